What follows belongs to an exercise in optimizing a design on an open flow for small area, a short achievable clock period and few clock cycles; a production flow would make more cautious choices.
Function was checked by simulation only, so behaviour that the tests miss may differ from the original.
Runs are listed by start time; runs that overlapped did not see each other's results, and the first one shown may already differ from the original design.
Some runs may be left out. An edit can pass the tests and still lose a function that they never use.

$ cat config.mk
export PLATFORM = sky130hd
export DESIGN_NAME = qr_frontend
export DESIGN_NICKNAME = qr_frontend
export VERILOG_FILES = /design/flow/design.v
export SDC_FILE = /design/flow/constraint.sdc
export NUM_CORES = 4
export LEC_CHECK = 0
export CAP_MARGIN = 20
export CORE_MARGIN = 2
export CORE_UTILIZATION = 40
export PLACE_DENSITY = 0.6
export SLEW_MARGIN = 20
$ cat constraint.sdc
create_clock -name core_clock -period 11.0 [get_ports {clk}]
set_input_delay 2.2000 -clock core_clock [delete_from_list [all_inputs] [get_ports {clk}]]
set_output_delay 2.2000 -clock core_clock [all_outputs]
set_load 0.01 [all_outputs]
$ cat design.v
module qr_align_rom (
    input  wire [5:0] version,
    output reg  [2:0] n_r,
    output reg  [7:0] s_r,
    output reg  [4:0] st_r
);
  always @(*) begin
    case (version)
      6'd1: begin n_r = 3'd1; s_r = 8'd0; st_r = 5'd0; end
      6'd2: begin n_r = 3'd2; s_r = 8'd18; st_r = 5'd0; end
      6'd3: begin n_r = 3'd2; s_r = 8'd22; st_r = 5'd0; end
      6'd4: begin n_r = 3'd2; s_r = 8'd26; st_r = 5'd0; end
      6'd5: begin n_r = 3'd2; s_r = 8'd30; st_r = 5'd0; end
      6'd6: begin n_r = 3'd2; s_r = 8'd34; st_r = 5'd0; end
      6'd7: begin n_r = 3'd3; s_r = 8'd22; st_r = 5'd16; end
      6'd8: begin n_r = 3'd3; s_r = 8'd24; st_r = 5'd18; end
      6'd9: begin n_r = 3'd3; s_r = 8'd26; st_r = 5'd20; end
      6'd10: begin n_r = 3'd3; s_r = 8'd28; st_r = 5'd22; end
      6'd11: begin n_r = 3'd3; s_r = 8'd30; st_r = 5'd24; end
      6'd12: begin n_r = 3'd3; s_r = 8'd32; st_r = 5'd26; end
      6'd13: begin n_r = 3'd3; s_r = 8'd34; st_r = 5'd28; end
      6'd14: begin n_r = 3'd4; s_r = 8'd26; st_r = 5'd20; end
      6'd15: begin n_r = 3'd4; s_r = 8'd26; st_r = 5'd22; end
      6'd16: begin n_r = 3'd4; s_r = 8'd26; st_r = 5'd24; end
      6'd17: begin n_r = 3'd4; s_r = 8'd30; st_r = 5'd24; end
      6'd18: begin n_r = 3'd4; s_r = 8'd30; st_r = 5'd26; end
      6'd19: begin n_r = 3'd4; s_r = 8'd30; st_r = 5'd28; end
      6'd20: begin n_r = 3'd4; s_r = 8'd34; st_r = 5'd28; end
      6'd21: begin n_r = 3'd5; s_r = 8'd28; st_r = 5'd22; end
      6'd22: begin n_r = 3'd5; s_r = 8'd26; st_r = 5'd24; end
      6'd23: begin n_r = 3'd5; s_r = 8'd30; st_r = 5'd24; end
      6'd24: begin n_r = 3'd5; s_r = 8'd28; st_r = 5'd26; end
      6'd25: begin n_r = 3'd5; s_r = 8'd32; st_r = 5'd26; end
      6'd26: begin n_r = 3'd5; s_r = 8'd30; st_r = 5'd28; end
      6'd27: begin n_r = 3'd5; s_r = 8'd34; st_r = 5'd28; end
      6'd28: begin n_r = 3'd6; s_r = 8'd26; st_r = 5'd24; end
      6'd29: begin n_r = 3'd6; s_r = 8'd30; st_r = 5'd24; end
      6'd30: begin n_r = 3'd6; s_r = 8'd26; st_r = 5'd26; end
      6'd31: begin n_r = 3'd6; s_r = 8'd30; st_r = 5'd26; end
      6'd32: begin n_r = 3'd6; s_r = 8'd34; st_r = 5'd26; end
      6'd33: begin n_r = 3'd6; s_r = 8'd30; st_r = 5'd28; end
      6'd34: begin n_r = 3'd6; s_r = 8'd34; st_r = 5'd28; end
      6'd35: begin n_r = 3'd7; s_r = 8'd30; st_r = 5'd24; end
      6'd36: begin n_r = 3'd7; s_r = 8'd24; st_r = 5'd26; end
      6'd37: begin n_r = 3'd7; s_r = 8'd28; st_r = 5'd26; end
      6'd38: begin n_r = 3'd7; s_r = 8'd32; st_r = 5'd26; end
      6'd39: begin n_r = 3'd7; s_r = 8'd26; st_r = 5'd28; end
      6'd40: begin n_r = 3'd7; s_r = 8'd30; st_r = 5'd28; end
      default: begin n_r = 3'd1; s_r = 8'd0; st_r = 5'd0; end
    endcase
  end
endmodule
module qr_fcw_rom (
    input  wire [4:0]  idx,
    output reg  [14:0] fcw
);
  always @(*) begin
    case (idx)
      5'd0: fcw = 15'h5412;
      5'd1: fcw = 15'h5125;
      5'd2: fcw = 15'h5E7C;
      5'd3: fcw = 15'h5B4B;
      5'd4: fcw = 15'h45F9;
      5'd5: fcw = 15'h40CE;
      5'd6: fcw = 15'h4F97;
      5'd7: fcw = 15'h4AA0;
      5'd8: fcw = 15'h77C4;
      5'd9: fcw = 15'h72F3;
      5'd10: fcw = 15'h7DAA;
      5'd11: fcw = 15'h789D;
      5'd12: fcw = 15'h662F;
      5'd13: fcw = 15'h6318;
      5'd14: fcw = 15'h6C41;
      5'd15: fcw = 15'h6976;
      5'd16: fcw = 15'h1689;
      5'd17: fcw = 15'h13BE;
      5'd18: fcw = 15'h1CE7;
      5'd19: fcw = 15'h19D0;
      5'd20: fcw = 15'h0762;
      5'd21: fcw = 15'h0255;
      5'd22: fcw = 15'h0D0C;
      5'd23: fcw = 15'h083B;
      5'd24: fcw = 15'h355F;
      5'd25: fcw = 15'h3068;
      5'd26: fcw = 15'h3F31;
      5'd27: fcw = 15'h3A06;
      5'd28: fcw = 15'h24B4;
      5'd29: fcw = 15'h2183;
      5'd30: fcw = 15'h2EDA;
      5'd31: fcw = 15'h2BED;
      default: fcw = 15'h0000;
    endcase
  end
endmodule
module qr_mask_pred (
    input  wire [2:0] m,
    input  wire [7:0] i,
    input  wire [7:0] j,
    output reg        p
);
  wire [15:0] prod  = i * j;
  wire [15:0] pm3   = prod % 16'd3;
  wire [1:0]  p3    = pm3[1:0];
  wire        p2    = prod[0];
  wire [8:0]  ipj   = i + j;
  wire [7:0]  idiv2 = i >> 1;
  wire [7:0]  jdiv3 = j / 3;
  wire [8:0]  q1    = idiv2 + jdiv3;
  wire [9:0]  s2    = {8'd0, p3} + {2'd0, i} + {2'd0, j};
  wire [16:0] s3    = {15'd0, p3} + {1'b0, prod};
  always @(*) begin
    case (m)
      3'd0: p = ({1'b0, p2} + p3) == 2'd0;
      3'd1: p = q1[0] == 1'b0;
      3'd2: p = s2[0] == 1'b0;
      3'd3: p = s3[0] == 1'b0;
      3'd4: p = i[0] == 1'b0;
      3'd5: p = ipj[0] == 1'b0;
      3'd6: p = (ipj % 3) == 0;
      default: p = (j % 3) == 0;
    endcase
  end
endmodule
module qr_func_map (
    input  wire [7:0] r,
    input  wire [7:0] c,
    input  wire [7:0] L,
    input  wire       has_vinfo,
    input  wire [2:0] n,
    input  wire [7:0] a1,
    input  wire [7:0] a2,
    input  wire [7:0] a3,
    input  wire [7:0] a4,
    input  wire [7:0] a5,
    input  wire [7:0] a6,
    output wire       is_data
);
  wire [7:0] lm8  = L - 8'd8;
  wire [7:0] lm9  = L - 8'd9;
  wire [7:0] lm11 = L - 8'd11;
  wire corner = (r < 8 && c < 8) || (r < 8 && c >= lm8) || (r >= lm8 && c < 8);
  wire timing = (r == 8'd6) || (c == 8'd6);
  wire format = (r == 8'd8 && (c <= 8'd8 || c >= lm8)) ||
                (c == 8'd8 && (r <= 8'd8 || r >= lm8));
  wire vinfo = has_vinfo &&
               ((r <= 8'd5 && c >= lm11 && c <= lm9) ||
                (c <= 8'd5 && r >= lm11 && r <= lm9));
  wire [7:0] a [0:6];
  assign a[0] = 8'd6;
  assign a[1] = a1;
  assign a[2] = a2;
  assign a[3] = a3;
  assign a[4] = a4;
  assign a[5] = a5;
  assign a[6] = a6;
  wire [2:0] last = n - 3'd1;
  reg [6:0] rn, cn;
  reg       align;
  integer k, m;
  always @(*) begin
    for (k = 0; k < 7; k = k + 1) begin
      rn[k] = (k < n) && ({1'b0, r} + 9'd2 >= {1'b0, a[k]}) && ({1'b0, r} <= {1'b0, a[k]} + 9'd2);
      cn[k] = (k < n) && ({1'b0, c} + 9'd2 >= {1'b0, a[k]}) && ({1'b0, c} <= {1'b0, a[k]} + 9'd2);
    end
    align = 1'b0;
    for (k = 0; k < 7; k = k + 1)
      for (m = 0; m < 7; m = m + 1)
        if (rn[k] && cn[m] &&
            !((k == 0 && m == 0) || (k == 0 && m == {29'd0, last}) || (k == {29'd0, last} && m == 0)))
          align = 1'b1;
  end
  assign is_data = !(corner || timing || format || vinfo || align);
endmodule
module qr_frontend (
    input  wire       clk,
    input  wire       rst,
    input  wire       start,
    input  wire [5:0] version,
    output wire       busy,
    output wire       grid_re,
    output wire [7:0] grid_row,
    output wire [7:0] grid_col,
    input  wire       grid_bit,
    output reg        fmt_valid,
    output reg  [1:0] fmt_level,
    output reg  [2:0] fmt_mask,
    output reg  [4:0] fmt_fidx,
    output reg  [4:0] fmt_fdist,
    output reg        cw_valid,
    output reg  [7:0] cw_data
);
  localparam S_IDLE   = 3'd0;
  localparam S_FREAD  = 3'd1;
  localparam S_FWAIT  = 3'd2;
  localparam S_FSRCH  = 3'd3;
  localparam S_SCAN   = 3'd4;
  localparam S_DRAIN1 = 3'd5;
  localparam S_DRAIN2 = 3'd6;
  reg [2:0] state;
  assign busy = (state != S_IDLE);
  reg  [5:0] ver;
  reg  [7:0] L;
  reg  [2:0] n_al;
  reg  [7:0] al [1:6];
  wire [2:0] rom_n;
  wire [7:0] rom_s;
  wire [4:0] rom_st;
  qr_align_rom u_align_rom (.version(version), .n_r(rom_n), .s_r(rom_s), .st_r(rom_st));
  reg  [7:0] al_init [1:6];
  integer ai;
  always @(*) begin
    al_init[1] = rom_s;
    for (ai = 2; ai < 7; ai = ai + 1)
      al_init[ai] = al_init[ai-1] + {3'd0, rom_st};
  end
  reg  [4:0]  fk;         
  reg  [29:0] fbits;      
  reg  [7:0]  f_row, f_col;
  always @(*) begin
    if (fk < 5'd6) begin
      f_row = 8'd8;  f_col = {3'd0, fk};
    end else if (fk == 5'd6) begin
      f_row = 8'd8;  f_col = 8'd7;
    end else if (fk < 5'd15) begin
      f_row = 8'd8;  f_col = L - 8'd15 + {3'd0, fk};
    end else if (fk < 5'd22) begin
      f_row = L - 8'd1 - ({3'd0, fk} - 8'd15);  f_col = 8'd8;
    end else if (fk == 5'd22) begin
      f_row = 8'd8;  f_col = 8'd8;
    end else if (fk == 5'd23) begin
      f_row = 8'd7;  f_col = 8'd8;
    end else begin
      f_row = 8'd29 - {3'd0, fk};  f_col = 8'd8;
    end
  end
  reg  [4:0]  fs_idx;
  reg  [4:0]  best_idx;
  reg  [5:0]  best_dist;
  wire [14:0] fcw;
  qr_fcw_rom u_fcw_rom (.idx(fs_idx), .fcw(fcw));
  wire [14:0] dh = fbits[29:15] ^ fcw;
  wire [14:0] dv = fbits[14:0]  ^ fcw;
  reg  [5:0]  fdist;
  integer b;
  always @(*) begin
    fdist = 6'd0;
    for (b = 0; b < 15; b = b + 1)
      fdist = fdist + {5'd0, dh[b]} + {5'd0, dv[b]};
  end
  reg  [7:0] sr;          
  reg  [7:0] sc;          
  reg        lsel;         
  reg        up;          
  wire [7:0] scol = sc - {7'd0, lsel};
  wire is_data;
  qr_func_map u_func_map (
      .r(sr), .c(scol), .L(L), .has_vinfo(ver >= 6'd7), .n(n_al),
      .a1(al[1]), .a2(al[2]), .a3(al[3]), .a4(al[4]), .a5(al[5]), .a6(al[6]),
      .is_data(is_data));
  wire mpred;
  qr_mask_pred u_mask_pred (.m(fmt_mask), .i(sr), .j(scol), .p(mpred));
  wire scan_rd  = (state == S_SCAN) && is_data;
  wire at_edge  = up ? (sr == 8'd0) : (sr == L - 8'd1);
  wire scan_end = lsel && at_edge && (sc == 8'd1);
  assign grid_re  = (state == S_FREAD) || scan_rd;
  assign grid_row = (state == S_FREAD) ? f_row : sr;
  assign grid_col = (state == S_FREAD) ? f_col : scol;
  reg       frd_q;       
  reg       srd_q;       
  reg       mp_q;        
  reg [6:0] sh;          
  reg [2:0] nbits;       
  integer k;
  always @(posedge clk) begin
    if (rst) begin
      state     <= S_IDLE;
      fmt_valid <= 1'b0;
      cw_valid  <= 1'b0;
      frd_q     <= 1'b0;
      srd_q     <= 1'b0;
    end else begin
      fmt_valid <= 1'b0;
      cw_valid  <= 1'b0;
      frd_q     <= (state == S_FREAD);
      srd_q     <= scan_rd;
      mp_q      <= mpred;
      if (frd_q)
        fbits <= {fbits[28:0], grid_bit};
      if (srd_q) begin
        if (nbits == 3'd7) begin
          cw_valid <= 1'b1;
          cw_data  <= {sh, grid_bit ^ mp_q};
        end
        sh    <= {sh[5:0], grid_bit ^ mp_q};
        nbits <= nbits + 3'd1;
      end
      case (state)
        S_IDLE: begin
          if (start) begin
            ver   <= version;
            L     <= {version, 2'b00} + 8'd17;
            n_al  <= rom_n;
            al[1] <= rom_s;
            for (k = 2; k < 7; k = k + 1)
              al[k] <= al_init[k];
            fk    <= 5'd0;
            state <= S_FREAD;
          end
        end
        S_FREAD: begin
          fk <= fk + 5'd1;
          if (fk == 5'd29)
            state <= S_FWAIT;
        end
        S_FWAIT: begin
          fs_idx    <= 5'd0;
          best_idx  <= 5'd0;
          best_dist <= 6'd31;
          state     <= S_FSRCH;
        end
        S_FSRCH: begin
          if (fdist < best_dist) begin
            best_idx  <= fs_idx;
            best_dist <= fdist;
          end
          fs_idx <= fs_idx + 5'd1;
          if (fs_idx == 5'd31) begin
            fmt_valid <= 1'b1;
            if (fdist < best_dist) begin
              fmt_fidx  <= fs_idx;
              fmt_fdist <= fdist[4:0];
              fmt_level <= fs_idx[4:3] ^ 2'b10;
              fmt_mask  <= fs_idx[2:0] ^ 3'b101;
            end else begin
              fmt_fidx  <= best_idx;
              fmt_fdist <= best_dist[4:0];
              fmt_level <= best_idx[4:3] ^ 2'b10;
              fmt_mask  <= best_idx[2:0] ^ 3'b101;
            end
            sr    <= L - 8'd1;
            sc    <= L - 8'd1;
            lsel   <= 1'b0;
            up    <= 1'b1;
            nbits <= 3'd0;
            state <= S_SCAN;
          end
        end
        S_SCAN: begin
          if (!lsel) begin
            lsel <= 1'b1;
          end else begin
            lsel <= 1'b0;
            if (at_edge) begin
              up <= !up;
              sc <= (sc == 8'd8) ? 8'd5 : sc - 8'd2;
            end else begin
              sr <= up ? sr - 8'd1 : sr + 8'd1;
            end
          end
          if (scan_end)
            state <= S_DRAIN1;
        end
        S_DRAIN1: state <= S_DRAIN2;
        S_DRAIN2: state <= S_IDLE;
        default:  state <= S_IDLE;
      endcase
    end
  end
endmodule
$ cat run.sh
#!/bin/bash
# synth_recipe.tcl (not shown) runs the flow's synth.tcl, then flattens the netlist and writes it again
# the make line also repeats each setting of config.mk as NAME=value (left out here)
make -C /OpenROAD-flow-scripts/flow DESIGN_CONFIG=/design/flow/config.mk WORK_HOME=/design/flow/orfs CLKGATE_MAP_FILE= SYNTH_SCRIPT=/design/flow/synth_recipe.tcl finish
==> impl_metrics.yaml, run 1 <==
synthesis:
  synth_cell_types: 102
  synthCells: 2328
  synth-seq-cells: 171
  synth_ff_type: "edfxtp_1"
  syn_avg_cell_area_um2: 8.88
  synth-seq-area-share_pct: 23.8
  synth_async_sr_flop_share_pct: 0
  syn-num-nets: 2719
  syn_area_mm2: 0.0207
  synth_edf_count: 149
  yosysWarnings: 9
final_layout:
  final.fill_count: 4918
  final_cell_mix: "ha_1 (317), inv_1 (180), nor2_1 (161), edfxtp_1 (149), a21oi_1 (149)"
  drive_above_1_share_pct: 5.04
  layout_commonest_cell: "ha_1"
  area_delta_synth_final_pct: 8.91
  antennaDiodeCount: 0
  layout.nets: 2739
  final_util_pct: 44.0
placed_design:
  place_ws_ns: 0.748
  dp_hpwl_um: 42400
  port_buffers: 52
  place_congestion: 0.914
grt:
  grt_pass1_wl_um: 88300
  grt_usage_pct: 20.6
  grt_remaining_overflow: 0
  antenna_found_initial: 0
  grt_start_max_net_pins: 50
  grt_pass1_vias: 16640
clocking:
  path_clk_slew_ns: 0.07
  cts_setup_buffers: 0
  htree_levels: 4
  clk_path_buf_depth: 2
  tritoncts: "built"
  postCtsHoldBufs: 0
  clock_sinks: 171
  numCtsBuffers: 17
  clock_latency_ns: 0.46
  cts_root_buf: "clkbuf_16"
setup_path:
  path_class: "reg2reg"
  max_stage_delay_ns: 0.59
  reg2reg_slack_ns: 0.78
  slowest_stage: "fa_1"
  startpoint_type: "flip-flop"
  path_common_cell: "ha_1"
  worst-path-max-fanout: 13
  cp.required_ns: 11.19
  end_kind: "flip-flop"
  cp.arrival_ns: 10.41
outcome:
  status: "no timing/DRC/antenna violations"
die:
  start_util_pct: 40.4
  io-pin-count: 53
  die_area_mm2: 0.0535
  die_h_um: 231
  rows: 83
  core_mm2: 0.0512
  die_w_um: 231
sta:
  fmax_mhz: 97.8
  grt_setup_unrepaired: "false"
  post-route-period-util_pct: 92.9
  hold_ws_ns: 0.426
  fin_ws_ns: 0.777
  relSlewSlack_pct: 30.5
  finalHoldViolations: 0
  setup_violations: 0
  skew_ns: 0.00717
  period_needed_ns: 10.22
  setup_tns_ns: 0
  drv_slew: 0
  tightest_slew_ns: 1.03
route:
  vias: 17256
  wl_per_cell_um: 18.0
  drtIter0Drc: 1093
  drtPass1Iterations: 5
  antenna_left: 0
  drc: 0
  vias_per_cell: 5.67
  postRouteWirelength_um: 54900
job:
  drv_cap: 0
worst_hold_path:
  hp-class: "reg2reg"
-- layer usage --
| layer | GRT usage [%] | up-vias | share of wire, % |
|---|---|---|---|
| met1 | 27.7 | 8265 | 45 |
| met2 | 34.1 | 450 | 47 |
| met5 | 0 | - | 0 |
| li1 | - | 8431 | - |
| met4 | 6.67 | 0 | 3.1 |
| met3 | 2.63 | 110 | 4.4 |
-- cell families (layout without fill, tap and decap cells) --
kind of cell,count (synthesis),count (layout),share of synthesized area (%)
simple gates,727,727,17.9
compound gates,560,560,17.9
fa+ha+maj,381,381,25.4
buf+inv,269,302,5.15
xor+xnor,191,191,8.23
flops,171,171,23.8
mux,29,29,1.68
-- path summary, 6_finish.rpt --
path | start | endpoint | cells past startpoint
max | lsel$_SDFFCE_PN0P_ | mp_q$_DFFE_PN_ | 35
min | sh[6]$_DFFE_PP_ | cw_data[7]$_DFFE_PP_ | 0
max reg2reg | lsel$_SDFFCE_PN0P_ | mp_q$_DFFE_PN_ | 35
min reg2reg | sh[6]$_DFFE_PP_ | cw_data[7]$_DFFE_PP_ | 0
-- state kept, by name, summed over array words and instances (netlist names), 3 cells and up --
| register | cells |
|---|---|
| fmt_fidx | 3 |
| al | 35 |
| L | 4 |
| sc | 8 |
| cw_data | 8 |
| fcw | 15 |
| best_dist | 6 |
| fmt_fdist | 5 |
| sh | 7 |
| nbits | 3 |
| fbits | 30 |
| sr | 8 |
| state | 3 |
| best_idx | 5 |
| fs_idx | 5 |
| fk | 5 |
| fmt_mask | 3 |
| ver | 6 |
| n_al | 3 |
-- final cells by class --
class | count | area (um2) | share of cell area [%]
tap | 680 | 851 | 3.78
inverter | 186 | 698 | 3.10
sequential | 171 | 4910 | 21.8
clock buffer | 19 | 433 | 1.92
clock inverter | 13 | 115 | 0.511
multi-input combinational | 1888 | 14800 | 65.5
timing repair buffer | 84 | 761 | 3.38
-- through the flow --
| step | std cells | cell area (um2) |
|---|---|---|
| floorplan | 2328 | 20700 |
| global placement | 3009 | 21900 |
| detailed placement | 3009 | 21900 |
| CTS | 3041 | 22500 |
| global route | 3041 | 22500 |
| finish | 3041 | 22500 |
-- synth_stat cells, drive strengths merged (26+ instances only) --
master	n	area, um2
ha	317	3970
nor2	163	617
o21a	26	195
clkbuf	58	218
and2	40	250
nand2b	61	382
fa	64	1280
nand3	81	405
edfxtp	149	4470
xor2	56	490
a21o	48	360
nand2	145	544
a21oi	152	768
nor2b	74	463
nor3	60	305
inv	185	694
xnor2	134	1190
o21ai	131	663
-- critical path, delay by kind of cell (launching register included) --
family,cells,cell delay [ns]
adder cells (fa/ha/maj),10,3.62
flip-flops,1,0.45
AND/OR/NAND/NOR,6,1.66
multiplexers,1,0.40
AO/OA/AOI/OAI,13,2.91
XOR/XNOR,1,0.44
buffers and inverters,4,0.47
-- what timing repair did --
action                                 CTS  global route
gates resized for setup                  0             4
setup endpoints to repair                0             1
endpoints found under the hold margin    0             0
Testbench counts, summed over its fixed seeds: cycles 1,463,860.
Power of run 1 is not shown: the default activity estimate is doubtful for this run.
==> run 2: changes to the inputs <==
==> design.v (replaced) <==
module qr_align_rom (
    input  wire [5:0] version,
    output reg  [4:0] step,
    output reg  [1:0] r3i,
    output reg  [1:0] c3i,
    output reg        cpi
);
  always @(*) begin
    case (version)
      6'd1: begin step = 5'd31; r3i = 2'd2; c3i = 2'd1; cpi = 1'b1; end
      6'd2: begin step = 5'd31; r3i = 2'd0; c3i = 2'd2; cpi = 1'b0; end
      6'd3: begin step = 5'd31; r3i = 2'd1; c3i = 2'd0; cpi = 1'b0; end
      6'd4: begin step = 5'd31; r3i = 2'd2; c3i = 2'd1; cpi = 1'b1; end
      6'd5: begin step = 5'd31; r3i = 2'd0; c3i = 2'd2; cpi = 1'b0; end
      6'd6: begin step = 5'd31; r3i = 2'd1; c3i = 2'd0; cpi = 1'b0; end
      6'd7: begin step = 5'd16; r3i = 2'd2; c3i = 2'd1; cpi = 1'b1; end
      6'd8: begin step = 5'd18; r3i = 2'd0; c3i = 2'd2; cpi = 1'b0; end
      6'd9: begin step = 5'd20; r3i = 2'd1; c3i = 2'd0; cpi = 1'b0; end
      6'd10: begin step = 5'd22; r3i = 2'd2; c3i = 2'd1; cpi = 1'b1; end
      6'd11: begin step = 5'd24; r3i = 2'd0; c3i = 2'd2; cpi = 1'b0; end
      6'd12: begin step = 5'd26; r3i = 2'd1; c3i = 2'd0; cpi = 1'b0; end
      6'd13: begin step = 5'd28; r3i = 2'd2; c3i = 2'd1; cpi = 1'b1; end
      6'd14: begin step = 5'd20; r3i = 2'd0; c3i = 2'd2; cpi = 1'b0; end
      6'd15: begin step = 5'd22; r3i = 2'd1; c3i = 2'd0; cpi = 1'b0; end
      6'd16: begin step = 5'd24; r3i = 2'd2; c3i = 2'd1; cpi = 1'b1; end
      6'd17: begin step = 5'd24; r3i = 2'd0; c3i = 2'd2; cpi = 1'b0; end
      6'd18: begin step = 5'd26; r3i = 2'd1; c3i = 2'd0; cpi = 1'b0; end
      6'd19: begin step = 5'd28; r3i = 2'd2; c3i = 2'd1; cpi = 1'b1; end
      6'd20: begin step = 5'd28; r3i = 2'd0; c3i = 2'd2; cpi = 1'b0; end
      6'd21: begin step = 5'd22; r3i = 2'd1; c3i = 2'd0; cpi = 1'b0; end
      6'd22: begin step = 5'd24; r3i = 2'd2; c3i = 2'd1; cpi = 1'b1; end
      6'd23: begin step = 5'd24; r3i = 2'd0; c3i = 2'd2; cpi = 1'b0; end
      6'd24: begin step = 5'd26; r3i = 2'd1; c3i = 2'd0; cpi = 1'b0; end
      6'd25: begin step = 5'd26; r3i = 2'd2; c3i = 2'd1; cpi = 1'b1; end
      6'd26: begin step = 5'd28; r3i = 2'd0; c3i = 2'd2; cpi = 1'b0; end
      6'd27: begin step = 5'd28; r3i = 2'd1; c3i = 2'd0; cpi = 1'b0; end
      6'd28: begin step = 5'd24; r3i = 2'd2; c3i = 2'd1; cpi = 1'b1; end
      6'd29: begin step = 5'd24; r3i = 2'd0; c3i = 2'd2; cpi = 1'b0; end
      6'd30: begin step = 5'd26; r3i = 2'd1; c3i = 2'd0; cpi = 1'b0; end
      6'd31: begin step = 5'd26; r3i = 2'd2; c3i = 2'd1; cpi = 1'b1; end
      6'd32: begin step = 5'd26; r3i = 2'd0; c3i = 2'd2; cpi = 1'b0; end
      6'd33: begin step = 5'd28; r3i = 2'd1; c3i = 2'd0; cpi = 1'b0; end
      6'd34: begin step = 5'd28; r3i = 2'd2; c3i = 2'd1; cpi = 1'b1; end
      6'd35: begin step = 5'd24; r3i = 2'd0; c3i = 2'd2; cpi = 1'b0; end
      6'd36: begin step = 5'd26; r3i = 2'd1; c3i = 2'd0; cpi = 1'b0; end
      6'd37: begin step = 5'd26; r3i = 2'd2; c3i = 2'd1; cpi = 1'b1; end
      6'd38: begin step = 5'd26; r3i = 2'd0; c3i = 2'd2; cpi = 1'b0; end
      6'd39: begin step = 5'd28; r3i = 2'd1; c3i = 2'd0; cpi = 1'b0; end
      6'd40: begin step = 5'd28; r3i = 2'd2; c3i = 2'd1; cpi = 1'b1; end
      default: begin step = 5'd31; r3i = 2'd0; c3i = 2'd0; cpi = 1'b0; end
    endcase
  end
endmodule
module qr_fcw_rom (
    input  wire [4:0]  idx,
    output wire [14:0] fcw
);
  assign fcw = ({15{idx[0]}} & 15'h0537) ^
               ({15{idx[1]}} & 15'h0A6E) ^
               ({15{idx[2]}} & 15'h11EB) ^
               ({15{idx[3]}} & 15'h23D6) ^
               ({15{idx[4]}} & 15'h429B) ^ 15'h5412;
endmodule
module qr_mask_pred (
    input  wire [2:0] m,
    input  wire       i0,
    input  wire       i1,
    input  wire [1:0] i3,
    input  wire       j0,
    input  wire       jd,
    input  wire [1:0] j3,
    output reg        p
);
  wire iz   = (i3 == 2'd0);
  wire jz   = (j3 == 2'd0);
  wire ij1  = (i3 == j3) && !iz;              
  wire ij0  = iz || jz;                       
  wire ipj0 = (i3 == 2'd0 && j3 == 2'd0) || (i3 == 2'd1 && j3 == 2'd2) ||
              (i3 == 2'd2 && j3 == 2'd1);     
  always @(*) begin
    case (m)
      3'd0: p = !(i0 && j0) && ij0;
      3'd1: p = !(i1 ^ jd);
      3'd2: p = !(ij1 ^ i0 ^ j0);
      3'd3: p = !(ij1 ^ (i0 && j0));
      3'd4: p = !i0;
      3'd5: p = !(i0 ^ j0);
      3'd6: p = ipj0;
      default: p = jz;
    endcase
  end
endmodule
module qr_func_map (
    input  wire [9:0] rf,
    input  wire [9:0] cf,
    output wire       nd
);
  wire rM = rf[9] & ~rf[8];    
  wire cM = cf[9] & ~cf[8];
  wire corner = (rf[2] & (cf[2] | cf[6])) | (rf[6] & cf[2]);
  wire timing = rf[1];
  wire format = (rf[3] & (cf[4] | cf[6])) | (cf[3] & (rf[4] | rf[6]));
  wire vinfo  = (rf[0] & cf[7]) | (cf[0] & rf[7]);
  wire align  = (rM & (cf[5] | cf[9])) | (rf[5] & cM) | (rf[8] & cf[9]);
  assign nd = corner | timing | format | vinfo | align;
endmodule
module qr_frontend (
    input  wire       clk,
    input  wire       rst,
    input  wire       start,
    input  wire [5:0] version,
    output wire       busy,
    output wire       grid_re,
    output wire [7:0] grid_row,
    output wire [7:0] grid_col,
    input  wire       grid_bit,
    output reg        fmt_valid,
    output reg  [1:0] fmt_level,
    output reg  [2:0] fmt_mask,
    output reg  [4:0] fmt_fidx,
    output reg  [4:0] fmt_fdist,
    output reg        cw_valid,
    output reg  [7:0] cw_data
);
  localparam S_IDLE = 3'd0;
  localparam S_FMT  = 3'd1;    
  localparam S_SRCH = 3'd2;    
  localparam S_SCAN = 3'd3;
  localparam S_DR1  = 3'd4;
  localparam S_DR2  = 3'd5;
  localparam S_DR3  = 3'd6;
  reg  [2:0] state;
  reg        busy_r;
  assign busy = busy_r;
  reg  [5:0] ver;
  reg  [4:0] fk;
  reg  [7:0] r;           
  reg  [7:0] g;           
  reg        re;          
  assign grid_row = r;
  assign grid_col = g;
  assign grid_re  = re;
  wire [4:0] step;
  wire [1:0] r3i, c3i;
  wire       cpi;
  qr_align_rom u_rom (.version(ver), .step(step), .r3i(r3i), .c3i(c3i), .cpi(cpi));
  wire       v1 = (ver == 6'd1);
  wire       vi = (ver >= 6'd7);
  wire [5:0] ver1 = ver + 6'd1;
  wire [5:0] ver2 = ver + 6'd2;
  wire [5:0] ver4 = ver + 6'd4;
  reg        gbq;         
  reg        mpq;         
  reg        rv1, rv2;    
  reg  [14:0] H;          
  reg  [14:0] A;          
  reg  [3:0]  ndis;       
  reg  [3:0]  p1;
  reg  [2:0]  p2;
  reg         s2v;
  reg  [3:0]  best;
  wire [14:0] fcw;
  qr_fcw_rom u_fcw (.idx(fk), .fcw(fcw));
  wire [14:0] fx = A & (H ^ fcw);
  wire [3:0]  pc1 = fx[0] + fx[1] + fx[2] + fx[3] + fx[4] + fx[5] + fx[6] + fx[7];
  wire [2:0]  pc2 = fx[8] + fx[9] + fx[10] + fx[11] + fx[12] + fx[13] + fx[14];
  wire [3:0]  sum = p1 + {1'b0, p2};
  wire [4:0]  t2  = fk - 5'd1;
  wire        take = s2v && ((t2 == 5'd0) || (sum < best));
  reg  [7:0] cR;          
  reg  [2:0] pp;          
  reg  [4:0] mc;          
  reg  [1:0] c3;          
  reg        cpar;        
  reg  [3:0] rb;          
  reg  [4:0] m;           
  reg        mlast;       
  reg  [1:0] r3;          
  reg        up;          
  reg        lsel;        
  reg        TL;          
  wire       lowr = (r[7:4] == 4'd0);
  wire [3:0] rl   = r[3:0];
  wire       at_edge = up ? (r == 8'd0) : (rb == 4'd0);
  function [9:0] rowf;
    input [1:0] dsel;     
    input       lowr_;
    input [3:0] rl_;
    input [3:0] rb_;
    input [4:0] m_;
    input       mlast_;
    input       v1_, vi_;
    reg   [4:0] x;        
    reg   [4:0] b;        
    reg         sml, bandp;
    begin
      if (!lowr_)
        x = 5'd31;
      else if (dsel == 2'd1)
        x = (rl_ == 4'd0) ? 5'd31 : {1'b0, rl_} - 5'd1;
      else if (dsel == 2'd2)
        x = {1'b0, rl_} + 5'd1;
      else
        x = {1'b0, rl_};
      if (rb_ == 4'd12)
        b = (dsel == 2'd2) ? 5'd11 : 5'd16;
      else if (dsel == 2'd1)
        b = {1'b0, rb_} + 5'd1;
      else if (dsel == 2'd2)
        b = {1'b0, rb_} - 5'd1;
      else
        b = {1'b0, rb_};
      sml = (x <= 5'd8);
      if (dsel == 2'd1)
        bandp = (m_ >= 5'd1) && (m_ <= 5'd5);
      else if (dsel == 2'd2)
        bandp = (m_ <= 5'd3) || mlast_;
      else
        bandp = (m_ <= 5'd4);
      rowf[0] = (x <= 5'd5);
      rowf[1] = (x == 5'd6);
      rowf[2] = (x <= 5'd7);
      rowf[3] = (x == 5'd8);
      rowf[4] = sml;
      rowf[5] = (x >= 5'd4) && sml;
      rowf[6] = (b <= 5'd7);
      rowf[7] = vi_ && (b >= 5'd8) && (b <= 5'd10);
      rowf[8] = !v1_ && (b >= 5'd4) && (b <= 5'd8);
      rowf[9] = !v1_ && (x > 5'd10) && bandp;    
    end
  endfunction
  wire [9:0] rf_mv = rowf(up ? 2'd1 : 2'd2, lowr, rl, rb, m, mlast, v1, vi);
  wire [9:0] rf_ed = rowf(2'd0, lowr, rl, rb, m, mlast, v1, vi);
  wire       chi   = (cR[7:4] != 4'd0);           
  wire [3:0] cl    = cR[3:0];
  wire       cge12 = chi || (cl >= 4'd12);
  wire       cge14 = chi || (cl >= 4'd14);
  wire [2:0] ppn   = pp + 3'd1;
  wire [9:0] cf_r, cf_l, cfn_r, cfn_l;
  assign cf_r[0] = !chi && (cl <= 4'd5);
  assign cf_r[1] = 1'b0;
  assign cf_r[2] = !chi && (cl <= 4'd7);
  assign cf_r[3] = !chi && (cl == 4'd8);
  assign cf_r[4] = !chi && (cl <= 4'd8);
  assign cf_r[5] = !chi && (cl >= 4'd4) && (cl <= 4'd8);
  assign cf_r[6] = (pp <= 3'd3);
  assign cf_r[7] = vi && ((pp == 3'd4) || (pp == 3'd5));
  assign cf_r[8] = !v1 && (pp >= 3'd2) && (pp <= 3'd4);
  assign cf_r[9] = !v1 && cge12 && (mc <= 5'd4);
  assign cf_l[0] = !chi && (cl <= 4'd6);
  assign cf_l[1] = 1'b0;
  assign cf_l[2] = !chi && (cl <= 4'd8);
  assign cf_l[3] = 1'b0;
  assign cf_l[4] = !chi && (cl <= 4'd9);
  assign cf_l[5] = !chi && (cl >= 4'd5) && (cl <= 4'd9);
  assign cf_l[6] = (pp <= 3'd3);
  assign cf_l[7] = vi && (pp == 3'd4);
  assign cf_l[8] = !v1 && (pp >= 3'd2) && (pp <= 3'd3);
  assign cf_l[9] = !v1 && cge12 && (mc >= 5'd1) && (mc <= 5'd5);
  assign cfn_r[0] = !chi && (cl <= 4'd8);
  assign cfn_r[1] = 1'b0;
  assign cfn_r[2] = !chi && (cl <= 4'd8);
  assign cfn_r[3] = !chi && (cl == 4'd10);
  assign cfn_r[4] = !chi && (cl <= 4'd10);
  assign cfn_r[5] = !chi && ((cl == 4'd8) || (cl == 4'd10));
  assign cfn_r[6] = (ppn <= 3'd3);
  assign cfn_r[7] = vi && ((ppn == 3'd4) || (ppn == 3'd5));
  assign cfn_r[8] = !v1 && (ppn >= 3'd2) && (ppn <= 3'd4);
  assign cfn_r[9] = !v1 && cge14 && (mc >= 5'd2) && (mc <= 5'd6);
  assign cfn_l[0] = !chi && (cl <= 4'd8);
  assign cfn_l[1] = 1'b0;
  assign cfn_l[2] = !chi && (cl <= 4'd10);
  assign cfn_l[3] = 1'b0;
  assign cfn_l[4] = !chi && (cl <= 4'd10);
  assign cfn_l[5] = !chi && ((cl == 4'd8) || (cl == 4'd10));
  assign cfn_l[6] = (ppn <= 3'd3);
  assign cfn_l[7] = vi && (ppn == 3'd4);
  assign cfn_l[8] = !v1 && (ppn >= 3'd2) && (ppn <= 3'd3);
  assign cfn_l[9] = !v1 && cge14 && (mc >= 5'd3) && (mc <= 5'd7);
  wire nd_mr, nd_ml, nd_er, nd_el;
  qr_func_map u_mr (.rf(rf_mv), .cf(cf_r),  .nd(nd_mr));
  qr_func_map u_ml (.rf(rf_mv), .cf(cf_l),  .nd(nd_ml));
  qr_func_map u_er (.rf(rf_ed), .cf(cfn_r), .nd(nd_er));
  qr_func_map u_el (.rf(rf_ed), .cf(cfn_l), .nd(nd_el));
  wire go_left = !lsel && TL;
  wire dR = at_edge ? !nd_er : !nd_mr;
  wire dL = at_edge ? !nd_el : !nd_ml;
  wire last_pair = (cR == 8'd1);
  wire scan_end = last_pair && !go_left &&
                  (at_edge || (!up && (rb != 4'd12) && !dR && !dL));
  wire [7:0] cRm1 = cR - 8'd1;
  wire [7:0] cRn  = (cR == 8'd8) ? 8'd5 : cR - 8'd2;
  wire [7:0] cRnm1 = (cR == 8'd8) ? 8'd4 : cR - 8'd3;
  wire [1:0] j3 = lsel ? ((c3 == 2'd0) ? 2'd2 : c3 - 2'd1) : c3;
  wire       jd = lsel ? (cpar ^ (c3 == 2'd0)) : cpar;
  wire       mp;
  qr_mask_pred u_mp (.m(fmt_mask), .i0(r[0]), .i1(r[1]), .i3(r3),
                     .j0(g[0]), .jd(jd), .j3(j3), .p(mp));
  reg [2:0] nbits;
  wire scanning = (state == S_SCAN);
  always @(posedge clk) begin
    fmt_valid <= 1'b0;
    cw_valid  <= 1'b0;
    gbq <= grid_bit ^ mpq;
    mpq <= scanning && re && mp;
    rv1 <= scanning && re;
    rv2 <= rv1;
    if (rv2) begin
      cw_data <= {cw_data[6:0], gbq};
      nbits   <= nbits + 3'd1;
      if (nbits == 3'd7)
        cw_valid <= 1'b1;
    end
    case (state)
      S_IDLE: begin
        ver <= version;
        if (start) begin
          busy_r <= 1'b1;
          state  <= S_FMT;
          fk     <= 5'd0;
          r      <= 8'd8;
          g      <= 8'd0;
          re     <= 1'b1;
          ndis   <= 4'd0;
        end
      end
      S_FMT: begin
        fk <= fk + 5'd1;
        if (fk <= 5'd13) begin
          if (g == 8'd5)      g <= 8'd7;
          else if (g == 8'd7) g <= {ver2, 2'b01};           
          else                g <= g + 8'd1;
        end else if (fk == 5'd14) begin
          r <= 8'd0;
          g <= 8'd8;
        end else begin
          if (r == 8'd5)      r <= 8'd7;
          else if (r == 8'd8) r <= {ver2, 2'b10};           
          else                r <= r + 8'd1;
        end
        re <= (fk <= 5'd28);
        if (fk >= 5'd2 && fk <= 5'd16)
          H <= {H[13:0], gbq};
        if (fk >= 5'd17) begin
          H    <= {H[0], H[14:1]};
          A    <= {~(gbq ^ H[0]), A[14:1]};
          ndis <= ndis + {3'd0, gbq ^ H[0]};
        end
        if (fk == 5'd31) begin
          state <= S_SRCH;
          r     <= {ver4, 2'b00};                           
          rb    <= 4'd0;
          m     <= 5'd8;
          mlast <= 1'b0;
          r3    <= r3i;
          cR    <= {ver4, 2'b10};                           
          pp    <= 3'd7;
          mc    <= 5'd10;
          c3    <= c3i;
          cpar  <= cpi;
          up    <= 1'b0;
          lsel  <= 1'b1;
          TL    <= 1'b0;
        end
      end
      S_SRCH: begin
        fk <= fk + 5'd1;
        if (fk == 5'd31)
          state <= S_SCAN;
      end
      S_SCAN: begin
        if (go_left) begin
          g    <= cRm1;
          lsel <= 1'b1;
          re   <= 1'b1;
        end else if (scan_end) begin
          re    <= 1'b0;
          state <= S_DR1;
        end else begin
          if (at_edge) begin
            up   <= !up;
            cR   <= cRn;
            pp   <= (pp == 3'd6) ? 3'd6 : ppn;
            mc   <= (mc < 5'd2) ? mc + step - 5'd2 : mc - 5'd2;
            if (cR == 8'd8) begin
              cpar <= !cpar;
            end else begin
              c3   <= (c3 == 2'd2) ? 2'd0 : c3 + 2'd1;
              cpar <= cpar ^ (c3 != 2'd2);
            end
            g <= dR ? cRn : cRnm1;
          end else begin
            if (up) begin
              r     <= r - 8'd1;
              rb    <= (rb >= 4'd11) ? 4'd12 : rb + 4'd1;
              m     <= (m == 5'd0) ? step - 5'd1 : m - 5'd1;
              mlast <= (m == 5'd0);
              r3    <= (r3 == 2'd0) ? 2'd2 : r3 - 2'd1;
            end else begin
              r     <= r + 8'd1;
              rb    <= (rb != 4'd12) ? rb - 4'd1 :
                       (r == {ver1, 2'b00}) ? 4'd11 : 4'd12;   
              m     <= mlast ? 5'd0 : m + 5'd1;
              mlast <= (m + 5'd2 == step);
              r3    <= (r3 == 2'd2) ? 2'd0 : r3 + 2'd1;
            end
            g <= dR ? cR : cRm1;
          end
          lsel <= !dR;
          re   <= dR || dL;
          TL   <= dL;
        end
      end
      S_DR1: state <= S_DR2;
      S_DR2: state <= S_DR3;
      S_DR3: begin
        state  <= S_IDLE;
        busy_r <= 1'b0;
      end
      default: begin
        state  <= S_IDLE;
        busy_r <= 1'b0;
      end
    endcase
    s2v <= (state == S_SRCH);
    if (state == S_SRCH) begin
      p1 <= pc1;
      p2 <= pc2;
    end
    if (take) begin
      best      <= sum;
      fmt_fidx  <= t2;
      fmt_level <= t2[4:3] ^ 2'b10;
      fmt_mask  <= t2[2:0] ^ 3'b101;
      fmt_fdist <= {sum, 1'b0} + {1'b0, ndis};
    end
    if (s2v && t2 == 5'd31) begin
      fmt_valid <= 1'b1;
      nbits     <= 3'd0;
    end
    if (rst) begin
      state     <= S_IDLE;
      busy_r    <= 1'b0;
      re        <= 1'b0;
      fmt_valid <= 1'b0;
      cw_valid  <= 1'b0;
      rv1       <= 1'b0;
      rv2       <= 1'b0;
      s2v       <= 1'b0;
    end
  end
endmodule
==> run 2 against run 1 <==
Net effect:
- global-route usage down 0.66 points
- fmax up 120%
- clock skew up 0.0033 ns
- sequential share of layout area up 11 points
- non-clock buffer count down 26
- via count down 47%
- clock-buffer cell count down 1
- wire length down 46%
- first-iteration DRC count down 30%
==> impl_metrics.yaml, run 2 <==
sta:
  skew_ns: 0.0105
  relSlewSlack_pct: 35.5
  finalHoldViolations: 0
  setup_tns_ns: 0
  drv_slew: 0
  setup_violations: 0
  period_needed_ns: 4.59
  hold_ws_ns: 0.443
  tightest_slew_ns: 0.961
  grt_setup_unrepaired: "false"
  fmax_mhz: 218
  post-route-period-util_pct: 41.7
placed_design:
  port_buffers: 52
  place_congestion: 0.935
  dp_hpwl_um: 21900
die:
  die_h_um: 174
  die_w_um: 174
  rows: 62
  io-pin-count: 53
  start_util_pct: 40.5
  die_area_mm2: 0.0303
  core_mm2: 0.0286
job:
  drv_cap: 0
clocking:
  clock_latency_ns: 0.44
  cts_root_buf: "clkbuf_16"
  clk_path_buf_depth: 2
  path_clk_slew_ns: 0.07
  tritoncts: "built"
  clock_sinks: 149
  postCtsHoldBufs: 0
  cts.repair.resized: 0
  numCtsBuffers: 17
  htree_levels: 4
  cts_setup_buffers: 0
synthesis:
  synthCells: 1223
  post-synth-top-count-cell: "edfxtp_1"
  synthTopCellsByArea: "edfxtp_1 (33%), ha_1 (10%), xnor2_1 (4.8%)"
  synth_edf_count: 127
  synth-seq-cells: 149
  synth_cell_types: 94
  yosysWarnings: 3
  synth_commonest_cells: "edfxtp_1 (127), nand2_1 (103), nor2_1 (101)"
  synth_async_sr_flop_share_pct: 0
  synth_ff_type: "edfxtp_1"
  synthDominantCellAreaShare_pct: 32.9
  syn_avg_cell_area_um2: 9.47
  yosysTopAreaCell: "edfxtp_1"
  synth-seq-area-share_pct: 36.7
  syn_area_mm2: 0.0116
  syn-num-nets: 1339
route:
  drc: 0
  antenna_left: 0
  vias_per_cell: 5.60
  drtIter0Drc: 770
  wl_per_cell_um: 18.3
  vias: 9121
  drtPass1Iterations: 5
  postRouteWirelength_um: 29800
setup_path:
  worst-path-max-fanout: 18
  path_delay_family: "compound AO/OA/AOI/OAI gates"
  r2r_end: "r[1]$_DFFE_PP_"
  crit_start: "r[0]$_DFFE_PP_"
  crit_chain: "inv_1 > ha_1 > nand3b_1 > o31ai_4 > o211ai_2 > a211oi_2 > and3_1 > a31oi_4 > a41oi_4 > nor2_2 > nor2_1"
  path_class: "reg2reg"
  reg2reg_slack_ns: 6.41
  worst-path-stages: 11
  end_kind: "flip-flop"
  slowest_stage: "edfxtp_1"
  r2r-start: "r[0]$_DFFE_PP_"
  cp.arrival_ns: 4.65
  path_buf_inv: 1
  r2r_cells: 11
  cp.required_ns: 11.06
  max_stage_delay_ns: 0.68
  startpoint_type: "flip-flop"
  crit_path_end: "r[1]$_DFFE_PP_"
grt:
  grt_pass1_wl_um: 47900
  grt_usage_pct: 19.9
  grt_pass1_vias: 8608
  grt_remaining_overflow: 0
  antenna_found_initial: 0
  grt_start_max_net_pins: 40
final_layout:
  area_delta_synth_final_pct: 11.4
  layout_commonest_cell: "edfxtp_1"
  final.fill_count: 2709
  layout.nets: 1349
  final_cell_mix: "edfxtp_1 (127), nand2_1 (103), nor2_1 (100), ha_1 (95), a21oi_1 (79)"
  antennaDiodeCount: 0
  drive_above_1_share_pct: 6.50
  final_util_pct: 45.1
outcome:
  status: "no timing/DRC/antenna violations"
worst_hold_path:
  hp-class: "reg2reg"
[run 2: cell count changes in the layout (fill, tap and decap cells not counted), sizes merged, moves of 61 or more]
cell   previous run  this run
o21ai           131        67
xnor2           134        63
a21oi           152        82
ha              317        95
nor2            163       102
inv             188        82
[run 2: how the worst min path moves through the flow]
stage,start,endpoint,slack (ns),depth (start not counted)
after floorplan,mpq$_DFF_P_,gbq$_DFF_P_,0.41,1
after global placement,rv1$_SDFF_PP0_,rv2$_SDFF_PP0_,0.42,1
after detailed placement,rv1$_SDFF_PP0_,rv2$_SDFF_PP0_,0.42,1
after CTS,rv1$_SDFF_PP0_,rv2$_SDFF_PP0_,0.44,1
after global routing,A[10]$_DFFE_PP_,A[9]$_DFFE_PP_,0.46,0
final,rv1$_SDFF_PP0_,rv2$_SDFF_PP0_,0.44,1
[run 2: metal layers]
metal	routed length (um)	part of all wire, %	vias to the layer above	global-route usage [%]
met4	466	1.6	0	5.85
met1	14700	49	4398	28.9
met2	13100	44	258	30.3
met3	1560	5.2	33	3.48
li1	-	-	4432	-
met5	0	0	-	0
[run 2: cell families after synthesis]
group	after synthesis	share of synthesized area (%)
multiplexers	46	4.19
XOR/XNOR	107	8.09
adder cells (fa/ha/maj)	106	12.2
flip-flops	149	36.7
buffers and inverters	146	5.59
AND/OR/NAND/NOR	375	16.1
AO/OA/AOI/OAI	294	17.2
[run 2: worst reg2reg max path, delay by kind of cell, from the launching register on]
kind	cells	cell delay, ns
AO/OA/AOI/OAI	5	1.60
adder cells (fa/ha/maj)	1	0.36
buffers and inverters	1	0.20
flip-flops	1	0.68
AND/OR/NAND/NOR	4	1.38
[run 2: cell type report]
type	instances	area [um2]	share of cell area, %
multi-input cells	928	6700	51.9
inverters	79	297	2.30
well taps	384	480	3.72
flip-flops and latches	149	4250	33.0
repair buffers	58	566	4.38
clock inverters	14	174	1.35
clock buffers	18	429	3.33
[run 2: per-stage QoR]
stage               setup WS [ns]  instances  cell area, um2
floorplan                    6.71       1223           11600
global placement             6.18       1598           12300
detailed placement           6.21       1598           12300
CTS                          6.43       1630           12900
global route                 6.12       1630           12900
finish                       6.41       1630           12900
Testbench counts for the RTL of run 2, summed over its fixed seeds: cycles 1,399,396.
Power of run 2 is not shown: the default activity estimate is doubtful for this run.
==> run 3: changes to the inputs <==
==> design.v (replaced) <==
module qr_align_rom (
    input  wire [5:0] version,
    output wire [3:0] sm1
);
  assign sm1 =
      (version <= 6'd6) ? 4'd14 :
      (version <= 6'd7) ? 4'd7 :
      (version <= 6'd8) ? 4'd8 :
      (version <= 6'd9) ? 4'd9 :
      (version <= 6'd10) ? 4'd10 :
      (version <= 6'd11) ? 4'd11 :
      (version <= 6'd12) ? 4'd12 :
      (version <= 6'd13) ? 4'd13 :
      (version <= 6'd14) ? 4'd9 :
      (version <= 6'd15) ? 4'd10 :
      (version <= 6'd17) ? 4'd11 :
      (version <= 6'd18) ? 4'd12 :
      (version <= 6'd20) ? 4'd13 :
      (version <= 6'd21) ? 4'd10 :
      (version <= 6'd23) ? 4'd11 :
      (version <= 6'd25) ? 4'd12 :
      (version <= 6'd27) ? 4'd13 :
      (version <= 6'd29) ? 4'd11 :
      (version <= 6'd32) ? 4'd12 :
      (version <= 6'd34) ? 4'd13 :
      (version <= 6'd35) ? 4'd11 :
      (version <= 6'd38) ? 4'd12 :
      4'd13;
endmodule
module qr_fcw_rom (
    input  wire [4:0]  idx,
    output reg  [14:0] fdelta
);
  always @(*) begin
    if (!idx[0])      fdelta = 15'h0537;
    else if (!idx[1]) fdelta = 15'h0F59;
    else if (!idx[2]) fdelta = 15'h1EB2;
    else if (!idx[3]) fdelta = 15'h3D64;
    else              fdelta = 15'h7FFF;
  end
endmodule
module qr_mask_pred (
    input  wire [2:0] m,
    input  wire       i0,
    input  wire       i1,
    input  wire [1:0] i3,
    input  wire       j0,
    input  wire [1:0] j3,
    input  wire       jd,
    output reg        p
);
  wire iz   = (i3 == 2'd0);
  wire jz   = (j3 == 2'd0);
  wire ij1  = (i3 == j3) && !iz;              
  wire ij0  = iz || jz;                       
  wire ipj0 = (iz && jz) || (i3 == 2'd1 && j3 == 2'd2) ||
              (i3 == 2'd2 && j3 == 2'd1);     
  always @(*) begin
    case (m)
      3'd0: p = !(i0 && j0) && ij0;
      3'd1: p = !(i1 ^ jd);
      3'd2: p = !(ij1 ^ i0 ^ j0);
      3'd3: p = !(ij1 ^ (i0 && j0));
      3'd4: p = !i0;
      3'd5: p = !(i0 ^ j0);
      3'd6: p = ipj0;
      default: p = jz;
    endcase
  end
endmodule
module qr_func_map (
    input  wire [9:0] rf,
    input  wire [9:0] cf,
    output wire       nd
);
  wire rM = rf[9] & ~rf[8];    
  wire cM = cf[9] & ~cf[8];
  wire corner = (rf[2] & (cf[2] | cf[6])) | (rf[6] & cf[2]);
  wire timing = rf[1];
  wire format = (rf[3] & (cf[4] | cf[6])) | (cf[3] & (rf[4] | rf[6]));
  wire vinfo  = (rf[0] & cf[7]) | (cf[0] & rf[7]);
  wire align  = (rM & (cf[5] | cf[9])) | (rf[5] & cM) | (rf[8] & cf[9]);
  assign nd = corner | timing | format | vinfo | align;
endmodule
module qr_frontend (
    input  wire       clk,
    input  wire       rst,
    input  wire       start,
    input  wire [5:0] version,
    output wire       busy,
    output wire       grid_re,
    output wire [7:0] grid_row,
    output wire [7:0] grid_col,
    input  wire       grid_bit,
    output reg        fmt_valid,
    output reg  [1:0] fmt_level,
    output reg  [2:0] fmt_mask,
    output reg  [4:0] fmt_fidx,
    output reg  [4:0] fmt_fdist,
    output reg        cw_valid,
    output reg  [7:0] cw_data
);
  localparam S_IDLE = 3'd0;
  localparam S_FMT  = 3'd1;    
  localparam S_SRCH = 3'd2;    
  localparam S_SCAN = 3'd3;
  localparam S_DR1  = 3'd4;
  localparam S_DR2  = 3'd5;
  localparam S_DR3  = 3'd6;
  reg  [2:0] state;
  reg        busy_r;
  assign busy = busy_r;
  wire       st_idle = (state == S_IDLE);
  wire       st_fmt  = (state == S_FMT);
  wire       st_srch = (state == S_SRCH);
  wire       st_scan = (state == S_SCAN);
  reg  [5:0] ver;
  reg  [4:0] fk;
  reg  [7:0] ro;          
  reg  [7:0] g;           
  reg        re;          
  assign grid_row = ro;
  assign grid_col = g;
  assign grid_re  = re;
  wire [3:0] sm1_w;
  reg  [3:0] sm1;         
  qr_align_rom u_rom (.version(ver), .sm1(sm1_w));
  wire [3:0] sm2 = sm1 - 4'd1;
  reg  [1:0] vm3;         
  wire [2:0] vm3x = {vm3, ver[3'd5 - fk[2:0]]};
  wire [1:0] vm3n = (vm3x >= 3'd3) ? vm3x[1:0] - 2'd3 : vm3x[1:0];
  wire [1:0] r3i  = (vm3 == 2'd2) ? 2'd0 : vm3 + 2'd1;                   
  wire [2:0] c6i  = (vm3 == 2'd1) ? 3'd4 : (vm3 == 2'd2) ? 3'd2 : 3'd0;  
  wire       v1 = (ver == 6'd1);
  wire       vi = (ver >= 6'd7);
  wire [5:0] ver2 = ver + 6'd2;
  wire [5:0] ver4 = ver + 6'd4;
  reg        gbq;         
  reg        mpq;         
  reg        rv1, rv2;    
  reg  [14:0] H;
  reg  [14:0] A;          
  reg  [3:0]  ndis;       
  reg  [3:0]  p1;
  reg  [2:0]  p2;
  reg         s2v, s3v;
  reg  [3:0]  best;
  wire [14:0] fdelta;
  qr_fcw_rom u_fcw (.idx(fk), .fdelta(fdelta));
  wire [14:0] fx  = A & (H ^ 15'h5412);
  wire [3:0]  pc1 = fx[0] + fx[1] + fx[2] + fx[3] + fx[4] + fx[5] + fx[6] + fx[7];
  wire [2:0]  pc2 = fx[8] + fx[9] + fx[10] + fx[11] + fx[12] + fx[13] + fx[14];
  wire [3:0]  sum = p1 + {1'b0, p2};
  wire [4:0]  t2  = st_scan ? 5'd31 : fk - 5'd1;         
  wire        take = s2v && ((st_srch && fk == 5'd1) || (sum < best));
  reg  [7:0] sr;          
  reg  [7:0] cR;          
  reg  [2:0] pp;          
  reg  [3:0] mh;          
  reg  [2:0] c6;          
  reg  [2:0] gj;          
  reg  [3:0] rb;          
  reg  [4:0] m;           
  reg        ml1;         
  reg        ml2;         
  reg  [1:0] r3;          
  reg        up;          
  reg        lsel;        
  reg        TL;          
  reg  [1:0] NX;          
  reg  [1:0] TN;          
  reg        E;           
  function [2:0] jres;
    input [2:0] x;
    input [2:0] d;
    reg   [2:0] y;
    begin
      case ({d, x})
        {3'd0, 3'd0}: jres = 3'd0;
        {3'd0, 3'd1}: jres = 3'd1;
        {3'd0, 3'd2}: jres = 3'd2;
        {3'd0, 3'd3}: jres = 3'd4;
        {3'd0, 3'd4}: jres = 3'd5;
        {3'd0, 3'd5}: jres = 3'd6;
        {3'd1, 3'd0}: jres = 3'd6;
        {3'd1, 3'd1}: jres = 3'd0;
        {3'd1, 3'd2}: jres = 3'd1;
        {3'd1, 3'd3}: jres = 3'd2;
        {3'd1, 3'd4}: jres = 3'd4;
        {3'd1, 3'd5}: jres = 3'd5;
        {3'd2, 3'd0}: jres = 3'd5;
        {3'd2, 3'd1}: jres = 3'd6;
        {3'd2, 3'd2}: jres = 3'd0;
        {3'd2, 3'd3}: jres = 3'd1;
        {3'd2, 3'd4}: jres = 3'd2;
        {3'd2, 3'd5}: jres = 3'd4;
        {3'd3, 3'd0}: jres = 3'd4;
        {3'd3, 3'd1}: jres = 3'd5;
        {3'd3, 3'd2}: jres = 3'd6;
        {3'd3, 3'd3}: jres = 3'd0;
        {3'd3, 3'd4}: jres = 3'd1;
        {3'd3, 3'd5}: jres = 3'd2;
        {3'd4, 3'd0}: jres = 3'd2;
        {3'd4, 3'd1}: jres = 3'd4;
        {3'd4, 3'd2}: jres = 3'd5;
        {3'd4, 3'd3}: jres = 3'd6;
        {3'd4, 3'd4}: jres = 3'd0;
        {3'd4, 3'd5}: jres = 3'd1;
        default: jres = 3'd0;
      endcase
    end
  endfunction
  function [9:0] rowf;
    input integer k;      
    input [7:0] r_;
    input [3:0] rb_;
    input [4:0] m_;
    input       ml1_, ml2_;
    input       v1_, vi_;
    reg   [4:0] b;        
    reg         bandp;
    integer     bi;
    begin
      bi = rb_;
      bi = bi - k;
      if (rb_ == 4'd13 || bi > 10 || bi < 0)
        b = 5'd31;
      else
        b = bi[4:0];
      case (k)
        2:       bandp = (m_ <= 5'd2) || ml1_ || ml2_;
        1:       bandp = (m_ <= 5'd3) || ml1_;
        -1:      bandp = (m_ >= 5'd1) && (m_ <= 5'd5);
        -2:      bandp = (m_ >= 5'd2) && (m_ <= 5'd6);
        default: bandp = (m_ <= 5'd4);
      endcase
      rowf[0] = (r_ <= 5 - k);
      rowf[1] = (r_ == 6 - k);
      rowf[2] = (r_ <= 7 - k);
      rowf[3] = (r_ == 8 - k);
      rowf[4] = (r_ <= 8 - k);
      rowf[5] = (r_ >= 4 - k) && (r_ <= 8 - k);
      rowf[6] = (b <= 5'd7);
      rowf[7] = vi_ && (b >= 5'd8) && (b <= 5'd10);
      rowf[8] = !v1_ && (b >= 5'd4) && (b <= 5'd8);
      rowf[9] = !v1_ && (r_ > 10 - k) && bandp;    
    end
  endfunction
  wire [9:0] rf_p2 = rowf( 2, sr, rb, m, ml1, ml2, v1, vi);
  wire [9:0] rf_p1 = rowf( 1, sr, rb, m, ml1, ml2, v1, vi);
  wire [9:0] rf_m1 = rowf(-1, sr, rb, m, ml1, ml2, v1, vi);
  wire [9:0] rf_m2 = rowf(-2, sr, rb, m, ml1, ml2, v1, vi);
  wire [9:0] rf_2  = up ? rf_m2 : rf_p2;     
  wire [9:0] rf_1  = up ? rf_m1 : rf_p1;     
  wire [9:0] rf_t  = up ? 10'b00_0001_0101 : 10'b00_0100_0000;
  wire       chi   = (cR[7:4] != 4'd0);           
  wire [3:0] cl    = cR[3:0];
  wire       cge12 = chi || (cl >= 4'd12);
  wire       cge14 = chi || (cl >= 4'd14);
  wire       c8    = !chi && (cl == 4'd8);
  wire [2:0] ppn   = pp + 3'd1;
  wire       mh_le2 = (mh <= 4'd2);
  wire       mh_12  = (mh == 4'd1) || (mh == 4'd2);
  wire       mh_13  = (mh >= 4'd1) && (mh <= 4'd3);
  wire       mh_23  = (mh == 4'd2) || (mh == 4'd3);
  wire [9:0] cf_r, cf_l, cfn_r, cfn_l;
  assign cf_r[0] = !chi && (cl <= 4'd5);
  assign cf_r[1] = 1'b0;
  assign cf_r[2] = !chi && (cl <= 4'd7);
  assign cf_r[3] = c8;
  assign cf_r[4] = !chi && (cl <= 4'd8);
  assign cf_r[5] = !chi && (cl >= 4'd4) && (cl <= 4'd8);
  assign cf_r[6] = (pp <= 3'd3);
  assign cf_r[7] = vi && ((pp == 3'd4) || (pp == 3'd5));
  assign cf_r[8] = !v1 && (pp >= 3'd2) && (pp <= 3'd4);
  assign cf_r[9] = !v1 && cge12 && mh_le2;
  assign cf_l[0] = !chi && (cl <= 4'd6);
  assign cf_l[1] = 1'b0;
  assign cf_l[2] = !chi && (cl <= 4'd8);
  assign cf_l[3] = 1'b0;
  assign cf_l[4] = !chi && (cl <= 4'd9);
  assign cf_l[5] = !chi && (cl >= 4'd5) && (cl <= 4'd9);
  assign cf_l[6] = (pp <= 3'd3);
  assign cf_l[7] = vi && (pp == 3'd4);
  assign cf_l[8] = !v1 && (pp >= 3'd2) && (pp <= 3'd3);
  assign cf_l[9] = !v1 && cge12 && mh_12;
  assign cfn_r[0] = !chi && (cl <= 4'd8);
  assign cfn_r[1] = 1'b0;
  assign cfn_r[2] = !chi && (cl <= 4'd8);
  assign cfn_r[3] = !chi && (cl == 4'd10);
  assign cfn_r[4] = !chi && (cl <= 4'd10);
  assign cfn_r[5] = !chi && ((cl == 4'd8) || (cl == 4'd10));
  assign cfn_r[6] = (ppn <= 3'd3);
  assign cfn_r[7] = vi && ((ppn == 3'd4) || (ppn == 3'd5));
  assign cfn_r[8] = !v1 && (ppn >= 3'd2) && (ppn <= 3'd4);
  assign cfn_r[9] = !v1 && cge14 && mh_13;
  assign cfn_l[0] = !chi && (cl <= 4'd8);
  assign cfn_l[1] = 1'b0;
  assign cfn_l[2] = !chi && (cl <= 4'd10);
  assign cfn_l[3] = 1'b0;
  assign cfn_l[4] = !chi && (cl <= 4'd10);
  assign cfn_l[5] = !chi && ((cl == 4'd8) || (cl == 4'd10));
  assign cfn_l[6] = (ppn <= 3'd3);
  assign cfn_l[7] = vi && (ppn == 3'd4);
  assign cfn_l[8] = !v1 && (ppn >= 3'd2) && (ppn <= 3'd3);
  assign cfn_l[9] = !v1 && cge14 && mh_23;
  wire nd_2r, nd_2l, nd_1r, nd_1l, nd_tr, nd_tl;
  qr_func_map u_2r (.rf(rf_2), .cf(cf_r),  .nd(nd_2r));    
  qr_func_map u_2l (.rf(rf_2), .cf(cf_l),  .nd(nd_2l));
  qr_func_map u_1r (.rf(rf_1), .cf(cfn_r), .nd(nd_1r));    
  qr_func_map u_1l (.rf(rf_1), .cf(cfn_l), .nd(nd_1l));
  qr_func_map u_tr (.rf(rf_t), .cf(cfn_r), .nd(nd_tr));    
  qr_func_map u_tl (.rf(rf_t), .cf(cfn_l), .nd(nd_tl));
  wire go_left = !lsel && TL;
  wire go_turn = !go_left && E;
  wire go_move = !go_left && !E;
  wire last_pair = (cR == 8'd1);
  wire scan_end = last_pair && !up && (go_turn || (go_move && (NX == 2'b00) && (rb != 4'd13)));
  wire [7:0] cRm1  = cR - 8'd1;
  wire [7:0] cRn   = c8 ? 8'd5 : cR - 8'd2;
  wire [7:0] cRnm1 = c8 ? 8'd4 : cR - 8'd3;
  wire [7:0] srn   = up ? sr - 8'd1 : sr + 8'd1;
  wire [2:0] gj0   = jres(c6, 3'd0);
  wire [2:0] gj1   = jres(c6, 3'd1);
  wire [2:0] gjn   = c8 ? jres(c6, 3'd3) : jres(c6, 3'd2);
  wire [2:0] gjn1  = c8 ? jres(c6, 3'd4) : jres(c6, 3'd3);
  wire mp;
  qr_mask_pred u_mp (.m(fmt_mask), .i0(sr[0]), .i1(sr[1]), .i3(r3),
                     .j0(g[0]), .j3(gj[1:0]), .jd(gj[2]), .p(mp));
  reg [2:0] nbits;
  always @(posedge clk) begin
    fmt_valid <= 1'b0;
    cw_valid  <= 1'b0;
    gbq <= grid_bit ^ mpq;
    mpq <= st_scan && re && mp;
    rv1 <= st_scan && re;
    rv2 <= rv1;
    sm1 <= sm1_w;
    if (rv2) begin
      cw_data <= {cw_data[6:0], gbq};
      nbits   <= nbits + 3'd1;
      if (nbits == 3'd7)
        cw_valid <= 1'b1;
    end
    case (state)
      S_IDLE: begin
        ver  <= version;
        fk   <= 5'd0;
        ro   <= 8'd0;
        sr   <= 8'd0;
        g    <= 8'd8;
        ndis <= 4'd0;
        vm3  <= 2'd0;
        up   <= 1'b0;
        re   <= start;
        if (start) begin
          busy_r <= 1'b1;
          state  <= S_FMT;
        end
      end
      S_FMT: begin
        fk <= fk + 5'd1;
        if (fk <= 5'd5)
          vm3 <= vm3n;
        if (fk <= 5'd13) begin
          g <= 8'd8;
          if (fk == 5'd5) begin
            ro <= 8'd7;  sr <= 8'd7;
          end else if (fk == 5'd7) begin
            ro <= {ver2, 2'b10};  sr <= {ver2, 2'b10};        
          end else begin
            ro <= srn;  sr <= srn;
          end
        end else if (fk == 5'd14) begin
          ro <= 8'd8;
          g  <= {ver4, 2'b00};                                
          cR <= {ver4, 2'b00};
          sr <= {ver4, 2'b00};                                
        end else begin
          ro <= 8'd8;
          if (fk == 5'd22) begin
            g <= 8'd7;  cR <= 8'd7;
          end else if (fk == 5'd23) begin
            g <= 8'd5;  cR <= 8'd5;
          end else begin
            g <= cRm1;  cR <= cRm1;
          end
        end
        re <= (fk <= 5'd28);
        if (fk >= 5'd2 && fk <= 5'd16)
          H <= {gbq, H[14:1]};
        if (fk >= 5'd17) begin
          H    <= {H[0], H[14:1]};
          A    <= {~(gbq ^ H[0]), A[14:1]};
          ndis <= ndis + {3'd0, gbq ^ H[0]};
        end
        if (fk == 5'd31)
          state <= S_SRCH;
      end
      S_SRCH: begin
        fk <= fk + 5'd1;
        H  <= H ^ fdelta;
        re <= 1'b0;
        g  <= 8'd8;
        ro <= sr;
        rb   <= 4'd0;
        m    <= 5'd8;
        ml1  <= 1'b0;
        ml2  <= 1'b0;
        r3   <= r3i;
        cR   <= {ver4, 2'b10};                              
        pp   <= 3'd7;
        mh   <= 4'd5;
        c6   <= c6i;
        up   <= 1'b0;
        lsel <= 1'b1;
        TL   <= 1'b0;
        E    <= 1'b1;
        TN   <= 2'b11;                                      
        if (fk == 5'd31)
          state <= S_SCAN;
      end
      S_SCAN: begin
        ro <= sr;
        if (go_left) begin
          g    <= cRm1;
          gj   <= gj1;
          lsel <= 1'b1;
          re   <= 1'b1;
        end else if (go_turn) begin
          up   <= !up;
          cR   <= cRn;
          pp   <= (pp == 3'd6) ? 3'd6 : ppn;
          mh   <= (mh == 4'd0) ? sm1 : mh - 4'd1;
          c6   <= c8 ? ((c6 >= 3'd3) ? c6 - 3'd3 : c6 + 3'd3)
                     : ((c6 >= 3'd2) ? c6 - 3'd2 : c6 + 3'd4);
          g    <= TN[1] ? cRn : cRnm1;
          gj   <= TN[1] ? gjn : gjn1;
          lsel <= !TN[1];
          re   <= TN[1] || TN[0];
          TL   <= TN[0];
          NX   <= {!nd_tr, !nd_tl};
          E    <= 1'b0;
        end else begin
          ro <= srn;
          sr <= srn;
          if (up) begin
            rb  <= (rb >= 4'd12) ? 4'd13 : rb + 4'd1;
            m   <= (m == 5'd0) ? {sm1, 1'b1} : m - 5'd1;
            ml1 <= (m == 5'd0);
            ml2 <= ml1;
            r3  <= (r3 == 2'd0) ? 2'd2 : r3 - 2'd1;
            E   <= (sr == 8'd1);
          end else begin
            rb  <= (rb != 4'd13) ? rb - 4'd1 :
                   (sr == {ver, 2'b11}) ? 4'd12 : 4'd13;   
            m   <= ml1 ? 5'd0 : m + 5'd1;
            ml1 <= ml2;
            ml2 <= (m == {sm2, 1'b1});
            r3  <= (r3 == 2'd2) ? 2'd0 : r3 + 2'd1;
            E   <= (rb == 4'd1);
          end
          g    <= NX[1] ? cR : cRm1;
          gj   <= NX[1] ? gj0 : gj1;
          lsel <= !NX[1];
          re   <= NX[1] || NX[0];
          TL   <= NX[0];
          NX   <= {!nd_2r, !nd_2l};
          TN   <= {!nd_1r, !nd_1l};
        end
        if (scan_end) begin
          re    <= 1'b0;
          state <= S_DR1;
        end
      end
      S_DR1: begin
        re    <= 1'b0;
        g     <= 8'd8;
        ro    <= sr;
        state <= S_DR2;
      end
      S_DR2: begin
        re    <= 1'b0;
        g     <= 8'd8;
        ro    <= sr;
        state <= S_DR3;
      end
      S_DR3: begin
        re     <= 1'b0;
        g      <= 8'd8;
        ro     <= sr;
        state  <= S_IDLE;
        busy_r <= 1'b0;
      end
      default: begin
        state  <= S_IDLE;
        busy_r <= 1'b0;
      end
    endcase
    s2v <= st_srch;
    s3v <= st_scan && s2v;
    if (st_srch) begin
      p1 <= pc1;
      p2 <= pc2;
    end
    if (take) begin
      best      <= sum;
      fmt_fidx  <= t2;
      fmt_level <= t2[4:3] ^ 2'b10;
      fmt_mask  <= t2[2:0] ^ 3'b101;
    end
    if (s3v) begin
      fmt_fdist <= {best, 1'b0} + {1'b0, ndis};
      fmt_valid <= 1'b1;
      nbits     <= 3'd0;
    end
    if (rst) begin
      state     <= S_IDLE;
      busy_r    <= 1'b0;
      re        <= 1'b0;
      fmt_valid <= 1'b0;
      cw_valid  <= 1'b0;
      rv1       <= 1'b0;
      rv2       <= 1'b0;
      s2v       <= 1'b0;
      s3v       <= 1'b0;
    end
  end
endmodule
==> run 3 against run 2 <==
Net effect:
- utilization is essentially flat
- non-clock buffer count grew 5
- critical path depth decreased by 10
- register-to-register slack gained 1.1 ns
- highest routed layer unchanged
==> impl_metrics.yaml, run 3 <==
clocking:
  numCtsBuffers: 17
  clk_path_buf_depth: 2
  clock_sinks: 165
  htree_levels: 4
  cts.repair.resized: 0
  tritoncts: "built"
  cts_root_buf: "clkbuf_16"
  clock_latency_ns: 0.44
  path_clk_slew_ns: 0.07
  cts_setup_buffers: 0
  postCtsHoldBufs: 0
route:
  drtIter0Drc: 957
  drc: 0
  drtPass1Iterations: 5
  vias_per_cell: 5.74
  postRouteWirelength_um: 31900
  wl_per_cell_um: 18.6
  vias: 9844
  antenna_left: 0
sta:
  post-route-period-util_pct: 33.8
  tightest_slew_ns: 0.981
  setup_violations: 0
  finalHoldViolations: 0
  relSlewSlack_pct: 34.4
  grt_setup_unrepaired: "false"
  period_needed_ns: 3.72
  skew_ns: 0.0136
  drv_slew: 0
  fmax_mhz: 269
  setup_tns_ns: 0
final_layout:
  drive_above_1_share_pct: 6.04
  final_cell_mix: "edfxtp_1 (145), nand2_1 (143), nor2_1 (101), a21oi_1 (93), ha_1 (87)"
  layout_commonest_cell: "edfxtp_1"
  seq_area_mm2: 0.00475
  antennaDiodeCount: 0
  area_delta_synth_final_pct: 10.6
  multiInputGateArea_mm2: 0.00667
  final.fill_count: 2900
  layout.nets: 1418
job:
  drv_cap: 0
synthesis:
  synthDominantCellAreaShare_pct: 36.1
  synthCells: 1313
  synth_cell_types: 84
  synth-seq-cells: 165
  syn_avg_cell_area_um2: 9.19
  syn-num-nets: 1420
  syn_area_mm2: 0.0121
  yosysTopAreaCell: "edfxtp_1"
  post-synth-top-count-cell: "edfxtp_1"
  synthTopCellsByArea: "edfxtp_1 (36%), ha_1 (9.0%), nand2_1 (4.4%)"
  synth-seq-area-share_pct: 39.4
  synth_async_sr_flop_share_pct: 0
  yosysWarnings: 3
  synth_edf_count: 145
  synth_ff_type: "edfxtp_1"
  synth_commonest_cells: "edfxtp_1 (145), nand2_1 (143), nor2_1 (101)"
die:
  io-pin-count: 53
  start_util_pct: 40.7
  core_mm2: 0.0296
  die_area_mm2: 0.0316
  die_w_um: 178
  die_h_um: 178
  rows: 63
worst_hold_path:
  hp-start: "mpq$_DFF_P_"
  hp-class: "reg2reg"
  whs_endpoint: "gbq$_DFF_P_"
  hold_depth: 1
setup_path:
  r2r_cells: 6
  worst-path-max-fanout: 8
  cp.required_ns: 8.80
  end_kind: "output port"
  cp.arrival_ns: 1.52
  path_delay_family: "buffers and inverters"
  path_class: "reg2out"
  r2r_end: "fmt_fidx[2]$_DFFE_PP_"
  slowest_stage: "clkdlybuf4s50_1"
  crit_chain: "clkdlybuf4s50_1"
  max_stage_delay_ns: 0.59
  reg2reg_slack_ns: 7.50
  path_buf_inv: 1
  r2r-start: "state[1]$_SDFFE_PP0P_"
  startpoint_type: "flip-flop"
placed_design:
  port_buffers: 52
  dp_hpwl_um: 23100
  place_congestion: 0.960
grt:
  use_met2_pct: 31.7
  met1_usage_pct: 28.8
  busiest_layer: "met2"
  use_met3_pct: 4.07
  grt_usage_pct: 20.5
  antenna_found_initial: 0
  grt_start_max_net_pins: 42
  grt_remaining_overflow: 0
  grt_pass1_wl_um: 50300
  grt_pass1_vias: 9044
outcome:
  status: "no timing/DRC/antenna violations"
run 3: cells by family after synthesis:
kind of cell    Yosys count  share of synthesized area [%]
compound gates          350                           18.6
xor+xnor                 85                           6.23
fa+ha+maj                98                           10.8
buf+inv                 154                           5.34
flops                   165                           39.4
mux                      23                           2.07
simple gates            438                           17.6
run 3: metrics by stage:
step | setup WS, ns | instance area (um2) | std cells | util, % | hold slack, ns
floorplan | 7.87 | 12100 | 1313 | - | 0.409
global placement | 7.38 | 12800 | 1682 | 43.1 | 0.416
detailed placement | 7.20 | 12800 | 1682 | 43.1 | 0.425
CTS | 7.18 | 13300 | 1714 | 45.0 | 0.430
global route | 7.18 | 13300 | 1714 | 45.0 | 0.446
finish | 7.28 | 13300 | 1714 | 45.0 | 0.426
run 3: area by class of cell:
class | instances | share of cell area (%)
flip-flops and latches | 165 | 35.6
clock buffers | 22 | 3.64
clock inverters | 10 | 0.628
multi-input cells | 994 | 50.0
repair buffers | 63 | 4.52
well taps | 390 | 3.66
inverters | 70 | 1.97
run 3: how the worst max path moves through the flow:
stage | start | to | slack, ns | depth (start not counted)
final | fmt_mask[1]$_SDFFCE_PP1P_ | fmt_mask[1] | 7.28 | 1
after global routing | state[1]$_SDFFE_PP0P_ | fmt_mask[0]$_DFFE_PP_ | 7.18 | 6
after CTS | state[1]$_SDFFE_PP0P_ | fmt_mask[0]$_DFFE_PP_ | 7.18 | 6
after detailed placement | state[1]$_SDFFE_PP0P_ | fmt_fidx[0]$_DFFE_PP_ | 7.20 | 6
after global placement | state[1]$_SDFFE_PP0P_ | fmt_fidx[0]$_DFFE_PP_ | 7.38 | 6
after floorplan | H[0]$_DFFE_PP_ | p1[1]$_DFFE_PP_ | 7.87 | 10
run 3: routing by layer:
metal / up-vias / wire (um)
li1: 4754 / -
met1: 4707 / 14800
met2: 338 / 14500
met3: 45 / 2020
met4: 0 / 570
met5: - / 0
Testbench counts for the RTL of run 3, summed over its fixed seeds: cycles 1,399,396.
Power of run 3 is not shown: the default activity estimate is doubtful for this run.
==> run 4: changes to the inputs <==
==> flow/run.sh (new file) <==
#!/bin/bash
set -euo pipefail
export BUFFER_PORTS_ARGS="-buffer_cell sky130_fd_sc_hd__buf_2"
bash standard.sh > standard_flow.log 2>&1
==> standard.sh (new file) <==
#!/bin/bash
# synth_recipe.tcl (not shown) runs the flow's synth.tcl, then flattens the netlist and writes it again
# the make line also repeats each setting of config.mk as NAME=value (left out here)
make -C /OpenROAD-flow-scripts/flow DESIGN_CONFIG=/design/flow/config.mk WORK_HOME=/design/flow/orfs CLKGATE_MAP_FILE= SYNTH_SCRIPT=/design/flow/synth_recipe.tcl "${@:-finish}"
removed: run.sh
==> run 4 against run 3 <==
Net effect:
- wire length grew 2.4%
- non-clock buffer count is 1 lower
- flip-flop and latch count is the same
- cell count is essentially flat
- area after synthesis stayed put
- cell area down 2.1%
- die area is the same
- via count rose by 0.10%
- utilization shrank 0.94 points
- register-to-register slack worse by 0.24 ns
- critical endpoint is now fmt_mask[1]$_SDFFCE_PP1P_
==> impl_metrics.yaml, run 4 <==
sta:
  finalHoldViolations: 0
  post-route-period-util_pct: 34.0
  fin_ws_ns: 7.26
  setup_tns_ns: 0
  drv_slew: 0
  tightest_slew_ns: 1.11
  setup_violations: 0
  relSlewSlack_pct: 25.7
  period_needed_ns: 3.74
  grt_setup_unrepaired: "false"
  fmax_mhz: 268
  hold_ws_ns: 0.430
  skew_ns: 0.0111
synthesis:
  synth_edf_count: 145
  synth_cell_types: 84
  post-synth-top-count-cell: "edfxtp_1"
  synth-seq-area-share_pct: 39.4
  synth_async_sr_flop_share_pct: 0
  yosysTopAreaCell: "edfxtp_1"
  synthCells: 1313
  syn-num-nets: 1420
  synth_ff_type: "edfxtp_1"
  synthDominantCellAreaShare_pct: 36.1
  syn_avg_cell_area_um2: 9.19
  synth_commonest_cells: "edfxtp_1 (145), nand2_1 (143), nor2_1 (101)"
  yosysWarnings: 3
  synthTopCellsByArea: "edfxtp_1 (36%), ha_1 (9.0%), nand2_1 (4.4%)"
  syn_area_mm2: 0.0121
  synth-seq-cells: 165
setup_path:
  r2r_end: "fmt_mask[1]$_SDFFCE_PP1P_"
  cp.required_ns: 11.05
  worst-path-stages: 6
  slowest_stage: "a21boi_1"
  reg2reg_slack_ns: 7.26
  max_stage_delay_ns: 0.90
  worst-path-max-fanout: 33
  path_buf_inv: 2
  path_delay_family: "simple AND/OR/NAND/NOR gates"
  end_kind: "flip-flop"
  cp.arrival_ns: 3.79
  startpoint_type: "flip-flop"
  r2r_cells: 6
  crit_chain: "nand2b_1 > inv_2 > nand2_1 > inv_2 > nand4_1 > a21boi_1"
  path_class: "reg2reg"
  path_common_cell: "inv_2"
  r2r-start: "state[1]$_SDFFE_PP0P_"
route:
  drtIter0Drc: 747
  drc: 0
  vias_per_cell: 5.75
  drtPass1Iterations: 7
  postRouteWirelength_um: 32700
  wl_per_cell_um: 19.1
  antenna_left: 0
  vias: 9854
clocking:
  tritoncts: "built"
  numCtsBuffers: 17
  cts_root_buf: "clkbuf_16"
  cts_setup_buffers: 0
  cts.repair.resized: 0
  clock_sinks: 165
  postCtsHoldBufs: 0
  path_clk_slew_ns: 0.08
  clock_latency_ns: 0.44
  htree_levels: 4
  clk_path_buf_depth: 2
die:
  core_mm2: 0.0296
  rows: 63
  die_area_mm2: 0.0316
  start_util_pct: 40.7
  io-pin-count: 53
  die_w_um: 178
  die_h_um: 178
final_layout:
  drive_above_1_share_pct: 9.98
  layout_commonest_cell: "edfxtp_1"
  layout.nets: 1417
  antennaDiodeCount: 0
  final_util_pct: 44.1
  final_cell_mix: "edfxtp_1 (145), nand2_1 (143), nor2_1 (101), a21oi_1 (93), ha_1 (87)"
  area_delta_synth_final_pct: 8.33
placed_design:
  port_buffers: 52
  dp_hpwl_um: 23500
  place_ws_ns: 7.30
  place_congestion: 0.930
worst_hold_path:
  hp-class: "reg2reg"
  hp-start: "mpq$_DFF_P_"
  whs_endpoint: "gbq$_DFF_P_"
  hold_depth: 1
grt:
  grt_pass1_vias: 9304
  grt_usage_pct: 20.8
  antenna_found_initial: 0
  grt_remaining_overflow: 0
  grt_start_max_net_pins: 42
  grt_pass1_wl_um: 51500
job:
  drv_cap: 0
outcome:
  status: "no timing/DRC/antenna violations"
[run 4: cell counts after synthesis]
Identical to the previous run, type by type.
[run 4: worst max path at each step]
stage	startpoint	end	slack [ns]
6_report	state[1]$_SDFFE_PP0P_	fmt_mask[1]$_SDFFCE_PP1P_	7.26
3_5_place_dp	state[1]$_SDFFE_PP0P_	fmt_level[1]$_DFFE_PP_	7.30
5_1_grt	state[1]$_SDFFE_PP0P_	fmt_mask[1]$_SDFFCE_PP1P_	6.91
3_3_place_gp	state[1]$_SDFFE_PP0P_	best[0]$_DFFE_PP_	7.48
2_1_floorplan	H[0]$_DFFE_PP_	p1[1]$_DFFE_PP_	7.87
4_1_cts	state[1]$_SDFFE_PP0P_	fmt_mask[1]$_SDFFCE_PP1P_	7.30
[run 4: cell families after synthesis]
logic type	Yosys count	synth area share, %
adders and majority gates	98	10.8
xor gates and xnor gates	85	6.23
DFF	165	39.4
buffers and inverters	154	5.34
and+or+nand+nor	438	17.6
muxes	23	2.07
AOI/OAI and AO/OA	350	18.6
[run 4: final cells by class]
class | count | area (um2)
Sequential cell | 165 | 4750
Multi-Input combinational cell | 994 | 6670
Tap cell | 390 | 488
Clock buffer | 18 | 439
Inverter | 70 | 263
Clock inverter | 14 | 124
Fill cell | 2937 | 16600
Timing Repair Buffer | 62 | 335
[run 4: metrics by stage]
stage,std cells,cell area [um2]
6_report,1713,13100
5_1_grt,1713,13100
4_1_cts,1713,13100
3_5_place_dp,1681,12500
3_3_place_gp,1681,12500
2_1_floorplan,1313,12100
[run 4: routing by layer]
| layer | routed length (um) | up-vias | part of all wire (%) | track usage [%] |
|---|---|---|---|---|
| met2 | 14900 | 328 | 46 | 32.3 |
| met4 | 636 | 0 | 1.9 | 6.39 |
| li1 | - | 4737 | - | - |
| met3 | 1900 | 45 | 5.8 | 3.32 |
| met1 | 15300 | 4744 | 47 | 29.8 |
| met5 | 0 | - | 0 | 0 |
Power of run 4 is not shown: the default activity estimate is doubtful for this run.
==> run 5: changes to the inputs <==
--- a/design.v
+++ b/design.v
@@ -109,2 +109,3 @@
   localparam S_DR3  = 3'd6;
+  localparam S_PRE  = 3'd7;    
   reg  [2:0] state;
@@ -116,2 +117,3 @@
   wire       st_scan = (state == S_SCAN);
+  wire       st_pre  = (state == S_PRE);
   reg  [5:0] ver;
@@ -143,6 +145,8 @@
   reg  [3:0]  ndis;       
-  reg  [3:0]  p1;
-  reg  [2:0]  p2;
-  reg         s2v, s3v;
-  reg  [3:0]  best;
+  reg  [3:0]  s12;        
+  reg         s2v, s3v, s4v;
+  reg  [4:0]  bidx;       
+  wire [3:0]  p1   = cw_data[7:4];
+  wire [2:0]  p2   = nbits;
+  wire [3:0]  best = cw_data[3:0];
   wire [14:0] fdelta;
@@ -152,5 +156,5 @@
   wire [2:0]  pc2 = fx[8] + fx[9] + fx[10] + fx[11] + fx[12] + fx[13] + fx[14];
-  wire [3:0]  sum = p1 + {1'b0, p2};
-  wire [4:0]  t2  = st_scan ? 5'd31 : fk - 5'd1;         
-  wire        take = s2v && ((st_srch && fk == 5'd1) || (sum < best));
+  wire [4:0]  t3   = fk - 5'd2;                           
+  wire        take = s3v && ((st_srch && fk == 5'd2) || (s12 < best));
+  wire [2:0]  mask = bidx[2:0] ^ 3'b101;
   reg  [7:0] sr;          
@@ -327,5 +331,5 @@
   wire mp;
-  qr_mask_pred u_mp (.m(fmt_mask), .i0(sr[0]), .i1(sr[1]), .i3(r3),
+  qr_mask_pred u_mp (.m(mask), .i0(sr[0]), .i1(sr[1]), .i3(r3),
                      .j0(g[0]), .j3(gj[1:0]), .jd(gj[2]), .p(mp));
-  reg [2:0] nbits;
+  reg [2:0] nbits;        
   always @(posedge clk) begin
@@ -399,2 +403,9 @@
       end
+      S_PRE: begin
+        fk    <= fk + 5'd1;
+        re    <= 1'b0;
+        g     <= 8'd8;
+        ro    <= sr;
+        state <= S_SCAN;
+      end
       S_SRCH: begin
@@ -420,3 +431,3 @@
         if (fk == 5'd31)
-          state <= S_SCAN;
+          state <= S_PRE;
       end
@@ -500,15 +511,18 @@
     s2v <= st_srch;
-    s3v <= st_scan && s2v;
+    s3v <= s2v;
+    s4v <= s3v && (t3 == 5'd31);
+    s12 <= p1 + {1'b0, p2};
     if (st_srch) begin
-      p1 <= pc1;
-      p2 <= pc2;
+      cw_data[7:4] <= pc1;
+      nbits        <= pc2;
     end
     if (take) begin
-      best      <= sum;
-      fmt_fidx  <= t2;
-      fmt_level <= t2[4:3] ^ 2'b10;
-      fmt_mask  <= t2[2:0] ^ 3'b101;
+      cw_data[3:0] <= s12;
+      bidx         <= t3;
     end
-    if (s3v) begin
-      fmt_fdist <= {best, 1'b0} + {1'b0, ndis};
+    fmt_fidx  <= bidx;
+    fmt_level <= bidx[4:3] ^ 2'b10;
+    fmt_mask  <= mask;
+    fmt_fdist <= {best, 1'b0} + {1'b0, ndis};
+    if (s4v) begin
       fmt_valid <= 1'b1;
@@ -526,2 +540,3 @@
       s3v       <= 1'b0;
+      s4v       <= 1'b0;
     end
==> run 5 against run 4 <==
Net effect:
- synthesized cell count grew 2.4%
- fmax grew 11%
- setup slack improved by 0.37 ns
- global-route usage is 0.61 points higher
- clock skew fell by 0.0024 ns
- flip-flop and latch count shrank 1
- clock-buffer cell count up 3
- cell count up 1.8%
- die area is 1.5% lower
- critical path type unchanged
==> impl_metrics.yaml, run 5 <==
setup_path:
  crit_chain: "and2_1 > fa_1 > inv_1 > fa_1 > fa_1 > inv_1 > ha_1 > inv_1 > fa_1 > xnor2_1 > nand2_1 > o21ai_0"
  reg2reg_slack_ns: 7.63
  crit_start: "H[0]$_DFFE_PP_"
  slowest_stage: "fa_1"
  end_kind: "flip-flop"
  max_stage_delay_ns: 0.53
  path_common_cell: "fa_1"
  cp.required_ns: 11.19
  startpoint_type: "flip-flop"
  worst-path-max-fanout: 4
  path_delay_family: "adder cells"
  path_class: "reg2reg"
  r2r_end: "cw_data[6]$_DFFE_PP_"
  crit_path_end: "cw_data[6]$_DFFE_PP_"
  cp.arrival_ns: 3.56
  r2r-start: "H[0]$_DFFE_PP_"
  r2r_cells: 12
  worst-path-stages: 12
  path_buf_inv: 3
final_layout:
  final_util_pct: 43.9
  drive_above_1_share_pct: 9.53
  antennaDiodeCount: 0
  area_delta_synth_final_pct: 8.58
  layout.nets: 1452
  layout_commonest_cell: "nand2_1"
  final_cell_mix: "nand2_1 (141), nor2_1 (115), edfxtp_1 (110), a21oi_1 (101), o21ai_0 (100)"
  final.fill_count: 2812
synthesis:
  synth_edf_count: 110
  synthTopCellsByArea: "edfxtp_1 (28%), ha_1 (9.6%), dfxtp_1 (9.1%)"
  yosys.area_share.simple_pct: 18.2
  syn_area_mm2: 0.0119
  synthCells: 1344
  syn_avg_cell_area_um2: 8.84
  synthMuxAreaShare_pct: 1.79
  synth_ff_type: "edfxtp_1"
  synth_xor_area_share_pct: 6.34
  synth_commonest_cells: "nand2_1 (141), nor2_1 (115), edfxtp_1 (110)"
  synth-seq-area-share_pct: 36.9
  yosysWarnings: 3
  syn-num-nets: 1455
  synth-seq-cells: 164
  synth_async_sr_flop_share_pct: 0
  synth_compound_area_share_pct: 19.8
  synth_cell_types: 89
  yosysTopAreaCell: "edfxtp_1"
  synth_comb_area_leader: "compound AO/OA/AOI/OAI gates"
  synthDominantCellAreaShare_pct: 27.8
  synth-adder-area-share_pct: 11.4
  post-synth-top-count-cell: "nand2_1"
route:
  postRouteWirelength_um: 32800
  vias_per_cell: 5.70
  wl_per_cell_um: 18.8
  drc: 0
  vias: 9946
  drtIter0Drc: 1063
  drtPass1Iterations: 5
  antenna_left: 0
clocking:
  path_clk_slew_ns: 0.07
  cts.repair.resized: 0
  clock_latency_ns: 0.44
  postCtsHoldBufs: 0
  numCtsBuffers: 17
  cts_root_buf: "clkbuf_16"
  tritoncts: "built"
  htree_levels: 4
  clock_sinks: 164
  clk_path_buf_depth: 2
  cts_setup_buffers: 0
sta:
  drv_slew: 0
  period_needed_ns: 3.37
  skew_ns: 0.00865
  fmax_mhz: 297
  setup_violations: 0
  finalHoldViolations: 0
  grt_setup_unrepaired: "false"
  tightest_slew_ns: 0.935
  relSlewSlack_pct: 37.1
  post-route-period-util_pct: 30.6
  setup_tns_ns: 0
grt:
  antenna_found_initial: 1
  grt_remaining_overflow: 0
  grt_pass1_wl_um: 52500
  grt_pass1_vias: 9400
  grt_usage_pct: 21.4
  grt_start_max_net_pins: 47
placed_design:
  port_buffers: 52
  place_congestion: 0.883
  dp_hpwl_um: 24200
die:
  core_mm2: 0.0294
  die_h_um: 176
  die_area_mm2: 0.0311
  rows: 63
  start_util_pct: 40.4
  die_w_um: 176
  io-pin-count: 53
job:
  drv_cap: 0
outcome:
  status: "no timing/DRC/antenna violations"
worst_hold_path:
  hp-class: "reg2reg"
-- run 5: cell families (layout without fill, tap and decap cells) --
| kind of cell | Yosys count | count (layout) |
|---|---|---|
| XOR/XNOR | 86 | 86 |
| flip-flops | 164 | 164 |
| adder cells (fa/ha/maj) | 102 | 102 |
| buffers and inverters | 161 | 171 |
| AND/OR/NAND/NOR | 444 | 444 |
| multiplexers | 19 | 19 |
| AO/OA/AOI/OAI | 368 | 368 |
-- run 5: worst min path at each step --
stage,from,endpoint,slack (ns),cells after the start
floorplan,bidx[3]$_DFFE_PP_,fmt_fidx[3]$_DFF_P_,0.32,0
global placement,bidx[3]$_DFFE_PP_,fmt_fidx[3]$_DFF_P_,0.33,0
detailed placement,bidx[3]$_DFFE_PP_,fmt_fidx[3]$_DFF_P_,0.33,0
CTS,bidx[3]$_DFFE_PP_,fmt_fidx[3]$_DFF_P_,0.34,0
global route,bidx[3]$_DFFE_PP_,fmt_fidx[3]$_DFF_P_,0.37,0
finish,bidx[3]$_DFFE_PP_,fmt_fidx[3]$_DFF_P_,0.34,0
-- run 5: layout make-up --
cell class / count / area [um2] / area share [%]
Multi-Input combinational cell: 1019 / 6820 / 52.9
Sequential cell: 164 / 4380 / 34.0
Tap cell: 390 / 488 / 3.78
Clock buffer: 21 / 482 / 3.74
Timing Repair Buffer: 61 / 328 / 2.54
Inverter: 78 / 293 / 2.27
Clock inverter: 11 / 101 / 0.786
-- run 5: metal layers --
layer / track usage (%) / share of wire (%) / vias to the layer above / routed length, um
met2: 33.6 / 45 / 370 / 14900
met3: 3.73 / 6.4 / 61 / 2100
met5: 0 / 0.040 / - / 13
met4: 7.40 / 2.6 / 2 / 850
met1: 29.9 / 46 / 4696 / 14900
li1: - / - / 4817 / -
-- run 5: worst register-to-register path: stages (launching register included) --
cell      delay (ns)
edfxtp_1        0.45
and2_1          0.19
fa_1            0.53
inv_1           0.05
fa_1            0.50
fa_1            0.49
inv_1           0.07
ha_1            0.17
inv_1           0.05
fa_1            0.37
xnor2_1         0.13
nand2_1         0.06
o21ai_0         0.07
-- run 5: through the flow --
step / setup WS, ns / hold slack (ns) / instances / area (um2)
3_5_place_dp: 7.63 / 0.327 / 1712 / 12300
4_1_cts: 7.60 / 0.343 / 1744 / 12900
3_3_place_gp: 7.64 / 0.329 / 1712 / 12300
2_1_floorplan: 7.72 / 0.323 / 1344 / 11900
5_1_grt: 7.40 / 0.365 / 1744 / 12900
6_report: 7.63 / 0.342 / 1744 / 12900
Testbench counts for the RTL of run 5, summed over its fixed seeds: cycles 1,399,588.
Power of run 5 is not shown: the default activity estimate is doubtful for this run.
==> run 6: changes to the inputs <==
--- a/design.v
+++ b/design.v
@@ -148,5 +148,6 @@
   reg  [4:0]  bidx;       
-  wire [3:0]  p1   = cw_data[7:4];
-  wire [2:0]  p2   = nbits;
-  wire [3:0]  best = cw_data[3:0];
+  reg  [3:0]  best;
+  wire [2:0]  q1   = cw_data[2:0];
+  wire [2:0]  q2   = cw_data[5:3];
+  wire [2:0]  q3   = nbits;
   wire [14:0] fdelta;
@@ -154,4 +155,5 @@
   wire [14:0] fx  = A & (H ^ 15'h5412);
-  wire [3:0]  pc1 = fx[0] + fx[1] + fx[2] + fx[3] + fx[4] + fx[5] + fx[6] + fx[7];
-  wire [2:0]  pc2 = fx[8] + fx[9] + fx[10] + fx[11] + fx[12] + fx[13] + fx[14];
+  wire [2:0]  pc1 = fx[0] + fx[1] + fx[2] + fx[3] + fx[4];
+  wire [2:0]  pc2 = fx[5] + fx[6] + fx[7] + fx[8] + fx[9];
+  wire [2:0]  pc3 = fx[10] + fx[11] + fx[12] + fx[13] + fx[14];
   wire [4:0]  t3   = fk - 5'd2;                           
@@ -223,12 +225,4 @@
     input       v1_, vi_;
-    reg   [4:0] b;        
     reg         bandp;
-    integer     bi;
     begin
-      bi = rb_;
-      bi = bi - k;
-      if (rb_ == 4'd13 || bi > 10 || bi < 0)
-        b = 5'd31;
-      else
-        b = bi[4:0];
       case (k)
@@ -246,5 +240,5 @@
       rowf[5] = (r_ >= 4 - k) && (r_ <= 8 - k);
-      rowf[6] = (b <= 5'd7);
-      rowf[7] = vi_ && (b >= 5'd8) && (b <= 5'd10);
-      rowf[8] = !v1_ && (b >= 5'd4) && (b <= 5'd8);
+      rowf[6] = (rb_ <= 7 + k);
+      rowf[7] = vi_ && (rb_ >= 8 + k) && (rb_ <= 10 + k);
+      rowf[8] = !v1_ && (rb_ >= 4 + k) && (rb_ <= 8 + k);
       rowf[9] = !v1_ && (r_ > 10 - k) && bandp;    
@@ -513,10 +507,11 @@
     s4v <= s3v && (t3 == 5'd31);
-    s12 <= p1 + {1'b0, p2};
+    s12 <= {1'b0, q1} + {1'b0, q2} + {1'b0, q3};
     if (st_srch) begin
-      cw_data[7:4] <= pc1;
-      nbits        <= pc2;
+      cw_data[2:0] <= pc1;
+      cw_data[5:3] <= pc2;
+      nbits        <= pc3;
     end
     if (take) begin
-      cw_data[3:0] <= s12;
-      bidx         <= t3;
+      best <= s12;
+      bidx <= t3;
     end
==> run 6 against run 5 <==
Net effect:
- area after synthesis is 1.3% higher
- highest routed layer is now met4
- wire length grew 3.0%
- non-clock buffer count up 1
- global-route usage is 0.31 points higher
- register-to-register slack gained 0.04 ns
- worst hold slack better by 0.0050 ns
- critical endpoint is now sr[6]$_DFFE_PP_
==> impl_metrics.yaml, run 6 <==
final_layout:
  layout.nets: 1431
  final_cells: 1730
  layout_commonest_cell: "nand2_1"
  area_delta_synth_final_pct: 8.28
  antennaDiodeCount: 0
  final_cell_mix: "nand2_1 (134), edfxtp_1 (114), nor2_1 (110), a21oi_1 (92), o21ai_0 (86)"
  drive_above_1_share_pct: 9.70
clocking:
  clock_latency_ns: 0.45
  path_clk_slew_ns: 0.08
  postCtsHoldBufs: 0
  clock_sinks: 168
  numCtsBuffers: 17
  htree_levels: 4
  tritoncts: "built"
  clk_path_buf_depth: 2
  cts.repair.resized: 0
  cts_setup_buffers: 0
  cts_root_buf: "clkbuf_16"
grt:
  grt_start_max_net_pins: 49
  grt_remaining_overflow: 0
  use_met2_pct: 31.8
  use_met3_pct: 3.83
  grt_pass1_wl_um: 53400
  grt_usage_pct: 21.7
  grt_pass1_vias: 9547
  met1_usage_pct: 32.1
  busiest_layer: "met1"
  antenna_found_initial: 0
sta:
  grt_setup_unrepaired: "false"
  skew_ns: 0.0171
  setup_tns_ns: 0
  finalHoldViolations: 0
  period_needed_ns: 3.32
  drv_slew: 0
  setup_violations: 0
  post-route-period-util_pct: 30.2
  fmax_mhz: 301
  relSlewSlack_pct: 32.0
  tightest_slew_ns: 1.01
worst_hold_path:
  whs_endpoint: "fmt_fidx[3]$_DFF_P_"
  hp-start: "bidx[3]$_DFFE_PP_"
  hp-class: "reg2reg"
  hold_depth: 0
setup_path:
  end_kind: "flip-flop"
  path_class: "reg2reg"
  r2r-start: "fk[1]$_SDFFCE_PN0P_"
  cp.arrival_ns: 3.39
  crit_chain: "inv_1 > ha_1 > nand2_1 > a31oi_1 > nor2_1 > a21oi_1"
  path_delay_family: "compound AO/OA/AOI/OAI gates"
  r2r_cells: 6
  reg2reg_slack_ns: 7.68
  slowest_stage: "a21oi_1"
  worst-path-max-fanout: 12
  cp.required_ns: 11.07
  startpoint_type: "flip-flop"
  r2r_end: "sr[6]$_DFFE_PP_"
  max_stage_delay_ns: 0.86
  path_buf_inv: 1
route:
  wl_per_cell_um: 19.5
  antenna_left: 0
  drtIter0Drc: 1171
  vias: 10123
  drc: 0
  vias_per_cell: 5.85
  postRouteWirelength_um: 33800
  drtPass1Iterations: 6
synthesis:
  synth_edf_count: 114
  post-synth-top-count-cell: "nand2_1"
  synthTopCellsByArea: "edfxtp_1 (28%), dfxtp_1 (9.0%), ha_1 (8.6%)"
  synth_cell_types: 94
  yosysTopAreaCell: "edfxtp_1"
  yosysWarnings: 3
  synth_ff_type: "edfxtp_1"
  syn_area_mm2: 0.0120
  synth_commonest_cells: "nand2_1 (134), edfxtp_1 (114), nor2_1 (110)"
  synthDominantCellAreaShare_pct: 28.5
  synthCells: 1337
  synth_async_sr_flop_share_pct: 0
  synth-seq-area-share_pct: 37.4
  syn_avg_cell_area_um2: 9.00
  syn-num-nets: 1441
  synth-seq-cells: 168
die:
  io-pin-count: 53
  die_area_mm2: 0.0315
  die_h_um: 177
  start_util_pct: 40.6
  core_mm2: 0.0296
  die_w_um: 177
  rows: 63
placed_design:
  place_inst: 1698
  place_congestion: 0.923
  port_buffers: 52
  dp_hpwl_um: 24400
outcome:
  status: "no timing/DRC/antenna violations"
job:
  drv_cap: 0
-- run 6: routing by layer --
layer / up-vias / part of all wire [%]
li1: 4813 / -
met1: 4845 / 47
met2: 410 / 43
met3: 55 / 6.9
met4: 0 / 2.7
met5: - / 0
-- run 6: cell families after synthesis --
logic type	share of synthesized area, %
adder cells (fa/ha/maj)	10.5
AO/OA/AOI/OAI	20.1
AND/OR/NAND/NOR	18.8
flip-flops	37.4
multiplexers	1.63
buffers and inverters	5.75
XOR/XNOR	5.82
-- run 6: area by class of cell --
cell class / count / area (um2)
timing repair buffer: 62 / 335
tap: 390 / 488
multi-input combinational: 1005 / 6840
clock buffer: 18 / 439
fill: 2915 / 16600
inverter: 73 / 274
clock inverter: 14 / 146
sequential: 168 / 4500
-- run 6: how the worst max path moves through the flow --
stage / start / to / slack, ns / cells past startpoint
floorplan: rst / cw_valid$_SDFF_PP0_ / 8.23 / 2
global placement: fk[1]$_SDFFCE_PN0P_ / sr[7]$_DFFE_PP_ / 7.83 / 6
detailed placement: fk[1]$_SDFFCE_PN0P_ / sr[6]$_DFFE_PP_ / 7.74 / 6
CTS: cw_data[2]$_DFFE_PP_ / cw_data[2] / 7.71 / 1
global route: fk[1]$_SDFFCE_PN0P_ / sr[7]$_DFFE_PP_ / 7.47 / 6
finish: fk[1]$_SDFFCE_PN0P_ / sr[6]$_DFFE_PP_ / 7.68 / 6
-- run 6: per-stage QoR --
step | setup slack, ns | instance area, um2 | utilization, % | hold WS [ns]
final | 7.68 | 13000 | 44.0 | 0.347
after global placement | 7.83 | 12400 | 42.0 | 0.329
after detailed placement | 7.74 | 12400 | 42.0 | 0.332
after floorplan | 8.23 | 12000 | - | 0.323
after global routing | 7.47 | 13000 | 44.0 | 0.355
after CTS | 7.71 | 13000 | 44.0 | 0.350
Testbench counts for the RTL of run 6, summed over its fixed seeds: cycles 1,399,588.
Power of run 6 is not shown: the default activity estimate is doubtful for this run.
==> run 7: changes to the inputs <==
--- a/design.v
+++ b/design.v
@@ -163,17 +163,17 @@
   reg  [7:0] cR;          
-  reg  [2:0] pp;          
-  reg  [3:0] mh;          
-  reg  [2:0] c6;          
+  wire [2:0] pp = A[9:7];          
+  wire [3:0] mh = A[3:0];          
+  wire [2:0] c6 = A[6:4];          
   reg  [2:0] gj;          
-  reg  [3:0] rb;          
-  reg  [4:0] m;           
-  reg        ml1;         
-  reg        ml2;         
-  reg  [1:0] r3;          
+  wire [3:0] rb = H[3:0];          
+  wire [4:0] m = H[8:4];           
+  wire       ml1 = H[9];         
+  wire       ml2 = H[10];         
+  wire [1:0] r3 = H[12:11];          
   reg        up;          
-  reg        lsel;        
-  reg        TL;          
+  wire       lsel = A[10];        
+  wire       TL = H[14];          
   reg  [1:0] NX;          
   reg  [1:0] TN;          
-  reg        E;           
+  wire       E = H[13];           
   function [2:0] jres;
@@ -399,2 +399,13 @@
         fk    <= fk + 5'd1;
+        H[3:0]   <= 4'd0;
+        H[8:4]    <= 5'd8;
+        H[9]  <= 1'b0;
+        H[10]  <= 1'b0;
+        H[12:11]   <= r3i;
+        A[9:7]   <= 3'd7;
+        A[3:0]   <= 4'd5;
+        A[6:4]   <= c6i;
+        A[10] <= 1'b1;
+        H[14]   <= 1'b0;
+        H[13]    <= 1'b1;
         re    <= 1'b0;
@@ -410,15 +421,4 @@
         ro <= sr;
-        rb   <= 4'd0;
-        m    <= 5'd8;
-        ml1  <= 1'b0;
-        ml2  <= 1'b0;
-        r3   <= r3i;
         cR   <= {ver4, 2'b10};                              
-        pp   <= 3'd7;
-        mh   <= 4'd5;
-        c6   <= c6i;
         up   <= 1'b0;
-        lsel <= 1'b1;
-        TL   <= 1'b0;
-        E    <= 1'b1;
         TN   <= 2'b11;                                      
@@ -432,3 +432,3 @@
           gj   <= gj1;
-          lsel <= 1'b1;
+          A[10] <= 1'b1;
           re   <= 1'b1;
@@ -437,5 +437,5 @@
           cR   <= cRn;
-          pp   <= (pp == 3'd6) ? 3'd6 : ppn;
-          mh   <= (mh == 4'd0) ? sm1 : mh - 4'd1;
-          c6   <= c8 ? ((c6 >= 3'd3) ? c6 - 3'd3 : c6 + 3'd3)
+          A[9:7]   <= (pp == 3'd6) ? 3'd6 : ppn;
+          A[3:0]   <= (mh == 4'd0) ? sm1 : mh - 4'd1;
+          A[6:4]   <= c8 ? ((c6 >= 3'd3) ? c6 - 3'd3 : c6 + 3'd3)
                      : ((c6 >= 3'd2) ? c6 - 3'd2 : c6 + 3'd4);
@@ -443,7 +443,7 @@
           gj   <= TN[1] ? gjn : gjn1;
-          lsel <= !TN[1];
+          A[10] <= !TN[1];
           re   <= TN[1] || TN[0];
-          TL   <= TN[0];
+          H[14]   <= TN[0];
           NX   <= {!nd_tr, !nd_tl};
-          E    <= 1'b0;
+          H[13]    <= 1'b0;
         end else begin
@@ -452,16 +452,16 @@
           if (up) begin
-            rb  <= (rb >= 4'd12) ? 4'd13 : rb + 4'd1;
-            m   <= (m == 5'd0) ? {sm1, 1'b1} : m - 5'd1;
-            ml1 <= (m == 5'd0);
-            ml2 <= ml1;
-            r3  <= (r3 == 2'd0) ? 2'd2 : r3 - 2'd1;
-            E   <= (sr == 8'd1);
+            H[3:0]  <= (rb >= 4'd12) ? 4'd13 : rb + 4'd1;
+            H[8:4]   <= (m == 5'd0) ? {sm1, 1'b1} : m - 5'd1;
+            H[9] <= (m == 5'd0);
+            H[10] <= ml1;
+            H[12:11]  <= (r3 == 2'd0) ? 2'd2 : r3 - 2'd1;
+            H[13]   <= (sr == 8'd1);
           end else begin
-            rb  <= (rb != 4'd13) ? rb - 4'd1 :
+            H[3:0]  <= (rb != 4'd13) ? rb - 4'd1 :
                    (sr == {ver, 2'b11}) ? 4'd12 : 4'd13;   
-            m   <= ml1 ? 5'd0 : m + 5'd1;
-            ml1 <= ml2;
-            ml2 <= (m == {sm2, 1'b1});
-            r3  <= (r3 == 2'd2) ? 2'd0 : r3 + 2'd1;
-            E   <= (rb == 4'd1);
+            H[8:4]   <= ml1 ? 5'd0 : m + 5'd1;
+            H[9] <= ml2;
+            H[10] <= (m == {sm2, 1'b1});
+            H[12:11]  <= (r3 == 2'd2) ? 2'd0 : r3 + 2'd1;
+            H[13]   <= (rb == 4'd1);
           end
@@ -469,5 +469,5 @@
           gj   <= NX[1] ? gj0 : gj1;
-          lsel <= !NX[1];
+          A[10] <= !NX[1];
           re   <= NX[1] || NX[0];
-          TL   <= NX[0];
+          H[14]   <= NX[0];
           NX   <= {!nd_2r, !nd_2l};
==> run 7 against run 6 <==
Net effect:
- utilization up 0.14 points
- highest routed layer unchanged
- area after synthesis down 7.4%
- still clean
- setup slack worse by 0.037 ns
==> impl_metrics.yaml, run 7 <==
synthesis:
  synth-seq-cells: 142
  synthDominantCellAreaShare_pct: 23.7
  synth_commonest_cells: "nand2_1 (119), nor2_1 (111), a21oi_1 (98)"
  syn_avg_cell_area_um2: 8.46
  yosysWarnings: 3
  synthCells: 1317
  yosysTopAreaCell: "edfxtp_1"
  syn_area_mm2: 0.0111
  synth_ff_type: "edfxtp_1"
  post-synth-top-count-cell: "nand2_1"
  synth_cell_types: 82
  synthTopCellsByArea: "edfxtp_1 (24%), dfxtp_1 (9.7%), ha_1 (9.3%)"
  syn-num-nets: 1421
  synth-seq-area-share_pct: 33.4
  synth_async_sr_flop_share_pct: 0
  synth_edf_count: 88
final_layout:
  final_cells: 1693
  antennaDiodeCount: 0
  area_delta_synth_final_pct: 9.39
  layout.nets: 1406
  drive_above_1_share_pct: 9.35
  final.fill_count: 2775
  layout_commonest_cell: "nand2_1"
  final_cell_mix: "nand2_1 (119), nor2_1 (110), a21oi_1 (98), edfxtp_1 (88), o21ai_0 (84)"
sta:
  grt_setup_unrepaired: "false"
  hold_ws_ns: 0.355
  drv_slew: 0
  setup_violations: 0
  tightest_slew_ns: 1.11
  post-route-period-util_pct: 30.5
  fmax_mhz: 298
  setup_tns_ns: 0
  skew_ns: 0.0161
  relSlewSlack_pct: 26.1
  period_needed_ns: 3.36
  finalHoldViolations: 0
route:
  antenna_left: 0
  drtIter0Drc: 1049
  vias_per_cell: 5.97
  postRouteWirelength_um: 36100
  drtPass1Iterations: 5
  drc: 0
  vias: 10113
  wl_per_cell_um: 21.3
setup_path:
  startpoint_type: "flip-flop"
  crit_start: "state[2]$_SDFFE_PP0P_"
  crit_path_end: "sr[4]$_DFFE_PP_"
  cp.required_ns: 11.17
  r2r_cells: 9
  path_class: "reg2reg"
  r2r-start: "state[2]$_SDFFE_PP0P_"
  reg2reg_slack_ns: 7.64
  cp.arrival_ns: 3.53
  r2r_end: "sr[4]$_DFFE_PP_"
  end_kind: "flip-flop"
  worst-path-max-fanout: 26
grt:
  met1_usage_pct: 35.2
  grt_pass1_vias: 9364
  antenna_found_initial: 0
  busiest_layer: "met2"
  use_met2_pct: 38.7
  use_met3_pct: 4.53
  grt_remaining_overflow: 0
  grt_usage_pct: 25.1
  grt_pass1_wl_um: 56100
  grt_start_max_net_pins: 46
clocking:
  clock_sinks: 142
  path_clk_slew_ns: 0.07
  cts.repair.resized: 0
  tritoncts: "built"
  numCtsBuffers: 17
  clk_path_buf_depth: 2
  cts_setup_buffers: 0
  clock_latency_ns: 0.45
  postCtsHoldBufs: 0
  htree_levels: 4
  cts_root_buf: "clkbuf_16"
die:
  die_area_mm2: 0.0292
  start_util_pct: 40.3
  rows: 61
  die_h_um: 171
  die_w_um: 171
  io-pin-count: 53
  core_mm2: 0.0276
worst_hold_path:
  hp-class: "reg2reg"
placed_design:
  dp_hpwl_um: 26400
  place_congestion: 0.992
  place_inst: 1661
  port_buffers: 52
job:
  drv_cap: 0
outcome:
  status: "no timing/DRC/antenna violations"
[run 7: stage by stage]
step                setup slack [ns]  instance area [um2]  util, %
floorplan                       7.73                11100        -
global placement                7.53                11600     41.8
detailed placement              7.54                11600     41.8
CTS                             7.68                12200     44.1
global route                    7.44                12200     44.1
finish                          7.64                12200     44.1
[run 7: area by class of cell]
class | instances | area [um2] | share of cell area [%]
well taps | 378 | 473 | 3.88
clock inverters | 15 | 193 | 1.58
inverters | 78 | 293 | 2.40
clock buffers | 17 | 425 | 3.49
flip-flops and latches | 142 | 3720 | 30.6
multi-input cells | 1002 | 6750 | 55.4
repair buffers | 61 | 328 | 2.69
[run 7: critical path, cell delays in order, from the launching register on]
cell and delay (ns):
dfxtp_1 0.85, inv_1 0.29, nand2_1 0.12, buf_4 0.37, inv_1 0.42, o21ai_0 0.32
nand2_1 0.09, mux2_2 0.28, a21oi_1 0.21, o21ai_0 0.13
[run 7: metal layers]
layer / wire [um] / part of all wire, % / up-vias
li1: - / - / 4704
met1: 15800 / 44 / 4824
met3: 2860 / 7.9 / 89
met4: 1290 / 3.6 / 0
met5: 0 / 0 / -
met2: 16100 / 45 / 496
[run 7: kinds of logic after synthesis]
logic type	Yosys count	share of synthesized area [%]
simple gates	434	19.3
compound gates	370	21.4
buf+inv	173	6.04
flops	142	33.4
fa+ha+maj	95	11.4
xor+xnor	81	6.37
mux	22	2.12
[run 7: how the worst min path moves through the flow]
stage	endpoint	slack (ns)	cells past startpoint	start
final	fmt_fidx[3]$_DFF_P_	0.35	0	bidx[3]$_DFFE_PP_
after global routing	fmt_fidx[3]$_DFF_P_	0.36	0	bidx[3]$_DFFE_PP_
after CTS	fmt_fidx[3]$_DFF_P_	0.36	0	bidx[3]$_DFFE_PP_
after detailed placement	fmt_fidx[3]$_DFF_P_	0.35	0	bidx[3]$_DFFE_PP_
after global placement	fmt_fidx[3]$_DFF_P_	0.32	0	bidx[3]$_DFFE_PP_
after floorplan	fmt_fidx[3]$_DFF_P_	0.32	0	bidx[3]$_DFFE_PP_
Testbench counts for the RTL of run 7, summed over its fixed seeds: cycles 1,399,588.
Power of run 7 is not shown: the default activity estimate is doubtful for this run.
==> run 8: changes to the inputs <==
--- a/design.v
+++ b/design.v
@@ -149,4 +149,5 @@
   reg  [3:0]  best;
-  wire [2:0]  q1   = cw_data[2:0];
-  wire [2:0]  q2   = cw_data[5:3];
+  reg  [6:0]  sh;         
+  wire [2:0]  q1   = sh[2:0];
+  wire [2:0]  q2   = sh[5:3];
   wire [2:0]  q3   = nbits;
@@ -166,3 +167,3 @@
   wire [2:0] c6 = A[6:4];          
-  reg  [2:0] gj;          
+  wire [2:0] gj = A[13:11];   
   wire [3:0] rb = H[3:0];          
@@ -336,4 +337,5 @@
     sm1 <= sm1_w;
+    cw_data <= {sh, gbq};    
     if (rv2) begin
-      cw_data <= {cw_data[6:0], gbq};
+      sh      <= {sh[5:0], gbq};
       nbits   <= nbits + 3'd1;
@@ -363,3 +365,4 @@
         if (fk <= 5'd13) begin
-          g <= 8'd8;
+          g  <= 8'd8;
+          cR <= {ver4, 2'b00};                                
           if (fk == 5'd5) begin
@@ -371,10 +374,8 @@
           end
-        end else if (fk == 5'd14) begin
-          ro <= 8'd8;
-          g  <= {ver4, 2'b00};                                
-          cR <= {ver4, 2'b00};
-          sr <= {ver4, 2'b00};                                
         end else begin
           ro <= 8'd8;
-          if (fk == 5'd22) begin
+          sr <= {ver4, 2'b00};                                
+          if (fk == 5'd14) begin
+            g <= cR;  cR <= cR;                               
+          end else if (fk == 5'd22) begin
             g <= 8'd7;  cR <= 8'd7;
@@ -431,3 +432,3 @@
           g    <= cRm1;
-          gj   <= gj1;
+          A[13:11]   <= gj1;
           A[10] <= 1'b1;
@@ -442,3 +443,3 @@
           g    <= TN[1] ? cRn : cRnm1;
-          gj   <= TN[1] ? gjn : gjn1;
+          A[13:11]   <= TN[1] ? gjn : gjn1;
           A[10] <= !TN[1];
@@ -468,3 +469,3 @@
           g    <= NX[1] ? cR : cRm1;
-          gj   <= NX[1] ? gj0 : gj1;
+          A[13:11]   <= NX[1] ? gj0 : gj1;
           A[10] <= !NX[1];
@@ -509,4 +510,4 @@
     if (st_srch) begin
-      cw_data[2:0] <= pc1;
-      cw_data[5:3] <= pc2;
+      sh[2:0] <= pc1;
+      sh[5:3] <= pc2;
       nbits        <= pc3;
==> run 8 against run 7 <==
Net effect:
- still clean
- register-to-register slack worse by 0.31 ns
- global-route usage is 0.94 points lower
- cell count is 1.1% higher
- non-clock buffer count is 4 higher
- fmax is 8.4% lower
- first-iteration DRC count is 10% higher
- wire length is 2.9% lower
- synthesized cell count is 0.76% higher
- cell area hardly changed
- area after synthesis hardly changed
- die area hardly changed
- worst hold slack worse by 0.0066 ns
==> impl_metrics.yaml, run 8 <==
clocking:
  tritoncts: "built"
  cts_root_buf: "clkbuf_16"
  clk_path_buf_depth: 2
  postCtsHoldBufs: 0
  numCtsBuffers: 17
  htree_levels: 4
  clock_latency_ns: 0.44
  path_clk_slew_ns: 0.07
  cts_setup_buffers: 0
  clock_sinks: 146
  cts.repair.resized: 0
synthesis:
  syn_avg_cell_area_um2: 8.39
  syn-num-nets: 1431
  synth_comb_area_leader: "compound AO/OA/AOI/OAI gates"
  yosysTopAreaCell: "edfxtp_1"
  synth-adder-area-share_pct: 11.3
  synth-seq-area-share_pct: 33.8
  yosysWarnings: 3
  yosys.area_share.simple_pct: 19.4
  synth_xor_area_share_pct: 6.22
  synthTopCellsByArea: "edfxtp_1 (23%), dfxtp_1 (11%), ha_1 (9.3%)"
  synth_edf_count: 84
  synth_cell_types: 78
  synthDominantCellAreaShare_pct: 22.7
  synth-seq-cells: 146
  synthMuxAreaShare_pct: 1.79
  synthCells: 1327
  synth_async_sr_flop_share_pct: 0
  synth_compound_area_share_pct: 21.6
  post-synth-top-count-cell: "nand2_1"
  synth_ff_type: "edfxtp_1"
  synth_commonest_cells: "nand2_1 (141), nor2_1 (137), a21oi_1 (107)"
  syn_area_mm2: 0.0111
die:
  die_w_um: 171
  die_area_mm2: 0.0292
  start_util_pct: 40.4
  rows: 61
  core_mm2: 0.0276
  io-pin-count: 53
  die_h_um: 171
placed_design:
  place_congestion: 0.983
  dp_hpwl_um: 25900
  place_inst: 1679
  port_buffers: 52
sta:
  post-route-period-util_pct: 33.4
  finalHoldViolations: 0
  period_needed_ns: 3.67
  relSlewSlack_pct: 32.6
  fmax_mhz: 272
  skew_ns: 0.00766
  setup_violations: 0
  tightest_slew_ns: 1.01
  drv_slew: 0
  grt_setup_unrepaired: "false"
  setup_tns_ns: 0
final_layout:
  drive_above_1_share_pct: 8.55
  final_cells: 1711
  area_delta_synth_final_pct: 9.41
  final_cell_mix: "nand2_1 (141), nor2_1 (137), a21oi_1 (107), o21ai_0 (90), edfxtp_1 (84)"
  layout.nets: 1424
  layout_commonest_cell: "nand2_1"
  antennaDiodeCount: 0
setup_path:
  reg2reg_slack_ns: 7.33
  cp.arrival_ns: 3.94
  crit_chain: "clkinv_1 > nor2_1 > nand2_1 > o21ai_0 > a21oi_1 > o31ai_1"
  r2r_end: "cR[2]$_DFFE_PP_"
  worst-path-max-fanout: 21
  max_stage_delay_ns: 0.79
  r2r-start: "state[1]$_SDFFE_PP0P_"
  r2r_cells: 6
  slowest_stage: "dfxtp_1"
  end_kind: "flip-flop"
  path_buf_inv: 1
  path_delay_family: "simple AND/OR/NAND/NOR gates"
  path_class: "reg2reg"
  cp.required_ns: 11.27
  startpoint_type: "flip-flop"
job:
  drv_cap: 0
route:
  vias_per_cell: 5.88
  antenna_left: 0
  vias: 10054
  postRouteWirelength_um: 35100
  wl_per_cell_um: 20.5
  drtIter0Drc: 1154
  drc: 0
  drtPass1Iterations: 6
grt:
  grt_remaining_overflow: 0
  grt_pass1_vias: 9296
  antenna_found_initial: 0
  grt_usage_pct: 24.1
  grt_pass1_wl_um: 53900
  grt_start_max_net_pins: 54
outcome:
  status: "no timing/DRC/antenna violations"
worst_hold_path:
  whs_endpoint: "fmt_fidx[3]$_DFF_P_"
  hp-start: "bidx[3]$_DFFE_PP_"
  hold_depth: 0
  hp-class: "reg2reg"
run 8: changes by cell type after synthesis, sizes merged, moves of 12 or more:
cell    before  now
nor2       112  137
nand2      119  141
clkbuf      79   63
inv         78   65
a31oi       18    6
buf         16   28
run 8: worst max-delay path by stage:
stage                                startpoint  slack [ns]               endpoint  cells past startpoint
after CTS                 state[1]$_SDFFE_PP0P_        7.44        H[11]$_DFFE_PP_                      7
final                     state[1]$_SDFFE_PP0P_        7.33        cR[2]$_DFFE_PP_                      6
after global placement    state[1]$_SDFFE_PP0P_        7.57         H[9]$_DFFE_PP_                      7
after floorplan                           start        8.05  state[0]$_SDFFE_PP0P_                      6
after global routing      state[1]$_SDFFE_PP0P_        7.04        cR[4]$_DFFE_PP_                      6
after detailed placement  state[1]$_SDFFE_PP0P_        7.47         H[6]$_DFFE_PP_                      7
run 8: layout make-up:
class / count / area (um2)
Clock buffer: 17 / 425
Tap cell: 378 / 473
Fill cell: 2740 / 15400
Sequential cell: 146 / 3760
Inverter: 69 / 259
Timing Repair Buffer: 65 / 358
Multi-Input combinational cell: 1021 / 6710
Clock inverter: 15 / 186
run 8: cells by family after synthesis:
| logic type | after synthesis |
|---|---|
| buf+inv | 160 |
| flops | 146 |
| simple gates | 457 |
| compound gates | 373 |
| mux | 18 |
| xor+xnor | 79 |
| fa+ha+maj | 94 |
run 8: routing by layer:
metal / track usage [%] / vias up / share of wire [%]
met2: 39.0 / 485 / 46
met5: 0 / - / 0
met3: 4.74 / 66 / 7.9
met1: 32.3 / 4757 / 43
met4: 8.36 / 0 / 2.6
li1: - / 4746 / -
run 8: per-stage QoR:
step | hold slack (ns) | utilization [%] | setup slack [ns] | cell area, um2
2_1_floorplan | 0.323 | - | 8.05 | 11100
3_5_place_dp | 0.335 | 42.0 | 7.47 | 11600
3_3_place_gp | 0.330 | 42.0 | 7.57 | 11600
5_1_grt | 0.358 | 44.2 | 7.04 | 12200
6_report | 0.348 | 44.2 | 7.33 | 12200
4_1_cts | 0.353 | 44.2 | 7.44 | 12200
Testbench counts for the RTL of run 8, summed over its fixed seeds: cycles 1,399,588.
Power of run 8 is not shown: the default activity estimate is doubtful for this run.
==> run 9: changes to the inputs <==
--- a/config.mk
+++ b/config.mk
@@ -9,4 +9,4 @@
 export CORE_MARGIN = 2
-export CORE_UTILIZATION = 40
-export PLACE_DENSITY = 0.6
+export CORE_UTILIZATION = 60
+export PLACE_DENSITY = 0.75
 export SLEW_MARGIN = 20
==> run 9 against run 8 <==
Net effect:
- area after synthesis did not move
- still clean
- cell area shrank 2.0%
- register-to-register slack worse by 0.05 ns
- wire length down 3.6%
==> impl_metrics.yaml, run 9 <==
setup_path:
  r2r_cells: 7
  cp.required_ns: 11.19
  r2r_end: "H[4]$_DFFE_PP_"
  reg2reg_slack_ns: 7.28
  crit_start: "state[1]$_SDFFE_PP0P_"
  end_kind: "flip-flop"
  cp.arrival_ns: 3.91
  crit_path_end: "H[4]$_DFFE_PP_"
  worst-path-max-fanout: 26
  startpoint_type: "flip-flop"
  path_class: "reg2reg"
  r2r-start: "state[1]$_SDFFE_PP0P_"
grt:
  grt_usage_pct: 34.3
  grt_start_max_net_pins: 54
  antenna_found_initial: 0
  grt_pass1_wl_um: 52700
  grt_pass1_vias: 9573
  grt_remaining_overflow: 0
clocking:
  tritoncts: "built"
  clock_sinks: 146
  postCtsHoldBufs: 0
  clk_path_buf_depth: 2
  htree_levels: 4
  cts.repair.resized: 0
  numCtsBuffers: 17
  cts_setup_buffers: 0
  cts_root_buf: "clkbuf_16"
  clock_latency_ns: 0.44
  path_clk_slew_ns: 0.07
final_layout:
  antennaDiodeCount: 0
  area_delta_synth_final_pct: 7.24
  drive_above_1_share_pct: 8.41
  final_cells: 1560
  final.fill_count: 1545
  layout.nets: 1422
  final_cell_mix: "nand2_1 (141), nor2_1 (137), a21oi_1 (107), o21ai_0 (90), edfxtp_1 (84)"
  layout_commonest_cell: "nand2_1"
sta:
  post-route-period-util_pct: 33.8
  tightest_slew_ns: 0.994
  period_needed_ns: 3.72
  drv_slew: 0
  finalHoldViolations: 0
  relSlewSlack_pct: 33.5
  grt_setup_unrepaired: "false"
  fmax_mhz: 269
  setup_tns_ns: 0
  skew_ns: 0.0136
  setup_violations: 0
outcome:
  status: "no timing/DRC/antenna violations"
die:
  io-pin-count: 53
  rows: 49
  start_util_pct: 61.5
  die_h_um: 140
  die_area_mm2: 0.0197
  core_mm2: 0.0181
  die_w_um: 140
job:
  drv_cap: 0
placed_design:
  place_congestion: 0.997
  port_buffers: 52
  dp_hpwl_um: 24700
  place_inst: 1528
route:
  vias: 10291
  vias_per_cell: 6.60
  postRouteWirelength_um: 33800
  antenna_left: 0
  drc: 0
  drtIter0Drc: 1320
  wl_per_cell_um: 21.7
  drtPass1Iterations: 6
synthesis:
  synth-seq-area-share_pct: 33.8
  synth_ff_type: "edfxtp_1"
  synth_edf_count: 84
  synthCells: 1327
  yosysTopAreaCell: "edfxtp_1"
  synth_cell_types: 78
  synth_commonest_cells: "nand2_1 (141), nor2_1 (137), a21oi_1 (107)"
  syn_area_mm2: 0.0111
  synthDominantCellAreaShare_pct: 22.7
  syn-num-nets: 1431
  syn_avg_cell_area_um2: 8.39
  post-synth-top-count-cell: "nand2_1"
  synth_async_sr_flop_share_pct: 0
  synthTopCellsByArea: "edfxtp_1 (23%), dfxtp_1 (11%), ha_1 (9.3%)"
  synth-seq-cells: 146
  yosysWarnings: 3
worst_hold_path:
  hp-class: "reg2reg"
[run 9: cell counts after synthesis]
No cell type changed its count.
[run 9: layout make-up]
| class | count | area (um2) | area share, % |
|---|---|---|---|
| repair buffers | 63 | 343 | 2.87 |
| flip-flops and latches | 146 | 3760 | 31.5 |
| clock buffers | 18 | 439 | 3.68 |
| well taps | 229 | 287 | 2.40 |
| clock inverters | 14 | 133 | 1.11 |
| multi-input cells | 1021 | 6710 | 56.2 |
| inverters | 69 | 259 | 2.17 |
[run 9: per-stage QoR]
step | setup slack (ns) | cell area [um2] | hold WS [ns] | utilization [%]
2_1_floorplan | 8.05 | 11100 | 0.323 | -
3_3_place_gp | 7.60 | 11400 | 0.328 | 62.8
3_5_place_dp | 7.49 | 11400 | 0.333 | 62.8
4_1_cts | 7.48 | 11900 | 0.346 | 66.0
5_1_grt | 7.13 | 11900 | 0.342 | 66.0
6_report | 7.28 | 11900 | 0.336 | 66.0
[run 9: worst max-delay path, stage by stage, from the launching register on]
cell	delay, ns
dfxtp_1	0.79
clkinv_1	0.47
nor2_1	0.65
nand2_1	0.50
buf_4	0.40
nor2_1	0.34
a21oi_1	0.08
buf_4	0.23
[run 9: how the worst min path moves through the flow]
stage	from	endpoint	slack, ns	cells after the start
CTS	bidx[3]$_DFFE_PP_	fmt_fidx[3]$_DFF_P_	0.35	0
finish	bidx[3]$_DFFE_PP_	fmt_fidx[3]$_DFF_P_	0.34	0
detailed placement	bidx[3]$_DFFE_PP_	fmt_fidx[3]$_DFF_P_	0.33	0
global route	bidx[3]$_DFFE_PP_	fmt_fidx[3]$_DFF_P_	0.34	0
floorplan	sh[6]$_DFFE_PP_	cw_data[7]$_DFF_P_	0.32	0
global placement	bidx[3]$_DFFE_PP_	fmt_fidx[3]$_DFF_P_	0.33	0
[run 9: cell families after synthesis]
| group | Yosys count | share of synthesized area (%) |
|---|---|---|
| AOI/OAI and AO/OA | 373 | 21.6 |
| xor gates and xnor gates | 79 | 6.22 |
| adders and majority gates | 94 | 11.3 |
| buffers and inverters | 160 | 5.88 |
| DFF | 146 | 33.8 |
| muxes | 18 | 1.79 |
| and+or+nand+nor | 457 | 19.4 |
[run 9: per-layer routing]
| layer | global-route usage, % | vias to the layer above | wire length [um] |
|---|---|---|---|
| li1 | - | 4727 | - |
| met2 | 55.1 | 613 | 15600 |
| met3 | 5.13 | 95 | 2990 |
| met4 | 15.4 | 0 | 1360 |
| met1 | 46.1 | 4856 | 13900 |
| met5 | 0 | - | 0 |
Power of run 9 is not shown: the default activity estimate is doubtful for this run.
==> run 10: changes to the inputs <==
--- a/config.mk
+++ b/config.mk
@@ -7,6 +7,6 @@
 export LEC_CHECK = 0
-export CAP_MARGIN = 20
+export CAP_MARGIN = 90
 export CORE_MARGIN = 2
-export CORE_UTILIZATION = 60
-export PLACE_DENSITY = 0.75
-export SLEW_MARGIN = 20
+export CORE_UTILIZATION = 55
+export PLACE_DENSITY = 0.7
+export SLEW_MARGIN = 90
==> run 10 against run 9 <==
Net effect:
- the flow now stops in 3_5_place_dp
- area after synthesis stayed put
- synthesized cell count stayed put
==> impl_metrics.yaml, run 10 <==
synthesis:
  synthCells: 1327
  synthTopCellsByArea: "edfxtp_1 (23%), dfxtp_1 (11%), ha_1 (9.3%)"
  syn_area_mm2: 0.0111
  synth_async_sr_flop_share_pct: 0
  yosysTopAreaCell: "edfxtp_1"
  synth_ff_type: "edfxtp_1"
  synth_commonest_cells: "nand2_1 (141), nor2_1 (137), a21oi_1 (107)"
  synth_cell_types: 78
  synth-seq-area-share_pct: 33.8
  yosysWarnings: 3
  post-synth-top-count-cell: "nand2_1"
  synth_edf_count: 84
  syn_avg_cell_area_um2: 8.39
  synthDominantCellAreaShare_pct: 22.7
  syn-num-nets: 1431
  synth-seq-cells: 146
outcome:
  haltStage: "3_5_place_dp"
  status: "stopped before the end"
  first-error: "[ERROR DPL-0038] Utilization greater than 100%, impossible to legalize"
die:
  rows: 52
  io-pin-count: 53
  start_util_pct: 55.5
  die_h_um: 146
  die_w_um: 146
placed_design:
  port_buffers: 52
  place_congestion: 0.972
-- run 10: worst min-delay path by stage --
stage | end | slack [ns] | depth (start not counted) | start
floorplan | cw_data[7]$_DFF_P_ | 0.32 | 0 | sh[6]$_DFFE_PP_
global placement | fmt_fidx[3]$_DFF_P_ | 0.33 | 0 | bidx[3]$_DFFE_PP_
-- run 10: kinds of logic after synthesis --
family	synth area share [%]
adders and majority gates	11.3
AOI/OAI and AO/OA	21.6
xor gates and xnor gates	6.22
muxes	1.79
and+or+nand+nor	19.4
DFF	33.8
buffers and inverters	5.88
-- run 10: through the flow --
step,cell area (um2),setup WS [ns],hold slack (ns),cells
2_1_floorplan,11100,8.05,0.323,1327
3_3_place_gp,11400,7.65,0.331,1568
==> run 11: changes to the inputs <==
--- a/config.mk
+++ b/config.mk
@@ -7,6 +7,6 @@
 export LEC_CHECK = 0
-export CAP_MARGIN = 90
+export CAP_MARGIN = 80
 export CORE_MARGIN = 2
-export CORE_UTILIZATION = 55
-export PLACE_DENSITY = 0.7
-export SLEW_MARGIN = 90
+export CORE_UTILIZATION = 40
+export PLACE_DENSITY = 0.6
+export SLEW_MARGIN = 80
==> run 11 against run 10 <==
Net effect:
- the run now finishes clean
- area after synthesis did not move
- synthesized cell count did not move
==> impl_metrics.yaml, run 11 <==
placed_design:
  place_ws_ns: 7.70
  place_congestion: 0.983
  port_buffers: 52
  dp_hpwl_um: 28300
route:
  drtIter0Drc: 1089
  vias: 10767
  antenna_left: 0
  vias_per_cell: 5.79
  postRouteWirelength_um: 37000
  wl_per_cell_um: 19.9
  drtPass1Iterations: 6
  drc: 0
worst_hold_path:
  hold_depth: 0
  hp-class: "reg2reg"
sta:
  tightest_slew_ns: 0.320
  period_needed_ns: 3.42
  setup_violations: 0
  grt_setup_unrepaired: "false"
  fmax_mhz: 293
  post-route-period-util_pct: 31.1
  relSlewSlack_pct: 78.7
  drv_slew: 0
  finalHoldViolations: 0
  fin_ws_ns: 7.58
  hold_ws_ns: 0.348
  skew_ns: 0.00622
  setup_tns_ns: 0
clocking:
  path_clk_slew_ns: 0.07
  clk_path_buf_depth: 2
  postCtsHoldBufs: 0
  numCtsBuffers: 17
  cts_root_buf: "clkbuf_16"
  clock_latency_ns: 0.44
  cts_setup_buffers: 0
  htree_levels: 4
  cts.repair.resized: 0
  clock_sinks: 146
  tritoncts: "built"
final_layout:
  area_delta_synth_final_pct: 27.3
  layout.nets: 1572
  drive_above_1_share_pct: 24.9
  antennaDiodeCount: 0
  layout_commonest_cell: "nand2_1"
  final.fill_count: 2534
  final_cell_mix: "nand2_1 (135), nor2_1 (124), buf_2 (109), a21oi_1 (92), edfxtp_1 (84)"
grt:
  grt_pass1_vias: 10275
  grt_remaining_overflow: 0
  grt_pass1_wl_um: 57000
  antenna_found_initial: 0
  grt_start_max_net_pins: 29
  grt_usage_pct: 25.3
die:
  start_util_pct: 40.4
  die_area_mm2: 0.0292
  die_h_um: 171
  io-pin-count: 53
  die_w_um: 171
  rows: 61
  core_mm2: 0.0276
setup_path:
  worst-path-max-fanout: 5
  cp.arrival_ns: 3.72
  path_buf_inv: 3
  max_stage_delay_ns: 0.69
  path_delay_family: "buffers and inverters"
  startpoint_type: "flip-flop"
  end_kind: "flip-flop"
  r2r_cells: 10
  cp.required_ns: 11.31
  worst-path-stages: 10
  slowest_stage: "or4_1"
  crit_chain: "clkdlybuf4s15_2 > clkdlybuf4s18_2 > or4_1 > a21oi_2 > o32ai_2 > nand2_1 > and2_1 > a2bb2oi_1 > o41ai_2 > clkdlybuf4s50_1"
  path_class: "reg2reg"
synthesis:
  synthDominantCellAreaShare_pct: 22.7
  synth-seq-cells: 146
  synth-seq-area-share_pct: 33.8
  synthCells: 1327
  synth_edf_count: 84
  yosysWarnings: 3
  post-synth-top-count-cell: "nand2_1"
  syn_avg_cell_area_um2: 8.39
  synth_cell_types: 78
  synthTopCellsByArea: "edfxtp_1 (23%), dfxtp_1 (11%), ha_1 (9.3%)"
  synth_async_sr_flop_share_pct: 0
  syn_area_mm2: 0.0111
  syn-num-nets: 1431
  synth_commonest_cells: "nand2_1 (141), nor2_1 (137), a21oi_1 (107)"
  synth_ff_type: "edfxtp_1"
  yosysTopAreaCell: "edfxtp_1"
outcome:
  status: "no timing/DRC/antenna violations"
job:
  drv_cap: 0
run 11: area by class of cell:
type	instances	area, um2	area share (%)
clock buffer	17	425	3.00
clock inverter	15	181	1.28
inverter	69	277	1.95
multi-input combinational	1021	7520	53.1
sequential	146	3770	26.6
tap	378	473	3.34
timing repair buffer	213	1520	10.7
run 11: routing by layer:
layer	vias up	GRT usage (%)	wire [um]
met5	-	0	0
met4	0	10.6	1350
met3	85	3.72	2720
met2	494	41.8	17200
met1	5127	33.2	15700
li1	5061	-	-
run 11: kinds of logic after synthesis:
| logic type | count (synthesis) | share of synthesized area [%] |
|---|---|---|
| compound gates | 373 | 21.6 |
| simple gates | 457 | 19.4 |
| mux | 18 | 1.79 |
| fa+ha+maj | 94 | 11.3 |
| flops | 146 | 33.8 |
| buf+inv | 160 | 5.88 |
| xor+xnor | 79 | 6.22 |
run 11: stage by stage:
| step | cell area (um2) | util [%] | cells |
|---|---|---|---|
| 2_1_floorplan | 11100 | - | 1327 |
| 3_3_place_gp | 11600 | 42.0 | 1679 |
| 3_5_place_dp | 13300 | 48.3 | 1821 |
| 4_1_cts | 13900 | 50.5 | 1853 |
| 5_1_grt | 14200 | 51.4 | 1859 |
| 6_report | 14200 | 51.4 | 1859 |
run 11: final timing paths:
kind	start	end	slack (ns)
setup reg to reg	sr[4]$_DFFE_PP_	TN[1]$_SDFFCE_PN1P_	7.58
hold / removal	bidx[3]$_DFFE_PP_	fmt_fidx[3]$_DFF_P_	0.35
setup / recovery	sr[4]$_DFFE_PP_	TN[1]$_SDFFCE_PN1P_	7.58
hold reg to reg	bidx[3]$_DFFE_PP_	fmt_fidx[3]$_DFF_P_	0.35
Power of run 11 is not shown: the default activity estimate is doubtful for this run.
==> run 12: changes to the inputs <==
--- a/design.v
+++ b/design.v
@@ -149,5 +149,4 @@
   reg  [3:0]  best;
-  reg  [6:0]  sh;         
-  wire [2:0]  q1   = sh[2:0];
-  wire [2:0]  q2   = sh[5:3];
+  wire [2:0]  q1   = cw_data[2:0];
+  wire [2:0]  q2   = cw_data[5:3];
   wire [2:0]  q3   = nbits;
@@ -167,3 +166,3 @@
   wire [2:0] c6 = A[6:4];          
-  wire [2:0] gj = A[13:11];   
+  reg  [2:0] gj;          
   wire [3:0] rb = H[3:0];          
@@ -337,5 +336,4 @@
     sm1 <= sm1_w;
-    cw_data <= {sh, gbq};    
     if (rv2) begin
-      sh      <= {sh[5:0], gbq};
+      cw_data <= {cw_data[6:0], gbq};
       nbits   <= nbits + 3'd1;
@@ -365,4 +363,3 @@
         if (fk <= 5'd13) begin
-          g  <= 8'd8;
-          cR <= {ver4, 2'b00};                                
+          g <= 8'd8;
           if (fk == 5'd5) begin
@@ -374,8 +371,10 @@
           end
-        end else begin
+        end else if (fk == 5'd14) begin
           ro <= 8'd8;
+          g  <= {ver4, 2'b00};                                
+          cR <= {ver4, 2'b00};
           sr <= {ver4, 2'b00};                                
-          if (fk == 5'd14) begin
-            g <= cR;  cR <= cR;                               
-          end else if (fk == 5'd22) begin
+        end else begin
+          ro <= 8'd8;
+          if (fk == 5'd22) begin
             g <= 8'd7;  cR <= 8'd7;
@@ -432,3 +431,3 @@
           g    <= cRm1;
-          A[13:11]   <= gj1;
+          gj   <= gj1;
           A[10] <= 1'b1;
@@ -443,3 +442,3 @@
           g    <= TN[1] ? cRn : cRnm1;
-          A[13:11]   <= TN[1] ? gjn : gjn1;
+          gj   <= TN[1] ? gjn : gjn1;
           A[10] <= !TN[1];
@@ -469,3 +468,3 @@
           g    <= NX[1] ? cR : cRm1;
-          A[13:11]   <= NX[1] ? gj0 : gj1;
+          gj   <= NX[1] ? gj0 : gj1;
           A[10] <= !NX[1];
@@ -510,4 +509,4 @@
     if (st_srch) begin
-      sh[2:0] <= pc1;
-      sh[5:3] <= pc2;
+      cw_data[2:0] <= pc1;
+      cw_data[5:3] <= pc2;
       nbits        <= pc3;
--- a/config.mk
+++ b/config.mk
@@ -7,3 +7,3 @@
 export LEC_CHECK = 0
-export CAP_MARGIN = 80
+export CAP_MARGIN = 20
 export CORE_MARGIN = 2
@@ -11,2 +11,2 @@
 export PLACE_DENSITY = 0.6
-export SLEW_MARGIN = 80
+export SLEW_MARGIN = 50
==> run 12 against run 11 <==
Net effect:
- critical endpoint is now A[2]$_DFFE_PP_
- first-iteration DRC count up 20%
- critical path depth is 2 lower
- clock-buffer cell count stayed put
- register-to-register slack better by 0.06 ns
- clock skew up 0.012 ns
- cell count is 8.7% lower
- global-route usage shrank 0.55 points
- area after synthesis hardly changed
- utilization decreased by 7.0 points
- flip-flop and latch count down 4
- via count down 6.1%
- still clean
- setup slack better by 0.057 ns
==> impl_metrics.yaml, run 12 <==
die:
  die_area_mm2: 0.0292
  io-pin-count: 53
  core_mm2: 0.0276
  rows: 61
  die_h_um: 171
  start_util_pct: 40.3
  die_w_um: 171
sta:
  grt_setup_unrepaired: "false"
  tightest_slew_ns: 0.711
  setup_tns_ns: 0
  post-route-period-util_pct: 30.5
  skew_ns: 0.0178
  setup_violations: 0
  relSlewSlack_pct: 52.5
  period_needed_ns: 3.36
  fmax_mhz: 298
  drv_slew: 0
  finalHoldViolations: 0
clocking:
  numCtsBuffers: 17
  cts_root_buf: "clkbuf_16"
  clk_path_buf_depth: 2
  htree_levels: 4
  tritoncts: "built"
  cts_setup_buffers: 0
  postCtsHoldBufs: 0
  cts.repair.resized: 0
  clock_sinks: 142
  clock_latency_ns: 0.44
  path_clk_slew_ns: 0.08
route:
  drtPass1Iterations: 6
  postRouteWirelength_um: 35800
  vias: 10112
  antenna_left: 0
  vias_per_cell: 5.96
  wl_per_cell_um: 21.1
  drc: 0
  drtIter0Drc: 1304
final_layout:
  antennaDiodeCount: 0
  layout.nets: 1411
  drive_above_1_share_pct: 10.3
  multiInputGateArea_mm2: 0.00678
  layout_commonest_cell: "nand2_1"
  final.fill_count: 2748
  seq_area_mm2: 0.00372
  final_cell_mix: "nand2_1 (118), nor2_1 (108), a21oi_1 (97), edfxtp_1 (88), o21ai_0 (84)"
  area_delta_synth_final_pct: 10.2
  final_util_pct: 44.4
grt:
  grt_usage_pct: 24.8
  antenna_found_initial: 0
  grt_start_max_net_pins: 46
  grt_pass1_vias: 9392
  grt_pass1_wl_um: 55400
  grt_remaining_overflow: 0
synthesis:
  post-synth-top-count-cell: "nand2_1"
  synth_compound_area_share_pct: 21.4
  yosysWarnings: 3
  synthDominantCellAreaShare_pct: 23.7
  yosys.area_share.simple_pct: 19.3
  synth_comb_area_leader: "compound AO/OA/AOI/OAI gates"
  synth-seq-cells: 142
  synthMuxAreaShare_pct: 2.12
  synth_ff_type: "edfxtp_1"
  syn_area_mm2: 0.0111
  synth_commonest_cells: "nand2_1 (119), nor2_1 (111), a21oi_1 (98)"
  synth-seq-area-share_pct: 33.4
  yosysTopAreaCell: "edfxtp_1"
  synth_cell_types: 82
  synth-adder-area-share_pct: 11.4
  synth_xor_area_share_pct: 6.37
  syn-num-nets: 1421
  synth_async_sr_flop_share_pct: 0
  synthCells: 1317
  syn_avg_cell_area_um2: 8.46
  synth_edf_count: 88
  synthTopCellsByArea: "edfxtp_1 (24%), dfxtp_1 (9.7%), ha_1 (9.3%)"
setup_path:
  path_common_cell: "nand2_1"
  end_kind: "flip-flop"
  slowest_stage: "dfxtp_1"
  cp.required_ns: 11.14
  r2r_cells: 8
  max_stage_delay_ns: 0.63
  startpoint_type: "flip-flop"
  path_class: "reg2reg"
  reg2reg_slack_ns: 7.64
  r2r-start: "state[1]$_SDFFE_PP0P_"
  cp.arrival_ns: 3.50
  r2r_end: "A[2]$_DFFE_PP_"
  worst-path-max-fanout: 26
  crit_chain: "and2_1 > nand2_1 > buf_4 > inv_1 > buf_4 > nand2_1 > nand2_1 > inv_1"
placed_design:
  place_congestion: 0.992
  dp_hpwl_um: 26500
  port_buffers: 52
worst_hold_path:
  whs_endpoint: "fmt_fidx[3]$_DFF_P_"
  hold_depth: 0
  hp-start: "bidx[3]$_DFFE_PP_"
  hp-class: "reg2reg"
outcome:
  status: "no timing/DRC/antenna violations"
job:
  drv_cap: 0
-- run 12: cell families after synthesis --
group           Yosys count
fa+ha+maj                95
xor+xnor                 81
mux                      22
simple gates            434
flops                   142
compound gates          370
buf+inv                 173
-- run 12: worst max-delay path by stage --
stage | from | slack (ns) | endpoint
6_report | state[1]$_SDFFE_PP0P_ | 7.64 | A[2]$_DFFE_PP_
2_1_floorplan | start | 7.73 | state[0]$_SDFFE_PP0P_
4_1_cts | g[0]$_DFF_P_ | 7.69 | grid_col[0]
5_1_grt | ver[3]$_DFFE_PP_ | 7.45 | TN[0]$_SDFFCE_PN1P_
3_5_place_dp | start | 7.53 | state[0]$_SDFFE_PP0P_
3_3_place_gp | start | 7.53 | state[0]$_SDFFE_PP0P_
-- run 12: critical path: cells and delay by family (launching register included) --
kind,cells,cell delay [ns]
DFF,1,0.63
and+or+nand+nor,4,1.00
buffers and inverters,4,1.43
-- run 12: cell type report --
class,count,area share [%]
clock buffer,17,3.47
inverter,78,2.39
clock inverter,15,1.61
tap,378,3.85
timing repair buffer,66,3.07
sequential,142,30.3
multi-input combinational,1002,55.3
-- run 12: per-stage QoR --
stage	setup WS, ns	hold slack [ns]	instance area (um2)	std cells
after floorplan	7.73	0.323	11100	1317
after global placement	7.53	0.325	11600	1661
after detailed placement	7.53	0.354	11600	1663
after CTS	7.69	0.350	12200	1695
after global routing	7.45	0.351	12300	1698
final	7.64	0.350	12300	1698
-- run 12: layer usage --
metal  GRT usage [%]  vias to the layer above  wire length, um
li1                -                     4712                -
met1            34.8                     4826            15500
met2            38.3                      505            16000
met3            3.59                       69             2950
met4            10.2                        0             1380
met5               0                        -                0
Testbench counts for the RTL of run 12, summed over its fixed seeds: cycles 1,399,588.
Power of run 12 is not shown: the default activity estimate is doubtful for this run.
==> run 13: changes to the inputs <==
--- a/config.mk
+++ b/config.mk
@@ -7,3 +7,3 @@
 export LEC_CHECK = 0
-export CAP_MARGIN = 20
+export CAP_MARGIN = 40
 export CORE_MARGIN = 2
@@ -11,2 +11,2 @@
 export PLACE_DENSITY = 0.6
-export SLEW_MARGIN = 50
+export SLEW_MARGIN = 65
==> run 13 against run 12 <==
Net effect:
- sequential share of layout area fell by 0.64 points
- clock skew grew 0.0065 ns
- synthesized cell count stayed put
- global-route usage up 0.53 points
- clock-buffer cell count is 1 higher
- setup slack improved by 0.050 ns
- die area unchanged
- utilization up 0.98 points
- cell count increased by 1.4%
- register-to-register slack better by 0.18 ns
- first-iteration DRC count down 15%
- flip-flop and latch count stayed put
- critical endpoint is now grid_col[0]
- largest cell class unchanged
- highest routed layer unchanged
==> impl_metrics.yaml, run 13 <==
final_layout:
  area_delta_synth_final_pct: 12.6
  multiInputGateArea_mm2: 0.00685
  final.fill_count: 2743
  drive_above_1_share_pct: 12.9
  antennaDiodeCount: 0
  layout_commonest_cell: "nand2_1"
  final_cell_mix: "nand2_1 (118), nor2_1 (106), a21oi_1 (96), edfxtp_1 (88), o21ai_0 (84)"
  layout.nets: 1435
  seq_area_mm2: 0.00373
outcome:
  status: "no timing/DRC/antenna violations"
clocking:
  cts.repair.resized: 0
  clock_sinks: 142
  postCtsHoldBufs: 0
  htree_levels: 4
  tritoncts: "built"
  clock_latency_ns: 0.45
  clk_path_buf_depth: 2
  cts_root_buf: "clkbuf_16"
  cts_setup_buffers: 0
  path_clk_slew_ns: 0.08
  numCtsBuffers: 17
die:
  core_mm2: 0.0276
  rows: 61
  start_util_pct: 40.3
  die_h_um: 171
  die_w_um: 171
  io-pin-count: 53
  die_area_mm2: 0.0292
synthesis:
  synthCells: 1317
  syn_area_mm2: 0.0111
  syn-num-nets: 1421
  yosysTopAreaCell: "edfxtp_1"
  synth_xor_area_share_pct: 6.37
  synth_comb_area_leader: "compound AO/OA/AOI/OAI gates"
  synth_compound_area_share_pct: 21.4
  synthMuxAreaShare_pct: 2.12
  post-synth-top-count-cell: "nand2_1"
  synth-adder-area-share_pct: 11.4
  synthDominantCellAreaShare_pct: 23.7
  synth_ff_type: "edfxtp_1"
  yosys.area_share.simple_pct: 19.3
  yosysWarnings: 3
  synth_async_sr_flop_share_pct: 0
  syn_avg_cell_area_um2: 8.46
  synth_commonest_cells: "nand2_1 (119), nor2_1 (111), a21oi_1 (98)"
  synth_cell_types: 82
  synthTopCellsByArea: "edfxtp_1 (24%), dfxtp_1 (9.7%), ha_1 (9.3%)"
  synth-seq-cells: 142
  synth-seq-area-share_pct: 33.4
  synth_edf_count: 88
sta:
  tightest_slew_ns: 0.524
  setup_violations: 0
  skew_ns: 0.0243
  post-route-period-util_pct: 30.1
  grt_setup_unrepaired: "false"
  hold_ws_ns: 0.350
  fin_ws_ns: 7.69
  drv_slew: 0
  relSlewSlack_pct: 64.8
  setup_tns_ns: 0
  fmax_mhz: 302
  finalHoldViolations: 0
  period_needed_ns: 3.31
placed_design:
  place_congestion: 0.992
  place_ws_ns: 7.53
  port_buffers: 52
  dp_hpwl_um: 26900
route:
  vias_per_cell: 5.94
  drc: 0
  postRouteWirelength_um: 36600
  drtPass1Iterations: 6
  wl_per_cell_um: 21.3
  vias: 10234
  drtIter0Drc: 1108
  antenna_left: 0
setup_path:
  path_class: "reg2out"
  crit_start: "g[0]$_DFF_P_"
  cp.required_ns: 8.80
  path_delay_family: "flip-flops"
  crit_chain: "buf_2"
  worst-path-max-fanout: 3
  end_kind: "output port"
  slowest_stage: "dfxtp_1"
  max_stage_delay_ns: 0.48
  r2r-start: "ver[3]$_DFFE_PP_"
  cp.arrival_ns: 1.11
  startpoint_type: "flip-flop"
  path_buf_inv: 1
worst_hold_path:
  hp-class: "reg2reg"
  hp-start: "bidx[3]$_DFFE_PP_"
grt:
  grt_pass1_wl_um: 56800
  grt_usage_pct: 25.3
  antenna_found_initial: 0
  grt_pass1_vias: 9663
  grt_start_max_net_pins: 46
  grt_remaining_overflow: 0
job:
  drv_cap: 0
==> run 13: area by class of cell <==
class / count / area share [%]
repair buffers: 90 / 4.28
multi-input cells: 1002 / 54.6
well taps: 378 / 3.77
inverters: 78 / 2.33
clock inverters: 14 / 1.73
clock buffers: 18 / 3.59
flip-flops and latches: 142 / 29.7
==> run 13: layer usage <==
metal	part of all wire, %	global-route usage (%)	up-vias
met5	0	0	-
li1	-	-	4758
met4	3.8	10.4	0
met1	44	35.7	4881
met3	7.7	3.59	80
met2	45	39.0	515
==> run 13: path summary, 6_finish.rpt <==
path / end / cells after the start / slack [ns]
hold reg to reg: fmt_fidx[3]$_DFF_P_ / 0 / 0.35
setup / recovery: grid_col[0] / 1 / 7.69
hold / removal: fmt_fidx[3]$_DFF_P_ / 0 / 0.35
setup reg to reg: TN[1]$_SDFFCE_PN1P_ / 9 / 7.82
==> run 13: cells by family (layout without fill, tap and decap cells) <==
group,after synthesis,in the layout
simple gates,434,434
buf+inv,173,200
compound gates,370,370
xor+xnor,81,81
flops,142,142
mux,22,22
fa+ha+maj,95,95
==> run 13: stage by stage <==
| step | area, um2 | std cells | utilization (%) |
|---|---|---|---|
| after floorplan | 11100 | 1317 | - |
| after global placement | 11600 | 1661 | 41.8 |
| after detailed placement | 11900 | 1687 | 42.9 |
| after CTS | 12500 | 1719 | 45.3 |
| after global routing | 12500 | 1722 | 45.4 |
| final | 12500 | 1722 | 45.4 |
Power of run 13 is not shown: the default activity estimate is doubtful for this run.
==> run 14: changes to the inputs <==
--- a/design.v
+++ b/design.v
@@ -149,4 +149,5 @@
   reg  [3:0]  best;
-  wire [2:0]  q1   = cw_data[2:0];
-  wire [2:0]  q2   = cw_data[5:3];
+  reg  [6:0]  sh;         
+  wire [2:0]  q1   = sh[2:0];
+  wire [2:0]  q2   = sh[5:3];
   wire [2:0]  q3   = nbits;
@@ -166,3 +167,3 @@
   wire [2:0] c6 = A[6:4];          
-  reg  [2:0] gj;          
+  wire [2:0] gj = A[13:11];   
   wire [3:0] rb = H[3:0];          
@@ -326,3 +327,3 @@
   qr_mask_pred u_mp (.m(mask), .i0(sr[0]), .i1(sr[1]), .i3(r3),
-                     .j0(g[0]), .j3(gj[1:0]), .jd(gj[2]), .p(mp));
+                     .j0(gj[0] ^ gj[2]), .j3(gj[1:0]), .jd(gj[2]), .p(mp));
   reg [2:0] nbits;        
@@ -336,4 +337,5 @@
     sm1 <= sm1_w;
+    cw_data <= {sh, gbq};    
     if (rv2) begin
-      cw_data <= {cw_data[6:0], gbq};
+      sh      <= {sh[5:0], gbq};
       nbits   <= nbits + 3'd1;
@@ -363,3 +365,4 @@
         if (fk <= 5'd13) begin
-          g <= 8'd8;
+          g  <= 8'd8;
+          cR <= {ver4, 2'b00};                                
           if (fk == 5'd5) begin
@@ -371,10 +374,8 @@
           end
-        end else if (fk == 5'd14) begin
-          ro <= 8'd8;
-          g  <= {ver4, 2'b00};                                
-          cR <= {ver4, 2'b00};
-          sr <= {ver4, 2'b00};                                
         end else begin
           ro <= 8'd8;
-          if (fk == 5'd22) begin
+          sr <= {ver4, 2'b00};                                
+          if (fk == 5'd14) begin
+            g <= cR;  cR <= cR;                               
+          end else if (fk == 5'd22) begin
             g <= 8'd7;  cR <= 8'd7;
@@ -431,3 +432,3 @@
           g    <= cRm1;
-          gj   <= gj1;
+          A[13:11]   <= gj1;
           A[10] <= 1'b1;
@@ -442,3 +443,3 @@
           g    <= TN[1] ? cRn : cRnm1;
-          gj   <= TN[1] ? gjn : gjn1;
+          A[13:11]   <= TN[1] ? gjn : gjn1;
           A[10] <= !TN[1];
@@ -468,3 +469,3 @@
           g    <= NX[1] ? cR : cRm1;
-          gj   <= NX[1] ? gj0 : gj1;
+          A[13:11]   <= NX[1] ? gj0 : gj1;
           A[10] <= !NX[1];
@@ -509,4 +510,4 @@
     if (st_srch) begin
-      cw_data[2:0] <= pc1;
-      cw_data[5:3] <= pc2;
+      sh[2:0] <= pc1;
+      sh[5:3] <= pc2;
       nbits        <= pc3;
==> run 14 against run 13 <==
Net effect:
- still clean on timing, DRC and antenna
- setup slack improved by 0.19 ns
- fmax increased by 5.9%
- utilization increased by 0.096 points
- flip-flop and latch count increased by 4
- critical path depth unchanged
- largest cell class unchanged
==> impl_metrics.yaml, run 14 <==
clocking:
  clock_latency_ns: 0.44
  clk_path_buf_depth: 2
  path_clk_slew_ns: 0.07
  clock_sinks: 146
  numCtsBuffers: 17
  cts_root_buf: "clkbuf_16"
  postCtsHoldBufs: 0
  cts.repair.resized: 0
  cts_setup_buffers: 0
  tritoncts: "built"
  htree_levels: 4
setup_path:
  cp.arrival_ns: 0.92
  path_delay_family: "flip-flops"
  slowest_stage: "dfxtp_1"
  max_stage_delay_ns: 0.35
  worst-path-stages: 1
  cp.required_ns: 8.80
  crit_chain: "buf_2"
  end_kind: "output port"
  path_buf_inv: 1
  path_class: "reg2out"
  startpoint_type: "flip-flop"
  worst-path-max-fanout: 3
  r2r_cells: 9
synthesis:
  syn_avg_cell_area_um2: 8.54
  synth_async_sr_flop_share_pct: 0
  yosysWarnings: 3
  synth-seq-cells: 146
  syn_area_mm2: 0.0112
  synthDominantCellAreaShare_pct: 22.5
  synth_commonest_cells: "nand2_1 (127), nor2_1 (112), a21oi_1 (90)"
  synth_edf_count: 84
  synthTopCellsByArea: "edfxtp_1 (22%), dfxtp_1 (11%), ha_1 (9.2%)"
  post-synth-top-count-cell: "nand2_1"
  synthCells: 1316
  synth-seq-area-share_pct: 33.5
  synth_ff_type: "edfxtp_1"
  synth_cell_types: 92
  syn-num-nets: 1420
  yosysTopAreaCell: "edfxtp_1"
sta:
  fmax_mhz: 320
  setup_tns_ns: 0
  tightest_slew_ns: 0.529
  drv_slew: 0
  period_needed_ns: 3.12
  skew_ns: 0.0129
  post-route-period-util_pct: 28.4
  finalHoldViolations: 0
  relSlewSlack_pct: 64.7
  grt_setup_unrepaired: "false"
  setup_violations: 0
final_layout:
  layout_commonest_cell: "nand2_1"
  layout.nets: 1433
  antennaDiodeCount: 0
  final_area_mm2: 0.0126
  area_delta_synth_final_pct: 12.2
  drive_above_1_share_pct: 13.4
  final.fill_count: 2708
  final_cell_mix: "nand2_1 (125), nor2_1 (106), a21oi_1 (88), edfxtp_1 (84), ha_1 (82)"
route:
  drtIter0Drc: 1111
  postRouteWirelength_um: 35400
  vias: 10088
  vias_per_cell: 5.87
  antenna_left: 0
  drtPass1Iterations: 5
  drc: 0
  wl_per_cell_um: 20.6
grt:
  grt_pass1_wl_um: 55300
  grt_remaining_overflow: 0
  grt_start_max_net_pins: 57
  antenna_found_initial: 0
  grt_pass1_vias: 9527
  grt_usage_pct: 24.5
placed_design:
  dp_hpwl_um: 26400
  place_congestion: 0.985
  port_buffers: 52
  post_dp_cell_area_mm2: 0.0120
die:
  die_area_mm2: 0.0294
  start_util_pct: 40.6
  io-pin-count: 53
  rows: 61
  die_w_um: 172
  core_mm2: 0.0277
  die_h_um: 172
outcome:
  status: "no timing/DRC/antenna violations"
job:
  drv_cap: 0
worst_hold_path:
  hold_depth: 0
  hp-class: "reg2reg"
-- run 14: logic make-up (layout without fill, tap and decap cells) --
family / after synthesis / in the layout / share of synthesized area (%)
and+or+nand+nor: 435 / 435 / 19.2
xor gates and xnor gates: 77 / 77 / 6.00
muxes: 21 / 21 / 2.15
AOI/OAI and AO/OA: 370 / 370 / 21.9
DFF: 146 / 146 / 33.5
adders and majority gates: 94 / 94 / 11.2
buffers and inverters: 173 / 199 / 6.07
-- run 14: final cells by class --
type	count	area, um2	area share [%]
Timing Repair Buffer	97	594	4.71
Clock buffer	18	429	3.40
Clock inverter	14	136	1.08
Inverter	70	263	2.08
Sequential cell	146	3770	29.9
Multi-Input combinational cell	997	6940	55.1
Tap cell	378	473	3.75
-- run 14: routing by layer --
layer	track usage, %	vias up	part of all wire, %
met3	3.52	79	6.8
met1	33.6	4792	44
met5	0	-	0
li1	-	4778	-
met4	11.2	0	4.7
met2	38.1	439	45
-- run 14: per-stage QoR --
step	worst slack [ns]	std cells	hold WS, ns	utilization (%)
after floorplan	8.06	1316	0.323	-
after global placement	7.84	1653	0.325	42.0
after detailed placement	7.89	1686	0.327	43.3
after CTS	7.86	1718	0.345	45.3
after global routing	7.83	1720	0.359	45.5
final	7.88	1720	0.343	45.5
-- run 14: path summary, 6_finish.rpt --
| check | from | slack (ns) | endpoint |
|---|---|---|---|
| max | re$_SDFF_PP0_ | 7.88 | grid_re |
| min | sh[6]$_DFFE_PP_ | 0.34 | cw_data[7]$_DFF_P_ |
| max reg2reg | fk[1]$_SDFFCE_PN0P_ | 8.04 | vm3[1]$_SDFFCE_PN0P_ |
| min reg2reg | sh[6]$_DFFE_PP_ | 0.34 | cw_data[7]$_DFF_P_ |
Testbench counts for the RTL of run 14, summed over its fixed seeds: cycles 1,399,588.
Power of run 14 is not shown: the default activity estimate is doubtful for this run.
==> run 15: changes to the inputs <==
--- a/config.mk
+++ b/config.mk
@@ -7,3 +7,3 @@
 export LEC_CHECK = 0
-export CAP_MARGIN = 40
+export CAP_MARGIN = 25
 export CORE_MARGIN = 2
@@ -11,2 +11,2 @@
 export PLACE_DENSITY = 0.6
-export SLEW_MARGIN = 65
+export SLEW_MARGIN = 60
==> run 15 against run 14 <==
Net effect:
- wire length is 0.99% higher
- synthesized cell count stayed put
- die area stayed put
- critical path depth stayed put
- first-iteration DRC count is 2.0% lower
- global-route usage hardly changed
- non-clock buffer count is 11 lower
- flip-flop and latch count stayed put
- utilization is 0.16 points lower
- largest cell class unchanged
==> impl_metrics.yaml, run 15 <==
outcome:
  status: "no timing/DRC/antenna violations"
final_layout:
  layout.nets: 1422
  layout_commonest_cell: "nand2_1"
  drive_above_1_share_pct: 12.5
  final_cell_mix: "nand2_1 (125), nor2_1 (107), a21oi_1 (88), edfxtp_1 (84), ha_1 (83)"
  antennaDiodeCount: 0
  final.fill_count: 2739
  area_delta_synth_final_pct: 11.8
sta:
  skew_ns: 0.0111
  tightest_slew_ns: 0.615
  finalHoldViolations: 0
  fmax_mhz: 318
  setup_violations: 0
  drv_slew: 0
  setup_tns_ns: 0
  period_needed_ns: 3.15
  post-route-period-util_pct: 28.6
  relSlewSlack_pct: 58.6
  grt_setup_unrepaired: "false"
clocking:
  clk_path_buf_depth: 2
  cts.repair.resized: 0
  postCtsHoldBufs: 0
  htree_levels: 4
  clock_latency_ns: 0.43
  path_clk_slew_ns: 0.08
  tritoncts: "built"
  clock_sinks: 146
  cts_root_buf: "clkbuf_16"
  cts_setup_buffers: 0
  numCtsBuffers: 17
setup_path:
  max_stage_delay_ns: 0.37
  slowest_stage: "dfxtp_1"
  path_class: "reg2out"
  cp.required_ns: 8.80
  cp.arrival_ns: 0.95
  path_delay_family: "flip-flops"
  startpoint_type: "flip-flop"
  worst-path-max-fanout: 3
  path_buf_inv: 1
  end_kind: "output port"
  crit_chain: "buf_2"
grt:
  grt_pass1_wl_um: 55500
  grt_start_max_net_pins: 57
  antenna_found_initial: 0
  grt_remaining_overflow: 0
  grt_pass1_vias: 9560
  grt_usage_pct: 24.5
synthesis:
  synthCells: 1316
  synthMuxAreaShare_pct: 2.15
  synth_cell_types: 92
  synth_comb_area_leader: "compound AO/OA/AOI/OAI gates"
  yosysTopAreaCell: "edfxtp_1"
  yosys.area_share.simple_pct: 19.2
  synth-adder-area-share_pct: 11.2
  yosysWarnings: 3
  syn-num-nets: 1420
  synth_xor_area_share_pct: 6.00
  synth_compound_area_share_pct: 21.9
  synth-seq-cells: 146
  post-synth-top-count-cell: "nand2_1"
  synthDominantCellAreaShare_pct: 22.5
  synth-seq-area-share_pct: 33.5
  synthTopCellsByArea: "edfxtp_1 (22%), dfxtp_1 (11%), ha_1 (9.2%)"
  synth_ff_type: "edfxtp_1"
  syn_area_mm2: 0.0112
  synth_async_sr_flop_share_pct: 0
  syn_avg_cell_area_um2: 8.54
  synth_commonest_cells: "nand2_1 (127), nor2_1 (112), a21oi_1 (90)"
  synth_edf_count: 84
route:
  drtPass1Iterations: 5
  wl_per_cell_um: 20.9
  drtIter0Drc: 1089
  vias: 10044
  vias_per_cell: 5.88
  postRouteWirelength_um: 35800
  antenna_left: 0
  drc: 0
die:
  rows: 61
  die_w_um: 172
  start_util_pct: 40.6
  die_h_um: 172
  die_area_mm2: 0.0294
  io-pin-count: 53
  core_mm2: 0.0277
job:
  drv_cap: 0
placed_design:
  place_congestion: 0.985
  port_buffers: 52
  dp_hpwl_um: 26500
worst_hold_path:
  hp-class: "reg2reg"
[run 15: cell count changes in the layout (fill, tap and decap cells not counted), sizes merged]
cell,previous run,this run
clkbuf,20,18
clkinvlp,2,0
clkinv,5,7
buf,95,86
[run 15: layout make-up]
class / count / area (um2) / area share, %
inverters: 70 / 263 / 2.09
well taps: 378 / 473 / 3.77
flip-flops and latches: 146 / 3770 / 30.0
multi-input cells: 997 / 6910 / 55.0
repair buffers: 86 / 538 / 4.28
clock buffers: 18 / 450 / 3.59
clock inverters: 14 / 156 / 1.25
[run 15: stage by stage]
stage | utilization, % | setup WS (ns) | std cells | hold slack (ns) | cell area (um2)
2_1_floorplan | - | 8.06 | 1316 | 0.323 | 11200
3_3_place_gp | 42.0 | 7.84 | 1653 | 0.325 | 11600
3_5_place_dp | 43.0 | 7.89 | 1676 | 0.328 | 11900
4_1_cts | 45.2 | 7.85 | 1708 | 0.346 | 12500
5_1_grt | 45.3 | 7.80 | 1709 | 0.358 | 12600
6_report | 45.3 | 7.85 | 1709 | 0.344 | 12600
[run 15: metal layers]
metal	up-vias	GRT usage [%]	part of all wire, %
li1	4739	-	-
met1	4801	34.4	44
met2	433	38.7	45
met3	71	2.85	6.9
met4	0	9.51	3.7
met5	-	0	0
[run 15: path summary, 6_finish.rpt]
| check | startpoint | end | slack (ns) | cells past startpoint |
|---|---|---|---|---|
| setup / recovery | re$_SDFF_PP0_ | grid_re | 7.85 | 1 |
| hold / removal | sh[6]$_DFFE_PP_ | cw_data[7]$_DFF_P_ | 0.34 | 0 |
| setup reg to reg | fk[1]$_SDFFCE_PN0P_ | vm3[1]$_SDFFCE_PN0P_ | 8.00 | 9 |
| hold reg to reg | sh[6]$_DFFE_PP_ | cw_data[7]$_DFF_P_ | 0.34 | 0 |
[run 15: cells by family (layout without fill, tap and decap cells)]
family	Yosys count	count (layout)
compound gates	370	370
xor+xnor	77	77
fa+ha+maj	94	94
buf+inv	173	188
flops	146	146
mux	21	21
simple gates	435	435
Power of run 15 is not shown: the default activity estimate is doubtful for this run.
==> run 16: changes to the inputs <==
--- a/config.mk
+++ b/config.mk
@@ -7,6 +7,6 @@
 export LEC_CHECK = 0
-export CAP_MARGIN = 25
+export CAP_MARGIN = 40
 export CORE_MARGIN = 2
-export CORE_UTILIZATION = 40
-export PLACE_DENSITY = 0.6
-export SLEW_MARGIN = 60
+export CORE_UTILIZATION = 55
+export PLACE_DENSITY = 0.7
+export SLEW_MARGIN = 65
==> run 16 against run 15 <==
Net effect:
- global-route usage increased by 7.6 points
- critical path depth unchanged
- die area is 27% lower
- via count increased by 2.8%
- non-clock buffer count up 12
- wire length shrank 3.3%
- synthesized cell count stayed put
- sequential share of layout area about the same
==> impl_metrics.yaml, run 16 <==
die:
  core_mm2: 0.0202
  rows: 52
  io-pin-count: 53
  die_w_um: 147
  die_h_um: 147
  die_area_mm2: 0.0216
  start_util_pct: 55.7
placed_design:
  dp_hpwl_um: 25700
  port_buffers: 52
  place_congestion: 0.990
route:
  vias: 10321
  antenna_left: 0
  drc: 0
  wl_per_cell_um: 21.4
  drtPass1Iterations: 8
  postRouteWirelength_um: 34600
  drtIter0Drc: 1193
  vias_per_cell: 6.40
sta:
  tightest_slew_ns: 0.498
  finalHoldViolations: 0
  setup_violations: 0
  skew_ns: 0.0147
  setup_tns_ns: 0
  post-route-period-util_pct: 28.7
  drv_slew: 0
  grt_setup_unrepaired: "false"
  period_needed_ns: 3.16
  relSlewSlack_pct: 66.4
  fmax_mhz: 317
grt:
  grt_pass1_vias: 9656
  grt_remaining_overflow: 0
  antenna_found_initial: 0
  grt_pass1_wl_um: 54100
  grt_usage_pct: 32.1
  grt_start_max_net_pins: 55
synthesis:
  synth_ff_type: "edfxtp_1"
  synth-seq-cells: 146
  post-synth-top-count-cell: "nand2_1"
  synth-seq-area-share_pct: 33.5
  synth_async_sr_flop_share_pct: 0
  yosysTopAreaCell: "edfxtp_1"
  synth_edf_count: 84
  synthTopCellsByArea: "edfxtp_1 (22%), dfxtp_1 (11%), ha_1 (9.2%)"
  synthDominantCellAreaShare_pct: 22.5
  syn_area_mm2: 0.0112
  yosysWarnings: 3
  synthCells: 1316
  syn_avg_cell_area_um2: 8.54
  synth_commonest_cells: "nand2_1 (127), nor2_1 (112), a21oi_1 (90)"
  syn-num-nets: 1420
  synth_cell_types: 92
clocking:
  clock_sinks: 146
  htree_levels: 4
  cts_root_buf: "clkbuf_16"
  cts.repair.resized: 0
  clock_latency_ns: 0.44
  clk_path_buf_depth: 2
  postCtsHoldBufs: 0
  numCtsBuffers: 17
  tritoncts: "built"
  cts_setup_buffers: 0
  path_clk_slew_ns: 0.07
worst_hold_path:
  hp-class: "reg2reg"
  hp-start: "sh[6]$_DFFE_PP_"
setup_path:
  worst-path-max-fanout: 3
  path_class: "reg2out"
  max_stage_delay_ns: 0.37
  path_delay_family: "flip-flops"
  path_buf_inv: 1
  crit_start: "re$_SDFF_PP0_"
  slowest_stage: "dfxtp_1"
  crit_chain: "buf_2"
  cp.arrival_ns: 0.96
  end_kind: "output port"
  cp.required_ns: 8.80
  r2r-start: "ver[3]$_DFFE_PP_"
  startpoint_type: "flip-flop"
final_layout:
  drive_above_1_share_pct: 13.7
  final_cell_mix: "nand2_1 (124), nor2_1 (107), a21oi_1 (88), edfxtp_1 (84), ha_1 (83)"
  multiInputGateArea_mm2: 0.00696
  final_util_pct: 62.2
  final.fill_count: 1770
  antennaDiodeCount: 0
  seq_area_mm2: 0.00377
  layout_commonest_cell: "nand2_1"
  layout.nets: 1434
  area_delta_synth_final_pct: 11.7
job:
  drv_cap: 0
outcome:
  status: "no timing/DRC/antenna violations"
==> run 16: final timing paths <==
check	end	cells after the start	slack, ns
hold reg to reg	cw_data[7]$_DFF_P_	0	0.34
setup reg to reg	TN[0]$_SDFFCE_PN1P_	10	8.03
hold / removal	cw_data[7]$_DFF_P_	0	0.34
setup / recovery	grid_re	1	7.84
==> run 16: layout make-up <==
type / count / area share (%)
clock buffers: 17 / 3.39
clock inverters: 15 / 1.49
inverters: 70 / 2.09
multi-input cells: 997 / 55.4
flip-flops and latches: 146 / 30.0
well taps: 270 / 2.69
repair buffers: 98 / 4.90
==> run 16: per-layer routing <==
metal	up-vias	share of wire (%)	global-route usage (%)
met3	122	9.4	5.84
li1	4780	-	-
met4	0	5.6	17.2
met5	-	0	0
met1	4793	42	44.2
met2	626	43	48.2
==> run 16: cells by family (layout without fill, tap and decap cells) <==
| group | count (synthesis) | in the layout | synth area share [%] |
|---|---|---|---|
| AO/OA/AOI/OAI | 370 | 370 | 21.9 |
| XOR/XNOR | 77 | 77 | 6.00 |
| adder cells (fa/ha/maj) | 94 | 94 | 11.2 |
| buffers and inverters | 173 | 200 | 6.07 |
| flip-flops | 146 | 146 | 33.5 |
| multiplexers | 21 | 21 | 2.15 |
| AND/OR/NAND/NOR | 435 | 435 | 19.2 |
==> run 16: metrics by stage <==
stage	hold WS [ns]	instances	instance area [um2]	setup WS (ns)
finish	0.343	1613	12600	7.84
global placement	0.324	1544	11500	7.58
CTS	0.348	1608	12500	7.84
detailed placement	0.330	1576	11900	7.90
global route	0.356	1613	12600	7.81
floorplan	0.323	1316	11200	8.06
Power of run 16 is not shown: the default activity estimate is doubtful for this run.
==> run 17: changes to the inputs <==
--- a/design.v
+++ b/design.v
@@ -248,7 +248,4 @@
   wire [9:0] rf_p2 = rowf( 2, sr, rb, m, ml1, ml2, v1, vi);
-  wire [9:0] rf_p1 = rowf( 1, sr, rb, m, ml1, ml2, v1, vi);
-  wire [9:0] rf_m1 = rowf(-1, sr, rb, m, ml1, ml2, v1, vi);
   wire [9:0] rf_m2 = rowf(-2, sr, rb, m, ml1, ml2, v1, vi);
   wire [9:0] rf_2  = up ? rf_m2 : rf_p2;     
-  wire [9:0] rf_1  = up ? rf_m1 : rf_p1;     
   wire [9:0] rf_t  = up ? 10'b00_0001_0101 : 10'b00_0100_0000;
@@ -305,7 +302,5 @@
   assign cfn_l[9] = !v1 && cge14 && mh_23;
-  wire nd_2r, nd_2l, nd_1r, nd_1l, nd_tr, nd_tl;
+  wire nd_2r, nd_2l, nd_tr, nd_tl;
   qr_func_map u_2r (.rf(rf_2), .cf(cf_r),  .nd(nd_2r));    
   qr_func_map u_2l (.rf(rf_2), .cf(cf_l),  .nd(nd_2l));
-  qr_func_map u_1r (.rf(rf_1), .cf(cfn_r), .nd(nd_1r));    
-  qr_func_map u_1l (.rf(rf_1), .cf(cfn_l), .nd(nd_1l));
   qr_func_map u_tr (.rf(rf_t), .cf(cfn_r), .nd(nd_tr));    
@@ -430,2 +425,3 @@
         ro <= sr;
+        TN <= {!nd_tr, !nd_tl};
         if (go_left) begin
@@ -447,3 +443,3 @@
           H[14]   <= TN[0];
-          NX   <= {!nd_tr, !nd_tl};
+          NX   <= TN;
           H[13]    <= 1'b0;
@@ -474,3 +470,2 @@
           NX   <= {!nd_2r, !nd_2l};
-          TN   <= {!nd_1r, !nd_1l};
         end
--- a/config.mk
+++ b/config.mk
@@ -9,4 +9,4 @@
 export CORE_MARGIN = 2
-export CORE_UTILIZATION = 55
-export PLACE_DENSITY = 0.7
+export CORE_UTILIZATION = 40
+export PLACE_DENSITY = 0.6
 export SLEW_MARGIN = 65
==> run 17 against run 16 <==
Net effect:
- still clean on timing, DRC and antenna
- clock-buffer cell count is the same
- die area up 33%
- cell count rose by 2.2%
- sequential share of layout area increased by 0.63 points
- global-route usage shrank 8.3 points
- worst hold slack got worse by 0.0042 ns
- cell area fell by 2.0%
==> impl_metrics.yaml, run 17 <==
outcome:
  status: "no timing/DRC/antenna violations"
clocking:
  cts.repair.resized: 0
  path_clk_slew_ns: 0.08
  numCtsBuffers: 17
  postCtsHoldBufs: 0
  cts_setup_buffers: 0
  htree_levels: 4
  clock_sinks: 146
  clock_latency_ns: 0.44
  cts_root_buf: "clkbuf_16"
  tritoncts: "built"
  clk_path_buf_depth: 2
die:
  die_h_um: 170
  io-pin-count: 53
  die_area_mm2: 0.0287
  start_util_pct: 40.7
  die_w_um: 170
  rows: 60
  core_mm2: 0.0270
route:
  wl_per_cell_um: 20.7
  antenna_left: 0
  vias: 10004
  postRouteWirelength_um: 34200
  vias_per_cell: 6.07
  drc: 0
  drtIter0Drc: 1101
  drtPass1Iterations: 7
sta:
  grt_setup_unrepaired: "false"
  tightest_slew_ns: 0.523
  post-route-period-util_pct: 28.6
  period_needed_ns: 3.15
  drv_slew: 0
  relSlewSlack_pct: 64.8
  finalHoldViolations: 0
  setup_violations: 0
  setup_tns_ns: 0
  skew_ns: 0.0152
  fmax_mhz: 318
synthesis:
  synth-seq-cells: 146
  yosysTopAreaCell: "edfxtp_1"
  synthTopCellsByArea: "edfxtp_1 (23%), dfxtp_1 (11%), ha_1 (9.5%)"
  post-synth-top-count-cell: "nand2_1"
  syn-num-nets: 1378
  synth_commonest_cells: "nand2_1 (131), nor2_1 (100), edfxtp_1 (84)"
  synth-seq-area-share_pct: 34.3
  syn_area_mm2: 0.0110
  synth_async_sr_flop_share_pct: 0
  synthDominantCellAreaShare_pct: 23.0
  synth_edf_count: 84
  synth_cell_types: 87
  syn_avg_cell_area_um2: 8.60
  yosysWarnings: 3
  synthCells: 1274
  synth_ff_type: "edfxtp_1"
placed_design:
  place_congestion: 0.907
  port_buffers: 52
  place_inst: 1611
  dp_hpwl_um: 24800
setup_path:
  startpoint_type: "flip-flop"
  cp.required_ns: 8.80
  max_stage_delay_ns: 0.36
  path_class: "reg2out"
  worst-path-max-fanout: 3
  slowest_stage: "dfxtp_1"
  cp.arrival_ns: 0.95
  end_kind: "output port"
  path_buf_inv: 1
  crit_chain: "buf_2"
  path_delay_family: "flip-flops"
grt:
  antenna_found_initial: 0
  grt_remaining_overflow: 0
  grt_usage_pct: 23.8
  grt_pass1_wl_um: 52900
  grt_pass1_vias: 9337
  grt_start_max_net_pins: 35
final_layout:
  area_delta_synth_final_pct: 12.3
  final_cell_mix: "nand2_1 (130), nor2_1 (99), edfxtp_1 (84), ha_1 (82), a21oi_1 (79)"
  antennaDiodeCount: 0
  drive_above_1_share_pct: 12.8
  layout.nets: 1399
  final_cells: 1649
  layout_commonest_cell: "nand2_1"
worst_hold_path:
  hp-class: "reg2reg"
job:
  drv_cap: 0
[run 17: worst paths after layout]
kind | start | to | slack (ns) | cells after the start
worst max-delay path | re$_SDFF_PP0_ | grid_re | 7.85 | 1
worst min-delay path | sh[6]$_DFFE_PP_ | cw_data[7]$_DFF_P_ | 0.34 | 0
worst max register to register | fk[1]$_SDFFCE_PN0P_ | g[5]$_DFF_P_ | 7.92 | 8
worst min register to register | sh[6]$_DFFE_PP_ | cw_data[7]$_DFF_P_ | 0.34 | 0
[run 17: per-layer routing]
metal	part of all wire (%)	up-vias	wire, um	GRT usage, %
met5	0	-	0	0
met4	4.0	0	1380	10.9
met3	7.1	86	2430	4.06
met2	44	465	15100	36.7
met1	45	4790	15200	32.8
li1	-	4663	-	-
[run 17: kinds of logic after synthesis]
family / Yosys count / synth area share [%]
compound gates: 370 / 22.3
xor+xnor: 71 / 5.68
fa+ha+maj: 94 / 11.5
buf+inv: 162 / 5.78
flops: 146 / 34.3
mux: 17 / 1.70
simple gates: 414 / 18.8
[run 17: area by class of cell]
class | instances | area (um2)
clock buffer | 17 | 425
sequential | 146 | 3770
timing repair buffer | 96 | 587
clock inverter | 15 | 179
inverter | 68 | 255
tap | 341 | 427
fill | 2573 | 14600
multi-input combinational | 966 | 6660
[run 17: through the flow]
step	hold WS, ns	area [um2]	setup slack, ns	utilization, %
after global placement	0.326	11400	7.70	42.1
after floorplan	0.323	11000	7.87	-
after CTS	0.339	12200	7.84	45.4
after global routing	0.349	12300	7.77	45.7
after detailed placement	0.329	11600	7.72	43.2
final	0.339	12300	7.85	45.7
Testbench counts for the RTL of run 17, summed over its fixed seeds: cycles 1,399,588.
Power of run 17 is not shown: the default activity estimate is doubtful for this run.
==> run 18: changes to the inputs <==
--- a/config.mk
+++ b/config.mk
@@ -7,3 +7,3 @@
 export LEC_CHECK = 0
-export CAP_MARGIN = 40
+export CAP_MARGIN = 25
 export CORE_MARGIN = 2
@@ -11,2 +11,2 @@
 export PLACE_DENSITY = 0.6
-export SLEW_MARGIN = 65
+export SLEW_MARGIN = 60
==> run 18 against run 17 <==
Net effect:
- setup slack better by 0.015 ns
- critical path depth stayed put
- first-iteration DRC count is 11% lower
- via count is 1.6% lower
- cell count is 0.97% lower
- clock skew is 0.0076 ns higher
- global-route usage is 0.28 points lower
- register-to-register slack hardly changed
- cell area is 1.3% lower
- critical path type unchanged
- highest routed layer unchanged
==> impl_metrics.yaml, run 18 <==
setup_path:
  worst-path-max-fanout: 3
  cp.arrival_ns: 0.93
  crit_chain: "buf_2"
  path_delay_family: "flip-flops"
  max_stage_delay_ns: 0.36
  path_buf_inv: 1
  path_class: "reg2out"
  startpoint_type: "flip-flop"
  slowest_stage: "dfxtp_1"
  end_kind: "output port"
  cp.required_ns: 8.80
clocking:
  clk_path_buf_depth: 2
  tritoncts: "built"
  cts_root_buf: "clkbuf_16"
  cts.repair.resized: 0
  postCtsHoldBufs: 0
  clock_sinks: 146
  numCtsBuffers: 17
  htree_levels: 4
  clock_latency_ns: 0.44
  path_clk_slew_ns: 0.08
  cts_setup_buffers: 0
sta:
  post-route-period-util_pct: 28.5
  setup_tns_ns: 0
  fmax_mhz: 319
  grt_setup_unrepaired: "false"
  relSlewSlack_pct: 62.8
  skew_ns: 0.0227
  drv_slew: 0
  finalHoldViolations: 0
  tightest_slew_ns: 0.557
  period_needed_ns: 3.13
  setup_violations: 0
grt:
  busiest_layer: "met2"
  use_met3_pct: 3.82
  use_met2_pct: 37.0
  grt_remaining_overflow: 0
  grt_pass1_wl_um: 52200
  antenna_found_initial: 0
  met1_usage_pct: 32.2
  grt_pass1_vias: 9196
  grt_start_max_net_pins: 35
  grt_usage_pct: 23.5
final_layout:
  seq_area_mm2: 0.00377
  final_util_pct: 45.1
  drive_above_1_share_pct: 11.4
  antennaDiodeCount: 0
  layout.nets: 1383
  layout_commonest_cell: "nand2_1"
  final.fill_count: 2588
  area_delta_synth_final_pct: 10.8
  multiInputGateArea_mm2: 0.00664
  final_cell_mix: "nand2_1 (131), nor2_1 (100), edfxtp_1 (84), ha_1 (82), a21oi_1 (79)"
route:
  vias_per_cell: 6.03
  drtPass1Iterations: 5
  vias: 9839
  antenna_left: 0
  postRouteWirelength_um: 33700
  wl_per_cell_um: 20.6
  drc: 0
  drtIter0Drc: 982
outcome:
  status: "no timing/DRC/antenna violations"
die:
  die_h_um: 170
  core_mm2: 0.0270
  die_area_mm2: 0.0287
  rows: 60
  start_util_pct: 40.7
  io-pin-count: 53
  die_w_um: 170
synthesis:
  synthDominantCellAreaShare_pct: 23.0
  synth_comb_area_leader: "compound AO/OA/AOI/OAI gates"
  synth_commonest_cells: "nand2_1 (131), nor2_1 (100), edfxtp_1 (84)"
  synthCells: 1274
  synth-adder-area-share_pct: 11.5
  synthMuxAreaShare_pct: 1.70
  synth_cell_types: 87
  synth_ff_type: "edfxtp_1"
  synth_compound_area_share_pct: 22.3
  syn_area_mm2: 0.0110
  yosysWarnings: 3
  synth_async_sr_flop_share_pct: 0
  yosys.area_share.simple_pct: 18.8
  yosysTopAreaCell: "edfxtp_1"
  synth_edf_count: 84
  post-synth-top-count-cell: "nand2_1"
  syn-num-nets: 1378
  synth_xor_area_share_pct: 5.68
  synth-seq-area-share_pct: 34.3
  syn_avg_cell_area_um2: 8.60
  synth-seq-cells: 146
  synthTopCellsByArea: "edfxtp_1 (23%), dfxtp_1 (11%), ha_1 (9.5%)"
worst_hold_path:
  hp-class: "reg2reg"
placed_design:
  port_buffers: 52
  place_congestion: 0.907
  dp_hpwl_um: 24500
job:
  drv_cap: 0
[run 18: worst paths after layout]
check | from | endpoint | cells after the start | slack, ns
setup / recovery | busy_r$_SDFFE_PP0P_ | busy | 1 | 7.87
hold / removal | sh[6]$_DFFE_PP_ | cw_data[7]$_DFF_P_ | 0 | 0.35
setup reg to reg | ver[3]$_DFFE_PP_ | NX[0]$_DFFE_PP_ | 9 | 7.92
hold reg to reg | sh[6]$_DFFE_PP_ | cw_data[7]$_DFF_P_ | 0 | 0.35
[run 18: per-layer routing]
metal,up-vias,wire length [um]
met3,83,2520
li1,4626,-
met2,436,15200
met5,-,0
met1,4694,14800
met4,0,1220
[run 18: stage by stage]
step           std cells  setup WS, ns  hold slack, ns  instance area, um2
4_1_cts             1628          7.85           0.347               12100
5_1_grt             1633          7.76           0.356               12100
2_1_floorplan       1274          7.87           0.323               11000
6_report            1633          7.87           0.346               12100
3_5_place_dp        1596          7.73           0.329               11500
3_3_place_gp        1583          7.70           0.326               11400
[run 18: cell type report]
class | count | area share, %
Sequential cell | 146 | 31.0
Timing Repair Buffer | 80 | 3.88
Tap cell | 341 | 3.51
Clock inverter | 15 | 1.31
Clock buffer | 17 | 3.50
Inverter | 68 | 2.10
Multi-Input combinational cell | 966 | 54.7
[run 18: kinds of logic (layout without fill, tap and decap cells)]
group,count (synthesis),after routing
mux,17,17
buf+inv,162,180
xor+xnor,71,71
fa+ha+maj,94,94
flops,146,146
compound gates,370,370
simple gates,414,414
Power of run 18 is not shown: the default activity estimate is doubtful for this run.

## re-timing with driven ports
The flow's constraints put no driver on any port. The routed layouts listed below were extracted and timed again, unchanged, in two steps. Step 1 assumes that a clkbuf_16 drives the clock port and a buf_2 every other input. Step 2 moves the port delays by t, midway between the first and last clock arrival at a register: inputs arrive t later, outputs are due t later. That takes back most of the time a late clock gives input paths. Slacks: ideal ports / drivers / drivers and shift; pairs: ideal ports / drivers.
run | shift t [ns] | setup WS [ns] | worst setup path after step 2 | clock arrival spread, ns
run 1 | 0.509 | 0.777 / 0.777 / 0.777 | register to register | 0.009 / 0.010
run 2 | 0.479 | 6.411 / 6.411 / 6.171 | input to register | 0.010 / 0.010
run 3 | 0.486 | 7.279 / 7.227 / 7.417 | input to register | 0.013 / 0.014
run 4 | 0.484 | 7.262 / 7.262 / 7.262 | register to register | 0.012 / 0.012
run 5 | 0.488 | 7.633 / 7.633 / 7.633 | register to register | 0.010 / 0.010
run 6 | 0.492 | 7.677 / 7.677 / 7.677 | register to register | 0.018 / 0.018
run 7 | 0.489 | 7.640 / 7.629 / 7.520 | input to register | 0.016 / 0.016
run 8 | 0.486 | 7.330 / 7.330 / 7.330 | register to register | 0.009 / 0.009
run 9 | 0.481 | 7.283 / 7.283 / 7.283 | register to register | 0.017 / 0.017
run 11 | 0.484 | 7.584 / 7.584 / 7.584 | register to register | 0.007 / 0.007
run 12 | 0.486 | 7.641 / 7.633 / 7.523 | input to register | 0.018 / 0.018
run 13 | 0.489 | 7.691 / 7.641 / 7.536 | input to register | 0.025 / 0.024
run 14 | 0.487 | 7.876 / 7.826 / 7.883 | input to register | 0.014 / 0.014
run 15 | 0.481 | 7.854 / 7.800 / 7.879 | input to register | 0.014 / 0.013
run 16 | 0.479 | 7.844 / 7.799 / 7.867 | input to register | 0.015 / 0.015
run 17 | 0.486 | 7.854 / 7.805 / 7.699 | input to register | 0.016 / 0.016
run 18 | 0.476 | 7.869 / 7.822 / 7.693 | input to register | 0.024 / 0.024
After both steps setup and hold are still met in every run listed. The setup slack of run 2, which loses most, moves by 0.000 ns with the drivers and by -0.240 ns with both steps.
